This is an optimization exercise on Yosys and OpenROAD, whose aim is a short achievable clock period, not a production implementation.
Function was checked by simulation only, so behaviour that the tests miss may differ from the original.
Order is by start time. A run may have started before the one above it ended, and the first run may already hold edits.
The series may have gaps, and a smaller design here may also do less where the tests do not look.
Power is estimated from default activity; no workload was simulated.

--- flow/design.v ---
module fstc (
    input  wire        clk,
    input  wire        rst,
    input  wire        start,
    input  wire        tick,
    input  wire        rsp_valid,
    input  wire [1:0]  rsp_kind,
    input  wire [7:0]  rsp_b0,
    input  wire [7:0]  rsp_b1,
    output reg         rd_req,
    output wire [1:0]  rd_len,
    output wire        busy,
    output wire        valid,
    output wire        failed,
    output wire [2:0]  err,
    output wire [15:0] sr0,
    output wire [15:0] sr1,
    output wire [15:0] sr2,
    output wire [15:0] sr3,
    output wire [15:0] sr4,
    output wire [15:0] sr5,
    output wire [15:0] sr6,
    output wire [15:0] sr7,
    output wire [15:0] sr8,
    output wire [15:0] sr9,
    output wire [15:0] sr10,
    output wire [15:0] sr11,
    output wire [15:0] sr12,
    output wire [15:0] sr13,
    output wire [15:0] sr14,
    output wire [15:0] sr15
);
    localparam [15:0] T_LIMIT     = 16'd5000;
    localparam [15:0] ELAPSED_MAX = 16'hFFFF;
    localparam [15:0] PAYLOAD_LEN = 16'd28;
    localparam [4:0]  CK_OFF      = 5'd26;
    localparam [2:0] PH_IDLE    = 3'd0;
    localparam [2:0] PH_SEARCH  = 3'd1;
    localparam [2:0] PH_LENGTH  = 3'd2;
    localparam [2:0] PH_PAYLOAD = 3'd3;
    localparam [2:0] PH_DONE    = 3'd4;
    localparam [2:0] PH_FAIL    = 3'd5;
    localparam [2:0] ERR_NONE     = 3'd0;
    localparam [2:0] ERR_RECEIVE  = 3'd1;
    localparam [2:0] ERR_TIMEOUT  = 3'd2;
    localparam [2:0] ERR_UNEXPECT = 3'd3;
    localparam [2:0] ERR_CHECKSUM = 3'd4;
    localparam [1:0] K_N0  = 2'd0;
    localparam [1:0] K_N1  = 2'd1;
    localparam [1:0] K_N2  = 2'd2;
    localparam [1:0] K_ERR = 2'd3;
    reg [2:0]   phase_q;
    reg [4:0]   idx_q;
    reg         req_q;
    reg [15:0]  elapsed_q;
    reg [15:0]  cks_q;
    reg [15:0]  cks_exp_q;
    reg [2:0]   err_q;
    reg [223:0] buf_q;           
    reg [2:0]  phase_n;
    reg [4:0]  idx_n;
    reg        req_n;
    reg [15:0] elapsed_n;
    reg [15:0] cks_n;
    reg [15:0] cks_exp_n;
    reg [2:0]  err_n;
    reg        buf_wr;           
    reg        buf_clr;          
    reg [7:0]  p0, p1;           
    reg        busy_q_w;
    reg        busy_n_w;
    always @* begin
        phase_n   = phase_q;
        idx_n     = idx_q;
        req_n     = req_q;
        elapsed_n = elapsed_q;
        cks_n     = cks_q;
        cks_exp_n = cks_exp_q;
        err_n     = err_q;
        buf_wr    = 1'b0;
        buf_clr   = 1'b0;
        rd_req    = 1'b0;
        p0 = rsp_b0;
        p1 = (rsp_kind == K_N2) ? rsp_b1 : 8'h00;
        busy_q_w = (phase_q == PH_SEARCH) || (phase_q == PH_LENGTH) ||
                   (phase_q == PH_PAYLOAD);
        if (tick && busy_q_w && elapsed_q != ELAPSED_MAX)
            elapsed_n = elapsed_q + 16'd1;
        if (rsp_valid && req_q) begin
            req_n = 1'b0;
            if (rsp_kind == K_ERR) begin
                phase_n = PH_FAIL;
                err_n   = ERR_RECEIVE;
            end else if (rsp_kind != K_N0) begin
                case (phase_q)
                    PH_SEARCH: begin
                        if (p0 == 8'h42 && p1 == 8'h4D) begin
                            cks_n   = cks_q + 16'h0042 + 16'h004D;
                            phase_n = PH_LENGTH;
                        end
                    end
                    PH_LENGTH: begin
                        cks_n = cks_q + {8'h00, p0} + {8'h00, p1};
                        if ({p0, p1} == PAYLOAD_LEN) begin
                            phase_n = PH_PAYLOAD;
                        end else begin
                            phase_n = PH_FAIL;
                            err_n   = ERR_UNEXPECT;
                        end
                    end
                    PH_PAYLOAD: begin
                        buf_wr = 1'b1;
                        if (idx_q < CK_OFF)
                            cks_n = cks_q + {8'h00, p0} + {8'h00, p1};
                        idx_n = idx_q + 5'd2;
                        if (idx_q == CK_OFF) begin
                            cks_exp_n = {p0, p1};
                            if ({p0, p1} == cks_q) begin
                                phase_n = PH_DONE;
                            end else begin
                                phase_n = PH_FAIL;
                                err_n   = ERR_CHECKSUM;
                            end
                        end
                    end
                    default: ;
                endcase
            end
        end
        busy_n_w = (phase_n == PH_SEARCH) || (phase_n == PH_LENGTH) ||
                   (phase_n == PH_PAYLOAD);
        if (start && !busy_n_w) begin
            phase_n   = PH_SEARCH;
            idx_n     = 5'd0;
            req_n     = 1'b0;
            elapsed_n = 16'd0;
            cks_n     = 16'd0;
            cks_exp_n = 16'd0;
            err_n     = ERR_NONE;
            buf_wr    = 1'b0;
            buf_clr   = 1'b1;
        end
        busy_n_w = (phase_n == PH_SEARCH) || (phase_n == PH_LENGTH) ||
                   (phase_n == PH_PAYLOAD);
        if (busy_n_w && !req_n) begin
            if (elapsed_n > T_LIMIT) begin
                phase_n = PH_FAIL;
                err_n   = ERR_TIMEOUT;
            end else begin
                req_n  = 1'b1;
                rd_req = 1'b1;
            end
        end
        if (rst)
            rd_req = 1'b0;
    end
    always @(posedge clk) begin
        if (rst) begin
            phase_q   <= PH_IDLE;
            idx_q     <= 5'd0;
            req_q     <= 1'b0;
            elapsed_q <= 16'd0;
            cks_q     <= 16'd0;
            cks_exp_q <= 16'd0;
            err_q     <= ERR_NONE;
        end else begin
            phase_q   <= phase_n;
            idx_q     <= idx_n;
            req_q     <= req_n;
            elapsed_q <= elapsed_n;
            cks_q     <= cks_n;
            cks_exp_q <= cks_exp_n;
            err_q     <= err_n;
        end
    end
    integer i;
    always @(posedge clk) begin
        for (i = 0; i < 28; i = i + 1) begin
            if (rst || buf_clr)
                buf_q[8*i +: 8] <= 8'h00;
            else if (buf_wr && idx_q == i[4:0])
                buf_q[8*i +: 8] <= p0;
            else if (buf_wr && idx_q + 5'd1 == i[4:0])
                buf_q[8*i +: 8] <= p1;
        end
    end
    assign rd_len = 2'd2;
    assign busy   = (phase_q == PH_SEARCH) || (phase_q == PH_LENGTH) ||
                    (phase_q == PH_PAYLOAD);
    assign valid  = (phase_q == PH_DONE);
    assign failed = (phase_q == PH_FAIL);
    assign err    = err_q;
    assign sr0 = {3'b000, idx_q, valid, err_q, req_q, phase_q};
    assign sr1 = cks_q;
    assign sr2 = cks_exp_q;
    assign sr3 = elapsed_q;
    wire [15:0] field [0:11];
    genvar k;
    generate
        for (k = 0; k < 12; k = k + 1) begin : g_field
            assign field[k] = valid ? {buf_q[8*(2*k) +: 8], buf_q[8*(2*k+1) +: 8]}
                                    : 16'h0000;
        end
    endgenerate
    assign sr4  = field[0];
    assign sr5  = field[1];
    assign sr6  = field[2];
    assign sr7  = field[3];
    assign sr8  = field[4];
    assign sr9  = field[5];
    assign sr10 = field[6];
    assign sr11 = field[7];
    assign sr12 = field[8];
    assign sr13 = field[9];
    assign sr14 = field[10];
    assign sr15 = field[11];
endmodule
--- flow/constraint.sdc ---
create_clock -name core_clock -period 6.5 [get_ports {clk}]
set_input_delay 1.3000 -clock core_clock [delete_from_list [all_inputs] [get_ports {clk}]]
set_output_delay 1.3000 -clock core_clock [all_outputs]
set_load 0.01 [all_outputs]
--- flow/config.mk ---
export PLATFORM = sky130hd
export DESIGN_NAME = fstc
export DESIGN_NICKNAME = fstc
export VERILOG_FILES = /design/flow/design.v
export SDC_FILE = /design/flow/constraint.sdc
export NUM_CORES = 4
export LEC_CHECK = 0
export CAP_MARGIN = 20
export CORE_MARGIN = 2
export CORE_UTILIZATION = 40
export PLACE_DENSITY = 0.6
export SLEW_MARGIN = 20
--- flow/run.sh ---
#!/bin/bash
# synth_recipe.tcl (not shown) runs the flow's synth.tcl, then flattens the netlist and writes it again
# the make line also repeats each setting of config.mk as NAME=value (left out here)
make -C /OpenROAD-flow-scripts/flow DESIGN_CONFIG=/design/flow/config.mk WORK_HOME=/design/flow/orfs CLKGATE_MAP_FILE= SYNTH_SCRIPT=/design/flow/synth_recipe.tcl finish
==> flow_summary.yaml, run 1 <==
run_status:
  outcome: "complete, no violations"
critical_path:
  reg2reg_from: "phase_q[1]$_SDFF_PP0_"
  critPathCaptureType: "primary output"
  r2r_end: "cks_q[6]$_SDFFE_PP0P_"
  path_max_fanout: 13
  reg2reg_slack_ps: 2990
  setup.worst_path.start: "rsp_kind[0]"
  arrival_ps: 4750
  crit_required_ps: 5200
  start_kind: "primary input"
  path_class: "in2out"
  rr_worst_depth: 8
  crit_end: "rd_req"
global_route:
  grt_pass1_vias: 10764
  grt_pass1_wl_mm: 61.91
  grt_overflow: 0
  grt_use_total_pct: 24.71
  grt_max_degree: 195
  antenna_found_initial: 0
routing:
  dr.pass1.iters: 5
  antenna_left: 0
  wl_met3_mm: 2.848
  wl_met2_mm: 18.77
  top_layer: "met4"
  drtIter0Drc: 800
  met1_length_mm: 17.81
  drc: 0
  wl_mm: 40.25
  avgRoutedWirePerCell_microns: 18.03
  viasPerCell: 5.151
  vias: 11497
die:
  initial_utilization_pct: 40.88
  coreArea_sq_mm: 0.02987
  dieArea_sq_mm: 0.03195
  die_h_microns: 178.7
  ios: 288
  fp.dieW_microns: 178.7
  num_rows: 63
power_and_ir_drop:
  seqPwrFrac_pct: 46.0
  p_switching_mw: 0.7947
  peakVddDrop_v: 0.0001968
  power_frac_comb_pct: 6.1
  p_leak_nw: 5.558
  clkPwrFrac_pct: 48.0
  swShare_pct: 23.62
  power.density_mw_per_mm2: 207.9
  internal-power_mw: 2.570
layout:
  diodes: 0
  instances_no_fill: 2232
  nets: 1869
  area_growth_pct: 32.50
  fillers: 2923
  fin_util_pct: 54.17
  layout-drive-gt1-share_pct: 5.212
timing:
  relSlewSlack_pct: 35.70
  period_share_pct: 93.09
  setup_violations: 0
  final.setup_skew_ps: 14.33
  worstMarginPinSlew_ps: 964.5
  grt_setup_unrepaired: "no"
  period_needed_ps: 6051
  timing.fmax_mhz: 165.3
  finalSetupTns_ps: 0
  final_hold_viol_count: 0
  maxSlewViolCount: 0
logic_synthesis:
  synth_edf_count: 0
  ys_types: 70
  ys_warn_count: 1
  yosysTopAreaCell: "dfxtp_1"
  ys.flop_type: "dfxtp_1"
  ys_ff_latch: 251
  synth_area_sq_mm: 0.01221
  yosysSeqAreaShare_pct: 41.14
  synthCells: 1614
  synthArstFlopShare_pct: 0
  synth.avg_cell_area_sq_um: 7.567
  synth_top_area_share_pct: 41.14
  yosys-top-cells-area: "dfxtp_1, and2_1, a21oi_1"
cts:
  htree_levels: 1
  clockRootBuffer: "clkbuf_16"
  clk-insertion-delay-late_ps: 550
  cts_tree: "built"
  cts_buffers: 29
  clk_pin_slew_ps: 60
  post_cts_buffers: 0
  cts_resized: 0
  cts_buffer_depth: 3
  cts_sinks: 251
  cts_hold_buf: 0
place:
  port_buffers: 281
  post-dp-hpwl_mm: 26.35
  placedCellCount: 2181
  gp_congestion: 0.9339
worst_hold_path:
  worstHoldPathType: "reg2reg"
flow_run:
  max_cap_viol_count: 0
[power by group through the flow]
| stage | logic, mW | clock network [mW] | registers (mW) |
|---|---|---|---|
| after CTS | 0.205 | 1.65 | 1.55 |
| after global placement | 0.203 | 0 | 1.58 |
| after global routing | 0.220 | 1.71 | 1.55 |
| after detailed placement | 0.204 | 0 | 1.58 |
| after floorplan | 0.121 | 0 | 1.58 |
| final | 0.204 | 1.61 | 1.55 |
[layer usage]
| layer | up-vias | global-route usage, % |
|---|---|---|
| li1 | 5705 | - |
| met1 | 5419 | 32.43 |
| met2 | 321 | 41.06 |
| met3 | 52 | 6.107 |
| met4 | 0 | 5.488 |
| met5 | - | 0 |
[worst min-delay path by stage]
stage,endpoint,start,depth (start not counted),slack (ps)
6_report,buf_q[151]$_SDFFE_PP0P_,buf_q[151]$_SDFFE_PP0P_,2,450
2_1_floorplan,buf_q[0]$_SDFFE_PP0P_,buf_q[0]$_SDFFE_PP0P_,2,430
5_1_grt,buf_q[167]$_SDFFE_PP0P_,buf_q[167]$_SDFFE_PP0P_,2,460
4_1_cts,buf_q[53]$_SDFFE_PP0P_,buf_q[53]$_SDFFE_PP0P_,2,450
3_3_place_gp,buf_q[4]$_SDFFE_PP0P_,buf_q[4]$_SDFFE_PP0P_,2,440
3_5_place_dp,buf_q[53]$_SDFFE_PP0P_,buf_q[53]$_SDFFE_PP0P_,2,440
[area by class of cell]
cell class | count | area [sq um] | area share [%]
clock inverter | 11 | 118.9 | 0.7346
timing repair buffer | 310 | 3093 | 19.11
clock buffer | 40 | 827.0 | 5.111
sequential | 251 | 5025 | 31.05
multi-input combinational | 1201 | 6521 | 40.30
inverter | 29 | 108.9 | 0.6727
tap | 390 | 488.0 | 3.016
[logic make-up after synthesis]
family / count (synthesis) / share of synthesized area, %
DFF: 251 / 41.14
AOI/OAI and AO/OA: 316 / 14.39
adders and majority gates: 25 / 3.094
xor gates and xnor gates: 34 / 2.438
buffers and inverters: 166 / 5.870
and+or+nand+nor: 816 / 32.62
muxes: 4 / 0.3790
other: 2 / 0.06149
[registers in the layout, indices dropped and copies added, names as in the netlist]
| signal | count |
|---|---|
| phase_q | 3 |
| cks_q | 16 |
| cks_exp_q | 16 |
| elapsed_q | 16 |
| idx_q | 4 |
| req_q | 1 |
| buf_q | 192 |
| err_q | 3 |
[metrics by stage]
| step | worst slack [ps] | cell area (sq um) | hold slack (ps) | power (mW) |
|---|---|---|---|---|
| 2_1_floorplan | 1783 | 12230 | 431.7 | 1.699 |
| 3_3_place_gp | 570.5 | 15240 | 438.0 | 1.783 |
| 3_5_place_dp | 512.6 | 15240 | 442.0 | 1.784 |
| 4_1_cts | 504.8 | 16180 | 449.9 | 3.400 |
| 5_1_grt | 142.6 | 16180 | 464.4 | 3.474 |
| 6_report | 449.1 | 16180 | 449.3 | 3.364 |
[critical path, stage by stage]
cell and delay, ps:
clkdlybuf4s50_1 560, and2b_1 510, nand2_1 130, inv_1 120, nand4_1 230, o31ai_1 380, a31oi_1 170, nor2_1 230
o31a_1 290, nand3_1 90, a21oi_1 170, clkdlybuf4s50_1 550
[Yosys cell counts (all sizes together) (3+ instances only)]
cell	count
nor3b	13
and4	4
nor4	8
and2	203
a211oi	6
o21bai	3
xor2	17
a31o	3
nand2b	6
fa	9
nand3	73
a31oi	10
nor3	19
o31ai	4
a21oi	235
and3	6
nand4	4
nand4b	4
o21ai	27
dfxtp	251
inv	29
o211ai	3
o22ai	5
clkbuf	90
nor2b	4
nor4bb	3
ha	15
o21a	3
nor2	246
xnor2	17
o31a	3
buf	47
nand2	205
or3	8
[cell usage in the layout, fill, tap and decap left out, types with 6 or more instances in the layout]
master           count
clkdlybuf4s50_1    281
dfxtp_1            251
nor2_1             246
a21oi_1            235
nand2_1            205
and2_1             203
nand3_1             72
inv_1               29
clkbuf_16           29
o21ai_0             27
buf_4               24
nor3_1              19
xor2_1              17
xnor2_1             17
ha_1                15
a31oi_1             10
fa_1                 9
nor3b_1              8
or3_1                8
nor4_1               7
nand2b_1             6
a211oi_1             6
conb_1               6
clkbuf_8             6
==> inputs of run 2 (changes only) <==
==> flow/design.v (replaced) <==
module fstc (
    input  wire        clk,
    input  wire        rst,
    input  wire        start,
    input  wire        tick,
    input  wire        rsp_valid,
    input  wire [1:0]  rsp_kind,
    input  wire [7:0]  rsp_b0,
    input  wire [7:0]  rsp_b1,
    output wire        rd_req,
    output wire [1:0]  rd_len,
    output wire        busy,
    output wire        valid,
    output wire        failed,
    output wire [2:0]  err,
    output wire [15:0] sr0,
    output wire [15:0] sr1,
    output wire [15:0] sr2,
    output wire [15:0] sr3,
    output wire [15:0] sr4,
    output wire [15:0] sr5,
    output wire [15:0] sr6,
    output wire [15:0] sr7,
    output wire [15:0] sr8,
    output wire [15:0] sr9,
    output wire [15:0] sr10,
    output wire [15:0] sr11,
    output wire [15:0] sr12,
    output wire [15:0] sr13,
    output wire [15:0] sr14,
    output wire [15:0] sr15
);
    localparam [2:0] PH_IDLE    = 3'd0;
    localparam [2:0] PH_SEARCH  = 3'd1;
    localparam [2:0] PH_LENGTH  = 3'd2;
    localparam [2:0] PH_PAYLOAD = 3'd3;
    localparam [2:0] PH_DONE    = 3'd4;
    localparam [2:0] PH_FAIL    = 3'd5;
    localparam [2:0] ERR_NONE     = 3'd0;
    localparam [2:0] ERR_RECEIVE  = 3'd1;
    localparam [2:0] ERR_TIMEOUT  = 3'd2;
    localparam [2:0] ERR_UNEXPECT = 3'd3;
    localparam [2:0] ERR_CHECKSUM = 3'd4;
    reg [2:0]   phase_q;
    reg [4:0]   idx_q;
    reg         req_q;
    reg [15:0]  elapsed_q;
    reg [12:0]  cks_q;           
    reg [15:0]  cks_exp_q;
    reg [2:0]   err_q;
    reg [191:0] buf_q;           
    reg [191:0] fld_q;           
    reg         busy_q;          
    reg         valid_q;         
    reg         failed_q;        
    reg         srch_q;          
    reg         len_q;           
    reg         pay_q;           
    reg         p26_q;           
    reg         gt_q;            
    reg         eq_q;            
    wire       k0     = (rsp_kind == 2'd0);
    wire       k3     = (rsp_kind == 2'd3);
    wire       kdat   = (rsp_kind == 2'd1) || (rsp_kind == 2'd2);
    wire [7:0] p0     = rsp_b0;
    wire [7:0] p1     = (rsp_kind == 2'd2) ? rsp_b1 : 8'h00;
    wire       acc    = rsp_valid && req_q;
    wire       len_ok = (rsp_kind == 2'd2) && (rsp_b0 == 8'h00) && (rsp_b1 == 8'h1C);
    wire       sof    = (p0 == 8'h42) && (p1 == 8'h4D);
    wire       ck_ok  = ({p0, p1} == {3'b000, cks_q});
    wire        inc       = tick && busy_q && !(&elapsed_q);
    wire [15:0] elapsed_t = elapsed_q + {15'd0, inc};
    wire        e4999     = (elapsed_q == 16'd4999);
    wire        to_t      = gt_q || (eq_q && inc);           
    wire        eq_t      = inc ? e4999 : eq_q;              
    wire [12:0] cks_sum = cks_q + {5'd0, p0} + {5'd0, p1};
    wire stay = !(k3 || (!k0 && ((len_q && !len_ok) || p26_q)));
    wire busy_a = busy_q && !(acc && !stay);
    wire start_acc = start && !busy_a;
    assign rd_req = !rst && (
           (!busy_q && start)
        || (busy_q && !req_q && !to_t)
        || (busy_q && req_q && rsp_valid && (stay ? !to_t : start)));
    reg [2:0]  phase_n;
    reg [4:0]  idx_n;
    reg        req_n;
    reg [15:0] elapsed_n;
    reg [12:0] cks_n;
    reg [15:0] cks_exp_n;
    reg [2:0]  err_n;
    reg        gt_n, eq_n;
    reg        wr;
    always @* begin
        phase_n   = phase_q;
        idx_n     = idx_q;
        req_n     = req_q;
        elapsed_n = elapsed_t;
        cks_n     = cks_q;
        cks_exp_n = cks_exp_q;
        err_n     = err_q;
        gt_n      = to_t;
        eq_n      = eq_t;
        wr        = 1'b0;
        if (acc) begin
            req_n = 1'b0;
            if (k3) begin
                phase_n = PH_FAIL;
                err_n   = ERR_RECEIVE;
            end else if (kdat) begin
                if (srch_q) begin
                    if (sof) begin
                        cks_n   = 13'h008F;
                        phase_n = PH_LENGTH;
                    end
                end
                if (len_q) begin
                    cks_n = cks_sum;
                    if (len_ok) begin
                        phase_n = PH_PAYLOAD;
                    end else begin
                        phase_n = PH_FAIL;
                        err_n   = ERR_UNEXPECT;
                    end
                end
                if (pay_q) begin
                    wr    = 1'b1;
                    idx_n = idx_q + 5'd2;
                    if (p26_q) begin
                        cks_exp_n = {p0, p1};
                        if (ck_ok) begin
                            phase_n = PH_DONE;
                        end else begin
                            phase_n = PH_FAIL;
                            err_n   = ERR_CHECKSUM;
                        end
                    end else begin
                        cks_n = cks_sum;
                    end
                end
            end
        end
        if (start_acc) begin
            phase_n   = PH_SEARCH;
            idx_n     = 5'd0;
            req_n     = 1'b0;
            elapsed_n = 16'd0;
            cks_n     = 13'd0;
            cks_exp_n = 16'd0;
            err_n     = ERR_NONE;
            gt_n      = 1'b0;
            eq_n      = 1'b0;
            wr        = 1'b0;
        end
        if (start_acc || busy_a) begin
            if (!req_n) begin
                if (!start_acc && to_t) begin
                    phase_n = PH_FAIL;
                    err_n   = ERR_TIMEOUT;
                end else begin
                    req_n = 1'b1;
                end
            end
        end
    end
    wire valid_n = (phase_n == PH_DONE);
    always @(posedge clk) begin
        if (rst) begin
            phase_q   <= PH_IDLE;
            idx_q     <= 5'd0;
            req_q     <= 1'b0;
            elapsed_q <= 16'd0;
            cks_q     <= 13'd0;
            cks_exp_q <= 16'd0;
            err_q     <= ERR_NONE;
            busy_q    <= 1'b0;
            valid_q   <= 1'b0;
            failed_q  <= 1'b0;
            srch_q    <= 1'b0;
            len_q     <= 1'b0;
            pay_q     <= 1'b0;
            p26_q     <= 1'b0;
            gt_q      <= 1'b0;
            eq_q      <= 1'b0;
            fld_q     <= 192'd0;
        end else begin
            phase_q   <= phase_n;
            idx_q     <= idx_n;
            req_q     <= req_n;
            elapsed_q <= elapsed_n;
            cks_q     <= cks_n;
            cks_exp_q <= cks_exp_n;
            err_q     <= err_n;
            busy_q    <= (phase_n == PH_SEARCH) || (phase_n == PH_LENGTH) ||
                         (phase_n == PH_PAYLOAD);
            valid_q   <= valid_n;
            failed_q  <= (phase_n == PH_FAIL);
            srch_q    <= (phase_n == PH_SEARCH);
            len_q     <= (phase_n == PH_LENGTH);
            pay_q     <= (phase_n == PH_PAYLOAD);
            p26_q     <= (phase_n == PH_PAYLOAD) && (idx_n == 5'd26);
            gt_q      <= gt_n;
            eq_q      <= eq_n;
            fld_q     <= valid_n ? buf_q : 192'd0;
        end
    end
    integer i;
    always @(posedge clk) begin
        for (i = 0; i < 12; i = i + 1) begin
            if (wr && idx_q == 2 * i) begin
                buf_q[16*i +: 8]     <= p0;
                buf_q[16*i + 8 +: 8] <= p1;
            end
        end
    end
    assign rd_len = 2'd2;
    assign busy   = busy_q;
    assign valid  = valid_q;
    assign failed = failed_q;
    assign err    = err_q;
    assign sr0 = {3'b000, idx_q, valid_q, err_q, req_q, phase_q};
    assign sr1 = {3'b000, cks_q};
    assign sr2 = cks_exp_q;
    assign sr3 = elapsed_q;
    genvar k;
    generate
        for (k = 0; k < 12; k = k + 1) begin : g_field
            wire [15:0] f = {fld_q[16*k +: 8], fld_q[16*k + 8 +: 8]};
        end
    endgenerate
    assign sr4  = g_field[0].f;
    assign sr5  = g_field[1].f;
    assign sr6  = g_field[2].f;
    assign sr7  = g_field[3].f;
    assign sr8  = g_field[4].f;
    assign sr9  = g_field[5].f;
    assign sr10 = g_field[6].f;
    assign sr11 = g_field[7].f;
    assign sr12 = g_field[8].f;
    assign sr13 = g_field[9].f;
    assign sr14 = g_field[10].f;
    assign sr15 = g_field[11].f;
endmodule
--- a/flow/config.mk
+++ b/flow/config.mk
@@ -5,8 +5,10 @@
 export SDC_FILE = /design/flow/constraint.sdc
 export NUM_CORES = 4
 export LEC_CHECK = 0
+export ABC_CLOCK_PERIOD_IN_PS = 2000
 export CAP_MARGIN = 20
 export CORE_MARGIN = 2
 export CORE_UTILIZATION = 40
 export PLACE_DENSITY = 0.6
+export SETUP_SLACK_MARGIN = 4
 export SLEW_MARGIN = 20
==> run 2 against run 1 <==
Via count down 16%. Utilization up 4.6 points. Power up 73%. Area after synthesis up 21%. Cell area up 33%. Worst setup slack better by 2000 ps. Sequential power up about 90%. Sequential share of layout area up 20 points. Non-clock buffer count up 89. Critical path type unchanged. Critical endpoint unchanged.
==> flow_summary.yaml, run 2 <==
routing:
  antenna_left: 0
  drtIter0Drc: 559
  drc: 0
  avgRoutedWirePerCell_microns: 20.55
  viasPerCell: 4.778
  wl_mm: 41.33
  dr.pass1.iters: 5
  vias: 9609
die:
  die_h_microns: 196.6
  fp.dieW_microns: 196.6
  initial_utilization_pct: 40.53
  num_rows: 70
  dieArea_sq_mm: 0.03865
  ios: 288
  coreArea_sq_mm: 0.03661
logic_synthesis:
  yosysSeqAreaShare_pct: 73.67
  ys_warn_count: 1
  synthCells: 1100
  ys.flop_type: "dfxtp_1"
  yosysTopAreaCell: "edfxtp_1"
  yosys-top-cells-area: "edfxtp_1, dfxtp_1, and2_1"
  yosysMostFrequentCell: "dfxtp_1"
  ys_types: 57
  synthArstFlopShare_pct: 0
  synth_area_sq_mm: 0.01484
  netlist_top_cells_count: "dfxtp_1, and2_1, edfxtp_1"
  synth_edf_count: 192
  ys_ff_latch: 450
  synth_top_area_share_pct: 38.86
  synth.avg_cell_area_sq_um: 13.49
critical_path:
  crit_slowest_cell: "nor4b_4"
  critical_path.max_stage_delay_ps: 290
  reg2reg_slack_ps: 3470
  critPathCaptureType: "primary output"
  crit_required_ps: 5200
  crit_top_cell: "o21ai_4"
  arrival_ps: 2740
  path_class: "in2out"
  crit_path_cell_trace: "buf_12, nor4b_4, nand4_1, o21ai_4, buf_6, o21ai_4, o21a_1, buf_2"
  path_max_fanout: 4
  start_kind: "primary input"
layout:
  nets: 1551
  layout_commonest_cell: "dfxtp_1"
  layout_common_cells: "dfxtp_1, and2_1, edfxtp_1"
  layout-drive-gt1-share_pct: 28.53
  largestRegisters: "buf_q: 192 flops, fld_q: 192 flops"
  area_growth_pct: 44.96
  fillers: 2939
timing:
  finalSetupTns_ps: 0
  timing.fmax_mhz: 247.4
  maxSlewViolCount: 0
  setup_violations: 0
  hold_ws_ps: 430.3
  worstMarginPinSlew_ps: 723.9
  period_share_pct: 62.19
  period_needed_ps: 4042
  final_hold_viol_count: 0
  relSlewSlack_pct: 51.56
  grt_setup_unrepaired: "yes"
  final.setup_skew_ps: 14.08
worst_hold_path:
  worstHoldPathType: "reg2reg"
power_and_ir_drop:
  p_leak_nw: 8.602
  power_mw: 5.829
  peakVddDrop_v: 0.0001565
  power.density_mw_per_mm2: 271.0
cts:
  cts_buffer_depth: 3
  clk_pin_slew_ps: 60
  clockRootBuffer: "clkbuf_16"
  htree_levels: 2
  clk-insertion-delay-late_ps: 560
  cts_buffers: 46
  cts_sinks: 450
  cts_tree: "built"
global_route:
  grt_pass1_vias: 8846
  grt_max_degree: 194
  antenna_found_initial: 1
  grt_use_total_pct: 19.61
  grt_pass1_wl_mm: 55.91
  grt_overflow: 0
place:
  post-dp-hpwl_mm: 23.93
  port_buffers: 279
  gp_congestion: 0.8202
run_status:
  outcome: "complete, no violations"
flow_run:
  max_cap_viol_count: 0
## run 2: cell types whose count changed after synthesis, moves of 9 or more
cell | previous run | this run
a21oi_1 | 235 | 27
edfxtp_1 | 0 | 192
nand2_1 | 205 | 57
clkbuf_1 | 90 | 12
o21ai_0 | 27 | 18
nor2_1 | 246 | 76
buf_2 | 30 | 18
nand3_1 | 72 | 16
## run 2: where the power goes
part	total [mW]	switching (mW)	internal (mW)	leakage, nW
Combinational	0.259	0.151	0.108	4.15
Clock	2.62	1.07	1.55	0.760
Sequential	2.95	0.00782	2.94	3.69
Total	5.83	1.23	4.60	8.60
## run 2: timing repair
| action | CTS | global route |
|---|---|---|
| resized for setup | 602 | 200 |
| pin swaps | 27 | 37 |
| hold buffers | 0 | 0 |
| gates cloned | 1 | 10 |
| endpoints found under the hold margin | 0 | 0 |
| endpoints found under the setup margin | 743 | 532 |
| setup buffers | 38 | 59 |
## run 2: cells by family (layout without fill, tap and decap cells)
group,after synthesis,after routing,synth area share [%]
buf+inv,85,521,2.682
other cells,2,9,0.05062
fa+ha+maj,23,23,2.395
simple gates,407,407,14.92
mux,5,5,0.3373
xor+xnor,30,30,1.771
flops,450,450,73.67
compound gates,98,98,4.175
## run 2: stage by stage
step / std cells / utilization (%) / cell area, sq um / worst slack (ps)
final: 2011 / 58.75 / 21510 / 2458
after global routing: 2010 / 58.74 / 21500 / 2386
after detailed placement: 1817 / 50.32 / 18420 / 1248
after floorplan: 1106 / - / 15230 / 2779
after CTS: 1941 / 55.95 / 20480 / 2492
after global placement: 1817 / 50.32 / 18420 / 1255
## run 2: routing by layer
metal  vias up  track usage [%]  wire (microns)
li1       4539                -               -
met1      4640            26.79           18380
met2       356            31.51           19500
met3        72            4.432            2536
met4         2            5.681             900
met5         -                0              13
## run 2: final timing paths
check        cells after the start           startpoint                   end
max                              8            rsp_b0[1]                rd_req
min reg2reg                      1  buf_q[97]$_DFFE_PP_  fld_q[97]$_SDFF_PP0_
min                              1  buf_q[97]$_DFFE_PP_  fld_q[97]$_SDFF_PP0_
max reg2reg                     14     p26_q$_SDFF_PP0_   buf_q[10]$_DFFE_PP_
## run 2: layout make-up
type / instances / area (sq um) / share of cell area (%)
Inverter: 37 / 187.7 / 0.8727
Clock inverter: 19 / 196.4 / 0.9134
Clock buffer: 66 / 1328 / 6.173
Antenna cell: 1 / 2.502 / 0.01164
Sequential cell: 450 / 11050 / 51.40
Timing Repair Buffer: 399 / 3807 / 17.70
Tap cell: 468 / 585.6 / 2.723
Multi-Input combinational cell: 571 / 4345 / 20.20
## run 2: critical path, delay by kind of cell
family	cells	cell delay, ps
buffers and inverters	3	400
AO/OA/AOI/OAI	3	540
AND/OR/NAND/NOR	2	490
==> inputs of run 3 (changes only) <==
--- a/flow/design.v
+++ b/flow/design.v
@@ -57,6 +57,11 @@
     reg         len_q;           
     reg         pay_q;           
     reg         p26_q;           
+    reg         idle_q;          
+    reg         poll_q;          
+    reg         wait_s_q;        
+    reg         wait_l_q;        
+    reg         wait_p26_q;      
     reg         gt_q;            
     reg         eq_q;            
     wire       k0     = (rsp_kind == 2'd0);
@@ -77,10 +82,13 @@
     wire stay = !(k3 || (!k0 && ((len_q && !len_ok) || p26_q)));
     wire busy_a = busy_q && !(acc && !stay);
     wire start_acc = start && !busy_a;
-    assign rd_req = !rst && (
-           (!busy_q && start)
-        || (busy_q && !req_q && !to_t)
-        || (busy_q && req_q && rsp_valid && (stay ? !to_t : start)));
+    fstc_rdreq u_rdreq (
+        .rst(rst), .start(start), .tick(tick), .rsp_valid(rsp_valid),
+        .rsp_kind(rsp_kind), .rsp_b0(rsp_b0), .rsp_b1(rsp_b1),
+        .idle(idle_q), .poll(poll_q), .wait_s(wait_s_q),
+        .wait_l(wait_l_q), .wait_p26(wait_p26_q), .gt(gt_q), .eq(eq_q),
+        .rd_req(rd_req)
+    );
     reg [2:0]  phase_n;
     reg [4:0]  idx_n;
     reg        req_n;
@@ -162,7 +170,12 @@
             end
         end
     end
-    wire valid_n = (phase_n == PH_DONE);
+    wire valid_n;
+    fstc_vnext u_vnext (
+        .rst(rst), .start(start), .rsp_valid(rsp_valid), .rsp_kind(rsp_kind),
+        .rsp_b0(rsp_b0), .rsp_b1(rsp_b1), .valid(valid_q), .wait_p26(wait_p26_q),
+        .cks(cks_q), .valid_n(valid_n)
+    );
     always @(posedge clk) begin
         if (rst) begin
             phase_q   <= PH_IDLE;
@@ -179,9 +192,13 @@
             len_q     <= 1'b0;
             pay_q     <= 1'b0;
             p26_q     <= 1'b0;
+            idle_q    <= 1'b1;
+            poll_q    <= 1'b0;
+            wait_s_q  <= 1'b0;
+            wait_l_q  <= 1'b0;
+            wait_p26_q <= 1'b0;
             gt_q      <= 1'b0;
             eq_q      <= 1'b0;
-            fld_q     <= 192'd0;
         end else begin
             phase_q   <= phase_n;
             idx_q     <= idx_n;
@@ -192,17 +209,26 @@
             err_q     <= err_n;
             busy_q    <= (phase_n == PH_SEARCH) || (phase_n == PH_LENGTH) ||
                          (phase_n == PH_PAYLOAD);
-            valid_q   <= valid_n;
+            valid_q   <= (phase_n == PH_DONE);
             failed_q  <= (phase_n == PH_FAIL);
             srch_q    <= (phase_n == PH_SEARCH);
             len_q     <= (phase_n == PH_LENGTH);
             pay_q     <= (phase_n == PH_PAYLOAD);
             p26_q     <= (phase_n == PH_PAYLOAD) && (idx_n == 5'd26);
+            idle_q    <= !((phase_n == PH_SEARCH) || (phase_n == PH_LENGTH) ||
+                           (phase_n == PH_PAYLOAD));
+            poll_q    <= !req_n && ((phase_n == PH_SEARCH) ||
+                         (phase_n == PH_LENGTH) || (phase_n == PH_PAYLOAD));
+            wait_s_q  <= req_n && ((phase_n == PH_SEARCH) ||
+                         ((phase_n == PH_PAYLOAD) && (idx_n != 5'd26)));
+            wait_l_q  <= req_n && (phase_n == PH_LENGTH);
+            wait_p26_q <= req_n && (phase_n == PH_PAYLOAD) && (idx_n == 5'd26);
             gt_q      <= gt_n;
             eq_q      <= eq_n;
-            fld_q     <= valid_n ? buf_q : 192'd0;
         end
     end
+    always @(posedge clk)
+        fld_q <= valid_n ? buf_q : 192'd0;
     integer i;
     always @(posedge clk) begin
         for (i = 0; i < 12; i = i + 1) begin
@@ -240,3 +266,50 @@
     assign sr14 = g_field[10].f;
     assign sr15 = g_field[11].f;
 endmodule
+module fstc_rdreq (
+    input  wire       rst,
+    input  wire       start,
+    input  wire       tick,
+    input  wire       rsp_valid,
+    input  wire [1:0] rsp_kind,
+    input  wire [7:0] rsp_b0,
+    input  wire [7:0] rsp_b1,
+    input  wire       idle,        
+    input  wire       poll,        
+    input  wire       wait_s,      
+    input  wire       wait_l,      
+    input  wire       wait_p26,    
+    input  wire       gt,          
+    input  wire       eq,          
+    output wire       rd_req
+);
+    wire k0     = (rsp_kind == 2'd0);
+    wire k3     = (rsp_kind == 2'd3);
+    wire len_ok = (rsp_kind == 2'd2) && (rsp_b0 == 8'h00) && (rsp_b1 == 8'h1C);
+    wire nto    = !(gt || (eq && tick));      
+    assign rd_req = !rst && (
+           (idle && start)
+        || (poll && nto)
+        || (rsp_valid && (
+               (wait_s   && (k3 ? start : nto))
+            || (wait_l   && ((k0 || len_ok) ? nto : start))
+            || (wait_p26 && (k0 ? nto : start)))));
+endmodule
+module fstc_vnext (
+    input  wire        rst,
+    input  wire        start,
+    input  wire        rsp_valid,
+    input  wire [1:0]  rsp_kind,
+    input  wire [7:0]  rsp_b0,
+    input  wire [7:0]  rsp_b1,
+    input  wire        valid,       
+    input  wire        wait_p26,    
+    input  wire [12:0] cks,
+    output wire        valid_n
+);
+    wire [7:0] p1 = (rsp_kind == 2'd2) ? rsp_b1 : 8'h00;
+    wire kdat     = (rsp_kind == 2'd1) || (rsp_kind == 2'd2);
+    wire ck_ok    = ({rsp_b0, p1} == {3'b000, cks});
+    assign valid_n = !rst && !start &&
+                     (valid || (wait_p26 && rsp_valid && kdat && ck_ok));
+endmodule
--- a/flow/config.mk
+++ b/flow/config.mk
@@ -5,10 +5,12 @@
 export SDC_FILE = /design/flow/constraint.sdc
 export NUM_CORES = 4
 export LEC_CHECK = 0
-export ABC_CLOCK_PERIOD_IN_PS = 2000
 export CAP_MARGIN = 20
 export CORE_MARGIN = 2
 export CORE_UTILIZATION = 40
 export PLACE_DENSITY = 0.6
 export SETUP_SLACK_MARGIN = 4
 export SLEW_MARGIN = 20
+export SYNTH_HIERARCHICAL = 1
+export SYNTH_MINIMUM_KEEP_SIZE = 0
+export TNS_END_PERCENT = 5
==> run 3 against run 2 <==
Still clean. Final cell count up 3.3%. Power up 0.25%. Clock skew rose by 1.1 ps. Cell area down 1.4%.
==> flow_summary.yaml, run 3 <==
logic_synthesis:
  synthArstFlopShare_pct: 0
  yosysTopAreaCell: "edfxtp_1"
  synth_top_area_share_pct: 37.19
  ys_types: 69
  netlist_top_cells_count: "dfxtp_1, and2_1, edfxtp_1"
  yosysMostFrequentCell: "dfxtp_1"
  synth_area_sq_mm: 0.01550
  yosysSeqAreaShare_pct: 71.14
  ys_warn_count: 7
  synth.avg_cell_area_sq_um: 13.15
  yosys-top-cells-area: "edfxtp_1, dfxtp_1, and2_1"
  synthCells: 1179
  ys_ff_latch: 455
  synth_edf_count: 192
  ys.flop_type: "dfxtp_1"
cts:
  clk-insertion-delay-late_ps: 570
  clk_pin_slew_ps: 60
  cts_tree: "built"
  cts_buffer_depth: 3
  htree_levels: 2
  clockRootBuffer: "clkbuf_16"
  cts_sinks: 455
  cts_buffers: 47
power_and_ir_drop:
  power_mw: 5.844
  p_leak_nw: 7.568
  peakVddDrop_v: 0.0001717
  power.density_mw_per_mm2: 275.5
timing:
  maxSlewViolCount: 0
  final.setup_skew_ps: 15.14
  worstMarginPinSlew_ps: 934.8
  setup_violations: 0
  setup_slack_ps: 2364
  grt_setup_unrepaired: "yes"
  timing.fmax_mhz: 241.8
  period_needed_ps: 4136
  relSlewSlack_pct: 37.61
  finalSetupTns_ps: 0
  period_share_pct: 63.62
  final_hold_viol_count: 0
critical_path:
  r2r_end: "cks_q[12]$_SDFFE_PP0P_"
  arrival_ps: 2840
  reg2reg_from: "cks_q[2]$_SDFFE_PP0P_"
  path_class: "in2out"
  crit_required_ps: 5200
  rr_worst_depth: 11
  reg2reg_slack_ps: 3400
  critPathCaptureType: "primary output"
  path_max_fanout: 2
  start_kind: "primary input"
global_route:
  antenna_found_initial: 1
  grt_pass1_wl_mm: 66.80
  grt_overflow: 0
  grt_use_total_pct: 22.54
  grt_pass1_vias: 10158
  grt_max_degree: 58
routing:
  viasPerCell: 4.960
  vias: 10301
  antenna_left: 0
  drtIter0Drc: 757
  wl_mm: 45.62
  avgRoutedWirePerCell_microns: 21.96
  drc: 0
  dr.pass1.iters: 5
worst_hold_path:
  hold_start: "buf_q[3]$_DFFE_PP_"
  hold_depth: 1
  hold_end: "fld_q[3]$_SDFF_PN0_"
  worstHoldPathType: "reg2reg"
layout:
  instances_no_fill: 2077
  layout-drive-gt1-share_pct: 13.09
  area_growth_pct: 36.80
  nets: 1568
  fin_util_pct: 55.14
  largestRegisters: "buf_q: 192 flops, fld_q: 192 flops"
  layout_common_cells: "dfxtp_1, clkdlybuf4s50_1, and2_1"
  layout_commonest_cell: "dfxtp_1"
  fillers: 3248
flow_run:
  max_cap_viol_count: 0
die:
  die_h_microns: 200.9
  initial_utilization_pct: 40.31
  dieArea_sq_mm: 0.04035
  fp.dieW_microns: 200.9
  ios: 288
  num_rows: 72
  coreArea_sq_mm: 0.03847
place:
  post-dp-hpwl_mm: 27.45
  gp_congestion: 0.9014
  placedCellCount: 1950
  port_buffers: 279
  dp_slack_ps: 949.3
run_status:
  outcome: "complete, no violations"
-- run 3: changes by cell type after synthesis, sizes merged, moves of 5 or more --
cell    previous run  this run
inv               37        28
and3               3        14
o22ai              4         9
nand2             57        69
and2             196       205
clkbuf            12        39
nor2              76        68
buf               36        17
xnor2             13        20
a21oi             27        39
dfxtp            258       263
-- run 3: cells by family after synthesis --
logic type | synth area share [%]
XOR/XNOR | 2.260
AND/OR/NAND/NOR | 16.52
multiplexers | 0.06456
flip-flops | 71.14
buffers and inverters | 2.421
adder cells (fa/ha/maj) | 2.372
AO/OA/AOI/OAI | 5.173
other | 0.04844
-- run 3: area by class of cell --
class	count	area (sq um)	share of cell area [%]
clock buffer	63	1306	6.159
clock inverter	23	220.2	1.038
tap	518	648.1	3.056
timing repair buffer	340	3500	16.50
inverter	28	107.6	0.5073
sequential	455	11030	52.01
antenna	1	2.502	0.01180
multi-input combinational	649	4395	20.72
-- run 3: worst max-delay path, cell delays in order --
cell	delay [ps]
buf_8	100
nor4_4	360
nand3_2	150
or3_4	370
a311oi_4	350
buf_2	200
-- run 3: power by group --
part | internal, mW | switching [mW]
Sequential | 2.98 | 0.00747
Clock | 1.57 | 1.09
Combinational | 0.0709 | 0.133
-- run 3: worst max-delay path by stage --
| stage | startpoint | end | slack [ps] | depth (start not counted) |
|---|---|---|---|---|
| 2_1_floorplan | rsp_kind[0] | buf_q[100]$_DFFE_PP_ | 2620 | 8 |
| 3_3_place_gp | rsp_b1[6] | rd_req | 910 | 6 |
| 3_5_place_dp | rsp_b1[6] | rd_req | 950 | 6 |
| 4_1_cts | rsp_b0[4] | rd_req | 2370 | 6 |
| 5_1_grt | tick | rd_req | 2340 | 6 |
| 6_report | rsp_b0[5] | rd_req | 2360 | 6 |
-- run 3: repair_timing --
item	4_1_cts	5_1_grt
pin swaps	13	11
setup buffers	25	5
cloned	10	0
hold buffers	0	0
endpoints found under the setup margin	784	712
gates resized for setup	145	28
-- run 3: modules after synthesis, one instance, submodules excluded --
module      times used  area [sq um]  cells
fstc                 1         15050   1111
fstc_rdreq           1         163.9     24
fstc_vnext           1         291.5     44
-- run 3: through the flow --
stage	instance area, sq um	hold slack (ps)
3_3_place_gp	18980	428.4
5_1_grt	21210	451.9
3_5_place_dp	18980	432.2
6_report	21210	441.4
4_1_cts	21130	440.3
2_1_floorplan	15630	420.3
-- run 3: metal layers --
metal	GRT usage [%]	vias up	part of all wire [%]
met4	9.074	2	3.5
met2	36.07	410	47
li1	-	4757	-
met3	5.373	85	7.1
met1	29.57	5047	43
met5	0	-	0.028
==> inputs of run 4 (changes only) <==
--- a/flow/config.mk
+++ b/flow/config.mk
@@ -11,6 +11,4 @@
 export PLACE_DENSITY = 0.6
 export SETUP_SLACK_MARGIN = 4
 export SLEW_MARGIN = 20
-export SYNTH_HIERARCHICAL = 1
-export SYNTH_MINIMUM_KEEP_SIZE = 0
 export TNS_END_PERCENT = 5
==> run 4 against run 3 <==
Hold slack worse by 9.5 ps. Die area fell by 1.0%. Wire length is 8.2% lower. Sequential share of layout area is 0.89 points higher. Combinational power rose by 4%. Fmax increased by 1.2%. Final cell count fell by 2.4%. Highest routed layer is now met4.
==> flow_summary.yaml, run 4 <==
routing:
  wl_mm: 41.89
  drtIter0Drc: 564
  viasPerCell: 4.793
  drc: 0
  antenna_left: 0
  avgRoutedWirePerCell_microns: 20.67
  vias: 9716
  dr.pass1.iters: 5
flow_run:
  max_cap_viol_count: 0
critical_path:
  reg2reg_slack_ps: 3530
  rr_worst_depth: 11
  critPathCaptureType: "primary output"
  path_max_fanout: 3
  arrival_ps: 2790
  critical_path.max_stage_delay_ps: 390
  crit_slowest_cell: "nor4b_4"
  crit_required_ps: 5200
  crit_path_cell_trace: "buf_12, nor4b_4, and3_4, a31oi_1, o22ai_1, a21oi_1, o32ai_1, buf_2"
  path_class: "in2out"
  start_kind: "primary input"
logic_synthesis:
  ys_ff_latch: 455
  ys.flop_type: "dfxtp_1"
  synth_edf_count: 192
  yosysMostFrequentCell: "dfxtp_1"
  yosys-top-cells-area: "edfxtp_1, dfxtp_1, and2_1"
  synth_top_area_share_pct: 37.59
  synth_area_sq_mm: 0.01534
  netlist_top_cells_count: "dfxtp_1, and2_1, edfxtp_1"
  synth.avg_cell_area_sq_um: 13.53
  ys_types: 71
  ys_warn_count: 1
  yosysTopAreaCell: "edfxtp_1"
  yosysSeqAreaShare_pct: 71.91
  synthArstFlopShare_pct: 0
  synthCells: 1134
cts:
  cts_hold_buf: 0
  cts_buffers: 46
  htree_levels: 2
  cts_buffer_depth: 3
  clockRootBuffer: "clkbuf_16"
  cts_sinks: 455
  cts_tree: "built"
  clk-insertion-delay-late_ps: 560
  clk_pin_slew_ps: 60
layout:
  layout_common_cells: "dfxtp_1, clkdlybuf4s50_1, edfxtp_1"
  ff_latch_area_sq_mm: 0.01103
  multi_input_area_sq_mm: 0.004091
  layout_commonest_cell: "dfxtp_1"
  largestRegisters: "buf_q: 192 flops, fld_q: 192 flops"
  fillers: 3162
  fin_area_sq_mm: 0.02086
  diodes: 0
  layout-drive-gt1-share_pct: 14.58
  nets: 1524
  area_growth_pct: 35.95
die:
  ios: 288
  coreArea_sq_mm: 0.03776
  die_h_microns: 199.8
  fp.dieW_microns: 199.8
  dieArea_sq_mm: 0.03993
  num_rows: 71
  initial_utilization_pct: 40.63
place:
  port_buffers: 279
  post_dp_cell_area_sq_mm: 0.01871
  post-dp-hpwl_mm: 26.45
  gp_congestion: 0.8359
timing:
  final.setup_skew_ps: 14.72
  finalSetupTns_ps: 0
  final_hold_viol_count: 0
  worstMarginPinSlew_ps: 822.9
  period_needed_ps: 4086
  grt_setup_unrepaired: "yes"
  maxSlewViolCount: 0
  timing.fmax_mhz: 244.7
  period_share_pct: 62.86
  setup_violations: 0
  relSlewSlack_pct: 45.08
power_and_ir_drop:
  power.density_mw_per_mm2: 280.7
  p_leak_nw: 7.496
  peakVddDrop_v: 0.0001606
worst_hold_path:
  worstHoldPathType: "reg2reg"
  hold_depth: 1
run_status:
  outcome: "complete, no violations"
global_route:
  grt_pass1_wl_mm: 57.76
  grt_use_total_pct: 19.79
  antenna_found_initial: 0
  grt_overflow: 0
  grt_max_degree: 193
  grt_pass1_vias: 9181
-- run 4: what timing repair did --
item / CTS / global route
gates resized for setup: 95 / 45
endpoints found under the setup margin: 760 / 712
pin swaps: 20 / 32
setup buffers: 15 / 23
cloned: 0 / 5
-- run 4: cell families after synthesis --
logic type                 Yosys count  share of synthesized area, %
xor gates and xnor gates            30                         1.713
and+or+nand+nor                    432                         15.68
other                                2                       0.04896
buffers and inverters               90                         3.793
adders and majority gates           23                         2.316
AOI/OAI and AO/OA                  102                         4.543
DFF                                455                         71.91
-- run 4: worst paths after layout --
path / from / endpoint
worst min register to register: buf_q[18]$_DFFE_PP_ / fld_q[18]$_SDFF_PN0_
worst min-delay path: buf_q[18]$_DFFE_PP_ / fld_q[18]$_SDFF_PN0_
worst max-delay path: rsp_b0[7] / rd_req
worst max register to register: cks_q[3]$_SDFFE_PP0P_ / cks_q[11]$_SDFFE_PP0P_
-- run 4: through the flow --
| stage | utilization, % | std cells | worst slack [ps] | power, mW | hold slack, ps |
|---|---|---|---|---|---|
| 6_report | 55.24 | 2027 | 2414 | 5.855 | 432.0 |
| 5_1_grt | 55.24 | 2027 | 2287 | 6.034 | 445.9 |
| 4_1_cts | 54.16 | 1998 | 2453 | 5.891 | 434.7 |
| 3_5_place_dp | 49.54 | 1897 | 1294 | 3.248 | 424.5 |
| 3_3_place_gp | 49.53 | 1897 | 1156 | 3.246 | 423.3 |
| 2_1_floorplan | - | 1140 | 2422 | 3.148 | 420.2 |
-- run 4: final cells by class --
cell class	instances	share of cell area [%]
flip-flops and latches	455	52.89
multi-input cells	595	19.62
repair buffers	343	16.32
clock buffers	55	5.880
well taps	511	3.066
clock inverters	31	1.482
inverters	37	0.7439
-- run 4: critical path, delay by kind of cell --
family          cells  cell delay, ps
compound gates      4             490
simple gates        2             680
buf+inv             2             300
-- run 4: layer usage --
layer	vias to the layer above	track usage, %	part of all wire (%)
li1	4584	-	-
met2	313	33.51	49
met3	43	4.335	6.1
met1	4776	25.92	44
met4	0	4.911	1.4
met5	-	0	0
-- run 4: power by group --
part | switching [mW] | internal (mW) | total, mW
logic | 0.134 | 0.0794 | 0.213
clock network | 1.09 | 1.56 | 2.65
registers | 0.00912 | 2.98 | 2.99
total | 1.24 | 4.62 | 5.86
==> inputs of run 5 (changes only) <==
--- a/flow/design.v
+++ b/flow/design.v
@@ -58,10 +58,14 @@
     reg         pay_q;           
     reg         p26_q;           
     reg         idle_q;          
-    reg         poll_q;          
+    reg         pollg_q;         
     reg         wait_s_q;        
+    reg         wait_sg_q;       
     reg         wait_l_q;        
+    reg         wait_lg_q;       
     reg         wait_p26_q;      
+    reg         wait_lpg_q;      
+    reg  [11:0] slot_q;          
     reg         gt_q;            
     reg         eq_q;            
     wire       k0     = (rsp_kind == 2'd0);
@@ -78,15 +82,17 @@
     wire        e4999     = (elapsed_q == 16'd4999);
     wire        to_t      = gt_q || (eq_q && inc);           
     wire        eq_t      = inc ? e4999 : eq_q;              
-    wire [12:0] cks_sum = cks_q + {5'd0, p0} + {5'd0, p1};
+    wire [12:0] cks_sum;
+    fstc_cksadd u_cksadd (.cks(cks_q), .p0(p0), .p1(p1), .sum(cks_sum));
     wire stay = !(k3 || (!k0 && ((len_q && !len_ok) || p26_q)));
     wire busy_a = busy_q && !(acc && !stay);
     wire start_acc = start && !busy_a;
     fstc_rdreq u_rdreq (
         .rst(rst), .start(start), .tick(tick), .rsp_valid(rsp_valid),
         .rsp_kind(rsp_kind), .rsp_b0(rsp_b0), .rsp_b1(rsp_b1),
-        .idle(idle_q), .poll(poll_q), .wait_s(wait_s_q),
-        .wait_l(wait_l_q), .wait_p26(wait_p26_q), .gt(gt_q), .eq(eq_q),
+        .idle(idle_q), .pollg(pollg_q), .ws(wait_s_q), .wsg(wait_sg_q),
+        .wl(wait_l_q), .wlg(wait_lg_q), .wp(wait_p26_q), .wlpg(wait_lpg_q),
+        .eq(eq_q),
         .rd_req(rd_req)
     );
     reg [2:0]  phase_n;
@@ -97,7 +103,6 @@
     reg [15:0] cks_exp_n;
     reg [2:0]  err_n;
     reg        gt_n, eq_n;
-    reg        wr;
     always @* begin
         phase_n   = phase_q;
         idx_n     = idx_q;
@@ -108,7 +113,6 @@
         err_n     = err_q;
         gt_n      = to_t;
         eq_n      = eq_t;
-        wr        = 1'b0;
         if (acc) begin
             req_n = 1'b0;
             if (k3) begin
@@ -131,7 +135,6 @@
                     end
                 end
                 if (pay_q) begin
-                    wr    = 1'b1;
                     idx_n = idx_q + 5'd2;
                     if (p26_q) begin
                         cks_exp_n = {p0, p1};
@@ -157,8 +160,7 @@
             err_n     = ERR_NONE;
             gt_n      = 1'b0;
             eq_n      = 1'b0;
-            wr        = 1'b0;
-        end
+            end
         if (start_acc || busy_a) begin
             if (!req_n) begin
                 if (!start_acc && to_t) begin
@@ -176,6 +178,7 @@
         .rsp_b0(rsp_b0), .rsp_b1(rsp_b1), .valid(valid_q), .wait_p26(wait_p26_q),
         .cks(cks_q), .valid_n(valid_n)
     );
+    integer j;
     always @(posedge clk) begin
         if (rst) begin
             phase_q   <= PH_IDLE;
@@ -193,10 +196,14 @@
             pay_q     <= 1'b0;
             p26_q     <= 1'b0;
             idle_q    <= 1'b1;
-            poll_q    <= 1'b0;
+            pollg_q   <= 1'b0;
             wait_s_q  <= 1'b0;
+            wait_sg_q <= 1'b0;
             wait_l_q  <= 1'b0;
+            wait_lg_q <= 1'b0;
             wait_p26_q <= 1'b0;
+            wait_lpg_q <= 1'b0;
+            slot_q    <= 12'd0;
             gt_q      <= 1'b0;
             eq_q      <= 1'b0;
         end else begin
@@ -217,12 +224,19 @@
             p26_q     <= (phase_n == PH_PAYLOAD) && (idx_n == 5'd26);
             idle_q    <= !((phase_n == PH_SEARCH) || (phase_n == PH_LENGTH) ||
                            (phase_n == PH_PAYLOAD));
-            poll_q    <= !req_n && ((phase_n == PH_SEARCH) ||
+            pollg_q   <= !req_n && !gt_n && ((phase_n == PH_SEARCH) ||
                          (phase_n == PH_LENGTH) || (phase_n == PH_PAYLOAD));
             wait_s_q  <= req_n && ((phase_n == PH_SEARCH) ||
                          ((phase_n == PH_PAYLOAD) && (idx_n != 5'd26)));
+            wait_sg_q <= req_n && !gt_n && ((phase_n == PH_SEARCH) ||
+                         ((phase_n == PH_PAYLOAD) && (idx_n != 5'd26)));
             wait_l_q  <= req_n && (phase_n == PH_LENGTH);
+            wait_lg_q <= req_n && !gt_n && (phase_n == PH_LENGTH);
             wait_p26_q <= req_n && (phase_n == PH_PAYLOAD) && (idx_n == 5'd26);
+            wait_lpg_q <= req_n && !gt_n && ((phase_n == PH_LENGTH) ||
+                          ((phase_n == PH_PAYLOAD) && (idx_n == 5'd26)));
+            for (j = 0; j < 12; j = j + 1)
+                slot_q[j] <= (phase_n == PH_PAYLOAD) && (idx_n == 2 * j);
             gt_q      <= gt_n;
             eq_q      <= eq_n;
         end
@@ -232,7 +246,7 @@
     integer i;
     always @(posedge clk) begin
         for (i = 0; i < 12; i = i + 1) begin
-            if (wr && idx_q == 2 * i) begin
+            if (slot_q[i]) begin
                 buf_q[16*i +: 8]     <= p0;
                 buf_q[16*i + 8 +: 8] <= p1;
             end
@@ -275,25 +289,97 @@
     input  wire [7:0] rsp_b0,
     input  wire [7:0] rsp_b1,
     input  wire       idle,        
-    input  wire       poll,        
-    input  wire       wait_s,      
-    input  wire       wait_l,      
-    input  wire       wait_p26,    
-    input  wire       gt,          
+    input  wire       pollg,       
+    input  wire       ws,          
+    input  wire       wsg,         
+    input  wire       wl,          
+    input  wire       wlg,         
+    input  wire       wp,          
+    input  wire       wlpg,        
     input  wire       eq,          
     output wire       rd_req
 );
-    wire k0     = (rsp_kind == 2'd0);
-    wire k3     = (rsp_kind == 2'd3);
-    wire len_ok = (rsp_kind == 2'd2) && (rsp_b0 == 8'h00) && (rsp_b1 == 8'h1C);
-    wire nto    = !(gt || (eq && tick));      
-    assign rd_req = !rst && (
-           (idle && start)
-        || (poll && nto)
-        || (rsp_valid && (
-               (wait_s   && (k3 ? start : nto))
-            || (wait_l   && ((k0 || len_ok) ? nto : start))
-            || (wait_p26 && (k0 ? nto : start)))));
+    wire rv = rsp_valid;
+    wire k1 = rsp_kind[1];
+    wire k0 = rsp_kind[0];
+    wire [7:0] a = rsp_b0;
+    wire [7:0] b = rsp_b1;
+    wire s_, t_, k3, kn, kz, nk3;
+    fstc_g_nor2b  g_s   (.a(rst), .b(start), .y(s_));            
+    fstc_g_a21oi  g_t   (.a1(eq), .a2(tick), .b1(rst), .y(t_));   
+    fstc_g_and2   g_k3  (.a(k1), .b(k0), .y(k3));
+    fstc_g_or2    g_kn  (.a(k1), .b(k0), .y(kn));
+    fstc_g_nor2   g_kz  (.a(k1), .b(k0), .y(kz));
+    fstc_g_nand2  g_nk3 (.a(k1), .b(k0), .y(nk3));
+    wire o1, o2, o3, o4, o5, o6, o7, o8, o9;
+    fstc_g_nor2b  g_o1 (.a(a[0]), .b(k1),   .y(o1));
+    fstc_g_nor2b  g_o2 (.a(a[1]), .b(b[2]), .y(o2));
+    fstc_g_nor2b  g_o3 (.a(a[2]), .b(b[3]), .y(o3));
+    fstc_g_nor2b  g_o4 (.a(a[3]), .b(b[4]), .y(o4));
+    fstc_g_nor2   g_o5 (.a(a[4]), .b(a[5]), .y(o5));
+    fstc_g_nor2   g_o6 (.a(a[6]), .b(a[7]), .y(o6));
+    fstc_g_nor2   g_o7 (.a(b[0]), .b(b[1]), .y(o7));
+    fstc_g_nor2   g_o8 (.a(b[5]), .b(b[6]), .y(o8));
+    fstc_g_nor2   g_o9 (.a(b[7]), .b(k0),   .y(o9));
+    wire x1, x2, x3, x4, x5, x6, y1, y2, m1, m2, m3;
+    fstc_g_nand2  g_x1 (.a(s_), .b(idle), .y(x1));
+    fstc_g_nand4  g_x2 (.a(s_), .b(rv), .c(k3),  .d(ws),   .y(x2));
+    fstc_g_nand4  g_x3 (.a(s_), .b(rv), .c(kn),  .d(wp),   .y(x3));
+    fstc_g_nand2  g_x4 (.a(t_), .b(pollg), .y(x4));
+    fstc_g_nand4  g_x5 (.a(t_), .b(rv), .c(nk3), .d(wsg),  .y(x5));
+    fstc_g_nand4  g_x6 (.a(t_), .b(rv), .c(kz),  .d(wlpg), .y(x6));
+    fstc_g_and4   g_y1 (.a(s_), .b(rv), .c(kn),  .d(wl),   .y(y1));
+    fstc_g_and3   g_y2 (.a(t_), .b(rv), .c(wlg), .y(y2));
+    fstc_g_nand3  g_m1 (.a(o1), .b(o2), .c(o3), .y(m1));
+    fstc_g_nand3  g_m2 (.a(o4), .b(o5), .c(o6), .y(m2));
+    fstc_g_nand3  g_m3 (.a(o7), .b(o8), .c(o9), .y(m3));
+    wire w1, w2, z1, lok;
+    fstc_g_nand3  g_w1  (.a(x1), .b(x2), .c(x3), .y(w1));
+    fstc_g_nand3  g_w2  (.a(x4), .b(x5), .c(x6), .y(w2));
+    fstc_g_o31ai  g_z1  (.a1(m1), .a2(m2), .a3(m3), .b1(y1), .y(z1));   
+    fstc_g_nor3   g_lok (.a(m1), .b(m2), .c(m3), .y(lok));
+    wire z2;
+    fstc_g_nand2  g_z2 (.a(lok), .b(y2), .y(z2));
+    fstc_g_nand4bb g_rd (.a_n(w1), .b_n(w2), .c(z1), .d(z2), .y(rd_req));
+endmodule
+module fstc_g_nand2 (input wire a, input wire b, output wire y);
+    assign y = !(a && b);
+endmodule
+module fstc_g_nand3 (input wire a, input wire b, input wire c, output wire y);
+    assign y = !(a && b && c);
+endmodule
+module fstc_g_nand4 (input wire a, input wire b, input wire c, input wire d, output wire y);
+    assign y = !(a && b && c && d);
+endmodule
+module fstc_g_nor2 (input wire a, input wire b, output wire y);
+    assign y = !(a || b);
+endmodule
+module fstc_g_nor2b (input wire a, input wire b, output wire y);
+    assign y = !a && b;
+endmodule
+module fstc_g_nor3 (input wire a, input wire b, input wire c, output wire y);
+    assign y = !(a || b || c);
+endmodule
+module fstc_g_and2 (input wire a, input wire b, output wire y);
+    assign y = a && b;
+endmodule
+module fstc_g_and3 (input wire a, input wire b, input wire c, output wire y);
+    assign y = a && b && c;
+endmodule
+module fstc_g_and4 (input wire a, input wire b, input wire c, input wire d, output wire y);
+    assign y = a && b && c && d;
+endmodule
+module fstc_g_or2 (input wire a, input wire b, output wire y);
+    assign y = a || b;
+endmodule
+module fstc_g_a21oi (input wire a1, input wire a2, input wire b1, output wire y);
+    assign y = !((a1 && a2) || b1);
+endmodule
+module fstc_g_o31ai (input wire a1, input wire a2, input wire a3, input wire b1, output wire y);
+    assign y = !((a1 || a2 || a3) && b1);
+endmodule
+module fstc_g_nand4bb (input wire a_n, input wire b_n, input wire c, input wire d, output wire y);
+    assign y = !(!a_n && !b_n && c && d);
 endmodule
 module fstc_vnext (
     input  wire        rst,
@@ -313,3 +399,11 @@
     assign valid_n = !rst && !start &&
                      (valid || (wait_p26 && rsp_valid && kdat && ck_ok));
 endmodule
+module fstc_cksadd (
+    input  wire [12:0] cks,
+    input  wire [7:0]  p0,
+    input  wire [7:0]  p1,
+    output wire [12:0] sum
+);
+    assign sum = cks + {5'd0, p0} + {5'd0, p1};
+endmodule
--- a/flow/config.mk
+++ b/flow/config.mk
@@ -11,4 +11,5 @@
 export PLACE_DENSITY = 0.6
 export SETUP_SLACK_MARGIN = 4
 export SLEW_MARGIN = 20
-export TNS_END_PERCENT = 5
+export SYNTH_HIERARCHICAL = 1
+export SYNTH_MINIMUM_KEEP_SIZE = 0
==> run 5 against run 4 <==
Sequential power up 2%. Via count up 17%. Critical path depth down 1. Fmax up 14%. Synthesized cell count up 7.1%. Wire length up 26%. Clock skew up 8.8 ps. Sequential share of layout area down 5.1 points. Largest power group unchanged. Highest routed layer unchanged.
==> flow_summary.yaml, run 5 <==
run_status:
  outcome: "complete, no violations"
cts:
  cts_buffers: 47
  cts_hold_buf: 0
  clk-insertion-delay-late_ps: 570
  clockRootBuffer: "clkbuf_16"
  clk_pin_slew_ps: 60
  cts_buffer_depth: 3
  htree_levels: 2
  cts_sinks: 470
  cts_tree: "built"
critical_path:
  cp_num_buf_inv: 3
  crit_path_cell_trace: "buf_6, buf_12, nor2b_4, nand3_2, o31ai_2, nand4bb_1, buf_2"
  path_class: "in2out"
  crit_slowest_cell: "o31ai_2"
  critical_path.max_stage_delay_ps: 250
  arrival_ps: 2280
  start_kind: "primary input"
  critPathCaptureType: "primary output"
  cp_top_family: "buffers and inverters"
  path_max_fanout: 2
  crit_required_ps: 5200
logic_synthesis:
  synth_top_area_share_pct: 36.13
  ys_types: 81
  synthArstFlopShare_pct: 0
  ys_warn_count: 7
  synth.avg_cell_area_sq_um: 13.14
  synthCells: 1215
  yosysTopAreaCell: "edfxtp_1"
  ys.flop_type: "dfxtp_1"
  synth_area_sq_mm: 0.01596
  synth_edf_count: 192
  yosys-top-cells-area: "edfxtp_1, dfxtp_1, and2_1"
  ys_ff_latch: 470
  yosysSeqAreaShare_pct: 71.00
  yosysMostFrequentCell: "dfxtp_1"
  netlist_top_cells_count: "dfxtp_1, and2_1, edfxtp_1"
die:
  fp.dieW_microns: 203.7
  num_rows: 73
  initial_utilization_pct: 40.35
  ios: 288
  die_h_microns: 203.7
  coreArea_sq_mm: 0.03955
  dieArea_sq_mm: 0.04151
place:
  post_dp_cell_area_sq_mm: 0.01959
  gp_congestion: 0.8870
  post-dp-hpwl_mm: 28.14
  port_buffers: 279
global_route:
  grt_max_degree: 18
  antenna_found_initial: 1
  grt_use_total_pct: 24.46
  grt_overflow: 0
  grt_pass1_wl_mm: 74.10
  grt_pass1_vias: 11079
power_and_ir_drop:
  peakVddDrop_v: 0.0001726
  p_leak_nw: 9.752
  power.density_mw_per_mm2: 255.7
layout:
  layout-drive-gt1-share_pct: 37.13
  area_growth_pct: 50.32
  fin_area_sq_mm: 0.02399
  layout_common_cells: "dfxtp_1, edfxtp_1, and2_1"
  layout_commonest_cell: "dfxtp_1"
  nets: 1718
  fillers: 3061
  fin_util_pct: 60.66
  largestRegisters: "buf_q: 192 flops, fld_q: 192 flops"
  diodes: 0
routing:
  antenna_left: 0
  drc: 0
  dr.pass1.iters: 5
  viasPerCell: 5.099
  vias: 11397
  wl_mm: 52.63
  drtIter0Drc: 732
  avgRoutedWirePerCell_microns: 23.55
flow_run:
  max_cap_viol_count: 0
worst_hold_path:
  worstHoldPathType: "reg2reg"
timing:
  finalSetupTns_ps: 0
  period_share_pct: 55.15
  worstMarginPinSlew_ps: 917.3
  relSlewSlack_pct: 38.77
  hold_ws_ps: 437.5
  final.setup_skew_ps: 23.51
  period_needed_ps: 3585
  maxSlewViolCount: 0
  grt_setup_unrepaired: "yes"
  timing.fmax_mhz: 279.0
  final_hold_viol_count: 0
  setup_violations: 0
-- run 5: power by group --
group / switching [mW] / internal, mW
Clock: 1.14 / 1.60
Sequential: 0.00352 / 3.06
Combinational: 0.198 / 0.137
-- run 5: layout make-up --
class                           instances  area [sq um]  share of cell area, %
Clock buffer                           65          1365                  5.690
Clock inverter                         23         239.0                 0.9962
Inverter                               22         100.1                 0.4173
Multi-Input combinational cell        696          5630                  23.47
Sequential cell                       470         11470                  47.83
Tap cell                              525         656.9                  2.738
Timing Repair Buffer                  434          4523                  18.85
-- run 5: worst paths after layout --
kind | from | to | slack [ps] | depth (start not counted)
worst max-delay path | rsp_b0[2] | rd_req | 2920 | 7
worst min-delay path | buf_q[72]$_DFFE_PP_ | fld_q[72]$_SDFF_PN0_ | 440 | 1
worst max register to register | cks_q[0]$_SDFFE_PP0P_ | cks_q[11]$_SDFFE_PP0P_ | 3950 | 13
worst min register to register | buf_q[72]$_DFFE_PP_ | fld_q[72]$_SDFF_PN0_ | 440 | 1
-- run 5: modules after synthesis, one instance, submodules excluded, excerpt --
module / cell area [sq um] / cells inside / times used / flip-flops and latches
fstc_g_and2: 6.256 / 1 / 1 / 0
fstc_g_nor2b: 13.76 / 1 / 5 / 0
fstc_g_nor3: 10.01 / 1 / 1 / 0
fstc_vnext: 291.5 / 44 / 1 / 0
fstc: 14850 / 1070 / 1 / 470
fstc_g_nand3: 5.005 / 1 / 5 / 0
fstc_cksadd: 591.8 / 69 / 1 / 0
fstc_g_or2: 6.256 / 1 / 1 / 0
fstc_g_nor2: 3.754 / 1 / 6 / 0
-- run 5: worst reg2reg max path, delay by kind of cell (launching register included) --
kind	cells	cell delay (ps)
flip-flops	1	390
AO/OA/AOI/OAI	3	400
XOR/XNOR	1	160
AND/OR/NAND/NOR	3	390
buffers and inverters	3	180
adder cells (fa/ha/maj)	3	960
-- run 5: metrics by stage --
stage,power (mW),setup slack [ps],std cells
after floorplan,3.255,2742,1221
after global placement,3.346,1557,1987
after detailed placement,3.349,1575,1987
after CTS,6.117,2922,2192
after global routing,6.315,2840,2235
final,6.134,2915,2235
-- run 5: timing repair --
| action | CTS | global route |
|---|---|---|
| endpoints found under the setup margin | 583 | 369 |
| resized for setup | 743 | 254 |
| gates cloned | 29 | 5 |
| setup buffers | 88 | 37 |
| pin swaps | 25 | 74 |
-- run 5: cells by family after synthesis --
| family | share of synthesized area, % |
|---|---|
| simple gates | 17.01 |
| flops | 71.00 |
| fa+ha+maj | 2.305 |
| xor+xnor | 2.360 |
| buf+inv | 2.078 |
| compound gates | 5.143 |
| mux | 0.06272 |
| other cells | 0.04706 |
-- run 5: routing by layer --
metal / wire, microns / GRT usage (%) / share of wire (%)
met3: 3830 / 4.027 / 7.3
met2: 25210 / 40.74 / 48
met5: 0 / 0 / 0
met1: 21720 / 32.75 / 41
met4: 1872 / 7.560 / 3.6
==> inputs of run 6 (changes only) <==
--- a/flow/config.mk
+++ b/flow/config.mk
@@ -13,3 +13,4 @@
 export SLEW_MARGIN = 20
 export SYNTH_HIERARCHICAL = 1
 export SYNTH_MINIMUM_KEEP_SIZE = 0
+export TNS_END_PERCENT = 5
==> run 6 against run 5 <==
Sequential power about the same. Critical path depth unchanged. Sequential share of layout area up 4.9 points. Worst setup slack better by 53 ps. Largest power group unchanged. Flip-flop and latch count unchanged.
==> flow_summary.yaml, run 6 <==
run_status:
  outcome: "complete, no violations"
logic_synthesis:
  synthCells: 1215
  ys.flop_type: "dfxtp_1"
  ys_warn_count: 7
  yosysSeqAreaShare_pct: 71.00
  synth_top_area_share_pct: 36.13
  synthArstFlopShare_pct: 0
  yosysMostFrequentCell: "dfxtp_1"
  synth_area_sq_mm: 0.01596
  yosysTopAreaCell: "edfxtp_1"
  ys_ff_latch: 470
  ys_types: 81
  netlist_top_cells_count: "dfxtp_1, and2_1, edfxtp_1"
  yosys-top-cells-area: "edfxtp_1, dfxtp_1, and2_1"
  synth.avg_cell_area_sq_um: 13.14
  synth_edf_count: 192
routing:
  viasPerCell: 4.854
  wl_mm: 43.17
  drtIter0Drc: 513
  dr.pass1.iters: 5
  vias: 10199
  drc: 0
  met1_length_mm: 18.21
  wl_met3_mm: 2.922
  wl_met2_mm: 20.95
  antenna_left: 0
  top_layer: "met4"
  avgRoutedWirePerCell_microns: 20.55
layout:
  nets: 1586
  fin_area_sq_mm: 0.02149
  largestRegisters: "buf_q: 192 flops, fld_q: 192 flops"
  layout-drive-gt1-share_pct: 13.90
  layout_commonest_cell: "dfxtp_1"
  multi_input_area_sq_mm: 0.004683
  layout_common_cells: "dfxtp_1, clkdlybuf4s50_1, and2_1"
  ff_latch_area_sq_mm: 0.01133
  fillers: 3294
  area_growth_pct: 34.65
place:
  dp_slack_ps: 1347
  gp_congestion: 0.8465
  post-dp-hpwl_mm: 28.37
  port_buffers: 279
  post_dp_cell_area_sq_mm: 0.01941
die:
  fp.dieW_microns: 203.7
  dieArea_sq_mm: 0.04151
  num_rows: 73
  initial_utilization_pct: 40.35
  ios: 288
  coreArea_sq_mm: 0.03955
  die_h_microns: 203.7
timing:
  setup_slack_ps: 2969
  final.setup_skew_ps: 26.42
  worstMarginPinSlew_ps: 1001
  finalSetupTns_ps: 0
  period_needed_ps: 3531
  setup_violations: 0
  relSlewSlack_pct: 32.90
  grt_setup_unrepaired: "yes"
  final_hold_viol_count: 0
  maxSlewViolCount: 0
  period_share_pct: 54.33
  timing.fmax_mhz: 283.2
critical_path:
  critPathCaptureType: "primary output"
  crit_required_ps: 5200
  path_max_fanout: 3
  arrival_ps: 2230
  start_kind: "primary input"
  path_class: "in2out"
cts:
  cts_tree: "built"
  cts_buffers: 48
  htree_levels: 2
  cts_hold_buf: 0
  cts_sinks: 470
  clk-insertion-delay-late_ps: 580
  cts_buffer_depth: 3
  clockRootBuffer: "clkbuf_16"
  clk_pin_slew_ps: 60
power_and_ir_drop:
  p_leak_nw: 7.823
  swShare_pct: 21.09
  clkPwrFrac_pct: 44.5
  seqPwrFrac_pct: 51.7
  internal-power_mw: 4.701
  power.density_mw_per_mm2: 277.2
  p_switching_mw: 1.257
  peakVddDrop_v: 0.0001623
  power_frac_comb_pct: 3.9
global_route:
  grt_use_total_pct: 20.66
  grt_pass1_wl_mm: 63.08
  antenna_found_initial: 1
  grt_max_degree: 48
  grt_pass1_vias: 9927
  grt_overflow: 0
worst_hold_path:
  worstHoldPathType: "reg2reg"
flow_run:
  max_cap_viol_count: 0
## run 6: cell count changes in the layout (fill, tap and decap cells not counted), sizes merged
cell | before | now
bufbuf | 0 | 1
buf | 181 | 56
inv | 22 | 23
diode | 0 | 1
clkbuf | 102 | 63
dlygate4sd2 | 107 | 0
clkdlybuf4s15 | 109 | 2
clkdlybuf4s50 | 0 | 256
nand3 | 34 | 29
clkinvlp | 1 | 4
a22o | 14 | 5
clkinv | 19 | 15
## run 6: power groups by stage
stage	registers, mW	logic [mW]	clock network (mW)
3_3_place_gp	3.14	0.196	0
3_5_place_dp	3.14	0.199	0
4_1_cts	3.08	0.213	2.71
2_1_floorplan	3.14	0.0993	0
6_report	3.08	0.232	2.65
5_1_grt	3.08	0.248	2.82
## run 6: worst max-delay path, stage by stage
cell,delay (ps)
buf_12,120
buf_6,120
nor2b_4,100
nand3_2,100
o31ai_4,220
nand4bb_4,140
buf_6,140
## run 6: through the flow
step / power (mW) / hold WS [ps] / instances / util (%)
after detailed placement: 3.339 / 431.1 / 1990 / 49.08
after floorplan: 3.239 / 420.3 / 1221 / -
final: 5.957 / 429.3 / 2101 / 54.33
after CTS: 6.002 / 428.8 / 2091 / 53.57
after global routing: 6.145 / 437.8 / 2101 / 54.33
after global placement: 3.336 / 428.4 / 1990 / 49.08
## run 6: layer usage
layer | global-route usage, % | vias up
li1 | - | 4832
met1 | 26.81 | 4946
met2 | 34.20 | 365
met3 | 4.698 | 56
met4 | 6.856 | 0
met5 | 0 | -
## run 6: what timing repair did
item	CTS	global route
cloned	4	0
endpoints found under the setup margin	583	535
pin swaps	15	14
resized for setup	162	54
setup buffers	11	9
## run 6: per-module statistics from Yosys, one instance, submodules excluded, excerpt
module / flops+latches / copies in the design
fstc_g_nor3: 0 / 1
fstc_g_nor2b: 0 / 5
fstc_g_or2: 0 / 1
fstc_g_o31ai: 0 / 1
fstc_g_a21oi: 0 / 1
fstc_vnext: 0 / 1
fstc_g_nand2: 0 / 4
fstc_g_and2: 0 / 1
fstc_g_and4: 0 / 1
fstc_g_nand4: 0 / 4
fstc_g_nor2: 0 / 6
fstc: 470 / 1
fstc_cksadd: 0 / 1
fstc_g_nand3: 0 / 5
## run 6: path summary, 6_finish.rpt
| check | startpoint | endpoint | slack [ps] | cells after the start |
|---|---|---|---|---|
| worst min-delay path | buf_q[111]$_DFFE_PP_ | fld_q[111]$_SDFF_PN0_ | 430 | 1 |
| worst min register to register | buf_q[111]$_DFFE_PP_ | fld_q[111]$_SDFF_PN0_ | 430 | 1 |
| worst max-delay path | rsp_b0[2] | rd_req | 2970 | 7 |
| worst max register to register | cks_q[1]$_SDFFE_PP0P_ | cks_q[11]$_SDFFE_PP0P_ | 3760 | 11 |
## run 6: final cells by class
cell class              instances  area share, %
flip-flops and latches        470          52.73
well taps                     525          3.057
inverters                      22         0.4600
clock inverters                23         0.9899
diodes                          1        0.01165
repair buffers                315          14.87
clock buffers                  63          6.091
multi-input cells             682          21.79
## run 6: logic make-up after synthesis
kind of cell	synth area share (%)
AND/OR/NAND/NOR	17.01
flip-flops	71.00
AO/OA/AOI/OAI	5.143
buffers and inverters	2.078
XOR/XNOR	2.360
adder cells (fa/ha/maj)	2.305
other	0.04706
multiplexers	0.06272
==> inputs of run 7 (changes only) <==
==> flow/design.v (replaced) <==
module fstc (
    input  wire        clk,
    input  wire        rst,
    input  wire        start,
    input  wire        tick,
    input  wire        rsp_valid,
    input  wire [1:0]  rsp_kind,
    input  wire [7:0]  rsp_b0,
    input  wire [7:0]  rsp_b1,
    output wire        rd_req,
    output wire [1:0]  rd_len,
    output wire        busy,
    output wire        valid,
    output wire        failed,
    output wire [2:0]  err,
    output wire [15:0] sr0,
    output wire [15:0] sr1,
    output wire [15:0] sr2,
    output wire [15:0] sr3,
    output wire [15:0] sr4,
    output wire [15:0] sr5,
    output wire [15:0] sr6,
    output wire [15:0] sr7,
    output wire [15:0] sr8,
    output wire [15:0] sr9,
    output wire [15:0] sr10,
    output wire [15:0] sr11,
    output wire [15:0] sr12,
    output wire [15:0] sr13,
    output wire [15:0] sr14,
    output wire [15:0] sr15
);
    localparam [2:0] PH_IDLE    = 3'd0;
    localparam [2:0] PH_SEARCH  = 3'd1;
    localparam [2:0] PH_LENGTH  = 3'd2;
    localparam [2:0] PH_PAYLOAD = 3'd3;
    localparam [2:0] PH_DONE    = 3'd4;
    localparam [2:0] PH_FAIL    = 3'd5;
    reg [2:0]   phase_q;
    reg [4:0]   idx_q;
    reg [15:0]  elapsed_q;
    reg [12:0]  cks_q;           
    reg [15:0]  cks_exp_q;
    reg [2:0]   err_q;
    reg [191:0] buf_q;           
    reg [191:0] fld_q;           
    reg [15:0]  w_q;             
    reg [11:0]  wv_q;            
    reg         busy_q;          
    reg         idle_q;          
    reg         valid_q;         
    reg         failed_q;        
    reg         srch_q;          
    reg         len_q;           
    reg         pay_q;           
    reg         p26_q;           
    reg         ws_q;            
    reg         wsg_q;           
    reg         wl_q;            
    reg         wlg_q;           
    reg         wlpg_q;          
    reg  [11:0] slot_q;          
    reg         gt_q;            
    reg         eq_q;            
    wire [15:0] elapsed_t;
    wire        to_t, eq_t;
    fstc_tmr u_tmr (
        .tick(tick), .busy(busy_q), .elapsed(elapsed_q), .gt(gt_q), .eq(eq_q),
        .elapsed_t(elapsed_t), .to_t(to_t), .eq_t(eq_t)
    );
    wire [12:0] sum1, sum2;
    fstc_cksadd u_sum1 (.cks(cks_q), .p0(rsp_b0), .p1(8'h00),  .sum(sum1));
    fstc_cksadd u_sum2 (.cks(cks_q), .p0(rsp_b0), .p1(rsp_b1), .sum(sum2));
    wire [2:0]  phase_n, err_n;
    wire [4:0]  idx_n;
    wire        start_acc, cks_ld_sum, cks_ld_8f, cks_exp_ld;
    wire        busy_n, idle_n, failed_n, srch_n, len_n, pay_n, p26_n;
    wire        ws_n, wsg_n, wl_n, wlg_n, wlpg_n, gt_n, eq_n;
    wire [11:0] slot_n, wv_n;
    fstc_ctl u_ctl (
        .start(start), .rsp_valid(rsp_valid), .rsp_kind(rsp_kind),
        .rsp_b0(rsp_b0), .rsp_b1(rsp_b1),
        .phase(phase_q), .idx(idx_q), .err(err_q), .cks(cks_q),
        .busy(busy_q), .srch(srch_q), .len(len_q), .pay(pay_q), .p26(p26_q),
        .slot(slot_q), .to_t(to_t), .eq_t(eq_t),
        .phase_n(phase_n), .err_n(err_n), .idx_n(idx_n), .start_acc(start_acc),
        .cks_ld_sum(cks_ld_sum), .cks_ld_8f(cks_ld_8f), .cks_exp_ld(cks_exp_ld),
        .busy_n(busy_n), .idle_n(idle_n), .failed_n(failed_n),
        .srch_n(srch_n), .len_n(len_n), .pay_n(pay_n), .p26_n(p26_n),
        .ws_n(ws_n), .wsg_n(wsg_n), .wl_n(wl_n), .wlg_n(wlg_n), .wlpg_n(wlpg_n),
        .gt_n(gt_n), .eq_n(eq_n), .slot_n(slot_n), .wv_n(wv_n)
    );
    fstc_rdreq u_rdreq (
        .rst(rst), .start(start), .tick(tick), .rsp_valid(rsp_valid),
        .rsp_kind(rsp_kind), .rsp_b0(rsp_b0), .rsp_b1(rsp_b1),
        .idle(idle_q), .ws(ws_q), .wsg(wsg_q), .wl(wl_q), .wlg(wlg_q),
        .wp(p26_q), .wlpg(wlpg_q), .eq(eq_q),
        .rd_req(rd_req)
    );
    wire valid_n;
    fstc_vnext u_vnext (
        .rst(rst), .start(start), .rsp_valid(rsp_valid), .rsp_kind(rsp_kind),
        .rsp_b0(rsp_b0), .rsp_b1(rsp_b1), .valid(valid_q), .wait_p26(p26_q),
        .cks(cks_q), .valid_n(valid_n)
    );
    always @(posedge clk) begin
        if (rst) begin
            phase_q   <= PH_IDLE;
            idx_q     <= 5'd0;
            elapsed_q <= 16'd0;
            cks_q     <= 13'd0;
            cks_exp_q <= 16'd0;
            err_q     <= 3'd0;
            busy_q    <= 1'b0;
            idle_q    <= 1'b1;
            valid_q   <= 1'b0;
            failed_q  <= 1'b0;
            srch_q    <= 1'b0;
            len_q     <= 1'b0;
            pay_q     <= 1'b0;
            p26_q     <= 1'b0;
            ws_q      <= 1'b0;
            wsg_q     <= 1'b0;
            wl_q      <= 1'b0;
            wlg_q     <= 1'b0;
            wlpg_q    <= 1'b0;
            slot_q    <= 12'd0;
            wv_q      <= 12'd0;
            gt_q      <= 1'b0;
            eq_q      <= 1'b0;
        end else begin
            phase_q   <= phase_n;
            idx_q     <= idx_n;
            elapsed_q <= start_acc ? 16'd0 : elapsed_t;
            if (start_acc)
                cks_q <= 13'd0;
            else if (cks_ld_sum)
                cks_q <= (rsp_kind == 2'd2) ? sum2 : sum1;
            else if (cks_ld_8f)
                cks_q <= 13'h008F;
            if (start_acc)
                cks_exp_q <= 16'd0;
            else if (cks_exp_ld)
                cks_exp_q <= {rsp_b0, (rsp_kind == 2'd2) ? rsp_b1 : 8'h00};
            err_q     <= err_n;
            busy_q    <= busy_n;
            idle_q    <= idle_n;
            valid_q   <= valid_n;
            failed_q  <= failed_n;
            srch_q    <= srch_n;
            len_q     <= len_n;
            pay_q     <= pay_n;
            p26_q     <= p26_n;
            ws_q      <= ws_n;
            wsg_q     <= wsg_n;
            wl_q      <= wl_n;
            wlg_q     <= wlg_n;
            wlpg_q    <= wlpg_n;
            slot_q    <= slot_n;
            wv_q      <= wv_n;
            gt_q      <= gt_n;
            eq_q      <= eq_n;
        end
    end
    always @(posedge clk)
        w_q <= {rsp_b0, (rsp_kind == 2'd2) ? rsp_b1 : 8'h00};
    integer i;
    always @(posedge clk) begin
        for (i = 0; i < 12; i = i + 1)
            if (wv_q[i])
                buf_q[16*i +: 16] <= w_q;
    end
    always @(posedge clk)
        fld_q <= valid_n ? buf_q : 192'd0;
    assign rd_len = 2'd2;
    assign busy   = busy_q;
    assign valid  = valid_q;
    assign failed = failed_q;
    assign err    = err_q;
    assign sr0 = {3'b000, idx_q, valid_q, err_q, busy_q, phase_q};
    assign sr1 = {3'b000, cks_q};
    assign sr2 = cks_exp_q;
    assign sr3 = elapsed_q;
    assign sr4  = fld_q[16*0  +: 16];
    assign sr5  = fld_q[16*1  +: 16];
    assign sr6  = fld_q[16*2  +: 16];
    assign sr7  = fld_q[16*3  +: 16];
    assign sr8  = fld_q[16*4  +: 16];
    assign sr9  = fld_q[16*5  +: 16];
    assign sr10 = fld_q[16*6  +: 16];
    assign sr11 = fld_q[16*7  +: 16];
    assign sr12 = fld_q[16*8  +: 16];
    assign sr13 = fld_q[16*9  +: 16];
    assign sr14 = fld_q[16*10 +: 16];
    assign sr15 = fld_q[16*11 +: 16];
endmodule
module fstc_tmr (
    input  wire        tick,
    input  wire        busy,
    input  wire [15:0] elapsed,
    input  wire        gt,          
    input  wire        eq,          
    output wire [15:0] elapsed_t,
    output wire        to_t,        
    output wire        eq_t         
);
    wire [15:0] e1    = elapsed + 16'd1;
    wire        sat   = &elapsed;
    wire        e4999 = (elapsed == 16'd4999);
    wire        inc   = tick && busy && !sat;
    assign elapsed_t = inc ? e1 : elapsed;
    assign to_t      = gt || (eq && inc);
    assign eq_t      = inc ? e4999 : eq;
endmodule
module fstc_ctl (
    input  wire        start,
    input  wire        rsp_valid,
    input  wire [1:0]  rsp_kind,
    input  wire [7:0]  rsp_b0,
    input  wire [7:0]  rsp_b1,
    input  wire [2:0]  phase,
    input  wire [4:0]  idx,
    input  wire [2:0]  err,
    input  wire [12:0] cks,
    input  wire        busy,
    input  wire        srch,
    input  wire        len,
    input  wire        pay,
    input  wire        p26,
    input  wire [11:0] slot,
    input  wire        to_t,
    input  wire        eq_t,
    output reg  [2:0]  phase_n,
    output reg  [2:0]  err_n,
    output reg  [4:0]  idx_n,
    output wire        start_acc,
    output wire        cks_ld_sum,
    output wire        cks_ld_8f,
    output wire        cks_exp_ld,
    output wire        busy_n,
    output wire        idle_n,
    output wire        failed_n,
    output wire        srch_n,
    output wire        len_n,
    output wire        pay_n,
    output wire        p26_n,
    output wire        ws_n,
    output wire        wsg_n,
    output wire        wl_n,
    output wire        wlg_n,
    output wire        wlpg_n,
    output wire        gt_n,
    output wire        eq_n,
    output wire [11:0] slot_n,
    output wire [11:0] wv_n
);
    localparam [2:0] PH_IDLE    = 3'd0;
    localparam [2:0] PH_SEARCH  = 3'd1;
    localparam [2:0] PH_LENGTH  = 3'd2;
    localparam [2:0] PH_PAYLOAD = 3'd3;
    localparam [2:0] PH_DONE    = 3'd4;
    localparam [2:0] PH_FAIL    = 3'd5;
    wire [7:0] p0     = rsp_b0;
    wire [7:0] p1     = (rsp_kind == 2'd2) ? rsp_b1 : 8'h00;
    wire       k3     = (rsp_kind == 2'd3);
    wire       kd     = (rsp_kind == 2'd1) || (rsp_kind == 2'd2);
    wire       acc    = rsp_valid && busy;           
    wire       lok    = (rsp_kind == 2'd2) && (rsp_b0 == 8'h00) && (rsp_b1 == 8'h1C);
    wire       sof    = (p0 == 8'h42) && (p1 == 8'h4D);
    wire       ck_ok  = ({p0, p1} == {3'b000, cks});
    wire busy_a = busy && !(acc && (k3 || (kd && ((len && !lok) || p26))));
    assign start_acc = start && !busy_a;
    wire tfail = busy_a && acc && to_t;
    assign cks_ld_sum = acc && kd && (len || (pay && !p26));
    assign cks_ld_8f  = acc && kd && srch && sof;
    assign cks_exp_ld = acc && kd && p26;
    always @* begin
        phase_n = phase;
        err_n   = err;
        idx_n   = idx;
        if (acc) begin
            if (k3) begin
                phase_n = PH_FAIL;
                err_n   = 3'd1;
            end else if (kd) begin
                if (srch && sof)
                    phase_n = PH_LENGTH;
                if (len) begin
                    if (lok) begin
                        phase_n = PH_PAYLOAD;
                    end else begin
                        phase_n = PH_FAIL;
                        err_n   = 3'd3;
                    end
                end
                if (pay) begin
                    idx_n = idx + 5'd2;
                    if (p26) begin
                        if (ck_ok) begin
                            phase_n = PH_DONE;
                        end else begin
                            phase_n = PH_FAIL;
                            err_n   = 3'd4;
                        end
                    end
                end
            end
        end
        if (start_acc) begin
            phase_n = PH_SEARCH;
            err_n   = 3'd0;
            idx_n   = 5'd0;
        end else if (tfail) begin
            phase_n = PH_FAIL;
            err_n   = 3'd2;
        end
    end
    assign busy_n   = (phase_n == PH_SEARCH) || (phase_n == PH_LENGTH) ||
                      (phase_n == PH_PAYLOAD);
    assign idle_n   = !busy_n;
    assign failed_n = (phase_n == PH_FAIL);
    assign srch_n   = (phase_n == PH_SEARCH);
    assign len_n    = (phase_n == PH_LENGTH);
    assign pay_n    = (phase_n == PH_PAYLOAD);
    assign p26_n    = pay_n && (idx_n == 5'd26);
    assign ws_n     = srch_n || (pay_n && !p26_n);
    assign gt_n     = to_t && !start_acc;
    assign eq_n     = eq_t && !start_acc;
    assign wsg_n    = ws_n && !gt_n;
    assign wl_n     = len_n;
    assign wlg_n    = len_n && !gt_n;
    assign wlpg_n   = (len_n || p26_n) && !gt_n;
    genvar j;
    generate
        for (j = 0; j < 12; j = j + 1) begin : g_slot
            assign slot_n[j] = pay_n && (idx_n == 2 * j);
            assign wv_n[j]   = slot[j] && acc && kd;
        end
    endgenerate
endmodule
module fstc_vnext (
    input  wire        rst,
    input  wire        start,
    input  wire        rsp_valid,
    input  wire [1:0]  rsp_kind,
    input  wire [7:0]  rsp_b0,
    input  wire [7:0]  rsp_b1,
    input  wire        valid,       
    input  wire        wait_p26,    
    input  wire [12:0] cks,
    output wire        valid_n
);
    wire [7:0] p1 = (rsp_kind == 2'd2) ? rsp_b1 : 8'h00;
    wire kdat     = (rsp_kind == 2'd1) || (rsp_kind == 2'd2);
    wire ck_ok    = ({rsp_b0, p1} == {3'b000, cks});
    assign valid_n = !rst && !start &&
                     (valid || (wait_p26 && rsp_valid && kdat && ck_ok));
endmodule
module fstc_cksadd (
    input  wire [12:0] cks,
    input  wire [7:0]  p0,
    input  wire [7:0]  p1,
    output wire [12:0] sum
);
    assign sum = cks + {5'd0, p0} + {5'd0, p1};
endmodule
module fstc_rdreq (
    input  wire       rst,
    input  wire       start,
    input  wire       tick,
    input  wire       rsp_valid,
    input  wire [1:0] rsp_kind,
    input  wire [7:0] rsp_b0,
    input  wire [7:0] rsp_b1,
    input  wire       idle,        
    input  wire       ws,          
    input  wire       wsg,         
    input  wire       wl,          
    input  wire       wlg,         
    input  wire       wp,          
    input  wire       wlpg,        
    input  wire       eq,          
    output wire       rd_req
);
    wire rv = rsp_valid;
    wire k1 = rsp_kind[1];
    wire k0 = rsp_kind[0];
    wire [7:0] a = rsp_b0;
    wire [7:0] b = rsp_b1;
    wire s_, t_, k3, kn, kz, nk3;
    fstc_g_nor2b  g_s   (.a(rst), .b(start), .y(s_));            
    fstc_g_a21oi  g_t   (.a1(eq), .a2(tick), .b1(rst), .y(t_));   
    fstc_g_and2   g_k3  (.a(k1), .b(k0), .y(k3));
    fstc_g_or2    g_kn  (.a(k1), .b(k0), .y(kn));
    fstc_g_nor2   g_kz  (.a(k1), .b(k0), .y(kz));
    fstc_g_nand2  g_nk3 (.a(k1), .b(k0), .y(nk3));
    wire o1, o2, o3, o4, o5, o6, o7, o8, o9;
    fstc_g_nor2b  g_o1 (.a(a[0]), .b(k1),   .y(o1));
    fstc_g_nor2b  g_o2 (.a(a[1]), .b(b[2]), .y(o2));
    fstc_g_nor2b  g_o3 (.a(a[2]), .b(b[3]), .y(o3));
    fstc_g_nor2b  g_o4 (.a(a[3]), .b(b[4]), .y(o4));
    fstc_g_nor2   g_o5 (.a(a[4]), .b(a[5]), .y(o5));
    fstc_g_nor2   g_o6 (.a(a[6]), .b(a[7]), .y(o6));
    fstc_g_nor2   g_o7 (.a(b[0]), .b(b[1]), .y(o7));
    fstc_g_nor2   g_o8 (.a(b[5]), .b(b[6]), .y(o8));
    fstc_g_nor2   g_o9 (.a(b[7]), .b(k0),   .y(o9));
    wire x1, x2, x3, x5, x6, y1, y2, m1, m2, m3;
    fstc_g_nand2  g_x1 (.a(s_), .b(idle), .y(x1));
    fstc_g_nand4  g_x2 (.a(s_), .b(rv), .c(k3),  .d(ws),   .y(x2));
    fstc_g_nand4  g_x3 (.a(s_), .b(rv), .c(kn),  .d(wp),   .y(x3));
    fstc_g_nand4  g_x5 (.a(t_), .b(rv), .c(nk3), .d(wsg),  .y(x5));
    fstc_g_nand4  g_x6 (.a(t_), .b(rv), .c(kz),  .d(wlpg), .y(x6));
    fstc_g_and4   g_y1 (.a(s_), .b(rv), .c(kn),  .d(wl),   .y(y1));
    fstc_g_and3   g_y2 (.a(t_), .b(rv), .c(wlg), .y(y2));
    fstc_g_nand3  g_m1 (.a(o1), .b(o2), .c(o3), .y(m1));
    fstc_g_nand3  g_m2 (.a(o4), .b(o5), .c(o6), .y(m2));
    fstc_g_nand3  g_m3 (.a(o7), .b(o8), .c(o9), .y(m3));
    wire w1, w2, z1, lok;
    fstc_g_nand3  g_w1  (.a(x1), .b(x2), .c(x3), .y(w1));
    fstc_g_nand2  g_w2  (.a(x5), .b(x6), .y(w2));
    fstc_g_o31ai  g_z1  (.a1(m1), .a2(m2), .a3(m3), .b1(y1), .y(z1));   
    fstc_g_nor3   g_lok (.a(m1), .b(m2), .c(m3), .y(lok));
    wire z2;
    fstc_g_nand2  g_z2 (.a(lok), .b(y2), .y(z2));
    fstc_g_nand4bb g_rd (.a_n(w1), .b_n(w2), .c(z1), .d(z2), .y(rd_req));
endmodule
module fstc_g_nand2 (input wire a, input wire b, output wire y);
    assign y = !(a && b);
endmodule
module fstc_g_nand3 (input wire a, input wire b, input wire c, output wire y);
    assign y = !(a && b && c);
endmodule
module fstc_g_nand4 (input wire a, input wire b, input wire c, input wire d, output wire y);
    assign y = !(a && b && c && d);
endmodule
module fstc_g_nor2 (input wire a, input wire b, output wire y);
    assign y = !(a || b);
endmodule
module fstc_g_nor2b (input wire a, input wire b, output wire y);
    assign y = !a && b;
endmodule
module fstc_g_nor3 (input wire a, input wire b, input wire c, output wire y);
    assign y = !(a || b || c);
endmodule
module fstc_g_and2 (input wire a, input wire b, output wire y);
    assign y = a && b;
endmodule
module fstc_g_and3 (input wire a, input wire b, input wire c, output wire y);
    assign y = a && b && c;
endmodule
module fstc_g_and4 (input wire a, input wire b, input wire c, input wire d, output wire y);
    assign y = a && b && c && d;
endmodule
module fstc_g_or2 (input wire a, input wire b, output wire y);
    assign y = a || b;
endmodule
module fstc_g_a21oi (input wire a1, input wire a2, input wire b1, output wire y);
    assign y = !((a1 && a2) || b1);
endmodule
module fstc_g_o31ai (input wire a1, input wire a2, input wire a3, input wire b1, output wire y);
    assign y = !((a1 || a2 || a3) && b1);
endmodule
module fstc_g_nand4bb (input wire a_n, input wire b_n, input wire c, input wire d, output wire y);
    assign y = !(!a_n && !b_n && c && d);
endmodule
--- a/flow/config.mk
+++ b/flow/config.mk
@@ -13,4 +13,3 @@
 export SLEW_MARGIN = 20
 export SYNTH_HIERARCHICAL = 1
 export SYNTH_MINIMUM_KEEP_SIZE = 0
-export TNS_END_PERCENT = 5
==> run 7 against run 6 <==
Sequential share of layout area fell by 6.5 points. Final cell count rose by 19%. Still clean on timing, DRC and antenna. Largest cell class unchanged. Clock power rose by 4%.
==> flow_summary.yaml, run 7 <==
run_status:
  outcome: "complete, no violations"
timing:
  finalSetupTns_ps: 0
  final.setup_skew_ps: 15.27
  setup_violations: 0
  period_needed_ps: 3444
  hold_ws_ps: 439.7
  worstMarginPinSlew_ps: 1371
  timing.fmax_mhz: 290.3
  period_share_pct: 52.99
  final_hold_viol_count: 0
  relSlewSlack_pct: 8.511
  setup_slack_ps: 3056
  maxSlewViolCount: 0
  grt_setup_unrepaired: "yes"
global_route:
  grt_max_degree: 32
  grt_pass1_wl_mm: 75.34
  grt_overflow: 0
  antenna_found_initial: 0
  grt_pass1_vias: 12096
  grt_use_total_pct: 21.45
logic_synthesis:
  ys_warn_count: 8
  ys.flop_type: "dfxtp_1"
  synthCells: 1426
  synth.avg_cell_area_sq_um: 12.75
  synth_top_area_share_pct: 33.37
  yosysTopAreaCell: "dfxtp_1"
  synth_edf_count: 192
  netlist_top_cells_count: "dfxtp_1, and2_1, edfxtp_1"
  yosysSeqAreaShare_pct: 65.09
  yosys-top-cells-area: "dfxtp_1, edfxtp_1, and2_1"
  ys_types: 96
  synthArstFlopShare_pct: 0
  ys_ff_latch: 495
  yosysMostFrequentCell: "dfxtp_1"
  synth_area_sq_mm: 0.01818
die:
  coreArea_sq_mm: 0.04509
  initial_utilization_pct: 40.31
  die_h_microns: 217.2
  fp.dieW_microns: 217.2
  num_rows: 78
  dieArea_sq_mm: 0.04716
  ios: 288
routing:
  met1_length_mm: 22.73
  dr.pass1.iters: 5
  top_layer: "met4"
  wl_mm: 52.83
  avgRoutedWirePerCell_microns: 21.12
  drc: 0
  vias: 12501
  drtIter0Drc: 1009
  wl_met2_mm: 25.32
  antenna_left: 0
  viasPerCell: 4.996
  wl_met3_mm: 3.512
critical_path:
  arrival_ps: 2140
  rr_worst_depth: 12
  cp_top_family: "simple AND/OR/NAND/NOR gates"
  cp_num_buf_inv: 2
  start_kind: "primary input"
  reg2reg_slack_ps: 3680
  reg2reg_from: "elapsed_q[7]$_SDFF_PP0_"
  critPathCaptureType: "primary output"
  crit_slowest_cell: "or2_1"
  path_max_fanout: 7
  crit_path_cell_trace: "buf_12, or2_1, nand4_1, nand3_1, nand4bb_1, buf_2"
  setup.worst_path.start: "rsp_kind[1]"
  crit_required_ps: 5200
  critical_path.max_stage_delay_ps: 220
  crit_cells: 6
  path_class: "in2out"
place:
  dp_slack_ps: 1724
  post-dp-hpwl_mm: 30.28
  port_buffers: 279
  gp_congestion: 0.8107
  placedCellCount: 2253
layout:
  fillers: 3645
  layout_commonest_cell: "dfxtp_1"
  nets: 1925
  instances_no_fill: 2502
  layout-drive-gt1-share_pct: 36.65
  diodes: 0
  largestRegisters: "buf_q: 192 flops, fld_q: 192 flops"
  area_growth_pct: 42.89
  layout_common_cells: "dfxtp_1, and2_1, edfxtp_1"
power_and_ir_drop:
  peakVddDrop_v: 0.0001593
  p_leak_nw: 9.952
  power.density_mw_per_mm2: 248.6
worst_hold_path:
  worstHoldPathType: "reg2reg"
  hold_depth: 1
  hold_start: "buf_q[184]$_DFFE_PP_"
cts:
  clk_pin_slew_ps: 60
  cts_buffer_depth: 3
  cts_tree: "built"
  cts_buffers: 48
  clockRootBuffer: "clkbuf_16"
  clk-insertion-delay-late_ps: 590
  cts_sinks: 495
  htree_levels: 2
flow_run:
  max_cap_viol_count: 0
-- run 7: cell types whose count changed after synthesis, sizes merged, moves of 15 or more --
cell   before  now
nor2b      10   62
nor2       90   50
and2      203  235
dfxtp     278  303
buf        18   40
nand2      75   60
-- run 7: repair_timing --
item | CTS | global route
setup endpoints to repair | 544 | 320
resized for setup | 1013 | 148
hold buffers | 0 | 0
gates cloned | 19 | 14
setup buffers | 96 | 31
pin swaps | 45 | 55
-- run 7: cell type report --
type                       count  area, sq um  area share [%]
timing repair buffer         428         4408           16.97
inverter                      34        145.1          0.5588
multi-input combinational    856         7082           27.27
clock buffer                  66         1330           5.121
sequential                   495        12010           46.25
tap                          600        750.7           2.891
clock inverter                23        242.7          0.9346
-- run 7: report_power, final --
part,internal (mW),switching [mW],total [mW],leakage (nW)
combinational,0.205,0.246,0.451,5.12
clock,1.57,1.18,2.76,0.754
sequential,3.22,0.0321,3.25,4.08
-- run 7: path summary, 6_finish.rpt --
| kind | end |
|---|---|
| worst max register to register | wsg_q$_SDFF_PP0_ |
| worst min-delay path | fld_q[184]$_SDFF_PN0_ |
| worst min register to register | fld_q[184]$_SDFF_PN0_ |
| worst max-delay path | rd_req |
-- run 7: per-stage QoR --
step | utilization [%] | area (sq um) | power (mW)
floorplan | - | 18740 | 3.529
global placement | 48.06 | 21670 | 3.618
detailed placement | 48.06 | 21670 | 3.622
CTS | 55.57 | 25060 | 6.451
global route | 57.60 | 25970 | 6.672
finish | 57.60 | 25970 | 6.456
-- run 7: Yosys stat by module, one instance, submodules excluded, excerpt --
| module | cells inside | flops+latches | copies in the design |
|---|---|---|---|
| fstc_ctl | 208 | 0 | 1 |
| fstc_tmr | 64 | 0 | 1 |
| fstc_g_o31ai | 1 | 0 | 1 |
| fstc_g_nand4bb | 1 | 0 | 1 |
| fstc_g_and2 | 1 | 0 | 1 |
| fstc_g_and3 | 1 | 0 | 1 |
| fstc_g_nand4 | 1 | 0 | 4 |
| fstc_g_nand2 | 1 | 0 | 4 |
-- run 7: layer usage --
layer / GRT usage [%] / vias up
met3: 3.298 / 82
li1: - / 5882
met4: 6.689 / 0
met2: 35.43 / 493
met1: 29.03 / 6044
met5: 0.4167 / -
-- run 7: cells by family (layout without fill, tap and decap cells) --
| group | Yosys count | count (layout) | synth area share, % |
|---|---|---|---|
| AOI/OAI and AO/OA | 168 | 183 | 7.049 |
| muxes | 11 | 11 | 0.6264 |
| other | 2 | 16 | 0.04132 |
| DFF | 495 | 495 | 65.09 |
| xor gates and xnor gates | 41 | 41 | 1.976 |
| adders and majority gates | 39 | 39 | 3.428 |
| and+or+nand+nor | 563 | 566 | 18.72 |
| buffers and inverters | 107 | 551 | 3.063 |
==> inputs of run 8 (changes only) <==
--- a/flow/design.v
+++ b/flow/design.v
@@ -43,7 +43,6 @@
     reg [15:0]  cks_exp_q;
     reg [2:0]   err_q;
     reg [191:0] buf_q;           
-    reg [191:0] fld_q;           
     reg [15:0]  w_q;             
     reg [11:0]  wv_q;            
     reg         busy_q;          
@@ -74,7 +73,7 @@
     wire [2:0]  phase_n, err_n;
     wire [4:0]  idx_n;
     wire        start_acc, cks_ld_sum, cks_ld_8f, cks_exp_ld;
-    wire        busy_n, idle_n, failed_n, srch_n, len_n, pay_n, p26_n;
+    wire        busy_n, idle_n, valid_n, failed_n, srch_n, len_n, pay_n, p26_n;
     wire        ws_n, wsg_n, wl_n, wlg_n, wlpg_n, gt_n, eq_n;
     wire [11:0] slot_n, wv_n;
     fstc_ctl u_ctl (
@@ -85,7 +84,7 @@
         .slot(slot_q), .to_t(to_t), .eq_t(eq_t),
         .phase_n(phase_n), .err_n(err_n), .idx_n(idx_n), .start_acc(start_acc),
         .cks_ld_sum(cks_ld_sum), .cks_ld_8f(cks_ld_8f), .cks_exp_ld(cks_exp_ld),
-        .busy_n(busy_n), .idle_n(idle_n), .failed_n(failed_n),
+        .busy_n(busy_n), .idle_n(idle_n), .valid_n(valid_n), .failed_n(failed_n),
         .srch_n(srch_n), .len_n(len_n), .pay_n(pay_n), .p26_n(p26_n),
         .ws_n(ws_n), .wsg_n(wsg_n), .wl_n(wl_n), .wlg_n(wlg_n), .wlpg_n(wlpg_n),
         .gt_n(gt_n), .eq_n(eq_n), .slot_n(slot_n), .wv_n(wv_n)
@@ -97,12 +96,6 @@
         .wp(p26_q), .wlpg(wlpg_q), .eq(eq_q),
         .rd_req(rd_req)
     );
-    wire valid_n;
-    fstc_vnext u_vnext (
-        .rst(rst), .start(start), .rsp_valid(rsp_valid), .rsp_kind(rsp_kind),
-        .rsp_b0(rsp_b0), .rsp_b1(rsp_b1), .valid(valid_q), .wait_p26(p26_q),
-        .cks(cks_q), .valid_n(valid_n)
-    );
     always @(posedge clk) begin
         if (rst) begin
             phase_q   <= PH_IDLE;
@@ -170,8 +163,6 @@
             if (wv_q[i])
                 buf_q[16*i +: 16] <= w_q;
     end
-    always @(posedge clk)
-        fld_q <= valid_n ? buf_q : 192'd0;
     assign rd_len = 2'd2;
     assign busy   = busy_q;
     assign valid  = valid_q;
@@ -181,18 +172,19 @@
     assign sr1 = {3'b000, cks_q};
     assign sr2 = cks_exp_q;
     assign sr3 = elapsed_q;
-    assign sr4  = fld_q[16*0  +: 16];
-    assign sr5  = fld_q[16*1  +: 16];
-    assign sr6  = fld_q[16*2  +: 16];
-    assign sr7  = fld_q[16*3  +: 16];
-    assign sr8  = fld_q[16*4  +: 16];
-    assign sr9  = fld_q[16*5  +: 16];
-    assign sr10 = fld_q[16*6  +: 16];
-    assign sr11 = fld_q[16*7  +: 16];
-    assign sr12 = fld_q[16*8  +: 16];
-    assign sr13 = fld_q[16*9  +: 16];
-    assign sr14 = fld_q[16*10 +: 16];
-    assign sr15 = fld_q[16*11 +: 16];
+    wire [191:0] fld = valid_q ? buf_q : 192'd0;
+    assign sr4  = fld[16*0  +: 16];
+    assign sr5  = fld[16*1  +: 16];
+    assign sr6  = fld[16*2  +: 16];
+    assign sr7  = fld[16*3  +: 16];
+    assign sr8  = fld[16*4  +: 16];
+    assign sr9  = fld[16*5  +: 16];
+    assign sr10 = fld[16*6  +: 16];
+    assign sr11 = fld[16*7  +: 16];
+    assign sr12 = fld[16*8  +: 16];
+    assign sr13 = fld[16*9  +: 16];
+    assign sr14 = fld[16*10 +: 16];
+    assign sr15 = fld[16*11 +: 16];
 endmodule
 module fstc_tmr (
     input  wire        tick,
@@ -239,6 +231,7 @@
     output wire        cks_exp_ld,
     output wire        busy_n,
     output wire        idle_n,
+    output wire        valid_n,
     output wire        failed_n,
     output wire        srch_n,
     output wire        len_n,
@@ -318,6 +311,7 @@
     assign busy_n   = (phase_n == PH_SEARCH) || (phase_n == PH_LENGTH) ||
                       (phase_n == PH_PAYLOAD);
     assign idle_n   = !busy_n;
+    assign valid_n  = (phase_n == PH_DONE);
     assign failed_n = (phase_n == PH_FAIL);
     assign srch_n   = (phase_n == PH_SEARCH);
     assign len_n    = (phase_n == PH_LENGTH);
@@ -338,24 +332,6 @@
         end
     endgenerate
 endmodule
-module fstc_vnext (
-    input  wire        rst,
-    input  wire        start,
-    input  wire        rsp_valid,
-    input  wire [1:0]  rsp_kind,
-    input  wire [7:0]  rsp_b0,
-    input  wire [7:0]  rsp_b1,
-    input  wire        valid,       
-    input  wire        wait_p26,    
-    input  wire [12:0] cks,
-    output wire        valid_n
-);
-    wire [7:0] p1 = (rsp_kind == 2'd2) ? rsp_b1 : 8'h00;
-    wire kdat     = (rsp_kind == 2'd1) || (rsp_kind == 2'd2);
-    wire ck_ok    = ({rsp_b0, p1} == {3'b000, cks});
-    assign valid_n = !rst && !start &&
-                     (valid || (wait_p26 && rsp_valid && kdat && ck_ok));
-endmodule
 module fstc_cksadd (
     input  wire [12:0] cks,
     input  wire [7:0]  p0,
@@ -387,11 +363,10 @@
     wire k0 = rsp_kind[0];
     wire [7:0] a = rsp_b0;
     wire [7:0] b = rsp_b1;
-    wire s_, t_, k3, kn, kz, nk3;
+    wire s_, t_, k3, kz, nk3;
     fstc_g_nor2b  g_s   (.a(rst), .b(start), .y(s_));            
     fstc_g_a21oi  g_t   (.a1(eq), .a2(tick), .b1(rst), .y(t_));   
     fstc_g_and2   g_k3  (.a(k1), .b(k0), .y(k3));
-    fstc_g_or2    g_kn  (.a(k1), .b(k0), .y(kn));
     fstc_g_nor2   g_kz  (.a(k1), .b(k0), .y(kz));
     fstc_g_nand2  g_nk3 (.a(k1), .b(k0), .y(nk3));
     wire o1, o2, o3, o4, o5, o6, o7, o8, o9;
@@ -404,23 +379,26 @@
     fstc_g_nor2   g_o7 (.a(b[0]), .b(b[1]), .y(o7));
     fstc_g_nor2   g_o8 (.a(b[5]), .b(b[6]), .y(o8));
     fstc_g_nor2   g_o9 (.a(b[7]), .b(k0),   .y(o9));
-    wire x1, x2, x3, x5, x6, y1, y2, m1, m2, m3;
+    wire x1, x2, x3a, x3b, x5, x6, y1a, y1b, y2, m1, m2, m3;
     fstc_g_nand2  g_x1 (.a(s_), .b(idle), .y(x1));
     fstc_g_nand4  g_x2 (.a(s_), .b(rv), .c(k3),  .d(ws),   .y(x2));
-    fstc_g_nand4  g_x3 (.a(s_), .b(rv), .c(kn),  .d(wp),   .y(x3));
+    fstc_g_nand4  g_x3a (.a(s_), .b(rv), .c(k1), .d(wp),   .y(x3a));
+    fstc_g_nand4  g_x3b (.a(s_), .b(rv), .c(k0), .d(wp),   .y(x3b));
     fstc_g_nand4  g_x5 (.a(t_), .b(rv), .c(nk3), .d(wsg),  .y(x5));
     fstc_g_nand4  g_x6 (.a(t_), .b(rv), .c(kz),  .d(wlpg), .y(x6));
-    fstc_g_and4   g_y1 (.a(s_), .b(rv), .c(kn),  .d(wl),   .y(y1));
+    fstc_g_nand4  g_y1a (.a(s_), .b(rv), .c(k1), .d(wl),   .y(y1a));
+    fstc_g_nand4  g_y1b (.a(s_), .b(rv), .c(k0), .d(wl),   .y(y1b));
     fstc_g_and3   g_y2 (.a(t_), .b(rv), .c(wlg), .y(y2));
     fstc_g_nand3  g_m1 (.a(o1), .b(o2), .c(o3), .y(m1));
     fstc_g_nand3  g_m2 (.a(o4), .b(o5), .c(o6), .y(m2));
     fstc_g_nand3  g_m3 (.a(o7), .b(o8), .c(o9), .y(m3));
-    wire w1, w2, z1, lok;
-    fstc_g_nand3  g_w1  (.a(x1), .b(x2), .c(x3), .y(w1));
+    wire w1, w2, y1, z1, lok;
+    fstc_g_nand4  g_w1  (.a(x1), .b(x2), .c(x3a), .d(x3b), .y(w1));
+    fstc_g_nand2  g_y1  (.a(y1a), .b(y1b), .y(y1));
     fstc_g_nand2  g_w2  (.a(x5), .b(x6), .y(w2));
-    fstc_g_o31ai  g_z1  (.a1(m1), .a2(m2), .a3(m3), .b1(y1), .y(z1));   
     fstc_g_nor3   g_lok (.a(m1), .b(m2), .c(m3), .y(lok));
     wire z2;
+    fstc_g_o31ai  g_z1  (.a1(m1), .a2(m2), .a3(m3), .b1(y1), .y(z1));   
     fstc_g_nand2  g_z2 (.a(lok), .b(y2), .y(z2));
     fstc_g_nand4bb g_rd (.a_n(w1), .b_n(w2), .c(z1), .d(z2), .y(rd_req));
 endmodule
@@ -448,12 +426,6 @@
 module fstc_g_and3 (input wire a, input wire b, input wire c, output wire y);
     assign y = a && b && c;
 endmodule
-module fstc_g_and4 (input wire a, input wire b, input wire c, input wire d, output wire y);
-    assign y = a && b && c && d;
-endmodule
-module fstc_g_or2 (input wire a, input wire b, output wire y);
-    assign y = a || b;
-endmodule
 module fstc_g_a21oi (input wire a1, input wire a2, input wire b1, output wire y);
     assign y = !((a1 && a2) || b1);
 endmodule
==> run 8 against run 7 <==
Still clean. Critical path depth did not move. Area after synthesis down 24%. Fmax down 3.0%. Die area fell by 24%. Via count fell by 13%. Clock power decreased by 29%. Wire length down 8.2%. Power decreased by 28%. Worst setup slack lost 110 ps. Synthesized cell count shrank 18%. Critical path type unchanged. Critical endpoint unchanged. Largest cell class unchanged.
==> flow_summary.yaml, run 8 <==
place:
  port_buffers: 279
  gp_congestion: 0.8290
  dp_slack_ps: 1845
  placedCellCount: 1854
  post-dp-hpwl_mm: 26.66
  post_dp_cell_area_sq_mm: 0.01719
power_and_ir_drop:
  peakVddDrop_v: 0.0001479
  power.density_mw_per_mm2: 207.0
  p_leak_nw: 8.807
timing:
  final_hold_viol_count: 0
  grt_setup_unrepaired: "yes"
  setup_slack_ps: 2947
  period_needed_ps: 3553
  final.setup_skew_ps: 13.38
  relSlewSlack_pct: 29.32
  setup_violations: 0
  maxSlewViolCount: 0
  finalSetupTns_ps: 0
  period_share_pct: 54.66
  worstMarginPinSlew_ps: 1059
  timing.fmax_mhz: 281.5
cts:
  cts_hold_buf: 0
  cts_buffers: 35
  cts_sinks: 303
  clk_pin_slew_ps: 60
  clk-insertion-delay-late_ps: 510
  clockRootBuffer: "clkbuf_16"
  cts_buffer_depth: 3
  htree_levels: 2
  cts_tree: "built"
layout:
  layout_common_cells: "buf_6, and2_4, edfxtp_1"
  multi_input_area_sq_mm: 0.006706
  fillers: 2485
  area_growth_pct: 61.68
  layout-drive-gt1-share_pct: 52.77
  largest-register: "buf_q"
  largest_reg_flops: 192
  instances_no_fill: 2096
  nets: 1680
  diodes: 0
  fin_area_sq_mm: 0.02232
  ff_latch_area_sq_mm: 0.008073
  layout_commonest_cell: "buf_6"
die:
  fp.dieW_microns: 189.8
  dieArea_sq_mm: 0.03601
  die_h_microns: 189.8
  coreArea_sq_mm: 0.03429
  num_rows: 68
  initial_utilization_pct: 40.26
  ios: 288
logic_synthesis:
  synth_top_area_share_pct: 41.77
  ys_types: 83
  netlist_top_cells_count: "and2_1, edfxtp_1, dfxtp_1"
  synthCells: 1165
  synthArstFlopShare_pct: 0
  ys.flop_type: "edfxtp_1"
  synth_area_sq_mm: 0.01380
  yosys-top-cells-area: "edfxtp_1, dfxtp_1, and2_1"
  yosysTopAreaCell: "edfxtp_1"
  synth.avg_cell_area_sq_um: 11.85
  synth_edf_count: 192
  ys_warn_count: 8
  ys_ff_latch: 303
  yosysMostFrequentCell: "and2_1"
  yosysSeqAreaShare_pct: 57.87
routing:
  vias: 10929
  avgRoutedWirePerCell_microns: 23.14
  dr.pass1.iters: 7
  drtIter0Drc: 792
  drc: 0
  wl_mm: 48.50
  antenna_left: 0
  viasPerCell: 5.214
run_status:
  outcome: "complete, no violations"
global_route:
  grt_pass1_vias: 10413
  grt_use_total_pct: 25.34
  grt_overflow: 0
  antenna_found_initial: 1
  grt_pass1_wl_mm: 68.22
  grt_max_degree: 30
critical_path:
  start_kind: "primary input"
  critPathCaptureType: "primary output"
  path_max_fanout: 9
  crit_required_ps: 5200
  path_class: "in2out"
  arrival_ps: 2250
flow_run:
  max_cap_viol_count: 0
worst_hold_path:
  worstHoldPathType: "reg2reg"
## run 8: cell count changes in the layout (fill, tap and decap cells not counted), moves of 31 or more
cell             previous run  this run
dfxtp_2                    52        20
and2_4                     28       192
buf_6                      65       251
dfxtp_1                   220        75
clkdlybuf4s15_1            46        15
clkdlybuf4s15_2            83         4
dlygate4sd2_1              67        35
and2_1                    206        42
## run 8: what timing repair did
action,CTS,global route
endpoints found under the setup margin,352,303
cloned,32,2
gates resized for setup,1513,255
pin swaps,52,29
setup buffers,119,30
## run 8: routing by layer
layer  vias to the layer above  track usage, %  wire, microns
met1                      5445           33.91          20390
met3                        86           3.523           2548
met2                       429           43.74          24140
met4                         0           5.874           1422
met5                         -               0              0
li1                       4969               -              -
## run 8: modules after synthesis, one instance, submodules excluded, excerpt
module / cells inside / flip-flops and latches / area (sq um) / copies in the design
fstc_cksadd: 83 / 0 / 715.7 / 2
fstc_ctl: 181 / 0 / 1184 / 1
fstc: 721 / 303 / 10510 / 1
fstc_g_nand2: 1 / 0 / 3.754 / 5
fstc_g_nor2b: 1 / 0 / 13.76 / 5
fstc_g_and3: 1 / 0 / 6.256 / 1
fstc_g_nand4bb: 1 / 0 / 11.26 / 1
## run 8: cells by family (layout without fill, tap and decap cells)
kind of cell             after synthesis  count (layout)  share of synthesized area, %
AND/OR/NAND/NOR                      533             535                         23.39
buffers and inverters                 98             558                         3.490
flip-flops                           303             303                         57.87
multiplexers                          12              12                        0.8974
XOR/XNOR                              35              35                         2.221
other                                  2              16                       0.05441
AO/OA/AOI/OAI                        144             144                         7.660
adder cells (fa/ha/maj)               38              38                         4.424
## run 8: stage by stage
| stage | utilization [%] | power [mW] | hold WS, ps |
|---|---|---|---|
| finish | 65.09 | 4.619 | 481.7 |
| global route | 65.09 | 4.754 | 499.8 |
| CTS | 61.58 | 4.584 | 488.6 |
| detailed placement | 50.15 | 2.476 | 479.8 |
| global placement | 50.15 | 2.472 | 473.6 |
| floorplan | - | 2.325 | 506.5 |
## run 8: critical path: stages
cell and delay, ps:
buf_4 160, nor2_4 90, nand3_2 100, o31ai_2 240
nand4bb_1 180, buf_2 190
## run 8: path summary, 6_finish.rpt
check / start / end / slack, ps / cells past startpoint
worst max register to register: elapsed_q[9]$_SDFF_PP0_ / slot_q[8]$_SDFF_PP0_ / 3740 / 13
worst max-delay path: rsp_b1[0] / rd_req / 2950 / 6
worst min-delay path: cks_exp_q[1]$_SDFFE_PP0P_ / cks_exp_q[1]$_SDFFE_PP0P_ / 480 / 2
worst min register to register: cks_exp_q[1]$_SDFFE_PP0P_ / cks_exp_q[1]$_SDFFE_PP0P_ / 480 / 2
## run 8: cell type report
type,instances,area share (%)
Inverter,32,0.6167
Clock buffer,48,4.418
Timing Repair inverter,1,0.02803
Sequential cell,303,36.17
Timing Repair Buffer,466,25.49
Tap cell,455,2.551
Multi-Input combinational cell,780,30.05
Clock inverter,11,0.6728
## run 8: power by group
part	total (mW)	internal, mW	switching [mW]
logic	0.578	0.302	0.276
clock network	1.96	1.18	0.778
registers	2.08	2.05	0.0345
==> inputs of run 9 (changes only) <==
--- a/flow/config.mk
+++ b/flow/config.mk
@@ -9,7 +9,7 @@
 export CORE_MARGIN = 2
 export CORE_UTILIZATION = 40
 export PLACE_DENSITY = 0.6
-export SETUP_SLACK_MARGIN = 4
+export SETUP_SLACK_MARGIN = 3.3
 export SLEW_MARGIN = 20
 export SYNTH_HIERARCHICAL = 1
 export SYNTH_MINIMUM_KEEP_SIZE = 0
==> run 9 against run 8 <==
Global-route usage shrank 2.4 points. Largest cell class unchanged. Area after synthesis stayed put. Fmax decreased by 0.11%. Combinational power fell by 29%. Register-to-register slack worse by 300 ps. Non-clock buffer count is 123 lower. Flip-flop and latch count stayed put. Power down 4.3%. Utilization decreased by 8.7 points. Die area unchanged. Final cell count shrank 5.8%. Wire length down 13%.
==> flow_summary.yaml, run 9 <==
run_status:
  outcome: "complete, no violations"
timing:
  relSlewSlack_pct: 28.49
  grt_setup_unrepaired: "yes"
  final.setup_skew_ps: 20.20
  maxSlewViolCount: 0
  final_hold_viol_count: 0
  period_share_pct: 54.72
  timing.fmax_mhz: 281.2
  worstMarginPinSlew_ps: 1071
  period_needed_ps: 3557
  finalSetupTns_ps: 0
  setup_violations: 0
critical_path:
  start_kind: "primary input"
  crit_top_cell: "nand4_1"
  path_class: "in2out"
  cp_num_buf_inv: 2
  critPathCaptureType: "primary output"
  crit_required_ps: 5200
  cp_top_family: "simple AND/OR/NAND/NOR gates"
  arrival_ps: 2260
  crit_path_cell_trace: "buf_4, nor2b_4, nand4_1, nand4_1, nand4bb_4, buf_6"
  crit_slowest_cell: "nand4bb_4"
  path_max_fanout: 6
  critical_path.max_stage_delay_ps: 280
global_route:
  grt_max_degree: 31
  grt_overflow: 0
  antenna_found_initial: 2
  grt_pass1_wl_mm: 62.18
  grt_use_total_pct: 22.89
  grt_pass1_vias: 9793
power_and_ir_drop:
  p_leak_nw: 8.345
  power.density_mw_per_mm2: 228.7
  power_mw: 4.420
  peakVddDrop_v: 0.0001788
layout:
  nets: 1553
  fin_area_sq_mm: 0.01933
  layout_commonest_cell: "and2_1"
  largest_reg_flops: 192
  fin_util_pct: 56.37
  layout-drive-gt1-share_pct: 18.77
  layout_common_cells: "and2_1, edfxtp_1, dfxtp_1"
  area_growth_pct: 40.03
  instances_no_fill: 1974
  largest-register: "buf_q"
logic_synthesis:
  yosys-top-cells-area: "edfxtp_1, dfxtp_1, and2_1"
  synth_edf_count: 192
  synth_area_sq_mm: 0.01380
  ys_ff_latch: 303
  yosysMostFrequentCell: "and2_1"
  ys.flop_type: "edfxtp_1"
  yosysTopAreaCell: "edfxtp_1"
  synthCells: 1165
  synthArstFlopShare_pct: 0
  ys_types: 83
  netlist_top_cells_count: "and2_1, edfxtp_1, dfxtp_1"
  ys_warn_count: 8
  synth.avg_cell_area_sq_um: 11.85
  synth_top_area_share_pct: 41.77
  yosysSeqAreaShare_pct: 57.87
cts:
  cts_buffer_depth: 3
  htree_levels: 2
  cts_sinks: 303
  clockRootBuffer: "clkbuf_16"
  cts_tree: "built"
  cts_buffers: 34
  clk_pin_slew_ps: 50
  clk-insertion-delay-late_ps: 520
place:
  placedCellCount: 1854
  post_dp_cell_area_sq_mm: 0.01705
  post-dp-hpwl_mm: 26.29
  port_buffers: 279
  gp_congestion: 0.8578
routing:
  vias: 10126
  drtIter0Drc: 716
  wl_mm: 42.13
  dr.pass1.iters: 5
  viasPerCell: 5.130
  antenna_left: 0
  avgRoutedWirePerCell_microns: 21.34
  drc: 0
die:
  initial_utilization_pct: 40.26
  die_h_microns: 189.8
  fp.dieW_microns: 189.8
  dieArea_sq_mm: 0.03601
  coreArea_sq_mm: 0.03429
  ios: 288
  num_rows: 68
worst_hold_path:
  worstHoldPathType: "reg2reg"
flow_run:
  max_cap_viol_count: 0
## run 9: cell families after synthesis
| logic type | after synthesis | share of synthesized area, % |
|---|---|---|
| compound gates | 144 | 7.660 |
| xor+xnor | 35 | 2.221 |
| fa+ha+maj | 38 | 4.424 |
| buf+inv | 98 | 3.490 |
| flops | 303 | 57.87 |
| mux | 12 | 0.8974 |
| other cells | 2 | 0.05441 |
| simple gates | 533 | 23.39 |
## run 9: layout make-up
type / count / area, sq um
antenna: 1 / 2.502
fill: 2933 / 14960
sequential: 303 / 7994
timing repair buffer: 343 / 3601
inverter: 32 / 132.6
tap: 455 / 569.3
clock inverter: 18 / 186.4
multi-input combinational: 778 / 5893
clock buffer: 44 / 949.7
## run 9: repair_timing
action | 4_1_cts | 5_1_grt
pin swaps | 24 | 34
gates resized for setup | 326 | 182
setup buffers | 27 | 22
hold buffers | 0 | 0
setup endpoints to repair | 277 | 138
cloned | 7 | 1
## run 9: per-layer routing
| metal | up-vias | global-route usage [%] | share of wire (%) | routed length [microns] |
|---|---|---|---|---|
| li1 | 4713 | - | - | - |
| met3 | 63 | 3.689 | 6.7 | 2809 |
| met1 | 4947 | 31.98 | 45 | 18900 |
| met2 | 403 | 37.21 | 46 | 19350 |
| met4 | 0 | 6.023 | 2.5 | 1065 |
| met5 | - | 0 | 0 | 0 |
## run 9: path summary, 6_finish.rpt
path / cells past startpoint / endpoint / slack [ps] / startpoint
hold / removal: 2 / cks_exp_q[7]$_SDFFE_PP0P_ / 470 / cks_exp_q[7]$_SDFFE_PP0P_
setup / recovery: 6 / rd_req / 2940 / start
setup reg to reg: 13 / slot_q[8]$_SDFF_PP0_ / 3440 / elapsed_q[0]$_SDFF_PP0_
hold reg to reg: 2 / cks_exp_q[7]$_SDFFE_PP0P_ / 470 / cks_exp_q[7]$_SDFFE_PP0P_
## run 9: stage by stage
| step | hold slack [ps] | worst slack [ps] |
|---|---|---|
| finish | 473.2 | 2943 |
| global route | 486.0 | 2876 |
| CTS | 475.9 | 2948 |
| detailed placement | 468.7 | 1799 |
| global placement | 459.4 | 1831 |
| floorplan | 492.9 | 3117 |
## run 9: Yosys stat by module (local to each module, per instance), excerpt
module	cell area, sq um	cells inside
fstc_ctl	1184	181
fstc_cksadd	715.7	83
fstc_tmr	444.2	64
fstc_g_nor2b	13.76	1
fstc_g_nand4bb	11.26	1
fstc_g_nor3	10.01	1
fstc_g_a21oi	8.758	1
fstc_g_and3	6.256	1
fstc_g_nand4	6.256	1
fstc_g_and2	6.256	1
fstc_g_nand3	5.005	1
fstc_g_nor2	3.754	1
fstc_g_nand2	3.754	1
## run 9: tightest hold or removal path, stage by stage, from the launching register on
cell	delay [ps]
dfxtp_1	310
nand2b_1	60
a21oi_1	60
## run 9: power by group
part	switching, mW	internal [mW]
Clock	0.770	1.16
Combinational	0.224	0.184
Sequential	0.0346	2.05
==> inputs of run 10 (changes only) <==
--- a/flow/design.v
+++ b/flow/design.v
@@ -59,6 +59,7 @@
     reg         wlg_q;           
     reg         wlpg_q;          
     reg  [11:0] slot_q;          
+    reg  [11:0] vc_q;            
     reg         gt_q;            
     reg         eq_q;            
     wire [15:0] elapsed_t;
@@ -96,6 +97,15 @@
         .wp(p26_q), .wlpg(wlpg_q), .eq(eq_q),
         .rd_req(rd_req)
     );
+    wire [11:0] vc_n;
+    genvar k;
+    generate
+        for (k = 0; k < 12; k = k + 1) begin : g_vc
+            fstc_g_nor2b u_vc (.a(rst), .b(valid_n), .y(vc_n[k]));   
+        end
+    endgenerate
+    always @(posedge clk)
+        vc_q <= vc_n;
     always @(posedge clk) begin
         if (rst) begin
             phase_q   <= PH_IDLE;
@@ -172,7 +182,12 @@
     assign sr1 = {3'b000, cks_q};
     assign sr2 = cks_exp_q;
     assign sr3 = elapsed_q;
-    wire [191:0] fld = valid_q ? buf_q : 192'd0;
+    wire [191:0] fld;
+    generate
+        for (k = 0; k < 12; k = k + 1) begin : g_fld
+            assign fld[16*k +: 16] = vc_q[k] ? buf_q[16*k +: 16] : 16'h0000;
+        end
+    endgenerate
     assign sr4  = fld[16*0  +: 16];
     assign sr5  = fld[16*1  +: 16];
     assign sr6  = fld[16*2  +: 16];
@@ -369,17 +384,16 @@
     fstc_g_and2   g_k3  (.a(k1), .b(k0), .y(k3));
     fstc_g_nor2   g_kz  (.a(k1), .b(k0), .y(kz));
     fstc_g_nand2  g_nk3 (.a(k1), .b(k0), .y(nk3));
-    wire o1, o2, o3, o4, o5, o6, o7, o8, o9;
+    wire o1, o2, o3, o4, o5, o6, o7, o8;
     fstc_g_nor2b  g_o1 (.a(a[0]), .b(k1),   .y(o1));
     fstc_g_nor2b  g_o2 (.a(a[1]), .b(b[2]), .y(o2));
     fstc_g_nor2b  g_o3 (.a(a[2]), .b(b[3]), .y(o3));
     fstc_g_nor2b  g_o4 (.a(a[3]), .b(b[4]), .y(o4));
-    fstc_g_nor2   g_o5 (.a(a[4]), .b(a[5]), .y(o5));
-    fstc_g_nor2   g_o6 (.a(a[6]), .b(a[7]), .y(o6));
-    fstc_g_nor2   g_o7 (.a(b[0]), .b(b[1]), .y(o7));
-    fstc_g_nor2   g_o8 (.a(b[5]), .b(b[6]), .y(o8));
-    fstc_g_nor2   g_o9 (.a(b[7]), .b(k0),   .y(o9));
-    wire x1, x2, x3a, x3b, x5, x6, y1a, y1b, y2, m1, m2, m3;
+    fstc_g_nor3   g_o5 (.a(a[4]), .b(a[5]), .c(a[6]), .y(o5));
+    fstc_g_nor3   g_o6 (.a(a[7]), .b(b[0]), .c(b[1]), .y(o6));
+    fstc_g_nor2   g_o7 (.a(b[5]), .b(b[6]), .y(o7));
+    fstc_g_nor2   g_o8 (.a(b[7]), .b(k0),   .y(o8));
+    wire x1, x2, x3a, x3b, x5, x6, y1a, y1b, y2, m1, m2;
     fstc_g_nand2  g_x1 (.a(s_), .b(idle), .y(x1));
     fstc_g_nand4  g_x2 (.a(s_), .b(rv), .c(k3),  .d(ws),   .y(x2));
     fstc_g_nand4  g_x3a (.a(s_), .b(rv), .c(k1), .d(wp),   .y(x3a));
@@ -389,16 +403,15 @@
     fstc_g_nand4  g_y1a (.a(s_), .b(rv), .c(k1), .d(wl),   .y(y1a));
     fstc_g_nand4  g_y1b (.a(s_), .b(rv), .c(k0), .d(wl),   .y(y1b));
     fstc_g_and3   g_y2 (.a(t_), .b(rv), .c(wlg), .y(y2));
-    fstc_g_nand3  g_m1 (.a(o1), .b(o2), .c(o3), .y(m1));
-    fstc_g_nand3  g_m2 (.a(o4), .b(o5), .c(o6), .y(m2));
-    fstc_g_nand3  g_m3 (.a(o7), .b(o8), .c(o9), .y(m3));
+    fstc_g_nand4  g_m1 (.a(o1), .b(o2), .c(o3), .d(o4), .y(m1));
+    fstc_g_nand4  g_m2 (.a(o5), .b(o6), .c(o7), .d(o8), .y(m2));
     wire w1, w2, y1, z1, lok;
     fstc_g_nand4  g_w1  (.a(x1), .b(x2), .c(x3a), .d(x3b), .y(w1));
     fstc_g_nand2  g_y1  (.a(y1a), .b(y1b), .y(y1));
     fstc_g_nand2  g_w2  (.a(x5), .b(x6), .y(w2));
-    fstc_g_nor3   g_lok (.a(m1), .b(m2), .c(m3), .y(lok));
+    fstc_g_nor2   g_lok (.a(m1), .b(m2), .y(lok));
     wire z2;
-    fstc_g_o31ai  g_z1  (.a1(m1), .a2(m2), .a3(m3), .b1(y1), .y(z1));   
+    fstc_g_o21ai  g_z1  (.a1(m1), .a2(m2), .b1(y1), .y(z1));   
     fstc_g_nand2  g_z2 (.a(lok), .b(y2), .y(z2));
     fstc_g_nand4bb g_rd (.a_n(w1), .b_n(w2), .c(z1), .d(z2), .y(rd_req));
 endmodule
@@ -429,8 +442,8 @@
 module fstc_g_a21oi (input wire a1, input wire a2, input wire b1, output wire y);
     assign y = !((a1 && a2) || b1);
 endmodule
-module fstc_g_o31ai (input wire a1, input wire a2, input wire a3, input wire b1, output wire y);
-    assign y = !((a1 || a2 || a3) && b1);
+module fstc_g_o21ai (input wire a1, input wire a2, input wire b1, output wire y);
+    assign y = !((a1 || a2) && b1);
 endmodule
 module fstc_g_nand4bb (input wire a_n, input wire b_n, input wire c, input wire d, output wire y);
     assign y = !(!a_n && !b_n && c && d);
--- a/flow/config.mk
+++ b/flow/config.mk
@@ -9,7 +9,7 @@
 export CORE_MARGIN = 2
 export CORE_UTILIZATION = 40
 export PLACE_DENSITY = 0.6
-export SETUP_SLACK_MARGIN = 3.3
+export SETUP_SLACK_MARGIN = 4
 export SLEW_MARGIN = 20
 export SYNTH_HIERARCHICAL = 1
 export SYNTH_MINIMUM_KEEP_SIZE = 0
==> run 10 against run 9 <==
Global-route usage increased by 1.6 points. Cell area increased by 15%. Combinational power is 53% higher. Clock skew increased by 0.70 ps. Critical path depth rose by 1. Largest power group unchanged. Register-to-register slack improved by 110 ps. Sequential share of layout area is 3.7 points lower. Still clean. Area after synthesis grew 2.6%. Synthesized cell count grew 1.1%.
==> flow_summary.yaml, run 10 <==
run_status:
  outcome: "complete, no violations"
die:
  die_h_microns: 192.2
  dieArea_sq_mm: 0.03694
  num_rows: 68
  ios: 288
  initial_utilization_pct: 40.81
  coreArea_sq_mm: 0.03471
  fp.dieW_microns: 192.2
layout:
  fillers: 2589
  instances_no_fill: 2116
  multi_input_area_sq_mm: 0.006990
  largest_reg_flops: 192
  layout_common_cells: "buf_6, and2_4, edfxtp_1"
  fin_util_pct: 63.91
  layout-drive-gt1-share_pct: 53.70
  diodes: 0
  largest-register: "buf_q"
  area_growth_pct: 56.62
  fin_area_sq_mm: 0.02219
  nets: 1695
  ff_latch_area_sq_mm: 0.008358
  layout_commonest_cell: "buf_6"
timing:
  grt_setup_unrepaired: "yes"
  period_needed_ps: 3493
  final.setup_skew_ps: 20.90
  relSlewSlack_pct: 41.89
  maxSlewViolCount: 0
  timing.fmax_mhz: 286.3
  final_hold_viol_count: 0
  period_share_pct: 53.74
  finalSetupTns_ps: 0
  worstMarginPinSlew_ps: 870.4
  hold_ws_ps: 483.9
  setup_violations: 0
  setup_slack_ps: 3007
place:
  post-dp-hpwl_mm: 27.81
  dp_slack_ps: 1809
  gp_congestion: 0.8977
  post_dp_cell_area_sq_mm: 0.01747
  port_buffers: 279
  placedCellCount: 1875
cts:
  cts_buffer_depth: 3
  clk-insertion-delay-late_ps: 530
  cts_tree: "built"
  htree_levels: 2
  cts_sinks: 315
  cts_buffers: 35
  clk_pin_slew_ps: 50
  clockRootBuffer: "clkbuf_16"
critical_path:
  cp_top_family: "simple AND/OR/NAND/NOR gates"
  path_class: "in2out"
  crit_path_cell_trace: "buf_16, nor2b_4, nand4_1, nand2_1, o21ai_1, nand4bb_1, buf_2"
  crit_slowest_cell: "nor2b_4"
  cp_num_buf_inv: 2
  arrival_ps: 2190
  path_max_fanout: 35
  crit_required_ps: 5200
  start_kind: "primary input"
  reg2reg_slack_ps: 3550
  critPathCaptureType: "primary output"
  critical_path.max_stage_delay_ps: 190
logic_synthesis:
  synth_xor_area_share_pct: 2.164
  yosysMostFrequentCell: "and2_1"
  yosysSeqAreaShare_pct: 58.08
  synth_top_area_share_pct: 40.70
  synthMuxAreaShare_pct: 0.8744
  synth.avg_cell_area_sq_um: 12.03
  synth_comb_area_leader: "simple AND/OR/NAND/NOR gates"
  synthCells: 1178
  synth_simple_gate_area_share_pct: 23.95
  synth_compound_area_share_pct: 7.410
  ys.flop_type: "edfxtp_1"
  synthAdderAreaFrac_pct: 4.310
  netlist_top_cells_count: "and2_1, edfxtp_1, dfxtp_1"
  ys_ff_latch: 315
  ys_warn_count: 8
  synthArstFlopShare_pct: 0
  synth_edf_count: 192
  yosys-top-cells-area: "edfxtp_1, dfxtp_1, and2_1"
  ys_types: 82
  synth_area_sq_mm: 0.01417
  yosysTopAreaCell: "edfxtp_1"
routing:
  drc: 0
  antenna_left: 0
  drtIter0Drc: 799
  dr.pass1.iters: 5
  vias: 11038
  avgRoutedWirePerCell_microns: 22.50
  viasPerCell: 5.216
  wl_mm: 47.61
global_route:
  grt_pass1_wl_mm: 67.01
  antenna_found_initial: 0
  grt_pass1_vias: 10610
  grt_use_total_pct: 24.49
  grt_max_degree: 36
  grt_overflow: 0
power_and_ir_drop:
  p_leak_nw: 8.611
  peakVddDrop_v: 0.0001500
  power_mw: 4.755
  power.density_mw_per_mm2: 214.3
worst_hold_path:
  worstHoldPathType: "reg2reg"
flow_run:
  max_cap_viol_count: 0
run 10: cell count changes after synthesis:
cell and delta:
nand3_1 -3, nand4_1 +2, buf_2 -1, nor2_1 -2
nor3_2 +1, o31ai_2 -1, nor2b_4 +12, o21ai_1 +1
clkbuf_1 -8, dfxtp_1 +12
run 10: worst paths after layout:
path,from,endpoint,depth (start not counted)
min reg2reg,cks_exp_q[4]$_SDFFE_PP0P_,cks_exp_q[4]$_SDFFE_PP0P_,2
max,rst,rd_req,7
max reg2reg,elapsed_q[1]$_SDFF_PP0_,busy_q$_SDFF_PP0_,15
min,cks_exp_q[4]$_SDFFE_PP0P_,cks_exp_q[4]$_SDFFE_PP0P_,2
run 10: kinds of logic after synthesis:
family,count (synthesis)
other,2
multiplexers,12
XOR/XNOR,35
buffers and inverters,89
AND/OR/NAND/NOR,543
AO/OA/AOI/OAI,144
adder cells (fa/ha/maj),38
flip-flops,315
run 10: per-layer routing:
layer | GRT usage, % | share of wire [%]
met1 | 34.43 | 44
met2 | 38.81 | 47
met3 | 3.764 | 5.8
met4 | 7.986 | 3.5
met5 | 0 | 0
run 10: where the power goes:
| group | internal [mW] | switching (mW) | leakage, nW |
|---|---|---|---|
| combinational | 0.323 | 0.302 | 5.46 |
| sequential | 2.12 | 0.0361 | 2.61 |
| clock | 1.17 | 0.809 | 0.546 |
run 10: tightest hold or removal path: stages (launching register included):
cell and delay, ps:
dfxtp_1 300, nand2b_1 80, a21oi_2 60
run 10: per-module statistics from Yosys, one instance, submodules excluded, a selection:
module	flops+latches	times used	area (sq um)
fstc_ctl	0	1	1184
fstc_g_and2	0	1	6.256
fstc_g_nand2	0	5	3.754
fstc_g_nand4	0	10	6.256
fstc_g_nor2	0	4	3.754
fstc_g_nor2b	0	17	13.76
fstc_tmr	0	1	444.2
run 10: cell type report:
class	count	area share, %
sequential	315	37.67
multi-input combinational	791	31.51
timing repair buffer	458	22.43
clock buffer	47	4.151
tap	455	2.566
clock inverter	17	0.9926
inverter	32	0.6316
timing repair inverter	1	0.05076
run 10: timing repair:
action,4_1_cts,5_1_grt
setup buffers,139,30
gates resized for setup,1509,344
endpoints found under the setup margin,364,320
hold buffers,0,0
cloned,6,2
pin swaps,69,44
==> inputs of run 11 (changes only) <==
--- a/flow/config.mk
+++ b/flow/config.mk
@@ -7,8 +7,8 @@
 export LEC_CHECK = 0
 export CAP_MARGIN = 20
 export CORE_MARGIN = 2
-export CORE_UTILIZATION = 40
-export PLACE_DENSITY = 0.6
+export CORE_UTILIZATION = 60
+export PLACE_DENSITY = 0.7
 export SETUP_SLACK_MARGIN = 4
 export SLEW_MARGIN = 20
 export SYNTH_HIERARCHICAL = 1
==> run 11 against run 10 <==
Still clean on timing, DRC and antenna. Combinational power is 4.8% higher. Cell area up 0.54%. Final cell count decreased by 5.5%. First-iteration DRC count grew 140%. Flip-flop and latch count stayed put. Highest routed layer unchanged.
==> flow_summary.yaml, run 11 <==
critical_path:
  crit_top_cell: "buf_4"
  crit_path_cell_trace: "buf_12, buf_8, buf_4, o21ai_0, a22oi_1, a22oi_1, a31oi_2, o22ai_2, buf_4, and2_4, inv_4, nor4_4, buf_4, clkbuf_16, nor2b_4"
  crit_slowest_cell: "o21ai_0"
  cp_top_family: "compound AO/OA/AOI/OAI gates"
  critPathCaptureType: "flip-flop"
  arrival_ps: 4170
  critical_path.max_stage_delay_ps: 400
  cp_num_buf_inv: 7
  crit_required_ps: 6990
  start_kind: "primary input"
  path_max_fanout: 6
  path_class: "in2reg"
global_route:
  grt_overflow: 0
  antenna_found_initial: 1
  grt_pass1_vias: 11843
  grt_max_degree: 67
  grt_pass1_wl_mm: 72.66
  grt_use_total_pct: 39.47
die:
  initial_utilization_pct: 60.71
  coreArea_sq_mm: 0.02333
  fp.dieW_microns: 157.7
  dieArea_sq_mm: 0.02486
  ios: 288
  num_rows: 56
  die_h_microns: 157.7
layout:
  area_growth_pct: 57.45
  layout-drive-gt1-share_pct: 57.27
  fillers: 474
  largest_reg_flops: 192
  nets: 1714
  instances_no_fill: 1999
  layout_commonest_cell: "buf_6"
  ff_latch_area_sq_mm: 0.008388
  largest-register: "buf_q"
  multi_input_area_sq_mm: 0.007122
  layout_common_cells: "buf_6, and2_4, edfxtp_1"
power_and_ir_drop:
  p_leak_nw: 8.629
  peakVddDrop_v: 0.0002930
  power.density_mw_per_mm2: 208.9
  power_frac_comb_pct: 14.1
  p_switching_mw: 1.266
  internal-power_mw: 3.395
  power_mw: 4.661
  seqPwrFrac_pct: 46.3
  swShare_pct: 27.16
  clkPwrFrac_pct: 39.7
timing:
  final.setup_skew_ps: 29.27
  timing.fmax_mhz: 271.5
  grt_setup_unrepaired: "yes"
  final_hold_viol_count: 0
  relSlewSlack_pct: 12.00
  finalSetupTns_ps: 0
  worstMarginPinSlew_ps: 1320
  hold_ws_ps: 497.3
  period_needed_ps: 3684
  period_share_pct: 56.67
  maxSlewViolCount: 0
  setup_violations: 0
logic_synthesis:
  yosysMostFrequentCell: "and2_1"
  synth_edf_count: 192
  yosysSeqAreaShare_pct: 58.08
  ys.flop_type: "edfxtp_1"
  ys_warn_count: 8
  netlist_top_cells_count: "and2_1, edfxtp_1, dfxtp_1"
  yosys-top-cells-area: "edfxtp_1, dfxtp_1, and2_1"
  synth.avg_cell_area_sq_um: 12.03
  ys_types: 82
  yosysTopAreaCell: "edfxtp_1"
  synth_area_sq_mm: 0.01417
  synthArstFlopShare_pct: 0
  synthCells: 1178
  synth_top_area_share_pct: 40.70
  ys_ff_latch: 315
place:
  post-dp-hpwl_mm: 26.34
  gp_congestion: 0.9078
  placedCellCount: 1739
  port_buffers: 279
flow_run:
  max_cap_viol_count: 0
cts:
  cts_buffers: 31
  clk_pin_slew_ps: 70
  cts_sinks: 315
  cts_tree: "built"
  clk-insertion-delay-late_ps: 590
  htree_levels: 1
  cts_buffer_depth: 3
  clockRootBuffer: "clkbuf_16"
routing:
  avgRoutedWirePerCell_microns: 32.69
  dr.pass1.iters: 8
  drc: 0
  wl_mm: 65.34
  antenna_left: 0
  viasPerCell: 6.777
  vias: 13547
  drtIter0Drc: 1914
run_status:
  outcome: "complete, no violations"
worst_hold_path:
  worstHoldPathType: "reg2reg"
run 11: cell counts after synthesis:
Identical to the previous run, type by type.
run 11: final timing paths:
path | start | endpoint | slack [ps] | depth (start not counted)
min reg2reg | cks_exp_q[4]$_SDFFE_PP0P_ | cks_exp_q[4]$_SDFFE_PP0P_ | 500 | 2
max reg2reg | elapsed_q[0]$_SDFF_PP0_ | slot_q[5]$_SDFF_PP0_ | 3060 | 13
max | rsp_b1[1] | vc_q[2]$_DFF_P_ | 2820 | 15
min | cks_exp_q[4]$_SDFFE_PP0P_ | cks_exp_q[4]$_SDFFE_PP0P_ | 500 | 2
run 11: per-module statistics from Yosys (local to each module, per instance), excerpt:
module,cells,flops+latches
fstc,724,315
fstc_ctl,181,0
fstc_g_nand4bb,1,0
fstc_tmr,64,0
fstc_g_a21oi,1,0
fstc_g_and2,1,0
fstc_g_nor2b,1,0
fstc_g_nor3,1,0
fstc_g_nor2,1,0
fstc_g_o21ai,1,0
fstc_g_nand4,1,0
run 11: kinds of logic after synthesis:
| family | Yosys count | share of synthesized area [%] |
|---|---|---|
| AND/OR/NAND/NOR | 543 | 23.95 |
| AO/OA/AOI/OAI | 144 | 7.410 |
| other | 2 | 0.05301 |
| XOR/XNOR | 35 | 2.164 |
| buffers and inverters | 89 | 3.153 |
| multiplexers | 12 | 0.8744 |
| flip-flops | 315 | 58.08 |
| adder cells (fa/ha/maj) | 38 | 4.310 |
run 11: power by group through the flow:
stage	Combinational (mW)	Clock (mW)	Sequential, mW
2_1_floorplan	0.219	0	2.18
3_3_place_gp	0.334	0	2.21
3_5_place_dp	0.340	0	2.21
4_1_cts	0.499	1.73	2.15
5_1_grt	0.663	1.89	2.15
6_report	0.655	1.85	2.16
run 11: layer usage:
metal | track usage (%) | wire [microns]
met3 | 7.446 | 8811
met4 | 20.95 | 7486
met5 | 0 | 0
met1 | 47.58 | 19700
met2 | 67.41 | 29340
run 11: area by class of cell:
type / count / share of cell area (%)
sequential: 315 / 37.61
multi-input combinational: 791 / 31.93
timing repair buffer: 481 / 23.53
clock buffer: 40 / 3.809
tap: 319 / 1.789
inverter: 32 / 0.6844
clock inverter: 18 / 0.5946
timing repair inverter: 1 / 0.03927
antenna: 2 / 0.02244
run 11: what timing repair did:
action | 4_1_cts | 5_1_grt
pin swaps | 90 | 40
setup endpoints to repair | 364 | 324
gates cloned | 6 | 2
resized for setup | 1561 | 380
setup buffers | 146 | 46
hold buffers | 0 | 0
run 11: worst register-to-register path, delay by kind of cell, from the launching register on:
family / cells / cell delay, ps
adder cells (fa/ha/maj): 1 / 290
buffers and inverters: 2 / 310
AO/OA/AOI/OAI: 4 / 960
flip-flops: 1 / 400
AND/OR/NAND/NOR: 6 / 1410
run 11: per-stage QoR:
stage,area [sq um],setup slack (ps),utilization (%)
2_1_floorplan,14420,3045,-
3_3_place_gp,17300,1909,74.13
3_5_place_dp,17300,1790,74.13
4_1_cts,20520,3081,87.95
5_1_grt,22300,2877,95.58
6_report,22310,2816,95.60
==> inputs of run 12 (changes only) <==
--- a/flow/design.v
+++ b/flow/design.v
@@ -378,9 +378,12 @@
     wire k0 = rsp_kind[0];
     wire [7:0] a = rsp_b0;
     wire [7:0] b = rsp_b1;
-    wire s_, t_, k3, kz, nk3;
-    fstc_g_nor2b  g_s   (.a(rst), .b(start), .y(s_));            
-    fstc_g_a21oi  g_t   (.a1(eq), .a2(tick), .b1(rst), .y(t_));   
+    wire s1, s2, s3, t1, t2, k3, kz, nk3;
+    fstc_g_nor2b  g_s1  (.a(rst), .b(start), .y(s1));            
+    fstc_g_nor2b  g_s2  (.a(rst), .b(start), .y(s2));
+    fstc_g_nor2b  g_s3  (.a(rst), .b(start), .y(s3));
+    fstc_g_a21oi  g_t1  (.a1(eq), .a2(tick), .b1(rst), .y(t1));   
+    fstc_g_a21oi  g_t2  (.a1(eq), .a2(tick), .b1(rst), .y(t2));
     fstc_g_and2   g_k3  (.a(k1), .b(k0), .y(k3));
     fstc_g_nor2   g_kz  (.a(k1), .b(k0), .y(kz));
     fstc_g_nand2  g_nk3 (.a(k1), .b(k0), .y(nk3));
@@ -394,15 +397,15 @@
     fstc_g_nor2   g_o7 (.a(b[5]), .b(b[6]), .y(o7));
     fstc_g_nor2   g_o8 (.a(b[7]), .b(k0),   .y(o8));
     wire x1, x2, x3a, x3b, x5, x6, y1a, y1b, y2, m1, m2;
-    fstc_g_nand2  g_x1 (.a(s_), .b(idle), .y(x1));
-    fstc_g_nand4  g_x2 (.a(s_), .b(rv), .c(k3),  .d(ws),   .y(x2));
-    fstc_g_nand4  g_x3a (.a(s_), .b(rv), .c(k1), .d(wp),   .y(x3a));
-    fstc_g_nand4  g_x3b (.a(s_), .b(rv), .c(k0), .d(wp),   .y(x3b));
-    fstc_g_nand4  g_x5 (.a(t_), .b(rv), .c(nk3), .d(wsg),  .y(x5));
-    fstc_g_nand4  g_x6 (.a(t_), .b(rv), .c(kz),  .d(wlpg), .y(x6));
-    fstc_g_nand4  g_y1a (.a(s_), .b(rv), .c(k1), .d(wl),   .y(y1a));
-    fstc_g_nand4  g_y1b (.a(s_), .b(rv), .c(k0), .d(wl),   .y(y1b));
-    fstc_g_and3   g_y2 (.a(t_), .b(rv), .c(wlg), .y(y2));
+    fstc_g_nand2  g_x1 (.a(s1), .b(idle), .y(x1));
+    fstc_g_nand4  g_x2 (.a(s1), .b(rv), .c(k3),  .d(ws),   .y(x2));
+    fstc_g_nand4  g_x3a (.a(s2), .b(rv), .c(k1), .d(wp),   .y(x3a));
+    fstc_g_nand4  g_x3b (.a(s2), .b(rv), .c(k0), .d(wp),   .y(x3b));
+    fstc_g_nand4  g_x5 (.a(t1), .b(rv), .c(nk3), .d(wsg),  .y(x5));
+    fstc_g_nand4  g_x6 (.a(t1), .b(rv), .c(kz),  .d(wlpg), .y(x6));
+    fstc_g_nand4  g_y1a (.a(s3), .b(rv), .c(k1), .d(wl),   .y(y1a));
+    fstc_g_nand4  g_y1b (.a(s3), .b(rv), .c(k0), .d(wl),   .y(y1b));
+    fstc_g_and3   g_y2 (.a(t2), .b(rv), .c(wlg), .y(y2));
     fstc_g_nand4  g_m1 (.a(o1), .b(o2), .c(o3), .d(o4), .y(m1));
     fstc_g_nand4  g_m2 (.a(o5), .b(o6), .c(o7), .d(o8), .y(m2));
     wire w1, w2, y1, z1, lok;
--- a/flow/config.mk
+++ b/flow/config.mk
@@ -7,8 +7,8 @@
 export LEC_CHECK = 0
 export CAP_MARGIN = 20
 export CORE_MARGIN = 2
-export CORE_UTILIZATION = 60
-export PLACE_DENSITY = 0.7
+export CORE_UTILIZATION = 40
+export PLACE_DENSITY = 0.6
 export SETUP_SLACK_MARGIN = 4
 export SLEW_MARGIN = 20
 export SYNTH_HIERARCHICAL = 1
==> run 12 against run 11 <==
Final cell count grew 5.5%. Largest cell class unchanged. First-iteration DRC count fell by 47%. Critical path type is now in2out. Power up 0.23%. Utilization is 33 points lower. Die area is 49% higher.
==> flow_summary.yaml, run 12 <==
routing:
  met1_length_mm: 20.65
  wl_met3_mm: 2.979
  vias: 11121
  drtIter0Drc: 1022
  avgRoutedWirePerCell_microns: 23.07
  drc: 0
  top_layer: "met4"
  antenna_left: 0
  viasPerCell: 5.276
  wl_mm: 48.63
  dr.pass1.iters: 6
  wl_met2_mm: 23.24
cts:
  clk_pin_slew_ps: 60
  cts_tree: "built"
  htree_levels: 2
  cts_buffer_depth: 3
  cts_hold_buf: 0
  cts_buffers: 34
  cts_sinks: 315
  clockRootBuffer: "clkbuf_16"
  clk-insertion-delay-late_ps: 520
timing:
  grt_setup_unrepaired: "yes"
  maxSlewViolCount: 0
  period_needed_ps: 3540
  timing.fmax_mhz: 282.5
  hold_ws_ps: 482.9
  relSlewSlack_pct: 39.10
  final.setup_skew_ps: 13.22
  final_hold_viol_count: 0
  worstMarginPinSlew_ps: 912.3
  period_share_pct: 54.46
  finalSetupTns_ps: 0
  setup_violations: 0
  setup_slack_ps: 2960
critical_path:
  crit_required_ps: 5200
  reg2reg_slack_ps: 3480
  arrival_ps: 2240
  path_class: "in2out"
  path_max_fanout: 6
  critPathCaptureType: "primary output"
  start_kind: "primary input"
place:
  gp_congestion: 0.8589
  port_buffers: 279
  post-dp-hpwl_mm: 28.32
  dp_slack_ps: 1742
logic_synthesis:
  yosysMostFrequentCell: "and2_1"
  yosys-top-cells-area: "edfxtp_1, dfxtp_1, and2_1"
  yosysTopAreaCell: "edfxtp_1"
  synth_area_sq_mm: 0.01420
  synth.avg_cell_area_sq_um: 12.03
  synth_edf_count: 192
  yosysSeqAreaShare_pct: 57.93
  synth_top_area_share_pct: 40.60
  ys_warn_count: 8
  synthArstFlopShare_pct: 0
  ys.flop_type: "edfxtp_1"
  ys_ff_latch: 315
  synthCells: 1181
  ys_types: 82
  netlist_top_cells_count: "and2_1, edfxtp_1, dfxtp_1"
global_route:
  grt_max_degree: 38
  grt_pass1_wl_mm: 67.62
  grt_use_total_pct: 24.62
  grt_overflow: 0
  grt_pass1_vias: 10682
  antenna_found_initial: 0
worst_hold_path:
  worstHoldPathType: "reg2reg"
die:
  initial_utilization_pct: 40.32
  num_rows: 69
  die_h_microns: 192.4
  coreArea_sq_mm: 0.03522
  ios: 288
  dieArea_sq_mm: 0.03703
  fp.dieW_microns: 192.4
flow_run:
  max_cap_viol_count: 0
layout:
  diodes: 0
  nets: 1683
  largest-register: "buf_q"
  layout_commonest_cell: "buf_6"
  layout-drive-gt1-share_pct: 54.16
  layout_common_cells: "buf_6, and2_4, edfxtp_1"
  largest_reg_flops: 192
  area_growth_pct: 56.31
  fin_util_pct: 63.03
  fillers: 2697
run_status:
  outcome: "complete, no violations"
power_and_ir_drop:
  peakVddDrop_v: 0.0001793
  power.density_mw_per_mm2: 210.4
  power_mw: 4.671
  p_leak_nw: 8.542
-- run 12: changes by cell type in the layout (fill, tap and decap cells not counted), moves of 7 or more --
cell,previous run,this run
buf_6,301,267
dlygate4sd2_1,8,35
buf_8,12,19
clkdlybuf4s15_2,19,6
dfxtp_2,14,22
dfxtp_4,38,28
buf_4,76,57
-- run 12: logic make-up after synthesis --
logic type | share of synthesized area (%)
simple gates | 24.09
flops | 57.93
compound gates | 7.453
buf+inv | 3.145
fa+ha+maj | 4.299
xor+xnor | 2.158
mux | 0.8722
other cells | 0.05288
-- run 12: layer usage --
metal,global-route usage (%),vias to the layer above
met1,33.76,5570
met3,3.437,96
met5,0,-
met4,8.514,0
met2,40.04,458
li1,-,4997
-- run 12: stage by stage --
stage / area (sq um) / std cells
after floorplan: 14450 / 1195
after global placement: 17500 / 1882
after detailed placement: 17500 / 1882
after CTS: 20550 / 2066
after global routing: 22200 / 2108
final: 22200 / 2108
-- run 12: worst paths after layout --
kind / cells after the start / from / end
worst min-delay path: 2 / cks_exp_q[6]$_SDFFE_PP0P_ / cks_exp_q[6]$_SDFFE_PP0P_
worst min register to register: 2 / cks_exp_q[6]$_SDFFE_PP0P_ / cks_exp_q[6]$_SDFFE_PP0P_
worst max register to register: 13 / elapsed_q[1]$_SDFF_PP0_ / vc_q[7]$_DFF_P_
worst max-delay path: 7 / rsp_b0[7] / rd_req
-- run 12: layout make-up --
class,instances,area (sq um),share of cell area [%]
Clock buffer,49,972.2,4.379
Clock inverter,12,130.1,0.5861
Inverter,32,140.1,0.6312
Multi-Input combinational cell,794,7046,31.74
Sequential cell,315,8361,37.66
Tap cell,461,576.8,2.598
Timing Repair Buffer,445,4975,22.41
-- run 12: critical path, stage by stage --
cell and delay, ps:
buf_12 110, nor3_4 160, nand4_1 190, nor2_1 160
nand2_1 70, nand4bb_1 100, buf_2 150
-- run 12: Yosys stat by module (local to each module, per instance), excerpt --
module | cell area [sq um] | times used
fstc_g_nand4 | 6.256 | 10
fstc_ctl | 1184 | 1
fstc_g_nand4bb | 11.26 | 1
fstc_g_nor3 | 10.01 | 2
fstc_g_nor2b | 13.76 | 19
fstc_g_nor2 | 3.754 | 4
fstc_g_o21ai | 5.005 | 1
fstc_cksadd | 715.7 | 2
fstc_tmr | 444.2 | 1
fstc | 10720 | 1
-- run 12: power by group --
group | internal (mW) | leakage [nW] | switching (mW)
Clock | 1.13 | 0.535 | 0.796
Sequential | 2.12 | 2.61 | 0.0341
Combinational | 0.300 | 5.40 | 0.295
Total | 3.55 | 8.54 | 1.12
-- run 12: timing repair --
item / 4_1_cts / 5_1_grt
setup endpoints to repair: 364 / 315
cloned: 4 / 3
resized for setup: 1491 / 343
setup buffers: 119 / 39
pin swaps: 56 / 37
==> inputs of run 13 (changes only) <==
--- a/flow/config.mk
+++ b/flow/config.mk
@@ -7,8 +7,8 @@
 export LEC_CHECK = 0
 export CAP_MARGIN = 20
 export CORE_MARGIN = 2
-export CORE_UTILIZATION = 40
-export PLACE_DENSITY = 0.6
+export CORE_UTILIZATION = 30
+export PLACE_DENSITY = 0.5
 export SETUP_SLACK_MARGIN = 4
 export SLEW_MARGIN = 20
 export SYNTH_HIERARCHICAL = 1
==> run 13 against run 12 <==
Still clean on timing, DRC and antenna. Power grew 3.8%. Critical path depth shrank 1. Fmax grew 1.2%. Sequential power is essentially flat. Flip-flop and latch count is the same. Largest power group unchanged.
==> flow_summary.yaml, run 13 <==
global_route:
  grt_pass1_vias: 10772
  grt_use_total_pct: 19.49
  antenna_found_initial: 0
  grt_max_degree: 38
  grt_pass1_wl_mm: 71.47
  grt_overflow: 0
cts:
  htree_levels: 2
  cts_tree: "built"
  cts_buffers: 36
  cts_hold_buf: 0
  clk-insertion-delay-late_ps: 550
  cts_buffer_depth: 3
  cts_sinks: 315
  clk_pin_slew_ps: 50
  clockRootBuffer: "clkbuf_16"
timing:
  final_hold_viol_count: 0
  finalSetupTns_ps: 0
  grt_setup_unrepaired: "yes"
  setup_slack_ps: 3003
  worstMarginPinSlew_ps: 892.9
  setup_violations: 0
  period_share_pct: 53.80
  maxSlewViolCount: 0
  final.setup_skew_ps: 26.35
  period_needed_ps: 3497
  timing.fmax_mhz: 286.0
  relSlewSlack_pct: 40.39
logic_synthesis:
  synth_top_area_share_pct: 40.60
  synth.avg_cell_area_sq_um: 12.03
  yosysTopAreaCell: "edfxtp_1"
  ys_warn_count: 8
  synth_xor_area_share_pct: 2.158
  synth_compound_area_share_pct: 7.453
  yosys-top-cells-area: "edfxtp_1, dfxtp_1, and2_1"
  synthArstFlopShare_pct: 0
  synthCells: 1181
  ys_types: 82
  netlist_top_cells_count: "and2_1, edfxtp_1, dfxtp_1"
  yosysSeqAreaShare_pct: 57.93
  synth_area_sq_mm: 0.01420
  synth_comb_area_leader: "simple AND/OR/NAND/NOR gates"
  yosysMostFrequentCell: "and2_1"
  ys_ff_latch: 315
  synth_edf_count: 192
  synth_simple_gate_area_share_pct: 24.09
  synthMuxAreaShare_pct: 0.8722
  synthAdderAreaFrac_pct: 4.299
  ys.flop_type: "edfxtp_1"
routing:
  drc: 0
  antenna_left: 0
  avgRoutedWirePerCell_microns: 21.80
  vias: 10840
  dr.pass1.iters: 24
  wl_mm: 49.59
  viasPerCell: 4.765
  drtIter0Drc: 678
critical_path:
  path_class: "in2out"
  cp_num_buf_inv: 2
  critical_path.max_stage_delay_ps: 180
  critPathCaptureType: "primary output"
  crit_slowest_cell: "nor3_4"
  crit_path_cell_trace: "buf_12, nor3_4, nand4_1, o21ai_2, nand4bb_4, buf_6"
  path_max_fanout: 2
  arrival_ps: 2200
  cp_top_family: "simple AND/OR/NAND/NOR gates"
  start_kind: "primary input"
  crit_required_ps: 5200
layout:
  nets: 1704
  fin_util_pct: 48.17
  area_growth_pct: 58.22
  diodes: 0
  largest_reg_flops: 192
  layout-drive-gt1-share_pct: 54.38
  layout_commonest_cell: "buf_6"
  layout_common_cells: "buf_6, and2_4, edfxtp_1"
  largest-register: "buf_q"
  instances_no_fill: 2275
die:
  die_h_microns: 221.6
  fp.dieW_microns: 221.6
  ios: 288
  initial_utilization_pct: 30.44
  num_rows: 79
  coreArea_sq_mm: 0.04665
  dieArea_sq_mm: 0.04910
place:
  post-dp-hpwl_mm: 30.42
  placedCellCount: 2029
  gp_congestion: 0.8347
  port_buffers: 279
  dp_slack_ps: 1781
worst_hold_path:
  worstHoldPathType: "reg2reg"
power_and_ir_drop:
  power_mw: 4.849
  peakVddDrop_v: 0.0001251
  power.density_mw_per_mm2: 215.8
  p_leak_nw: 8.630
run_status:
  outcome: "complete, no violations"
flow_run:
  max_cap_viol_count: 0
==> run 13: cell counts after synthesis <==
No cell type changed its count.
==> run 13: report_power, final <==
part           switching [mW]  total, mW  leakage [nW]  internal (mW)
logic                   0.277      0.574          5.42          0.296
clock network           0.820       2.12         0.596           1.30
registers              0.0359       2.15          2.61           2.12
==> run 13: worst register-to-register path, cell delays in order, from the launching register on <==
cell and delay [ps]:
dfxtp_1 360, ha_1 240, nand3_1 170, nor2_4 270, a21oi_2 170, a21o_1 250
nand2_1 150, nor3b_4 80, a211oi_4 190, buf_4 150, buf_8 130, nand4bb_4 210
buf_4 210, nor3_4 120, nor2b_4 160
==> run 13: kinds of logic (layout without fill, tap and decap cells) <==
logic type | count (synthesis) | in the layout
muxes | 12 | 12
other | 2 | 16
buffers and inverters | 89 | 559
adders and majority gates | 38 | 38
DFF | 315 | 315
AOI/OAI and AO/OA | 145 | 145
xor gates and xnor gates | 35 | 35
and+or+nand+nor | 545 | 548
==> run 13: metal layers <==
layer	up-vias	GRT usage [%]	routed length [microns]
met5	-	0	0
met4	0	6.234	1224
met3	66	3.021	2442
met2	310	33.02	24650
met1	5412	25.55	21270
li1	5052	-	-
==> run 13: final cells by class <==
class | count | area [sq um]
Fill cell | 4201 | 24180
Sequential cell | 315 | 8382
Multi-Input combinational cell | 794 | 6829
Timing Repair Buffer | 464 | 5137
Clock buffer | 46 | 979.7
Tap cell | 607 | 759.5
Clock inverter | 17 | 246.5
Inverter | 32 | 137.6
==> run 13: modules after synthesis, one instance, submodules excluded, a selection <==
module	cells	flops+latches	area (sq um)	copies in the design
fstc	724	315	10720	1
fstc_ctl	181	0	1184	1
fstc_tmr	64	0	444.2	1
fstc_g_nor2b	1	0	13.76	19
fstc_g_nor3	1	0	10.01	2
fstc_g_a21oi	1	0	8.758	2
fstc_g_and3	1	0	6.256	1
fstc_g_nand2	1	0	3.754	5
==> run 13: per-stage QoR <==
| stage | hold slack (ps) | area (sq um) |
|---|---|---|
| floorplan | 506.5 | 14450 |
| global placement | 473.4 | 17690 |
| detailed placement | 474.9 | 17690 |
| CTS | 481.8 | 20940 |
| global route | 495.8 | 22470 |
| finish | 479.3 | 22470 |
==> run 13: path summary, 6_finish.rpt <==
path,startpoint,endpoint,slack [ps],depth (start not counted)
worst max register to register,elapsed_q[1]$_SDFF_PP0_,slot_q[4]$_SDFF_PP0_,3570,14
worst min-delay path,cks_exp_q[3]$_SDFFE_PP0P_,cks_exp_q[3]$_SDFFE_PP0P_,480,2
worst max-delay path,rsp_b1[1],rd_req,3000,6
worst min register to register,cks_exp_q[3]$_SDFFE_PP0P_,cks_exp_q[3]$_SDFFE_PP0P_,480,2
==> run 13: timing repair <==
item                       4_1_cts  5_1_grt
setup buffers                  136       39
cloned                           5        3
gates resized for setup       1553      304
pin swaps                       48       31
setup endpoints to repair      372      306
==> inputs of run 14 (changes only) <==
--- a/flow/config.mk
+++ b/flow/config.mk
@@ -6,10 +6,11 @@
 export NUM_CORES = 4
 export LEC_CHECK = 0
 export CAP_MARGIN = 20
+export CELL_PAD_IN_SITES_DETAIL_PLACEMENT = 1
 export CORE_MARGIN = 2
-export CORE_UTILIZATION = 30
-export PLACE_DENSITY = 0.5
-export SETUP_SLACK_MARGIN = 4
+export CORE_UTILIZATION = 40
+export PLACE_DENSITY = 0.6
+export SETUP_SLACK_MARGIN = 3.3
 export SLEW_MARGIN = 20
 export SYNTH_HIERARCHICAL = 1
 export SYNTH_MINIMUM_KEEP_SIZE = 0
==> run 14 against run 13 <==
Still clean. Synthesized cell count stayed put. Final cell count is 13% lower. First-iteration DRC count is 22% lower. Power is 5.6% lower. Highest routed layer unchanged.
==> flow_summary.yaml, run 14 <==
logic_synthesis:
  yosys-top-cells-area: "edfxtp_1, dfxtp_1, and2_1"
  synthArstFlopShare_pct: 0
  synth_compound_area_share_pct: 7.453
  yosysSeqAreaShare_pct: 57.93
  ys.flop_type: "edfxtp_1"
  ys_warn_count: 8
  synth.avg_cell_area_sq_um: 12.03
  synthMuxAreaShare_pct: 0.8722
  yosysTopAreaCell: "edfxtp_1"
  synth_top_area_share_pct: 40.60
  synth_simple_gate_area_share_pct: 24.09
  synthCells: 1181
  synth_xor_area_share_pct: 2.158
  yosysMostFrequentCell: "and2_1"
  synth_area_sq_mm: 0.01420
  synth_comb_area_leader: "simple AND/OR/NAND/NOR gates"
  synth_edf_count: 192
  ys_ff_latch: 315
  netlist_top_cells_count: "and2_1, edfxtp_1, dfxtp_1"
  synthAdderAreaFrac_pct: 4.299
  ys_types: 82
layout:
  layout_commonest_cell: "clkdlybuf4s50_1"
  fin_area_sq_mm: 0.01926
  nets: 1556
  layout-drive-gt1-share_pct: 16.95
  area_growth_pct: 35.63
  layout_common_cells: "clkdlybuf4s50_1, and2_1, edfxtp_1"
  largest_reg_flops: 192
  diodes: 0
  largest-register: "buf_q"
routing:
  antenna_left: 0
  wl_met2_mm: 21.61
  drc: 0
  viasPerCell: 5.176
  dr.pass1.iters: 4
  avgRoutedWirePerCell_microns: 22.31
  met1_length_mm: 18.88
  vias: 10264
  wl_met3_mm: 2.529
  wl_mm: 44.25
  drtIter0Drc: 531
  top_layer: "met4"
timing:
  hold_ws_ps: 485.8
  period_needed_ps: 3466
  worstMarginPinSlew_ps: 996.9
  period_share_pct: 53.32
  final_hold_viol_count: 0
  maxSlewViolCount: 0
  relSlewSlack_pct: 33.45
  setup_slack_ps: 3034
  timing.fmax_mhz: 288.5
  setup_violations: 0
  final.setup_skew_ps: 20.00
  finalSetupTns_ps: 0
  grt_setup_unrepaired: "yes"
cts:
  clk_pin_slew_ps: 60
  clockRootBuffer: "clkbuf_16"
  htree_levels: 2
  cts_buffer_depth: 3
  cts_buffers: 35
  cts_sinks: 315
  clk-insertion-delay-late_ps: 520
  cts_tree: "built"
critical_path:
  crit_path_cell_trace: "buf_12, nor3_4, nand4_1, nor2_1, nand2_1, nand4bb_1, buf_2"
  crit_required_ps: 5200
  path_class: "in2out"
  cp_top_family: "simple AND/OR/NAND/NOR gates"
  crit_slowest_cell: "nor3_4"
  path_max_fanout: 2
  start_kind: "primary input"
  arrival_ps: 2170
  critPathCaptureType: "primary output"
  cp_num_buf_inv: 2
  critical_path.max_stage_delay_ps: 160
die:
  die_h_microns: 192.4
  coreArea_sq_mm: 0.03522
  num_rows: 69
  ios: 288
  dieArea_sq_mm: 0.03703
  initial_utilization_pct: 40.32
  fp.dieW_microns: 192.4
flow_run:
  max_cap_viol_count: 0
global_route:
  grt_use_total_pct: 23.12
  antenna_found_initial: 0
  grt_pass1_wl_mm: 64.38
  grt_overflow: 0
  grt_max_degree: 62
  grt_pass1_vias: 10481
place:
  dp_slack_ps: 1717
  post-dp-hpwl_mm: 30.89
  post_dp_cell_area_sq_mm: 0.01744
  port_buffers: 279
  gp_congestion: 0.8621
power_and_ir_drop:
  peakVddDrop_v: 0.0001748
  p_leak_nw: 6.711
  power.density_mw_per_mm2: 237.7
run_status:
  outcome: "complete, no violations"
worst_hold_path:
  worstHoldPathType: "reg2reg"
[run 14: per-stage QoR]
step | instances | power [mW] | util (%)
CTS | 1963 | 4.590 | 53.51
finish | 1983 | 4.579 | 54.69
global placement | 1884 | 2.551 | 49.52
detailed placement | 1884 | 2.560 | 49.52
global route | 1983 | 4.726 | 54.69
floorplan | 1195 | 2.396 | -
[run 14: final cells by class]
cell class / instances / area, sq um
clock buffers: 47 / 997.2
clock inverters: 17 / 172.7
fillers: 3668 / 15960
inverters: 32 / 130.1
multi-input cells: 791 / 5926
flip-flops and latches: 315 / 8260
well taps: 461 / 576.8
repair buffers: 320 / 3199
[run 14: final timing paths]
kind	start	end	slack, ps	depth (start not counted)
max	rsp_b0[4]	rd_req	3030	7
min	cks_exp_q[2]$_SDFFE_PP0P_	cks_exp_q[2]$_SDFFE_PP0P_	490	2
max reg2reg	elapsed_q[7]$_SDFF_PP0_	slot_q[10]$_SDFF_PP0_	3480	12
min reg2reg	cks_exp_q[2]$_SDFFE_PP0P_	cks_exp_q[2]$_SDFFE_PP0P_	490	2
[run 14: kinds of logic after synthesis]
kind of cell,Yosys count
and+or+nand+nor,545
DFF,315
AOI/OAI and AO/OA,145
buffers and inverters,89
adders and majority gates,38
xor gates and xnor gates,35
muxes,12
other,2
[run 14: layer usage]
layer	track usage, %	up-vias
met3	3.873	71
li1	-	4724
met4	6.929	0
met2	39.80	343
met1	29.85	5126
met5	0	-
[run 14: what timing repair did]
action,CTS,global route
resized for setup,169,57
setup buffers,15,19
pin swaps,22,29
setup endpoints to repair,288,48
cloned,0,1
endpoints found under the hold margin,0,0
hold buffers,0,0
[run 14: power by group]
part	internal [mW]	switching (mW)	leakage (nW)	total [mW]
sequential	2.13	0.0427	2.58	2.17
combinational	0.181	0.210	3.54	0.391
clock	1.20	0.816	0.587	2.02
total	3.51	1.07	6.71	4.58
[run 14: Yosys stat by module, one instance, submodules excluded, excerpt]
module | cells | cell area (sq um) | flops+latches
fstc_g_and3 | 1 | 6.256 | 0
fstc_cksadd | 83 | 715.7 | 0
fstc_g_o21ai | 1 | 5.005 | 0
fstc_g_a21oi | 1 | 8.758 | 0
fstc | 724 | 10720 | 315
fstc_g_nand4 | 1 | 6.256 | 0
fstc_g_nand4bb | 1 | 11.26 | 0
[run 14: worst min-delay path: stages (launching register included)]
cell and delay (ps):
dfxtp_1 310, nand2b_1 60, a21oi_1 60

[re-timing with driven ports]
The results above use ideal ports. As a check the final layouts listed here were re-extracted and re-timed, cells and wires unchanged.
Step 1, drivers: a clkbuf_16 drives clk and a buf_2 each remaining input, both assumed.
Step 2 adds t to the input delays and takes it off the output delays; t is the mean of the earliest and latest rising clock arrival at the registers after step 1. Input paths then give back, and output paths get back, about the clock's delay inside the block.
Slacks: ideal ports / drivers / drivers and shift; pairs: ideal ports / drivers.
run	t, ns	setup WS [ns]	worst setup path after step 2	slew at the worst register clock pin (ns)	worst data-port slew with drivers (ns)
run 1	0.591	0.449 / 0.425 / 0.425	input to output	0.06 / 0.06	0.06
run 2	0.604	2.458 / 2.406 / 2.049	input to register	0.06 / 0.06	0.08
run 3	0.619	2.364 / 2.271 / 2.026	input to register	0.06 / 0.06	0.14
run 4	0.603	2.414 / 2.365 / 2.115	input to register	0.07 / 0.07	0.08
run 5	0.611	2.915 / 2.858 / 2.441	input to register	0.07 / 0.07	0.14
run 6	0.623	2.969 / 2.898 / 2.469	input to register	0.07 / 0.07	0.10
run 7	0.637	3.056 / 3.007 / 2.528	input to register	0.07 / 0.07	0.07
run 8	0.554	2.947 / 2.903 / 2.704	input to register	0.06 / 0.06	0.06
run 9	0.560	2.943 / 2.879 / 2.668	input to register	0.07 / 0.07	0.08
run 10	0.568	3.007 / 2.873 / 2.648	input to register	0.06 / 0.06	0.15
run 11	0.630	2.816 / 2.784 / 2.188	input to register	0.08 / 0.08	0.07
run 12	0.563	2.960 / 2.814 / 2.570	input to register	0.06 / 0.06	0.16
run 13	0.598	3.003 / 2.859 / 2.616	input to register	0.06 / 0.06	0.19
run 14	0.557	3.034 / 2.985 / 2.668	input to register	0.06 / 0.06	0.11
After both steps every run listed still meets setup and hold. For run 11, which loses most, drivers alone change the setup slack by -0.032 ns; drivers and shift together by -0.628 ns.
